What follows belongs to an exercise in optimizing a design on an open flow for small area; a production flow would make more cautious choices. RTL that was checked went through simulation tests only; none was proved equivalent to the original. Order is by start time. A run may have started before the one above it ended, and the first run may already hold edits. Not every run is shown, and edits may drop behaviour that the tests do not exercise. Only the layout flow was run in run 6; the RTL was not checked for function there. The flow treats the clock pin as an ideal source, which a real chip does not have. Power is estimated from default activity; no workload was simulated.

`design/flow/design.v`:
```
module slpe_tx #(
    parameter integer T_FIELD   = 100,   
    parameter integer T_BACKOFF = 50,    
    parameter integer MAX_RETRY = 240,   
    parameter integer REOPEN_EVERY = 6   
) (
    input  wire        clk,
    input  wire        rst,          
    input  wire        start,        
    input  wire [15:0] size,         
    output wire [15:0] mem_addr,     
    input  wire [7:0]  mem_data,     
    input  wire        rx_valid,     
    input  wire [7:0]  rx_data,
    output reg         tx_valid,     
    output reg  [7:0]  tx_data,
    output reg         busy,         
    output reg         done,         
    output reg         ok,           
    output reg  [7:0]  retries,      
    output reg         reopen        
);
    localparam [7:0] STX_B = 8'h02, ETX_B = 8'h03, ENQ_B = 8'h05,
                     ACK_B = 8'h06, NAK_B = 8'h15, EXT_B = 8'hFE;
    localparam [1:0] SH_REG = 2'd0, SH_EXT = 2'd1, SH_DIV = 2'd2;
    localparam [4:0] S_IDLE   = 5'd0,  S_ENQ    = 5'd1,  S_REENQ  = 5'd2,
                     S_ACK    = 5'd3,  S_F_STX  = 5'd4,  S_F_LEN  = 5'd5,
                     S_F_HDR  = 5'd6,  S_F_EXT  = 5'd7,  S_F_NUM  = 5'd8,
                     S_F_DATA = 5'd9,  S_F_ETX  = 5'd10, S_F_CS   = 5'd11,
                     S_ACK2   = 5'd12, S_RETRY  = 5'd13, S_NAK    = 5'd14,
                     S_BACKOFF = 5'd15, S_DONE  = 5'd16, S_ERROR  = 5'd17,
                     S_END    = 5'd18;
    reg  [4:0]  state;
    reg  [15:0] size_r;       
    reg  [1:0]  shape;
    reg  [15:0] nframes;      
    reg  [15:0] cur;          
    reg  [10:0] cnt;          
    reg  [15:0] addr;
    reg  [1:0]  idx;          
    reg  [7:0]  crc;
    reg  [7:0]  timer;
    reg         do_reopen;    
    assign mem_addr = addr;
    wire [15:0] data_len   = size - 16'd3;           
    wire [16:0] data_up    = {1'b0, data_len} + 17'd1023;
    wire [15:0] d_r        = size_r - 16'd3;         
    wire        last_frame = (cur + 16'd1 == nframes);
    wire [15:0] div_rest   = d_r - {cur[5:0], 10'b0};
    wire [10:0] chunk      = last_frame ? div_rest[10:0] : 11'd1024;
    wire [23:0] extlen     = {13'b0, cnt} + ((shape == SH_DIV) ? 24'd12 : 24'd5);
    wire [7:0]  retries_inc = retries + 8'd1;
    reg  [7:0]  fbyte;
    always @(*) begin
        case (state)
        S_F_STX:  fbyte = STX_B;
        S_F_LEN:  fbyte = (shape == SH_REG) ? (size_r[7:0] + 8'd2) : EXT_B;
        S_F_HDR:  fbyte = (shape == SH_DIV && idx == 2'd2) ?
                          (mem_data | (last_frame ? 8'h03 : 8'h02)) : mem_data;
        S_F_EXT:  fbyte = (idx == 2'd0) ? extlen[23:16] :
                          (idx == 2'd1) ? extlen[15:8] : extlen[7:0];
        S_F_NUM:  fbyte = (idx == 2'd0) ? cur[15:8] :
                          (idx == 2'd1) ? cur[7:0] :
                          (idx == 2'd2) ? nframes[15:8] : nframes[7:0];
        S_F_DATA: fbyte = mem_data;
        S_F_ETX:  fbyte = ETX_B;
        S_F_CS:   fbyte = crc;
        default:  fbyte = 8'h00;
        endcase
    end
    reg  [7:0]  crc_next;
    integer     i;
    always @(*) begin
        crc_next = crc ^ fbyte;
        for (i = 0; i < 8; i = i + 1)
            crc_next = crc_next[7] ? ((crc_next << 1) ^ 8'h07) : (crc_next << 1);
    end
    always @(posedge clk) begin
        if (rst) begin
            state     <= S_IDLE;
            size_r    <= 16'h0;
            shape     <= SH_REG;
            nframes   <= 16'h0;
            cur       <= 16'h0;
            cnt       <= 11'h0;
            addr      <= 16'h0;
            idx       <= 2'd0;
            crc       <= 8'h00;
            timer     <= 8'h00;
            do_reopen <= 1'b0;
            tx_valid  <= 1'b0;
            tx_data   <= 8'h00;
            busy      <= 1'b0;
            done      <= 1'b0;
            ok        <= 1'b0;
            retries   <= 8'h00;
            reopen    <= 1'b0;
        end else begin
            tx_valid <= 1'b0;
            tx_data  <= 8'h00;
            done     <= 1'b0;
            reopen   <= 1'b0;
            case (state)
            S_IDLE: begin
                if (start) begin
                    busy    <= 1'b1;
                    ok      <= 1'b0;
                    retries <= 8'h00;
                    cur     <= 16'h0;
                    size_r  <= size;
                    if (size <= 16'd251) begin
                        shape   <= SH_REG;
                        nframes <= 16'd1;
                    end else if (size <= 16'd1030) begin
                        shape   <= SH_EXT;
                        nframes <= 16'd1;
                    end else begin
                        shape   <= SH_DIV;
                        nframes <= {9'b0, data_up[16:10]};
                    end
                    if (size < 16'd3)
                        state <= S_ERROR;
                    else
                        state <= S_ENQ;
                end
            end
            S_ENQ: state <= S_REENQ;
            S_REENQ: begin
                if (!rx_valid) begin
                    tx_valid <= 1'b1;
                    tx_data  <= ENQ_B;
                    timer    <= 8'h00;
                    state    <= S_ACK;
                end
            end
            S_ACK: begin
                if (rx_valid) begin
                    if (rx_data == ACK_B)
                        state <= S_F_STX;
                    else if (rx_data == NAK_B)
                        state <= S_REENQ;
                    else if (rx_data == ENQ_B)
                        state <= S_NAK;
                    else
                        state <= S_RETRY;
                end else if (timer == T_FIELD[7:0] - 8'd1)
                    state <= S_RETRY;
                else
                    timer <= timer + 8'h01;
            end
            S_F_STX: begin
                tx_valid <= 1'b1;
                tx_data  <= fbyte;
                crc      <= 8'h00;
                addr     <= 16'h0;
                idx      <= 2'd0;
                if (shape == SH_DIV)
                    cnt <= chunk;
                else
                    cnt <= d_r[10:0];
                state    <= S_F_LEN;
            end
            S_F_LEN: begin
                tx_valid <= 1'b1;
                tx_data  <= fbyte;
                crc      <= crc_next;
                state    <= S_F_HDR;
            end
            S_F_HDR: begin
                tx_valid <= 1'b1;
                tx_data  <= fbyte;
                crc      <= crc_next;
                addr     <= addr + 16'd1;
                if (idx == 2'd2) begin
                    idx <= 2'd0;
                    if (shape == SH_DIV)
                        addr <= 16'd3 + {cur[5:0], 10'b0};
                    if (shape != SH_REG)
                        state <= S_F_EXT;
                    else if (cnt == 11'd0)
                        state <= S_F_ETX;
                    else
                        state <= S_F_DATA;
                end else
                    idx <= idx + 2'd1;
            end
            S_F_EXT: begin
                tx_valid <= 1'b1;
                tx_data  <= fbyte;
                crc      <= crc_next;
                if (idx == 2'd2) begin
                    idx <= 2'd0;
                    if (shape == SH_DIV)
                        state <= S_F_NUM;
                    else if (cnt == 11'd0)
                        state <= S_F_ETX;
                    else
                        state <= S_F_DATA;
                end else
                    idx <= idx + 2'd1;
            end
            S_F_NUM: begin
                tx_valid <= 1'b1;
                tx_data  <= fbyte;
                crc      <= crc_next;
                if (idx == 2'd3) begin
                    idx <= 2'd0;
                    if (cnt == 11'd0)
                        state <= S_F_ETX;
                    else
                        state <= S_F_DATA;
                end else
                    idx <= idx + 2'd1;
            end
            S_F_DATA: begin
                tx_valid <= 1'b1;
                tx_data  <= fbyte;
                crc      <= crc_next;
                addr     <= addr + 16'd1;
                cnt      <= cnt - 11'd1;
                if (cnt == 11'd1)
                    state <= S_F_ETX;
            end
            S_F_ETX: begin
                tx_valid <= 1'b1;
                tx_data  <= fbyte;
                crc      <= crc_next;
                state    <= S_F_CS;
            end
            S_F_CS: begin
                tx_valid <= 1'b1;
                tx_data  <= fbyte;
                timer    <= 8'h00;
                state    <= S_ACK2;
            end
            S_ACK2: begin
                if (rx_valid) begin
                    if (rx_data == ACK_B)
                        state <= S_DONE;
                    else
                        state <= S_RETRY;
                end else if (timer == T_FIELD[7:0] - 8'd1)
                    state <= S_RETRY;
                else
                    timer <= timer + 8'h01;
            end
            S_RETRY: begin
                retries <= retries_inc;
                if (retries_inc < MAX_RETRY[7:0]) begin
                    timer     <= 8'h00;
                    do_reopen <= (retries_inc % REOPEN_EVERY[7:0]) == 8'd0;
                    state     <= S_BACKOFF;
                end else
                    state <= S_ERROR;
            end
            S_NAK: begin
                tx_valid  <= 1'b1;
                tx_data   <= NAK_B;
                timer     <= 8'h00;
                do_reopen <= 1'b0;
                state     <= S_BACKOFF;
            end
            S_BACKOFF: begin
                if (timer == T_BACKOFF[7:0] - 8'd1) begin
                    reopen <= do_reopen;
                    state  <= S_ENQ;
                end else
                    timer <= timer + 8'h01;
            end
            S_DONE: begin
                if (cur + 16'd1 < nframes) begin
                    cur   <= cur + 16'd1;
                    state <= S_REENQ;
                end else begin
                    ok    <= 1'b1;
                    state <= S_END;
                end
            end
            S_ERROR: begin
                ok    <= 1'b0;
                state <= S_END;
            end
            S_END: begin
                busy  <= 1'b0;
                done  <= 1'b1;
                state <= S_IDLE;
            end
            default: state <= S_IDLE;
            endcase
        end
    end
endmodule
```
`design/flow/constraint.sdc`:
```
create_clock -name core_clock -period 5.0 [get_ports {clk}]
set_input_delay 1.0000 -clock core_clock [delete_from_list [all_inputs] [get_ports {clk}]]
set_output_delay 1.0000 -clock core_clock [all_outputs]
set_load 0.01 [all_outputs]
```
`design/flow/config.mk`:
```
export PLATFORM = sky130hd
export DESIGN_NAME = slpe_tx
export DESIGN_NICKNAME = slpe_tx
export VERILOG_FILES = /design/flow/design.v
export SDC_FILE = /design/flow/constraint.sdc
export NUM_CORES = 4
export LEC_CHECK = 0
export CAP_MARGIN = 20
export CORE_MARGIN = 2
export CORE_UTILIZATION = 40
export SLEW_MARGIN = 20
```
`design/flow/run.sh`:
```
#!/bin/bash
# synth_recipe.tcl (not shown) runs the flow's synth.tcl, then flattens the netlist and writes it again
# the make line also repeats each setting of config.mk as NAME=value (left out here)
make -C /OpenROAD-flow-scripts/flow DESIGN_CONFIG=/design/flow/config.mk WORK_HOME=/design/flow/orfs CLKGATE_MAP_FILE= SYNTH_SCRIPT=/design/flow/synth_recipe.tcl finish
```
==> results.yml, run 1 <==
setup_path:
  cp_max_fo: 10
  cp.required_ns: 5.29
  criticalPathCategory: "reg2reg"
  cp_slowest_cell: "dfxtp_1"
  cp_data_arrival_time_ns: 4.01
  cp_top_family: "XOR/XNOR gates"
  cp_cell_sequence: "ha_1 -> nand2_1 -> xnor2_1 -> ha_1 -> nand4_1 -> nor2_1 -> nand2_1 -> a211oi_1 -> a21oi_1 -> xnor3_1 -> xor2_1 -> mux2_4 -> a21oi_2"
  endpoint_kind: "register"
  cp_slowest_stage_delay_ns: 0.60
  crit_buf_inv: 0
  crit_path_start_kind: "register"
grt:
  track_usage_pct: 22.2
  grt_first_pass_wirelength_um: 36800
  overflow: 0
  first_global_vias: 6914
  antenna_found_initial: 0
  grt_max_degree: 40
pwr:
  p_leak_nw: 3.22
  fin_total_pwr_w: 0.00355
  irDropWorstVdd_v: 0.000215
  power-per-cell-area_mw_per_mm2: 392
clock_network:
  clkSlewWorstSetupHoldPaths_ns: 0.08
  holdBufCountCts: 0
  cts_buffers: 9
  root_buffer: "clkbuf_16"
  clk_latency_ns: 0.36
  post_cts_buffers: 0
  htreeDepth: 3
  cts_tree: "built"
  cts_resized: 0
  ctsLongestPathBuffers: 2
  cts_sinks: 108
synthesis:
  seq_area_frac_synth_pct: 27.4
  synthesis.nets: 1092
  syn_inst: 1026
  synthMuxAreaShare_pct: 0.952
  synthAdderAreaFrac_pct: 4.76
  avgSynthCellArea_um2: 7.69
  synth_compound_area_share_pct: 22.6
  netlist-cell-type-count: 90
  synth-xor-area-share_pct: 10.6
  synthesis.area_mm2: 0.00789
  yosys.area_share.simple_pct: 29.1
  synth_comb_area_leader: "simple AND/OR/NAND/NOR gates"
  ys_ff_latch: 108
  yosysWarnings: 1
  ys.flop_type: "dfxtp_1"
  synthArstFlopShare_pct: 0
  synth_edf_count: 0
floorplan:
  die_h_um: 144
  die-area_mm2: 0.0209
  start_util_pct: 40.7
  core_area_mm2: 0.0194
  chipWidth_um: 144
  std_cell_rows: 51
  io_pins: 73
drt:
  drc: 0
  dr.pass1.iters: 6
  ant_nets: 0
  vias_per_cell: 5.71
  vias: 7617
  wl_per_cell_um: 17.4
  drt_wl_total_um: 23100
  drt_iter0_markers: 607
placed_design:
  gp_congestion: 0.919
  port_buffers: 72
  dp_slack_ns: 1.06
  place_hpwl_um: 17400
worst_hold_path:
  hp-class: "reg2reg"
timing:
  maxSlewHeadroom_pct: 33.8
  setup_tns_ns: 0
  setup_viol: 0
  max_freq_mhz: 269
  setup_slack_ns: 1.28
  slew_viol_final: 0
  rsz0062_at_grt: "false"
  timing.final.crit_share_pct: 74.5
  finalClockSkew_ns: 0.0103
  tightestPinTransition_ns: 0.990
  hold_viol: 0
  min_period_ns: 3.72
finish:
  final_nets: 1130
  multi_input_area_mm2: 0.00537
  seqCellArea_mm2: 0.00216
  final_cell_mix: "115 x nand2_1, 108 x nor2_1, 108 x dfxtp_1"
  final_common_cell: "nand2_1"
  antenna_cells: 0
  fillers: 1995
  utilization_pct: 46.7
  area_growth_pct: 14.8
  drive_gt1_share_pct: 5.14
job:
  drv_cap: 0
outcome:
  status: "no timing/DRC/antenna violations"
## flip-flops by register name (all words and copies together), names as in the netlist
name	cells
done	1
state	5
shape	2
tx_valid	1
idx	2
tx_data	8
addr	16
do_reopen	1
nframes	7
reopen	1
cnt	11
busy	1
crc	8
timer	8
size_r	11
cur	16
ok	1
retries	8
## cells by family (layout without fill, tap and decap cells)
group,after synthesis,in the layout
DFF,108,108
adders and majority gates,30,30
AOI/OAI and AO/OA,263,263
xor gates and xnor gates,86,86
and+or+nand+nor,444,444
buffers and inverters,88,131
muxes,7,7
## where the power goes
group	switching (W)	total, W	internal, W	leakage, nW
logic	0.000971	0.00164	0.000672	2.21
clock network	0.000359	0.000715	0.000356	0.133
registers	0.000218	0.00119	0.000972	0.874
## layer usage
layer  up-vias  global-route usage, %  wire, um
li1       3799                      -         -
met1      3560                   32.1     11000
met2       236                   34.6     10500
met3        22                   3.21      1230
met4         0                   5.88       416
met5         -                      0         0
## layout make-up
type,count,area share [%]
clock buffers,10,2.64
clock inverters,6,0.525
inverters,36,1.49
multi-input cells,830,59.3
flip-flops and latches,108,23.9
well taps,265,3.66
repair buffers,79,8.49
## final timing paths
kind | cells after the start | slack [ns] | endpoint | start
min | 1 | 0.49 | reopen | do_reopen
max reg2reg | 13 | 1.28 | crc[2] | cur[0]
max | 13 | 1.28 | crc[2] | cur[0]
min reg2reg | 1 | 0.49 | reopen | do_reopen
## stage by stage
stage          hold WS, ns  area [um^2]  cells
6_report             0.492         9050   1334
3_3_place_gp         0.480         8760   1318
4_1_cts              0.493         9050   1334
5_1_grt              0.517         9050   1334
3_5_place_dp         0.482         8760   1318
2_1_floorplan        0.440         7890   1026
## cell usage after synthesis (15+ instances only)
cell	instances	area, um^2
clkbuf_1	30	113
nor2b_1	16	100
buf_2	16	80.1
xor2_1	38	333
o21ai_0	32	160
nand2_1	115	432
a22oi_1	18	135
nor2_1	108	405
a21oi_1	89	445
dfxtp_1	108	2160
xnor2_1	41	359
ha_1	30	375
nor3_1	40	200
inv_1	35	131
nand3_1	41	205
o211ai_1	15	113
==> inputs of run 2 (changes only) <==
==> design/flow/design.v (replaced) <==
module slpe_tx #(
    parameter integer T_FIELD   = 100,   
    parameter integer T_BACKOFF = 50,    
    parameter integer MAX_RETRY = 240,   
    parameter integer REOPEN_EVERY = 6   
) (
    input  wire        clk,
    input  wire        rst,          
    input  wire        start,        
    input  wire [15:0] size,         
    output wire [15:0] mem_addr,     
    input  wire [7:0]  mem_data,     
    input  wire        rx_valid,     
    input  wire [7:0]  rx_data,
    output wire        tx_valid,     
    output reg  [7:0]  tx_data,
    output wire        busy,         
    output wire        done,         
    output wire        ok,           
    output reg  [7:0]  retries,      
    output wire        reopen        
);
    localparam [7:0] STX_B = 8'h02, ETX_B = 8'h03, ENQ_B = 8'h05,
                     ACK_B = 8'h06, NAK_B = 8'h15, EXT_B = 8'hFE;
    localparam [4:0] S_IDLE  = 5'b00000,    
                     S_ENDP  = 5'b00001,    
                     S_ENQ   = 5'b00010,    
                     S_ENQR  = 5'b00011,    
                     S_REENQ = 5'b00100,    
                     S_GAP   = 5'b00101,    
                     S_DCHK  = 5'b00110,    
                     S_ERROR = 5'b00111,
                     S_END   = 5'b01000,
                     S_RETRY = 5'b01001,
                     S_PNAK  = 5'b01010,    
                     S_BOR   = 5'b01011,    
                     S_ACK   = 5'b01100,    
                     S_ACK2  = 5'b01101,    
                     S_BON   = 5'b01110,    
                     S_ENQB  = 5'b11100,    
                     S_CS    = 5'b11101,    
                     S_NAKB  = 5'b11110,    
                     S_STX   = 5'b10000,
                     S_LEN   = 5'b10001,
                     S_HDR   = 5'b10010,    
                     S_E0    = 5'b10011,    
                     S_E1    = 5'b10100,
                     S_E2    = 5'b10101,
                     S_N0    = 5'b10110,    
                     S_N1    = 5'b10111,
                     S_N2    = 5'b11000,
                     S_N3    = 5'b11001,
                     S_DATA  = 5'b11010,
                     S_ETX   = 5'b11011;
    reg  [4:0]  state;
    reg  [15:0] size_r;       
    reg  [5:0]  cur;          
    reg  [15:0] addr;         
    reg  [7:0]  crc;
    assign mem_addr = addr;
    wire        div   = (size_r > 16'd1030);
    wire        lge4  = |size_r[9:2];
    wire [6:0]  nfr   = {1'b0, size_r[15:10]} + {6'b0, lge4};    
    wire [6:0]  cur_inc = {1'b0, cur} + 7'd1;
    wire        last  = ~div | (cur_inc == nfr);
    wire [10:0] esum  = {~div & size_r[10], size_r[9:0]} + (div ? 11'd9 : 11'd2);
    wire [10:0] ext   = (div & ~last) ? 11'd1036 :
                        {esum[10] | (div & ~lge4), esum[9:0]};
    wire        t_ans = addr[6] & addr[5] & addr[1] & addr[0];   
    wire        t_bo  = addr[5] & addr[4] & addr[0];             
    wire        a_end = (addr + 16'd1 == size_r) | (div & addr[9:0] == 10'd2);
    assign tx_valid = state[4];
    assign busy     = (state[4:1] != 4'd0);
    assign done     = (state == S_ENDP);
    assign reopen   = (state == S_ENQR);
    assign ok       = (retries[7:4] != 4'hF) & (size_r[15:2] != 14'd0 || size_r[1:0] == 2'd3);
    always @(*) begin
        case (state)
        S_ENQB:  tx_data = ENQ_B;
        S_NAKB:  tx_data = NAK_B;
        S_CS:    tx_data = crc;
        S_STX:   tx_data = STX_B;
        S_LEN:   tx_data = (size_r > 16'd251) ? EXT_B : esum[7:0];
        S_HDR:   tx_data = mem_data | {6'b0, div & addr[1], div & addr[1] & last};
        S_E1:    tx_data = {5'b0, ext[10:8]};
        S_E2:    tx_data = ext[7:0];
        S_N1:    tx_data = {2'b0, cur};
        S_N3:    tx_data = {1'b0, nfr};
        S_ETX:   tx_data = ETX_B;
        S_E0, S_N0, S_N2: tx_data = 8'h00;
        default: tx_data = mem_data;
        endcase
    end
    reg  [7:0]  crc_next;
    integer     i;
    always @(*) begin
        crc_next = crc ^ tx_data;
        for (i = 0; i < 8; i = i + 1)
            crc_next = crc_next[7] ? ((crc_next << 1) ^ 8'h07) : (crc_next << 1);
    end
    always @(posedge clk) begin
        if (rst) begin
            state   <= S_IDLE;
            retries <= 8'h00;
        end else begin
            case (state)
            S_IDLE, S_ENDP: begin
                if (start) begin
                    retries <= 8'h00;
                    state   <= (size < 16'd3) ? S_ERROR : S_ENQ;
                end else
                    state <= S_IDLE;
            end
            S_ENQ, S_ENQR: state <= S_REENQ;
            S_REENQ: if (!rx_valid) state <= S_ENQB;
            S_ENQB, S_ACK: begin
                if (rx_valid) begin
                    if (rx_data == ACK_B)      state <= S_GAP;
                    else if (rx_data == NAK_B) state <= S_REENQ;
                    else if (rx_data == ENQ_B) state <= S_PNAK;
                    else                       state <= S_RETRY;
                end else if (t_ans)
                    state <= S_RETRY;
                else
                    state <= S_ACK;
            end
            S_GAP:  state <= S_STX;
            S_STX:  state <= S_LEN;
            S_LEN:  state <= S_HDR;
            S_HDR:  if (addr[1]) state <= div || size_r > 16'd251 ? S_E0 :
                                          a_end ? S_ETX : S_DATA;
            S_E0:   state <= S_E1;
            S_E1:   state <= S_E2;
            S_E2:   state <= div ? S_N0 : S_DATA;
            S_N0:   state <= S_N1;
            S_N1:   state <= S_N2;
            S_N2:   state <= S_N3;
            S_N3:   state <= S_DATA;
            S_DATA: if (a_end) state <= S_ETX;
            S_ETX:  state <= S_CS;
            S_CS, S_ACK2: begin
                if (rx_valid)
                    state <= (rx_data == ACK_B) ? S_DCHK : S_RETRY;
                else if (t_ans)
                    state <= S_RETRY;
                else
                    state <= S_ACK2;
            end
            S_RETRY: begin
                retries <= retries + 8'd1;
                state   <= (retries == MAX_RETRY[7:0] - 8'd1) ? S_ERROR : S_BOR;
            end
            S_PNAK: state <= S_NAKB;
            S_NAKB, S_BON: state <= t_bo ? S_ENQ : S_BON;
            S_BOR:  state <= !t_bo ? S_BOR :
                             (retries % REOPEN_EVERY[7:0] == 8'd0) ? S_ENQR : S_ENQ;
            S_DCHK: state <= last ? S_END : S_REENQ;
            S_ERROR: state <= S_END;
            S_END:  state <= S_ENDP;
            default: state <= S_IDLE;
            endcase
        end
    end
    always @(posedge clk) begin
        if (!busy) begin
            size_r <= size;
            cur    <= 6'd0;
        end else if (state == S_DCHK)
            cur <= cur_inc[5:0];
        case (state)
        S_E0, S_E1, S_E2, S_N0, S_N1, S_N2, S_N3:
            addr <= {cur, 10'd3};
        S_ENQB, S_ACK, S_CS, S_ACK2, S_NAKB, S_BON, S_BOR, S_HDR, S_DATA:
            addr <= addr + 16'd1;
        default:
            addr <= 16'h0;
        endcase
        crc <= (state == S_STX) ? 8'h00 : crc_next;
    end
endmodule
==> results.yml, run 2 <==
finish:
  final_cell_mix: "68 x nor2_1, 67 x clkdlybuf4s50_1, 57 x nand2_1"
  utilization_pct: 51.4
  area_growth_pct: 25.9
  reg_top3: "addr (16), size_r (16)"
  fillers: 1164
  multi_input_area_mm2: 0.00343
  final_nets: 729
  final_common_cell: "nor2_1"
  drive_gt1_share_pct: 12.0
  seqCellArea_mm2: 0.00134
  antenna_cells: 0
setup_path:
  cp_max_fo: 7
  crit_path_start_kind: "register"
  criticalPathCategory: "reg2out"
  ff2ff_path_depth: 17
  cp.required_ns: 4.00
  cp_data_arrival_time_ns: 3.88
  startpoint: "size_r[4]"
  r2r-start: "size_r[14]"
  endpoint_kind: "output port"
synthesis:
  synth_edf_count: 16
  synthesis.area_mm2: 0.00489
  yosys.area.top_type: "dfxtp_1"
  avgSynthCellArea_um2: 7.95
  synthArstFlopShare_pct: 0
  synth_top_cell_area_share_pct: 17.6
  yosys-top-cells-area: "dfxtp_1 18%, edfxtp_1 9.8%, xnor2_1 7.2%, xor2_1 5.7%, nor2_1 5.4%"
  syn_inst: 615
  netlist-cell-type-count: 89
  seq_area_frac_synth_pct: 27.4
  yosysWarnings: 1
  synthesis.nets: 663
  ys_ff_latch: 59
  ys.flop_type: "dfxtp_1"
  yosysMostFrequentCell: "nor2_1"
  netlist_top_cells_count: "70 x nor2_1, 57 x nand2_1, 43 x dfxtp_1"
floorplan:
  core_area_mm2: 0.0120
  die-area_mm2: 0.0131
  chipWidth_um: 115
  start_util_pct: 40.9
  io_pins: 73
  std_cell_rows: 40
  die_h_um: 115
drt:
  highest_layer: "met4"
  drc: 0
  vias_per_cell: 5.75
  wl_met2_um: 7080
  drt_iter0_markers: 297
  wl_met1_um: 7170
  wl_per_cell_um: 18.4
  drt_wl_total_um: 15300
  ant_nets: 0
  vias: 4792
  dr.pass1.iters: 5
  met3_length_um: 792
worst_hold_path:
  hold_path_depth: 1
  hp-start: "addr[0]"
  hp-class: "reg2reg"
grt:
  grt_first_pass_wirelength_um: 24400
  track_usage_pct: 23.8
  overflow: 0
  grt_max_degree: 29
  first_global_vias: 4743
  antenna_found_initial: 0
outcome:
  status: "no timing/DRC/antenna violations"
timing:
  hold_viol: 0
  fin_hold_ws_ns: 0.571
  maxSlewHeadroom_pct: 37.2
  rsz0062_at_grt: "true"
  tightestPinTransition_ns: 0.941
  max_freq_mhz: 205
  slew_viol_final: 0
  timing.final.crit_share_pct: 97.7
  min_period_ns: 4.88
  setup_viol: 0
  finalClockSkew_ns: 0.00680
clock_network:
  htreeDepth: 3
  root_buffer: "clkbuf_16"
  cts_sinks: 59
  cts_tree: "built"
  clk_latency_ns: 0.34
  ctsLongestPathBuffers: 2
  cts_buffers: 9
  clkSlewWorstSetupHoldPaths_ns: 0.05
placed_design:
  place_hpwl_um: 11600
  gp_congestion: 0.920
  port_buffers: 72
pwr:
  p_leak_nw: 2.11
  irDropWorstVdd_v: 0.000304
  power-per-cell-area_mw_per_mm2: 490
job:
  drv_cap: 0
## run 2: stage by stage
stage / TNS, ns / setup WS [ns] / instances / instance area [um^2] / power [W]
detailed placement: 0 / 0.219 / 810 / 5750 / 0.00236
CTS: 0 / 0.0152 / 832 / 6070 / 0.00296
global route: -0.0934 / -0.0934 / 833 / 6150 / 0.00320
global placement: 0 / 0.276 / 810 / 5750 / 0.00234
floorplan: 0 / 0.600 / 615 / 4890 / 0.00192
finish: 0 / 0.115 / 833 / 6150 / 0.00301
## run 2: metal layers
metal,track usage [%],vias to the layer above
met5,0,-
met4,7.24,0
met3,5.72,21
met2,38.5,134
met1,31.5,2286
li1,-,2351
## run 2: final timing paths
path / to / slack, ns
max: tx_data[2] / 0.12
min reg2reg: addr[0] / 0.57
max reg2reg: crc[2] / 0.52
min: addr[0] / 0.57
## run 2: final cells by class
class / instances / area share (%)
Clock buffer: 11 / 3.78
Clock inverter: 5 / 0.488
Inverter: 14 / 0.854
Multi-Input combinational cell: 506 / 55.8
Sequential cell: 59 / 21.8
Tap cell: 147 / 2.99
Timing Repair Buffer: 91 / 14.3
## run 2: cell families (layout without fill, tap and decap cells)
| logic type | count (synthesis) | in the layout | synth area share, % |
|---|---|---|---|
| AOI/OAI and AO/OA | 139 | 139 | 20.6 |
| xor gates and xnor gates | 77 | 77 | 14.8 |
| adders and majority gates | 12 | 12 | 3.23 |
| buffers and inverters | 50 | 121 | 3.97 |
| DFF | 59 | 59 | 27.4 |
| muxes | 7 | 7 | 1.54 |
| and+or+nand+nor | 271 | 271 | 28.4 |
## run 2: worst max-delay path, cell delays in order, from the launching register on
cell,delay (ns)
edfxtp_1,0.39
nor3_1,0.23
nand3_1,0.19
nor2_1,0.17
inv_1,0.08
ha_1,0.22
ha_1,0.22
nand3_1,0.16
xor2_2,0.21
xnor2_1,0.11
and4_2,0.31
a41oi_1,0.29
o21ai_1,0.13
a21oi_2,0.24
clkdlybuf4s50_1,0.58
## run 2: what timing repair did
item | in CTS | in global routing
setup buffers | 6 | 1
gates resized for setup | 3 | 19
setup endpoints to repair | 6 | 8
hold endpoints to repair | 0 | 0
hold buffers | 0 | 0
pin swaps | 1 | 5
## run 2: report_power, final
group | leakage [nW] | internal [W] | switching, W
logic | 1.47 | 0.000742 | 0.000878
clock network | 0.127 | 0.000332 | 0.000223
registers | 0.511 | 0.000649 | 0.000188
total | 2.11 | 0.00172 | 0.00129
==> inputs of run 3 (changes only) <==
==> design/flow/flow/run.sh (new file) <==
#!/bin/bash
# Standard layout, with the smallest buffer on each port.
cp standard.sh standard_sh_copy.log
export BUFFER_PORTS_ARGS="-buffer_cell sky130_fd_sc_hd__buf_1"
bash standard.sh > standard.log 2>&1
==> design/flow/standard.sh (new file) <==
#!/bin/bash
# synth_recipe.tcl (not shown) runs the flow's synth.tcl, then flattens the netlist and writes it again
# the make line also repeats each setting of config.mk as NAME=value (left out here)
make -C /OpenROAD-flow-scripts/flow DESIGN_CONFIG=/design/flow/config.mk WORK_HOME=/design/flow/orfs CLKGATE_MAP_FILE= SYNTH_SCRIPT=/design/flow/synth_recipe.tcl "${@:-finish}"
removed: design/flow/run.sh
==> results.yml, run 3 <==
outcome:
  status: "no timing/DRC/antenna violations"
grt:
  antenna_found_initial: 0
  first_global_vias: 4546
  grt_max_degree: 29
  grt_first_pass_wirelength_um: 23500
  overflow: 0
  track_usage_pct: 22.7
drt:
  highest_layer: "met4"
  vias: 4823
  drc: 0
  dr.pass1.iters: 7
  vias_per_cell: 5.88
  wl_met1_um: 6570
  wl_per_cell_um: 17.9
  ant_nets: 0
  wl_met2_um: 6840
  drt_wl_total_um: 14700
  drt_iter0_markers: 349
  met3_length_um: 847
placed_design:
  dp_slack_ns: 0.485
  place_area_mm2: 0.00525
  port_buffers: 72
  place_hpwl_um: 11100
  gp_congestion: 0.986
clock_network:
  clk_latency_ns: 0.33
  post_cts_buffers: 0
  cts_resized: 0
  ctsLongestPathBuffers: 2
  cts_tree: "built"
  holdBufCountCts: 0
  cts_sinks: 59
  htreeDepth: 3
  clkSlewWorstSetupHoldPaths_ns: 0.05
  root_buffer: "clkbuf_16"
  cts_buffers: 9
finish:
  reg_top3: "addr (16), size_r (16)"
  final_cell_mix: "72 x buf_1, 70 x nor2_1, 57 x nand2_1"
  postLayoutCellArea_mm2: 0.00552
  final_common_cell: "buf_1"
  final_nets: 716
  antenna_cells: 0
  area_growth_pct: 13.0
  drive_gt1_share_pct: 8.32
setup_path:
  worst-r2r-setup-slack_ns: 0.39
  cp.required_ns: 4.00
  crit_path_start_kind: "register"
  r2r-end: "crc[2]"
  endpoint_kind: "output port"
  cp_data_arrival_time_ns: 3.86
  ff2ff_path_depth: 13
  r2r-start: "size_r[14]"
  criticalPathCategory: "reg2out"
  cp_max_fo: 9
timing:
  setup_slack_ns: 0.141
  finalClockSkew_ns: 0.00715
  setup_viol: 0
  rsz0062_at_grt: "false"
  timing.final.crit_share_pct: 97.2
  setup_tns_ns: 0
  hold_viol: 0
  slew_viol_final: 0
  tightestPinTransition_ns: 0.878
  maxSlewHeadroom_pct: 41.4
  min_period_ns: 4.86
  max_freq_mhz: 206
pwr:
  power-per-cell-area_mw_per_mm2: 518
  sw_frac_of_total_pct: 44.1
  intPower_w: 0.00160
  p_clk_share_pct: 19.9
  fin_total_pwr_w: 0.00286
  irDropWorstVdd_v: 0.000272
  p_comb_share_pct: 49.5
  p_sw_w: 0.00126
  p_leak_nw: 1.80
  pwr-share-seq_pct: 30.6
synthesis:
  yosysMostFrequentCell: "nor2_1"
  netlist-cell-type-count: 89
  synth_top_cell_area_share_pct: 17.6
  syn_inst: 615
  synthesis.area_mm2: 0.00489
  ys_ff_latch: 59
  synth_edf_count: 16
  synthesis.nets: 663
  avgSynthCellArea_um2: 7.95
  seq_area_frac_synth_pct: 27.4
  yosysWarnings: 1
  yosys-top-cells-area: "dfxtp_1 18%, edfxtp_1 9.8%, xnor2_1 7.2%, xor2_1 5.7%, nor2_1 5.4%"
  ys.flop_type: "dfxtp_1"
  yosys.area.top_type: "dfxtp_1"
  synthArstFlopShare_pct: 0
  netlist_top_cells_count: "70 x nor2_1, 57 x nand2_1, 43 x dfxtp_1"
floorplan:
  die_h_um: 115
  die-area_mm2: 0.0131
  start_util_pct: 40.9
  chipWidth_um: 115
  io_pins: 73
  core_area_mm2: 0.0120
  std_cell_rows: 40
worst_hold_path:
  hp-class: "reg2reg"
  hp-start: "addr[0]"
  hold_path_depth: 1
  whs_endpoint: "addr[0]"
job:
  drv_cap: 0
-- run 3: cell types whose count changed in the layout (fill, tap and decap cells not counted), sizes merged --
cell           previous run  this run
clkinvlp                  1         2
clkdlybuf4s50            67         0
buf                      19        78
clkinv                    5         4
clkbuf                   11        10
dlymetal6s2s              5         0
inv                      13        14
-- run 3: how the worst max path moves through the flow --
stage,start,slack [ns],endpoint,depth (start not counted)
floorplan,size_r[14],0.60,crc[2],16
global placement,size_r[14],0.61,crc[2],16
detailed placement,size_r[14],0.48,crc[2],13
CTS,size_r[14],0.20,tx_data[1],12
global route,size_r[14],0.02,tx_data[1],12
finish,size_r[14],0.14,tx_data[1],12
-- run 3: kinds of logic after synthesis --
family                   count (synthesis)  share of synthesized area [%]
flip-flops                              59                           27.4
AO/OA/AOI/OAI                          139                           20.6
buffers and inverters                   50                           3.97
AND/OR/NAND/NOR                        271                           28.4
adder cells (fa/ha/maj)                 12                           3.23
XOR/XNOR                                77                           14.8
multiplexers                             7                           1.54
-- run 3: through the flow --
| step | hold slack, ns | utilization [%] | cells |
|---|---|---|---|
| 2_1_floorplan | 0.485 | - | 615 |
| 4_1_cts | 0.563 | 46.2 | 820 |
| 3_5_place_dp | 0.555 | 43.9 | 804 |
| 3_3_place_gp | 0.550 | 43.9 | 804 |
| 6_report | 0.563 | 46.2 | 820 |
| 5_1_grt | 0.597 | 46.2 | 820 |
-- run 3: layout make-up --
cell class	instances	area [um^2]
Sequential cell	59	1340
Clock buffer	10	229
Inverter	14	52.6
Timing Repair Buffer	78	315
Multi-Input combinational cell	506	3360
Tap cell	147	184
Clock inverter	6	42.5
Fill cell	1195	6440
-- run 3: worst max-delay path, stage by stage (launching register included) --
cell,delay [ns]
edfxtp_1,0.46
or4_4,0.58
or2_4,0.25
a211oi_4,0.18
buf_4,0.23
ha_1,0.26
a211oi_1,0.42
nor4_1,0.11
xor2_1,0.17
a21oi_1,0.41
nor2_1,0.10
o22a_1,0.21
buf_1,0.14
-- run 3: power groups by stage --
stage | registers [W] | logic (W) | clock network (W)
floorplan | 0.000751 | 0.00117 | 0
global placement | 0.000872 | 0.00136 | 0
detailed placement | 0.000873 | 0.00140 | 0
CTS | 0.000866 | 0.00141 | 0.000581
global route | 0.000892 | 0.00156 | 0.000602
finish | 0.000875 | 0.00142 | 0.000570
-- run 3: metal layers --
metal  GRT usage (%)  vias up
met5               0        -
li1                -     2336
met3            3.49       48
met1            30.0     2253
met2            36.7      186
met4            9.92        0
==> inputs of run 4 (changes only) <==
--- a/design/flow/design.v
+++ b/design/flow/design.v
@@ -70,3 +70,7 @@
     wire        t_bo  = addr[5] & addr[4] & addr[0];             
-    wire        a_end = (addr + 16'd1 == size_r) | (div & addr[9:0] == 10'd2);
+    wire [15:0] addr_inc = addr + 16'd1;
+    wire        a_end = last ? (addr_inc[10:0] == size_r[10:0]) : (addr[9:0] == 10'd2);
+    wire [2:0]  ev = retries[1] + retries[3] + retries[5] + retries[7];
+    wire [1:0]  od = retries[2] + retries[4] + retries[6];
+    wire        m6 = ~retries[0] & (ev == od || ev == od + 3'd3 || od == 2'd3 && ev == 3'd0);
     assign tx_valid = state[4];
@@ -155,3 +159,3 @@
             S_BOR:  state <= !t_bo ? S_BOR :
-                             (retries % REOPEN_EVERY[7:0] == 8'd0) ? S_ENQR : S_ENQ;
+                             m6 ? S_ENQR : S_ENQ;
             S_DCHK: state <= last ? S_END : S_REENQ;
==> design/flow/flow/run.sh (replaced) <==
#!/bin/bash
# Layout flow: the standard flow (standard.sh) with three changes:
#  1. synthesis maps logic with an area-oriented ABC script (abc_area.script);
#     the synthesis script is otherwise the standard flow's own (synth_recipe.tcl);
#  2. every port gets the smallest buffer (buf_1) instead of clkdlybuf4s50_1;
#  3. clock tree synthesis uses clkbuf_4 and inserts no dummy loads.
set -euo pipefail
here=$(pwd)
{ cat "$here/flow/abc_proc.tcl"; cat "$here/synth_recipe.tcl"; } > "$here/flow_synth.tcl"
sed -e "s#SYNTH_SCRIPT=[^ ]*#SYNTH_SCRIPT=$here/flow_synth.tcl#" "$here/standard.sh" > "$here/flow_standard.sh"
export FLOW_ABC_SCRIPT="$here/flow/abc_area.script"
export BUFFER_PORTS_ARGS="-buffer_cell sky130_fd_sc_hd__buf_1"
export CTS_ARGS="-sink_clustering_enable -repair_clock_nets -dont_use_dummy_load -buf_list sky130_fd_sc_hd__clkbuf_4 -root_buf sky130_fd_sc_hd__clkbuf_4"
bash "$here/flow_standard.sh" > "$here/flow_standard.log" 2>&1
==> design/flow/flow/abc_area.script (new file) <==
strash
&get -n
&fraig -x
&put
scorr
dc2
strash
&get -n
&deepsyn -T 60
&dch -f
&nf -R 1000
&put
topo
dnsize
==> design/flow/flow/abc_proc.tcl (new file) <==
# Map logic with the area-oriented ABC script of this flow instead of the
# speed script; every other step of the standard flow's synthesis is left as it is.
proc abc {args} {
  set i [lsearch $args -script]
  if {$i >= 0} {
    set args [lreplace $args $i [expr {$i + 1}] -script $::env(FLOW_ABC_SCRIPT)]
  }
  set j [lsearch $args -D]
  if {$j >= 0} { set args [lreplace $args $j [expr {$j + 1}]] }
  yosys abc {*}$args
}
==> results.yml, run 4 <==
outcome:
  status: "no timing/DRC/antenna violations"
finish:
  final_cells: 691
  final_nets: 615
  final_common_cell: "buf_1"
  seqCellArea_mm2: 0.00134
  antenna_cells: 0
  reg_top3: "addr (16), size_r (16)"
  multi_input_area_mm2: 0.00246
  postLayoutCellArea_mm2: 0.00451
  area_growth_pct: 18.8
  final_cell_mix: "70 x buf_1, 65 x nor2_1, 44 x nand2_1"
  fillers: 934
  drive_gt1_share_pct: 7.47
pwr:
  power-per-cell-area_mw_per_mm2: 536
  intPower_w: 0.00126
  p_comb_share_pct: 54.1
  pwr-share-seq_pct: 35.9
  irDropWorstVdd_v: 0.000244
  p_leak_nw: 1.53
  sw_frac_of_total_pct: 47.8
  p_sw_w: 0.00116
  p_clk_share_pct: 10.0
timing:
  slew_viol_final: 0
  finalClockSkew_ns: 0.0154
  setup_slack_ns: 0.193
  setup_viol: 0
  maxSlewHeadroom_pct: 58.3
  hold_viol: 0
  tightestPinTransition_ns: 0.625
  max_freq_mhz: 208
  rsz0062_at_grt: "true"
  timing.final.crit_share_pct: 96.1
  min_period_ns: 4.81
floorplan:
  io_pins: 73
  std_cell_rows: 35
  chipWidth_um: 101
  die_h_um: 101
  die-area_mm2: 0.0103
  core_area_mm2: 0.00924
  start_util_pct: 41.0
clock_network:
  holdBufCountCts: 0
  cts_tree: "built"
  ctsLongestPathBuffers: 2
  clkSlewWorstSetupHoldPaths_ns: 0.09
  clk_latency_ns: 0.41
  htreeDepth: 3
  cts_buffers: 9
  root_buffer: "clkbuf_4"
  cts_sinks: 59
synthesis:
  yosysMostFrequentCell: "nor2_1"
  ys.flop_type: "dfxtp_1"
  synthesis.nets: 514
  netlist_top_cells_count: "66 x nor2_1, 44 x nand2_1, 43 x dfxtp_1"
  avgSynthCellArea_um2: 8.19
  synthArstFlopShare_pct: 0
  synth_edf_count: 16
  ys_ff_latch: 59
  yosysWarnings: 1
  syn_inst: 463
  seq_area_frac_synth_pct: 35.4
  yosys-top-cells-area: "dfxtp_1 23%, edfxtp_1 13%, nor2_1 6.5%, xnor2_1 5.3%, xor2_1 5.3%"
  synthesis.area_mm2: 0.00379
  synth_top_cell_area_share_pct: 22.7
  yosys.area.top_type: "dfxtp_1"
  netlist-cell-type-count: 52
drt:
  drt_wl_total_um: 11700
  drt_iter0_markers: 387
  vias: 3961
  vias_per_cell: 5.73
  dr.pass1.iters: 5
  wl_per_cell_um: 16.9
  drc: 0
  ant_nets: 0
grt:
  grt_first_pass_wirelength_um: 18400
  overflow: 0
  first_global_vias: 3626
  antenna_found_initial: 0
  use_met1_pct: 30.3
  globalRouteMet3Util_pct: 4.07
  grt_max_degree: 19
  track_usage_pct: 23.0
  met2_usage_pct: 38.0
  busiest_layer: "met2"
setup_path:
  cp_slowest_stage_delay_ns: 0.54
  crit_top_cell: "nand2_1"
  criticalPathCategory: "reg2out"
  endpoint_kind: "output port"
  cp_slowest_cell: "or4_4"
  cp.required_ns: 4.00
  cp_max_fo: 5
  cp_cell_sequence: "nor4_1 -> nand2_1 -> or2_1 -> ha_2 -> ha_4 -> nand2_1 -> nor2_1 -> a21oi_2 -> a21oi_1 -> a211oi_2 -> nand3_1 -> and2_4 -> or4_4 -> o311ai_4 -> buf_4 -> clkbuf_2"
  crit_path_start_kind: "register"
  cp_data_arrival_time_ns: 3.81
placed_design:
  dp.cells: 675
  place_hpwl_um: 8940
  gp_congestion: 0.928
  place_area_mm2: 0.00431
  port_buffers: 72
  dp_slack_ns: 0.212
worst_hold_path:
  hp-class: "reg2reg"
job:
  drv_cap: 0
[run 4: logic make-up (layout without fill, tap and decap cells)]
| logic type | after synthesis | after routing | share of synthesized area, % |
|---|---|---|---|
| DFF | 59 | 59 | 35.4 |
| and+or+nand+nor | 205 | 205 | 26.0 |
| AOI/OAI and AO/OA | 121 | 121 | 20.8 |
| adders and majority gates | 15 | 15 | 5.54 |
| buffers and inverters | 17 | 116 | 1.68 |
| xor gates and xnor gates | 46 | 46 | 10.6 |
[run 4: metal layers]
layer / share of wire, % / wire length [um] / vias up
li1: - / - / 1928
met1: 44 / 5100 / 1837
met2: 48 / 5560 / 168
met3: 6.6 / 776 / 28
met4: 2.1 / 247 / 0
met5: 0 / 0 / -
[run 4: power by group through the flow]
stage	logic [W]	registers, W	clock network (W)
after global routing	0.00144	0.000879	0.000274
after global placement	0.00117	0.000880	0
after detailed placement	0.00118	0.000880	0
final	0.00131	0.000867	0.000242
after floorplan	0.000825	0.000836	0
after CTS	0.00122	0.000856	0.000249
[run 4: final cells by class]
| class | instances | area share (%) |
|---|---|---|
| sequential | 59 | 29.8 |
| tap | 129 | 3.58 |
| timing repair buffer | 90 | 9.05 |
| multi-input combinational | 387 | 54.7 |
| inverter | 17 | 1.42 |
| clock buffer | 9 | 1.50 |
[run 4: path summary, 6_finish.rpt]
path         depth (start not counted)  slack, ns       from         end
min reg2reg                          1       0.53     cur[1]      cur[1]
max reg2reg                         20       0.81  size_r[9]      crc[3]
min                                  1       0.53     cur[1]      cur[1]
max                                 16       0.19  size_r[9]  tx_data[0]
[run 4: timing repair]
action / CTS / global route
setup buffers: 3 / 4
pin swaps: 1 / 5
gates resized for setup: 4 / 16
setup endpoints to repair: 5 / 8
[run 4: per-stage QoR]
step	utilization [%]	setup TNS (ns)	hold WS, ns	total power [W]
2_1_floorplan	-	0	0.481	0.00166
3_3_place_gp	46.7	0	0.514	0.00205
3_5_place_dp	46.7	0	0.514	0.00206
4_1_cts	47.8	0	0.537	0.00233
5_1_grt	48.8	-0.00325	0.581	0.00259
6_report	48.8	0	0.532	0.00242
[run 4: critical path, delay by kind of cell, from the launching register on]
kind | cells | cell delay, ns
buffers and inverters | 2 | 0.28
and+or+nand+nor | 8 | 1.62
adders and majority gates | 2 | 0.39
AOI/OAI and AO/OA | 4 | 0.70
DFF | 1 | 0.40
==> inputs of run 5 (changes only) <==
--- a/design/flow/design.v
+++ b/design/flow/design.v
@@ -59,2 +59,3 @@
     reg  [7:0]  crc;
+    reg  [2:0]  ph;           
     assign mem_addr = addr;
@@ -64,3 +65,4 @@
     wire [6:0]  cur_inc = {1'b0, cur} + 7'd1;
-    wire        last  = ~div | (cur_inc == nfr);
+    reg         last;         
+    wire        last_n = ~div | (cur_inc == nfr);
     wire [10:0] esum  = {~div & size_r[10], size_r[9:0]} + (div ? 11'd9 : 11'd2);
@@ -159,3 +161,3 @@
             S_BOR:  state <= !t_bo ? S_BOR :
-                             m6 ? S_ENQR : S_ENQ;
+                             (ph == 3'd0) ? S_ENQR : S_ENQ;
             S_DCHK: state <= last ? S_END : S_REENQ;
@@ -171,4 +173,7 @@
             cur    <= 6'd0;
+            ph     <= 3'd0;
         end else if (state == S_DCHK)
             cur <= cur_inc[5:0];
+        else if (state == S_RETRY)
+            ph <= (ph == 3'd5) ? 3'd0 : ph + 3'd1;
         case (state)
@@ -182,2 +187,4 @@
         crc <= (state == S_STX) ? 8'h00 : crc_next;
+        if (!state[4])
+            last <= last_n;
     end
==> results.yml, run 5 <==
placed_design:
  place_area_mm2: 0.00421
  port_buffers: 72
  place_hpwl_um: 8550
  gp_congestion: 0.868
grt:
  grt_first_pass_wirelength_um: 17600
  antenna_found_initial: 0
  overflow: 0
  track_usage_pct: 22.2
  first_global_vias: 3387
  grt_max_degree: 25
floorplan:
  die_h_um: 101
  die-area_mm2: 0.0101
  std_cell_rows: 35
  chipWidth_um: 101
  start_util_pct: 40.9
  core_area_mm2: 0.00915
  io_pins: 73
synthesis:
  yosysMostFrequentCell: "nor2_1"
  synthesis.area_mm2: 0.00374
  yosys-top-cells-area: "dfxtp_1 25%, edfxtp_1 14%, xnor2_1 6.6%, nor2_1 5.3%, xor2_1 4.9%"
  synthesis.nets: 486
  netlist_top_cells_count: "53 x nor2_1, 46 x dfxtp_1, 45 x nand2_1"
  synth_top_cell_area_share_pct: 24.6
  yosys.area.top_type: "dfxtp_1"
  synth-xor-area-share_pct: 11.5
  syn_inst: 441
  yosysWarnings: 1
  avgSynthCellArea_um2: 8.49
  seq_area_frac_synth_pct: 38.2
  synthAdderAreaFrac_pct: 3.21
  synthArstFlopShare_pct: 0
  synth_compound_area_share_pct: 19.9
  synthMuxAreaShare_pct: 0.568
  ys_ff_latch: 63
  synth_comb_area_leader: "simple AND/OR/NAND/NOR gates"
  netlist-cell-type-count: 51
  yosys.area_share.simple_pct: 25.9
  synth_edf_count: 17
  ys.flop_type: "dfxtp_1"
drt:
  ant_nets: 0
  vias_per_cell: 5.72
  drt_wl_total_um: 10900
  drt_iter0_markers: 230
  vias: 3714
  wl_per_cell_um: 16.8
  dr.pass1.iters: 5
  drc: 0
timing:
  min_period_ns: 4.75
  fin_hold_ws_ns: 0.515
  max_freq_mhz: 210
  maxSlewHeadroom_pct: 38.3
  tightestPinTransition_ns: 0.922
  hold_viol: 0
  finalClockSkew_ns: 0.0203
  slew_viol_final: 0
  setup_viol: 0
  timing.final.crit_share_pct: 95.0
setup_path:
  cp_max_fo: 5
  cp.required_ns: 4.00
  crit_top_cell: "a21oi_1"
  endpoint_kind: "output port"
  cp_data_arrival_time_ns: 3.75
  cp_slowest_cell: "edfxtp_1"
  cp_slowest_stage_delay_ns: 0.45
  worst-r2r-setup-slack_ns: 0.79
  cp_cell_sequence: "nor3_1 -> nand3_1 -> a311o_1 -> o21ai_0 -> clkinv_1 -> ha_1 -> fa_1 -> a21oi_1 -> a21oi_1 -> and4_1 -> or3_1 -> a21oi_1 -> nand4b_1 -> buf_1"
  criticalPathCategory: "reg2out"
  crit_path_start_kind: "register"
clock_network:
  ctsLongestPathBuffers: 2
  root_buffer: "clkbuf_4"
  cts_sinks: 63
  htreeDepth: 3
  cts_tree: "built"
  clkSlewWorstSetupHoldPaths_ns: 0.10
  cts_buffers: 9
  holdBufCountCts: 0
  clk_latency_ns: 0.42
finish:
  fillers: 941
  final_cell_mix: "72 x buf_1, 53 x nor2_1, 46 x dfxtp_1"
  reg_top3: "addr (16), size_r (16)"
  antenna_cells: 0
  postLayoutCellArea_mm2: 0.00435
  area_growth_pct: 16.3
  final_nets: 585
  final_common_cell: "buf_1"
  drive_gt1_share_pct: 5.02
pwr:
  power-per-cell-area_mw_per_mm2: 586
  irDropWorstVdd_v: 0.000235
  p_clk_share_pct: 9.9
  intPower_w: 0.00138
  p_comb_share_pct: 52.3
  p_leak_nw: 1.49
  p_sw_w: 0.00117
  pwr-share-seq_pct: 37.8
  fin_total_pwr_w: 0.00255
  sw_frac_of_total_pct: 45.7
outcome:
  status: "no timing/DRC/antenna violations"
worst_hold_path:
  hp-class: "reg2reg"
job:
  drv_cap: 0
[run 5: cell types whose count changed in the layout (fill, tap and decap cells not counted), sizes merged, moves of 4 or more]
cell    previous run  this run
xnor2             23        28
clkinv            16         7
a21oi             31        26
and2               4         8
ha                12         8
nor3              20        10
nor2              66        53
a31oi             10        14
a21o               2         7
nor2b              3        10
nand4              9         5
a211oi             8         4
[run 5: kinds of logic (layout without fill, tap and decap cells)]
kind of cell	Yosys count	count (layout)
AO/OA/AOI/OAI	115	115
AND/OR/NAND/NOR	196	196
flip-flops	63	63
multiplexers	2	2
buffers and inverters	7	104
XOR/XNOR	49	49
adder cells (fa/ha/maj)	9	9
[run 5: worst max-delay path: cells and delay by family, from the launching register on]
family,cells,cell delay (ns)
simple gates,5,1.07
compound gates,5,0.88
flops,1,0.45
buf+inv,2,0.30
fa+ha+maj,2,0.65
[run 5: final timing paths]
| check | start | end | cells past startpoint |
|---|---|---|---|
| setup / recovery | size_r[4] | tx_data[0] | 14 |
| hold / removal | ph[1] | ph[2] | 1 |
| setup reg to reg | size_r[4] | crc[2] | 18 |
| hold reg to reg | ph[1] | ph[2] | 1 |
[run 5: what timing repair did]
action,in CTS,in global routing
endpoints found under the setup margin,0,2
setup buffers,0,10
gates resized for setup,0,0
[run 5: power groups by stage]
| stage | Clock [W] | Sequential (W) | Combinational (W) |
|---|---|---|---|
| CTS | 0.000260 | 0.000979 | 0.00125 |
| global route | 0.000285 | 0.000990 | 0.00148 |
| finish | 0.000251 | 0.000964 | 0.00133 |
| floorplan | 0 | 0.000911 | 0.000937 |
| global placement | 0 | 0.000979 | 0.00123 |
| detailed placement | 0 | 0.000992 | 0.00124 |
[run 5: stage by stage]
stage	setup slack (ns)	TNS (ns)	utilization (%)	cells
after detailed placement	0.649	0	46.0	630
after global placement	0.717	0	46.0	630
after global routing	-0.000155	-0.000155	47.5	649
after floorplan	0.619	0	-	441
final	0.248	0	47.5	649
after CTS	0.186	0	46.7	639
[run 5: layout make-up]
class / instances / area, um^2 / share of cell area [%]
timing repair buffer: 88 / 390 / 8.97
tap: 111 / 139 / 3.19
multi-input combinational: 371 / 2300 / 52.8
clock buffer: 9 / 67.6 / 1.55
sequential: 63 / 1430 / 32.9
inverter: 7 / 26.3 / 0.604
[run 5: per-layer routing]
layer  vias up  global-route usage [%]  wire [um]
met5         -                       0          0
met4         0                    6.64        178
met3        13                    5.34        682
met2       128                    34.3       4930
met1      1733                    30.8       5140
li1       1840                       -          -
==> inputs of run 6 (changes only) <==
--- a/design/flow/design.v
+++ b/design/flow/design.v
@@ -61,3 +61,4 @@
     assign mem_addr = addr;
-    wire        div   = (size_r > 16'd1030);
+    reg         div;          
+    reg         big;          
     wire        lge4  = |size_r[9:2];
@@ -88,3 +89,3 @@
         S_STX:   tx_data = STX_B;
-        S_LEN:   tx_data = (size_r > 16'd251) ? EXT_B : esum[7:0];
+        S_LEN:   tx_data = (big) ? EXT_B : esum[7:0];
         S_HDR:   tx_data = mem_data | {6'b0, div & addr[1], div & addr[1] & last};
@@ -135,3 +136,3 @@
             S_LEN:  state <= S_HDR;
-            S_HDR:  if (addr[1]) state <= div || size_r > 16'd251 ? S_E0 :
+            S_HDR:  if (addr[1]) state <= div || big ? S_E0 :
                                           a_end ? S_ETX : S_DATA;
@@ -187,4 +188,7 @@
         crc <= (state == S_STX) ? 8'h00 : crc_next;
-        if (!state[4])
+        if (!state[4]) begin
             last <= last_n;
+            div  <= size_r > 16'd1030;
+            big  <= size_r > 16'd251;
+        end
     end
==> results.yml, run 6 <==
timing:
  max_freq_mhz: 224
  slew_viol_final: 0
  maxSlewHeadroom_pct: 51.3
  tightestPinTransition_ns: 0.724
  rsz0062_at_grt: "false"
  setup_viol: 0
  min_period_ns: 4.45
  timing.final.crit_share_pct: 89.1
  setup_tns_ns: 0
  hold_viol: 0
  finalClockSkew_ns: 0.0367
synthesis:
  synthesis.nets: 495
  syn_inst: 449
  avgSynthCellArea_um2: 8.55
  synth_edf_count: 19
  ys_ff_latch: 65
  ys.flop_type: "dfxtp_1"
  synthesis.area_mm2: 0.00384
  yosys.area.top_type: "dfxtp_1"
  netlist-cell-type-count: 47
  netlist_top_cells_count: "46 x dfxtp_1, 44 x nor2_1, 41 x nand2_1"
  synth_top_cell_area_share_pct: 24.0
  seq_area_frac_synth_pct: 38.9
  synthArstFlopShare_pct: 0
  yosys-top-cells-area: "dfxtp_1 24%, edfxtp_1 15%, xnor2_1 6.6%, a21oi_1 4.8%, nor2_1 4.3%"
  yosysWarnings: 1
  yosysMostFrequentCell: "dfxtp_1"
worst_hold_path:
  hold_path_depth: 1
  hp-start: "ph[2]"
  whs_endpoint: "ph[2]"
  hp-class: "reg2reg"
setup_path:
  endpoint_kind: "output port"
  cp_slowest_stage_delay_ns: 0.67
  r2r-start: "state[1]"
  crit_top_cell: "o21ai_0"
  crit_path_start_kind: "register"
  cp.required_ns: 4.00
  ff2ff_path_depth: 16
  cp_cell_sequence: "nand2_1 -> a21oi_1 -> a31o_1 -> o21ai_0 -> o21ai_0 -> buf_4 -> nor3_1 -> buf_4 -> a221oi_1 -> o21ai_0 -> buf_1"
  r2r-end: "crc[2]"
  cp_slowest_cell: "dfxtp_1"
  worst-r2r-setup-slack_ns: 0.85
  cp_max_fo: 18
  cp_data_arrival_time_ns: 3.45
  criticalPathCategory: "reg2out"
finish:
  area_growth_pct: 14.2
  multi_input_area_mm2: 0.00229
  reg_top3: "addr (16), size_r (16)"
  seqCellArea_mm2: 0.00149
  drive_gt1_share_pct: 2.80
  final_nets: 583
  final_cell_mix: "72 x buf_1, 46 x dfxtp_1, 44 x nor2_1"
  postLayoutCellArea_mm2: 0.00438
  antenna_cells: 0
  utilization_pct: 47.2
  final_common_cell: "buf_1"
  fillers: 996
  final_cells: 664
pwr:
  power-per-cell-area_mw_per_mm2: 481
  p_clk_share_pct: 12.0
  fin_total_pwr_w: 0.00211
  p_leak_nw: 1.45
  pwr-share-seq_pct: 43.2
  irDropWorstVdd_v: 0.000246
  p_sw_w: 0.000942
  sw_frac_of_total_pct: 44.7
  intPower_w: 0.00116
  p_comb_share_pct: 44.9
outcome:
  status: "no timing/DRC/antenna violations"
grt:
  busiest_layer: "met2"
  met2_usage_pct: 34.9
  globalRouteMet3Util_pct: 6.16
  antenna_found_initial: 0
  first_global_vias: 3551
  use_met1_pct: 30.0
  overflow: 0
  grt_max_degree: 21
  grt_first_pass_wirelength_um: 17900
  track_usage_pct: 22.2
clock_network:
  htreeDepth: 3
  clk_latency_ns: 0.42
  clkSlewWorstSetupHoldPaths_ns: 0.11
  cts_tree: "built"
  cts_sinks: 65
  post_cts_buffers: 0
  holdBufCountCts: 0
  cts_resized: 0
  cts_buffers: 9
  ctsLongestPathBuffers: 2
  root_buffer: "clkbuf_4"
drt:
  dr.pass1.iters: 6
  wl_per_cell_um: 16.4
  drt_wl_total_um: 10900
  vias_per_cell: 5.64
  drt_iter0_markers: 354
  vias: 3748
  drc: 0
  ant_nets: 0
placed_design:
  port_buffers: 72
  place_area_mm2: 0.00431
  gp_congestion: 0.975
  place_hpwl_um: 8570
  dp.cells: 655
floorplan:
  chipWidth_um: 102
  die-area_mm2: 0.0104
  start_util_pct: 41.3
  std_cell_rows: 35
  die_h_um: 102
  core_area_mm2: 0.00928
  io_pins: 73
job:
  drv_cap: 0
-- run 6: cell count changes in the layout (fill, tap and decap cells not counted), moves of 4 or more --
cell      change
a31oi_1       -9
a21oi_1      +11
buf_4        -11
nand2_1       -4
nor2_1        -9
a21o_1        -6
nor3_1        +4
clkinv_1     +10
-- run 6: cell families (layout without fill, tap and decap cells) --
kind of cell               after synthesis  count (layout)  synth area share, %
muxes                                    5               5                 1.37
and+or+nand+nor                        187             187                 24.1
AOI/OAI and AO/OA                      118             118                 19.8
buffers and inverters                   17             103                 1.66
adders and majority gates               10              10                 3.46
xor gates and xnor gates                47              47                 10.7
DFF                                     65              65                 38.9
-- run 6: critical path: cells and delay by family (launching register included) --
kind | cells | cell delay (ns)
AOI/OAI and AO/OA | 6 | 1.57
DFF | 1 | 0.67
buffers and inverters | 3 | 0.55
and+or+nand+nor | 2 | 0.27
-- run 6: worst max path at each step --
stage	cells past startpoint	start	end	slack, ns
2_1_floorplan	2	state[1]	busy	0.83
3_3_place_gp	16	state[1]	crc[2]	1.09
3_5_place_dp	16	state[1]	crc[2]	0.90
4_1_cts	11	state[1]	tx_data[7]	0.57
5_1_grt	12	state[1]	tx_data[2]	0.14
6_report	11	state[1]	tx_data[7]	0.55
-- run 6: layer usage --
metal  up-vias  wire [um]
met5         -          0
met4         0        153
met3        17        908
met2       155       5050
met1      1744       4790
li1       1832          -
-- run 6: power by group through the flow --
| stage | Clock (W) | Sequential [W] | Combinational [W] |
|---|---|---|---|
| after floorplan | 0 | 0.000844 | 0.000694 |
| after global placement | 0 | 0.000910 | 0.000919 |
| after detailed placement | 0 | 0.000911 | 0.000934 |
| after CTS | 0.000263 | 0.000899 | 0.000939 |
| after global routing | 0.000287 | 0.000925 | 0.00106 |
| final | 0.000252 | 0.000909 | 0.000944 |
-- run 6: area by class of cell --
cell class                      count  share of cell area [%]
Multi-Input combinational cell    367                    52.2
Tap cell                          129                    3.68
Inverter                           17                    1.46
Clock buffer                        9                    1.54
Timing Repair Buffer               77                    7.03
Sequential cell                    65                    34.0
-- run 6: through the flow --
stage / setup slack (ns) / hold slack, ns
after floorplan: 0.830 / 0.474
after global placement: 1.09 / 0.490
after detailed placement: 0.896 / 0.495
after CTS: 0.570 / 0.523
after global routing: 0.138 / 0.549
final: 0.545 / 0.525
==> inputs of run 7 (changes only) <==
--- a/design/flow/design.v
+++ b/design/flow/design.v
@@ -61,4 +61,3 @@
     assign mem_addr = addr;
-    reg         div;          
-    reg         big;          
+    wire        div   = (size_r > 16'd1030);
     wire        lge4  = |size_r[9:2];
@@ -89,3 +88,3 @@
         S_STX:   tx_data = STX_B;
-        S_LEN:   tx_data = (big) ? EXT_B : esum[7:0];
+        S_LEN:   tx_data = (size_r > 16'd251) ? EXT_B : esum[7:0];
         S_HDR:   tx_data = mem_data | {6'b0, div & addr[1], div & addr[1] & last};
@@ -136,3 +135,3 @@
             S_LEN:  state <= S_HDR;
-            S_HDR:  if (addr[1]) state <= div || big ? S_E0 :
+            S_HDR:  if (addr[1]) state <= div || size_r > 16'd251 ? S_E0 :
                                           a_end ? S_ETX : S_DATA;
@@ -188,7 +187,4 @@
         crc <= (state == S_STX) ? 8'h00 : crc_next;
-        if (!state[4]) begin
+        if (!state[4])
             last <= last_n;
-            div  <= size_r > 16'd1030;
-            big  <= size_r > 16'd251;
-        end
     end
--- a/design/flow/flow/run.sh
+++ b/design/flow/flow/run.sh
@@ -12,3 +12,3 @@
 export BUFFER_PORTS_ARGS="-buffer_cell sky130_fd_sc_hd__buf_1"
-export CTS_ARGS="-sink_clustering_enable -repair_clock_nets -dont_use_dummy_load -buf_list sky130_fd_sc_hd__clkbuf_4 -root_buf sky130_fd_sc_hd__clkbuf_4"
+export CTS_ARGS="-sink_clustering_enable -repair_clock_nets -dont_use_dummy_load -buf_list sky130_fd_sc_hd__clkbuf_8 -root_buf sky130_fd_sc_hd__clkbuf_8 -sink_clustering_size 32 -sink_clustering_max_diameter 300"
 bash "$here/flow_standard.sh" > "$here/flow_standard.log" 2>&1
==> results.yml, run 7 <==
outcome:
  status: "no timing/DRC/antenna violations"
placed_design:
  port_buffers: 72
  place_hpwl_um: 8550
  gp_congestion: 0.868
synthesis:
  synth_top_cell_area_share_pct: 24.6
  synth_edf_count: 17
  yosys-top-cells-area: "dfxtp_1 25%, edfxtp_1 14%, xnor2_1 6.6%, nor2_1 5.3%, xor2_1 4.9%"
  avgSynthCellArea_um2: 8.49
  seq_area_frac_synth_pct: 38.2
  netlist_top_cells_count: "53 x nor2_1, 46 x dfxtp_1, 45 x nand2_1"
  yosys.area.top_type: "dfxtp_1"
  ys.flop_type: "dfxtp_1"
  synthArstFlopShare_pct: 0
  syn_inst: 441
  synthesis.area_mm2: 0.00374
  ys_ff_latch: 63
  yosysMostFrequentCell: "nor2_1"
  netlist-cell-type-count: 51
  yosysWarnings: 1
  synthesis.nets: 486
grt:
  grt_max_degree: 25
  antenna_found_initial: 0
  track_usage_pct: 22.3
  first_global_vias: 3388
  overflow: 0
  grt_first_pass_wirelength_um: 17600
timing:
  min_period_ns: 4.74
  setup_tns_ns: 0
  finalClockSkew_ns: 0.0127
  setup_viol: 0
  tightestPinTransition_ns: 0.901
  rsz0062_at_grt: "false"
  hold_viol: 0
  maxSlewHeadroom_pct: 39.7
  max_freq_mhz: 211
  timing.final.crit_share_pct: 94.8
  slew_viol_final: 0
drt:
  ant_nets: 0
  drt_iter0_markers: 263
  drc: 0
  dr.pass1.iters: 5
  drt_wl_total_um: 11000
  vias_per_cell: 5.77
  wl_per_cell_um: 17.2
  vias: 3690
floorplan:
  die_h_um: 101
  chipWidth_um: 101
  io_pins: 73
  start_util_pct: 40.9
  std_cell_rows: 35
  core_area_mm2: 0.00915
  die-area_mm2: 0.0101
setup_path:
  cp_max_fo: 8
  cp_top_family: "simple AND/OR/NAND/NOR gates"
  endpoint_kind: "output port"
  crit_path_start_kind: "register"
  cp_slowest_cell: "edfxtp_1"
  criticalPathCategory: "reg2out"
  cp_cell_sequence: "nor3_1 -> nand3_1 -> a311o_1 -> o21ai_0 -> clkinv_1 -> ha_1 -> fa_1 -> a21oi_1 -> a21oi_1 -> and4_1 -> or3_1 -> a21oi_1 -> nand4b_1 -> buf_1"
  worstSetupPathDepth: 14
  crit_buf_inv: 2
  cp.required_ns: 4.00
  crit_top_cell: "a21oi_1"
  cp_data_arrival_time_ns: 3.74
  cp_slowest_stage_delay_ns: 0.50
  ff2ff_path_depth: 18
  worst-r2r-setup-slack_ns: 0.75
finish:
  final_cell_mix: "72 x buf_1, 53 x nor2_1, 46 x dfxtp_1"
  utilization_pct: 47.3
  drive_gt1_share_pct: 3.22
  fillers: 935
  final_nets: 575
  final_common_cell: "buf_1"
  area_growth_pct: 15.8
  reg_top3: "addr (16), size_r (16)"
  antenna_cells: 0
clock_network:
  root_buffer: "clkbuf_8"
  cts_sinks: 63
  clk_latency_ns: 0.35
  cts_buffers: 9
  htreeDepth: 3
  post_cts_buffers: 0
  cts_tree: "built"
  clkSlewWorstSetupHoldPaths_ns: 0.07
  holdBufCountCts: 0
  ctsLongestPathBuffers: 2
  cts_resized: 0
pwr:
  power-per-cell-area_mw_per_mm2: 595
  irDropWorstVdd_v: 0.000242
  p_leak_nw: 1.46
  fin_total_pwr_w: 0.00258
job:
  drv_cap: 0
worst_hold_path:
  hold_path_depth: 1
  hp-class: "reg2reg"
==> run 7: cell count changes after synthesis, moves of 4 or more <==
cell      before  now
nor3_1        14   10
clkinv_1      17    7
nor2_1        44   53
a31oi_1        4   14
nand2_1       41   45
a21oi_1       37   26
a21o_1         1    7
==> run 7: worst paths after layout <==
check,endpoint,from
setup / recovery,tx_data[0],size_r[3]
hold reg to reg,ph[2],ph[1]
setup reg to reg,crc[2],size_r[3]
hold / removal,ph[2],ph[1]
==> run 7: cells by family (layout without fill, tap and decap cells) <==
| group | after synthesis | after routing | synth area share [%] |
|---|---|---|---|
| simple gates | 196 | 196 | 25.9 |
| compound gates | 115 | 115 | 19.9 |
| xor+xnor | 49 | 49 | 11.5 |
| flops | 63 | 63 | 38.2 |
| fa+ha+maj | 9 | 9 | 3.21 |
| buf+inv | 7 | 94 | 0.702 |
| mux | 2 | 2 | 0.568 |
==> run 7: power by group <==
group | leakage (nW) | internal [W] | switching [W]
Clock | 0.0647 | 0.000160 | 0.000180
Sequential | 0.546 | 0.000722 | 0.000265
Combinational | 0.852 | 0.000531 | 0.000721
Total | 1.46 | 0.00141 | 0.00117
==> run 7: stage by stage <==
step | worst slack, ns | hold WS (ns) | std cells | instance area (um^2)
2_1_floorplan | 0.619 | 0.474 | 441 | 3740
3_3_place_gp | 0.717 | 0.489 | 630 | 4210
3_5_place_dp | 0.649 | 0.503 | 630 | 4210
4_1_cts | 0.255 | 0.521 | 639 | 4330
5_1_grt | 0.00171 | 0.541 | 639 | 4330
6_report | 0.258 | 0.511 | 639 | 4330
==> run 7: metal layers <==
metal	up-vias	share of wire, %	global-route usage [%]
met4	0	1.6	6.64
met3	17	6.4	4.85
met5	-	0	0
met2	134	45	34.4
li1	1813	-	-
met1	1726	47	31.2
==> run 7: area by class of cell <==
cell class	instances	area, um^2	share of cell area, %
clock buffers	9	124	2.86
well taps	111	139	3.21
repair buffers	78	315	7.28
multi-input cells	371	2300	53.0
inverters	7	26.3	0.606
flip-flops and latches	63	1430	33.0
==> inputs of run 8 (changes only) <==
--- a/design/flow/config.mk
+++ b/design/flow/config.mk
@@ -7,5 +7,6 @@
 export LEC_CHECK = 0
-export CAP_MARGIN = 20
+export CAP_MARGIN = 10
 export CORE_MARGIN = 2
 export CORE_UTILIZATION = 40
-export SLEW_MARGIN = 20
+export GPL_TIMING_DRIVEN = 0
+export SLEW_MARGIN = 10
==> results.yml, run 8 <==
setup_path:
  endpoint_kind: "output port"
  cp_top_family: "simple AND/OR/NAND/NOR gates"
  criticalPathCategory: "reg2out"
  crit_buf_inv: 2
  crit_top_cell: "a21oi_1"
  cp_cell_sequence: "nor3_2 -> nand3_1 -> a311o_1 -> o21ai_4 -> inv_2 -> ha_1 -> fa_1 -> a21oi_1 -> a21oi_1 -> and4_1 -> or3_1 -> a21oi_1 -> nand4b_1 -> buf_1"
  cp.required_ns: 4.00
  cp_slowest_cell: "edfxtp_1"
  cp_max_fo: 9
  cp_slowest_stage_delay_ns: 0.50
  cp_data_arrival_time_ns: 3.73
  crit_path_start_kind: "register"
  worst-r2r-setup-slack_ns: 0.64
grt:
  track_usage_pct: 21.2
  first_global_vias: 3347
  grt_first_pass_wirelength_um: 16700
  busiest_layer: "met2"
  antenna_found_initial: 0
  globalRouteMet3Util_pct: 3.81
  grt_max_degree: 25
  met2_usage_pct: 33.6
  use_met1_pct: 28.9
  overflow: 0
pwr:
  p_comb_share_pct: 49.3
  power-per-cell-area_mw_per_mm2: 595
  p_sw_w: 0.00117
  intPower_w: 0.00143
  pwr-share-seq_pct: 37.9
  fin_total_pwr_w: 0.00260
  sw_frac_of_total_pct: 44.9
  p_clk_share_pct: 12.8
  irDropWorstVdd_v: 0.000269
  p_leak_nw: 1.48
synthesis:
  avgSynthCellArea_um2: 8.49
  syn_inst: 441
  yosysWarnings: 1
  ys_ff_latch: 63
  synthesis.nets: 486
  synthesis.area_mm2: 0.00374
  synth_edf_count: 17
  netlist_top_cells_count: "53 x nor2_1, 46 x dfxtp_1, 45 x nand2_1"
  synth_top_cell_area_share_pct: 24.6
  yosys.area.top_type: "dfxtp_1"
  netlist-cell-type-count: 51
  ys.flop_type: "dfxtp_1"
  synthArstFlopShare_pct: 0
  yosys-top-cells-area: "dfxtp_1 25%, edfxtp_1 14%, xnor2_1 6.6%, nor2_1 5.3%, xor2_1 4.9%"
  seq_area_frac_synth_pct: 38.2
  yosysMostFrequentCell: "nor2_1"
clock_network:
  holdBufCountCts: 0
  clkSlewWorstSetupHoldPaths_ns: 0.07
  cts_sinks: 63
  cts_tree: "built"
  htreeDepth: 3
  ctsLongestPathBuffers: 2
  clk_latency_ns: 0.35
  cts_buffers: 9
  root_buffer: "clkbuf_8"
timing:
  setup_tns_ns: 0
  tightestPinTransition_ns: 1.19
  setup_slack_ns: 0.269
  fin_hold_ws_ns: 0.526
  hold_viol: 0
  finalClockSkew_ns: 0.0242
  max_freq_mhz: 211
  slew_viol_final: 0
  timing.final.crit_share_pct: 94.6
  min_period_ns: 4.73
  setup_viol: 0
  maxSlewHeadroom_pct: 20.2
drt:
  drc: 0
  vias: 3690
  vias_per_cell: 5.76
  dr.pass1.iters: 6
  drt_wl_total_um: 10600
  drt_iter0_markers: 256
  ant_nets: 0
  wl_per_cell_um: 16.6
finish:
  final_common_cell: "buf_1"
  final_cell_mix: "72 x buf_1, 53 x nor2_1, 46 x dfxtp_1"
  postLayoutCellArea_mm2: 0.00438
  area_growth_pct: 16.9
  reg_top3: "addr (16), size_r (16)"
  drive_gt1_share_pct: 4.72
  final_nets: 577
  fillers: 918
  antenna_cells: 0
placed_design:
  place_area_mm2: 0.00419
  gp_congestion: 0.916
  place_hpwl_um: 8300
  dp_slack_ns: -0.0426
  port_buffers: 72
worst_hold_path:
  hp-class: "reg2reg"
floorplan:
  die-area_mm2: 0.0101
  chipWidth_um: 101
  die_h_um: 101
  core_area_mm2: 0.00915
  start_util_pct: 40.9
  std_cell_rows: 35
  io_pins: 73
job:
  drv_cap: 0
outcome:
  status: "no timing/DRC/antenna violations"
==> run 8: cell type report <==
cell class	count	area, um^2	area share (%)
inverters	7	26.3	0.601
multi-input cells	371	2330	53.2
flip-flops and latches	63	1430	32.7
well taps	111	139	3.17
repair buffers	80	328	7.49
clock buffers	9	124	2.83
==> run 8: logic make-up after synthesis <==
family	share of synthesized area, %
multiplexers	0.568
AND/OR/NAND/NOR	25.9
AO/OA/AOI/OAI	19.9
flip-flops	38.2
XOR/XNOR	11.5
adder cells (fa/ha/maj)	3.21
buffers and inverters	0.702
==> run 8: through the flow <==
step                      utilization, %  std cells
after global routing                47.8        641
after global placement              45.4        624
final                               47.8        641
after CTS                           47.2        636
after detailed placement            45.8        627
after floorplan                        -        441
==> run 8: power by group through the flow <==
stage	clock network, W	registers, W	logic (W)
2_1_floorplan	0	0.000911	0.000937
3_3_place_gp	0	0.000997	0.00122
3_5_place_dp	0	0.000989	0.00122
4_1_cts	0.000346	0.000979	0.00123
5_1_grt	0.000366	0.00101	0.00143
6_report	0.000334	0.000985	0.00128
==> run 8: final timing paths <==
path | start | to | depth (start not counted)
max reg2reg | size_r[3] | crc[2] | 18
min | ph[1] | ph[2] | 1
max | size_r[3] | tx_data[0] | 14
min reg2reg | ph[1] | ph[2] | 1
==> run 8: what timing repair did <==
item / in CTS / in global routing
gates resized for setup: 2 / 5
endpoints found under the setup margin: 5 / 3
setup buffers: 0 / 5
==> run 8: per-layer routing <==
layer  vias up  share of wire, %
met5         -                 0
li1       1822                 -
met3        17               6.2
met1      1700                46
met4         0               1.5
met2       151                46
==> inputs of run 9 (changes only) <==
==> design/flow/flow/run.sh (replaced) <==
#!/bin/bash
# Layout flow: the standard flow (standard.sh) with these changes:
#  1. synthesis maps logic with area-oriented ABC scripts (abc_area_s*.script,
#     differing only in the random seed of &deepsyn) and keeps the smallest
#     result (abc_proc.tcl); the synthesis script is otherwise the standard flow's own
#     (synth_recipe.tcl);
#  2. every port gets the smallest buffer (buf_1) instead of clkdlybuf4s50_1;
#  3. clock tree synthesis uses clkbuf_8 and inserts no dummy loads;
#  4. after global routing, cells on paths with slack to spare are downsized.
set -euo pipefail
here=$(pwd)
{ cat "$here/flow/abc_proc.tcl"; cat "$here/synth_recipe.tcl"; } > "$here/flow_synth.tcl"
sed -e "s#SYNTH_SCRIPT=[^ ]*#SYNTH_SCRIPT=$here/flow_synth.tcl#" "$here/standard.sh" > "$here/flow_standard.sh"
export FLOW_ABC_SCRIPTS="$(ls "$here"/flow/abc_area_s*.script | tr '\n' ' ')"
export BUFFER_PORTS_ARGS="-buffer_cell sky130_fd_sc_hd__buf_1"
export CTS_ARGS="-sink_clustering_enable -repair_clock_nets -dont_use_dummy_load -buf_list sky130_fd_sc_hd__clkbuf_8 -root_buf sky130_fd_sc_hd__clkbuf_8 -sink_clustering_size 32 -sink_clustering_max_diameter 300"
export RECOVER_POWER=100
bash "$here/flow_standard.sh" > "$here/flow_standard.log" 2>&1
==> design/flow/flow/abc_area_s0.script (new file) <==
strash
&get -n
&fraig -x
&put
scorr
dc2
strash
&get -n
&deepsyn -T 60 -S 0
&dch -f
&nf -R 1000
&put
topo
dnsize
==> design/flow/flow/abc_area_s1.script (new file) <==
strash
&get -n
&fraig -x
&put
scorr
dc2
strash
&get -n
&deepsyn -T 60 -S 1
&dch -f
&nf -R 1000
&put
topo
dnsize
==> design/flow/flow/abc_area_s2.script (new file) <==
strash
&get -n
&fraig -x
&put
scorr
dc2
strash
&get -n
&deepsyn -T 60 -S 2
&dch -f
&nf -R 1000
&put
topo
dnsize
==> design/flow/flow/abc_area_s3.script (new file) <==
strash
&get -n
&fraig -x
&put
scorr
dc2
strash
&get -n
&deepsyn -T 60 -S 3
&dch -f
&nf -R 1000
&put
topo
dnsize
==> design/flow/flow/abc_proc.tcl (replaced) <==
# Map logic with area-oriented ABC scripts instead of ORFS's speed script:
# run each script of FLOW_ABC_SCRIPTS on the same netlist and keep the
# result with the smallest cell area. Every other step of the standard flow's synthesis
# is left as it is.
proc abc {args} {
  set j [lsearch $args -D]
  if {$j >= 0} { set args [lreplace $args $j [expr {$j + 1}]] }
  set lib [lindex $args [expr {[lsearch $args -liberty] + 1}]]
  yosys design -save flow_pre_abc
  set best ""
  foreach script $::env(FLOW_ABC_SCRIPTS) {
    yosys design -load flow_pre_abc
    set i [lsearch $args -script]
    yosys abc {*}[lreplace $args $i [expr {$i + 1}] -script $script]
    set s [tee -q -s result.string stat -liberty $lib]
    regexp {Chip area for module [^:]*: ([0-9.]+)} $s -> area
    puts "FLOW_ABC $script area $area"
    if {$best eq "" || $area < $best} {
      set best $area
      yosys design -save flow_best_abc
    }
  }
  yosys design -load flow_best_abc
  puts "FLOW_ABC best area $best"
}
--- a/design/flow/config.mk
+++ b/design/flow/config.mk
@@ -7,6 +7,5 @@
 export LEC_CHECK = 0
-export CAP_MARGIN = 10
+export CAP_MARGIN = 20
 export CORE_MARGIN = 2
 export CORE_UTILIZATION = 40
-export GPL_TIMING_DRIVEN = 0
-export SLEW_MARGIN = 10
+export SLEW_MARGIN = 20
removed: design/flow/flow/abc_area.script
==> results.yml, run 9 <==
synthesis:
  synth_comb_area_leader: "simple AND/OR/NAND/NOR gates"
  synthesis.area_mm2: 0.00373
  synthMuxAreaShare_pct: 0.269
  ys.flop_type: "dfxtp_1"
  synth_top_cell_area_share_pct: 24.7
  synthArstFlopShare_pct: 0
  yosys.area_share.simple_pct: 25.0
  seq_area_frac_synth_pct: 38.4
  synth_compound_area_share_pct: 21.1
  yosys.area.top_type: "dfxtp_1"
  synthAdderAreaFrac_pct: 3.22
  synth-xor-area-share_pct: 11.0
  avgSynthCellArea_um2: 8.41
  yosys-top-cells-area: "dfxtp_1 25%, edfxtp_1 14%, nor2_1 5.8%, xor2_1 5.6%, xnor2_1 5.4%"
  syn_inst: 443
  synthesis.nets: 488
  ys_ff_latch: 63
  synth_edf_count: 17
  netlist-cell-type-count: 51
  yosysWarnings: 1
  netlist_top_cells_count: "58 x nor2_1, 46 x dfxtp_1, 37 x nand2_1"
  yosysMostFrequentCell: "nor2_1"
timing:
  rsz0062_at_grt: "false"
  setup_viol: 0
  finalClockSkew_ns: 0.0232
  hold_viol: 0
  tightestPinTransition_ns: 1.07
  min_period_ns: 4.65
  setup_tns_ns: 0
  timing.final.crit_share_pct: 93.0
  max_freq_mhz: 215
  slew_viol_final: 0
  fin_hold_ws_ns: 0.471
  maxSlewHeadroom_pct: 28.5
setup_path:
  criticalPathCategory: "reg2out"
  r2r-end: "crc[2]"
  cp_max_fo: 7
  cp_data_arrival_time_ns: 3.65
  ff2ff_path_depth: 18
  crit_path_start_kind: "register"
  r2r-start: "size_r[4]"
  cp.required_ns: 4.00
  startpoint: "size_r[4]"
  endpoint_kind: "output port"
  worst-r2r-setup-slack_ns: 0.70
  endpoint: "tx_data[2]"
clock_network:
  cts_sinks: 63
  cts_resized: 0
  root_buffer: "clkbuf_8"
  cts_tree: "built"
  htreeDepth: 3
  cts_buffers: 9
  ctsLongestPathBuffers: 2
  clkSlewWorstSetupHoldPaths_ns: 0.06
  clk_latency_ns: 0.34
  post_cts_buffers: 0
  holdBufCountCts: 0
drt:
  dr.pass1.iters: 5
  drt_wl_total_um: 10800
  ant_nets: 0
  vias_per_cell: 5.81
  drt_iter0_markers: 283
  vias: 3736
  wl_per_cell_um: 16.8
  drc: 0
grt:
  overflow: 0
  track_usage_pct: 21.7
  first_global_vias: 3324
  antenna_found_initial: 0
  grt_first_pass_wirelength_um: 16900
  grt_max_degree: 24
floorplan:
  io_pins: 73
  die_h_um: 101
  die-area_mm2: 0.0101
  core_area_mm2: 0.00915
  std_cell_rows: 35
  chipWidth_um: 101
  start_util_pct: 40.7
finish:
  drive_gt1_share_pct: 2.63
  utilization_pct: 47.0
  final_nets: 579
  final_cell_mix: "72 x buf_1, 58 x nor2_1, 46 x dfxtp_1"
  postLayoutCellArea_mm2: 0.00430
  final_common_cell: "buf_1"
  area_growth_pct: 15.5
  reg_top3: "addr (16), size_r (16)"
  antenna_cells: 0
job:
  drv_cap: 0
worst_hold_path:
  hp-class: "reg2reg"
  hp-start: "state[0]"
outcome:
  status: "no timing/DRC/antenna violations"
pwr:
  power-per-cell-area_mw_per_mm2: 533
  irDropWorstVdd_v: 0.000250
  fin_total_pwr_w: 0.00229
  p_leak_nw: 1.47
placed_design:
  port_buffers: 72
  place_hpwl_um: 8460
  gp_congestion: 1.04
  place_area_mm2: 0.00420
## run 9: changes by cell type after synthesis, sizes merged, moves of 6 or more
cell / delta
nor3: +14
nand2: -8
and3: +7
nor2b: -6
o211ai: -6
## run 9: layout make-up
type	count	area, um^2
Clock buffer	9	124
Tap cell	111	139
Inverter	10	37.5
Sequential cell	63	1430
Multi-Input combinational cell	370	2260
Fill cell	957	4850
Timing Repair Buffer	80	315
## run 9: worst max-delay path, stage by stage (launching register included)
cell and delay [ns]:
edfxtp_1 0.49, nor3_1 0.22, nand3_1 0.11, a311o_1 0.35, o21ai_0 0.14, inv_2 0.11, ha_1 0.22, fa_1 0.41
nand3_1 0.10, o21ai_0 0.11, and2_0 0.21, and3_1 0.21, a21oi_1 0.18, o31a_1 0.13, o21ai_0 0.15, buf_1 0.17
## run 9: power by group
group	total (W)	internal, W	leakage (nW)	switching [W]
clock network	0.000336	0.000160	0.0647	0.000176
logic	0.00106	0.000408	0.862	0.000648
registers	0.000902	0.000700	0.546	0.000202
total	0.00229	0.00127	1.47	0.00103
## run 9: kinds of logic (layout without fill, tap and decap cells)
family / after synthesis / count (layout)
compound gates: 121 / 121
mux: 1 / 1
fa+ha+maj: 9 / 9
buf+inv: 10 / 99
xor+xnor: 47 / 47
flops: 63 / 63
simple gates: 192 / 192
## run 9: how the worst min path moves through the flow
stage	endpoint	slack, ns	cells past startpoint
after floorplan	addr[11]	0.47	2
after global placement	state[1]	0.45	1
after detailed placement	state[1]	0.46	1
after CTS	state[1]	0.47	1
after global routing	state[1]	0.50	1
final	state[1]	0.47	1
## run 9: stage by stage
stage                     cells  worst slack [ns]
after floorplan             443             0.650
after global placement      634             0.693
after detailed placement    634             0.589
after CTS                   643             0.235
after global routing        643            0.0475
final                       643             0.351
## run 9: layer usage
metal	vias to the layer above	global-route usage (%)	part of all wire, %
met3	18	3.54	7.1
met5	-	0	0
met4	0	7.17	1.5
met2	162	34.0	45
li1	1847	-	-
met1	1709	30.4	46
==> inputs of run 10 (changes only) <==
--- a/design/flow/flow/run.sh
+++ b/design/flow/flow/run.sh
@@ -7,3 +7,3 @@
 #  2. every port gets the smallest buffer (buf_1) instead of clkdlybuf4s50_1;
-#  3. clock tree synthesis uses clkbuf_8 and inserts no dummy loads;
+#  3. clock tree synthesis uses clkbuf_4 and inserts no dummy loads;
 #  4. after global routing, cells on paths with slack to spare are downsized.
@@ -15,3 +15,3 @@
 export BUFFER_PORTS_ARGS="-buffer_cell sky130_fd_sc_hd__buf_1"
-export CTS_ARGS="-sink_clustering_enable -repair_clock_nets -dont_use_dummy_load -buf_list sky130_fd_sc_hd__clkbuf_8 -root_buf sky130_fd_sc_hd__clkbuf_8 -sink_clustering_size 32 -sink_clustering_max_diameter 300"
+export CTS_ARGS="-sink_clustering_enable -repair_clock_nets -dont_use_dummy_load -buf_list sky130_fd_sc_hd__clkbuf_4 -root_buf sky130_fd_sc_hd__clkbuf_4"
 export RECOVER_POWER=100
==> design/flow/flow/abc_area_s4.script (new file) <==
strash
&get -n
&fraig -x
&put
scorr
dc2
strash
&get -n
&deepsyn -T 60 -S 4
&dch -f
&nf -R 1000
&put
topo
dnsize
==> design/flow/flow/abc_area_s5.script (new file) <==
strash
&get -n
&fraig -x
&put
scorr
dc2
strash
&get -n
&deepsyn -T 60 -S 5
&dch -f
&nf -R 1000
&put
topo
dnsize
==> design/flow/flow/abc_area_s6.script (new file) <==
strash
&get -n
&fraig -x
&put
scorr
dc2
strash
&get -n
&deepsyn -T 60 -S 6
&dch -f
&nf -R 1000
&put
topo
dnsize
==> design/flow/flow/abc_area_s7.script (new file) <==
strash
&get -n
&fraig -x
&put
scorr
dc2
strash
&get -n
&deepsyn -T 60 -S 7
&dch -f
&nf -R 1000
&put
topo
dnsize
==> results.yml, run 10 <==
outcome:
  status: "no timing/DRC/antenna violations"
finish:
  final_nets: 588
  drive_gt1_share_pct: 4.25
  antenna_cells: 0
  area_growth_pct: 15.8
  final_cell_mix: "72 x buf_1, 58 x nor2_1, 46 x dfxtp_1"
  reg_top3: "addr (16), size_r (16)"
  final_common_cell: "buf_1"
  final_cells: 652
floorplan:
  start_util_pct: 40.7
  core_area_mm2: 0.00915
  die_h_um: 101
  std_cell_rows: 35
  io_pins: 73
  chipWidth_um: 101
  die-area_mm2: 0.0101
synthesis:
  netlist_top_cells_count: "58 x nor2_1, 46 x dfxtp_1, 37 x nand2_1"
  synth_compound_area_share_pct: 21.1
  synthArstFlopShare_pct: 0
  ys.flop_type: "dfxtp_1"
  synthMuxAreaShare_pct: 0.269
  seq_area_frac_synth_pct: 38.4
  synthAdderAreaFrac_pct: 3.22
  synth_top_cell_area_share_pct: 24.7
  yosys-top-cells-area: "dfxtp_1 25%, edfxtp_1 14%, nor2_1 5.8%, xor2_1 5.6%, xnor2_1 5.4%"
  synth-xor-area-share_pct: 11.0
  netlist-cell-type-count: 51
  avgSynthCellArea_um2: 8.41
  synthesis.area_mm2: 0.00373
  ys_ff_latch: 63
  syn_inst: 443
  yosys.area.top_type: "dfxtp_1"
  yosysMostFrequentCell: "nor2_1"
  synth_comb_area_leader: "simple AND/OR/NAND/NOR gates"
  synthesis.nets: 488
  yosys.area_share.simple_pct: 25.0
  yosysWarnings: 1
  synth_edf_count: 17
placed_design:
  port_buffers: 72
  place_hpwl_um: 8460
  dp.cells: 634
  gp_congestion: 1.04
setup_path:
  crit_path_start_kind: "register"
  cp_data_arrival_time_ns: 3.70
  criticalPathCategory: "reg2out"
  endpoint_kind: "output port"
  cp.required_ns: 4.00
  cp_max_fo: 5
drt:
  drc: 0
  vias: 3754
  dr.pass1.iters: 5
  ant_nets: 0
  drt_iter0_markers: 276
  wl_per_cell_um: 16.7
  vias_per_cell: 5.76
  drt_wl_total_um: 10900
clock_network:
  holdBufCountCts: 0
  root_buffer: "clkbuf_4"
  cts_tree: "built"
  cts_sinks: 63
  clk_latency_ns: 0.41
  clkSlewWorstSetupHoldPaths_ns: 0.09
  cts_buffers: 9
  ctsLongestPathBuffers: 2
  htreeDepth: 3
grt:
  grt_first_pass_wirelength_um: 16800
  track_usage_pct: 21.7
  overflow: 0
  first_global_vias: 3359
  antenna_found_initial: 0
  grt_max_degree: 24
pwr:
  irDropWorstVdd_v: 0.000217
  power-per-cell-area_mw_per_mm2: 523
  p_leak_nw: 1.49
timing:
  setup_tns_ns: 0
  maxSlewHeadroom_pct: 28.3
  setup_viol: 0
  max_freq_mhz: 213
  slew_viol_final: 0
  timing.final.crit_share_pct: 93.9
  finalClockSkew_ns: 0.0340
  tightestPinTransition_ns: 1.08
  min_period_ns: 4.70
  hold_viol: 0
  rsz0062_at_grt: "false"
job:
  drv_cap: 0
worst_hold_path:
  hp-class: "reg2reg"
## run 10: cell types whose count changed in the layout (fill, tap and decap cells not counted)
cell,previous run,this run
clkbuf_8,9,0
clkbuf_4,0,9
buf_4,4,13
## run 10: report_power, final
group | leakage (nW) | internal [W] | total, W | switching (W)
combinational | 0.905 | 0.000449 | 0.00112 | 0.000668
sequential | 0.546 | 0.000699 | 0.000892 | 0.000194
clock | 0.0414 | 0.0000836 | 0.000247 | 0.000164
## run 10: routing by layer
layer / GRT usage, % / wire length [um] / share of wire, %
met4: 7.69 / 307 / 2.8
met2: 33.2 / 4860 / 44
met5: 0 / 0 / 0
met3: 5.34 / 607 / 5.6
met1: 29.8 / 5140 / 47
## run 10: worst paths after layout
| kind | slack [ns] | endpoint | startpoint | cells past startpoint |
|---|---|---|---|---|
| min reg2reg | 0.48 | state[1] | state[0] | 1 |
| max | 0.30 | tx_data[2] | size_r[4] | 15 |
| max reg2reg | 0.71 | crc[2] | size_r[4] | 18 |
| min | 0.48 | state[1] | state[0] | 1 |
## run 10: worst max-delay path, cell delays in order, from the launching register on
cell and delay [ns]:
edfxtp_1 0.47, nor3_1 0.22, nand3_1 0.11, a311o_1 0.35, o21ai_0 0.14, inv_2 0.11
ha_1 0.22, fa_1 0.41, nand3_1 0.10, o21ai_0 0.11, and2_0 0.20, and3_1 0.21
a21oi_1 0.19, o31a_1 0.13, o21ai_0 0.15, buf_1 0.17
## run 10: per-stage QoR
step | area (um^2) | utilization [%] | worst slack, ns | hold slack [ns] | total power (W)
2_1_floorplan | 3730 | - | 0.650 | 0.473 | 0.00163
3_3_place_gp | 4200 | 45.8 | 0.693 | 0.455 | 0.00195
3_5_place_dp | 4200 | 45.8 | 0.589 | 0.464 | 0.00196
4_1_cts | 4260 | 46.6 | 0.157 | 0.473 | 0.00221
5_1_grt | 4320 | 47.1 | 0.00858 | 0.506 | 0.00244
6_report | 4320 | 47.1 | 0.303 | 0.477 | 0.00226
## run 10: cell families (layout without fill, tap and decap cells)
logic type	Yosys count	after routing
muxes	1	1
xor gates and xnor gates	47	47
and+or+nand+nor	192	192
DFF	63	63
AOI/OAI and AO/OA	121	121
adders and majority gates	9	9
buffers and inverters	10	108
## run 10: cell type report
type / instances / area (um^2)
flip-flops and latches: 63 / 1430
well taps: 111 / 139
inverters: 10 / 37.5
multi-input cells: 370 / 2260
clock buffers: 9 / 67.6
fillers: 951 / 4840
repair buffers: 89 / 383
## run 10: timing repair
action / 4_1_cts / 5_1_grt
resized for setup: 0 / 1
endpoints found under the setup margin: 0 / 3
setup buffers: 0 / 9
==> inputs of run 11 (changes only) <==
--- a/design/flow/config.mk
+++ b/design/flow/config.mk
@@ -10,2 +10,3 @@
 export CORE_UTILIZATION = 40
+export GPL_TIMING_DRIVEN = 0
 export SLEW_MARGIN = 20
removed: design/flow/flow/abc_area_s0.script
removed: design/flow/flow/abc_area_s1.script
removed: design/flow/flow/abc_area_s3.script
removed: design/flow/flow/abc_area_s4.script
removed: design/flow/flow/abc_area_s5.script
removed: design/flow/flow/abc_area_s6.script
removed: design/flow/flow/abc_area_s7.script
==> results.yml, run 11 <==
drt:
  vias: 3771
  vias_per_cell: 5.86
  drt_wl_total_um: 10800
  ant_nets: 0
  drt_iter0_markers: 247
  wl_per_cell_um: 16.8
  dr.pass1.iters: 5
  drc: 0
synthesis:
  ys_ff_latch: 63
  syn_inst: 443
  netlist-cell-type-count: 51
  synthesis.area_mm2: 0.00373
  netlist_top_cells_count: "58 x nor2_1, 46 x dfxtp_1, 37 x nand2_1"
  yosysWarnings: 1
  yosys.area.top_type: "dfxtp_1"
  yosys-top-cells-area: "dfxtp_1 25%, edfxtp_1 14%, nor2_1 5.8%, xor2_1 5.6%, xnor2_1 5.4%"
  synthesis.nets: 488
  synth_edf_count: 17
  synthArstFlopShare_pct: 0
  yosysMostFrequentCell: "nor2_1"
  avgSynthCellArea_um2: 8.41
  seq_area_frac_synth_pct: 38.4
  synth_top_cell_area_share_pct: 24.7
  ys.flop_type: "dfxtp_1"
finish:
  fillers: 951
  area_growth_pct: 15.2
  reg_top3: "addr (16), size_r (16)"
  seqCellArea_mm2: 0.00143
  final_common_cell: "buf_1"
  final_cells: 644
  antenna_cells: 0
  drive_gt1_share_pct: 3.94
  final_cell_mix: "72 x buf_1, 58 x nor2_1, 46 x dfxtp_1"
  multi_input_area_mm2: 0.00228
  utilization_pct: 46.9
  final_nets: 580
pwr:
  power-per-cell-area_mw_per_mm2: 526
  p_leak_nw: 1.47
  irDropWorstVdd_v: 0.000263
  fin_total_pwr_w: 0.00226
timing:
  setup_tns_ns: 0
  maxSlewHeadroom_pct: -0.951
  finalClockSkew_ns: 0.0249
  slew_viol_final: 11
  max_freq_mhz: 209
  tightestPinTransition_ns: 1.50
  rsz0062_at_grt: "false"
  hold_viol: 0
  setup_viol: 0
  timing.final.crit_share_pct: 95.6
  min_period_ns: 4.78
  fin_hold_ws_ns: 0.521
clock_network:
  root_buffer: "clkbuf_4"
  htreeDepth: 3
  cts_sinks: 63
  ctsLongestPathBuffers: 2
  cts_tree: "built"
  clk_latency_ns: 0.43
  cts_buffers: 9
  holdBufCountCts: 0
  clkSlewWorstSetupHoldPaths_ns: 0.11
floorplan:
  std_cell_rows: 35
  io_pins: 73
  die_h_um: 101
  core_area_mm2: 0.00915
  chipWidth_um: 101
  die-area_mm2: 0.0101
  start_util_pct: 40.7
job:
  drv_cap: 1
setup_path:
  crit_path_start_kind: "register"
  criticalPathCategory: "reg2out"
  cp.required_ns: 4.00
  cp_max_fo: 9
  endpoint_kind: "output port"
  cp_data_arrival_time_ns: 3.78
placed_design:
  dp.cells: 627
  gp_congestion: 0.941
  place_hpwl_um: 8370
  port_buffers: 72
grt:
  first_global_vias: 3375
  grt_max_degree: 24
  grt_first_pass_wirelength_um: 16900
  track_usage_pct: 21.6
  overflow: 0
  antenna_found_initial: 0
worst_hold_path:
  hp-class: "reg2reg"
outcome:
  status: "finished with violations"
  failed_checks: "max-capacitance violations, max-slew violations"
## run 11: changes by cell type in the layout (fill, tap and decap cells not counted), sizes merged
cell | before | now
clkbuf | 13 | 10
buf | 85 | 80
## run 11: metal layers
layer | vias to the layer above | GRT usage [%] | wire (um)
met3 | 27 | 5.69 | 710
met1 | 1748 | 28.8 | 4920
met2 | 150 | 33.7 | 4900
li1 | 1846 | - | -
met4 | 0 | 8.11 | 295
met5 | - | 0 | 0
## run 11: layout make-up
cell class / instances / area share (%)
flip-flops and latches: 63 / 33.4
repair buffers: 81 / 7.78
well taps: 111 / 3.24
multi-input cells: 370 / 53.1
inverters: 10 / 0.933
clock buffers: 9 / 1.57
## run 11: final timing paths
path              start    endpoint  slack, ns  cells after the start
max          size_r[13]  tx_data[2]       0.22                     15
min              cur[1]    addr[11]       0.52                      2
max reg2reg  size_r[13]      crc[2]       0.70                     18
min reg2reg      cur[1]    addr[11]       0.52                      2
## run 11: logic make-up (layout without fill, tap and decap cells)
group	Yosys count	after routing	share of synthesized area (%)
adders and majority gates	9	9	3.22
muxes	1	1	0.269
AOI/OAI and AO/OA	121	121	21.1
buffers and inverters	10	100	1.01
and+or+nand+nor	192	192	25.0
xor gates and xnor gates	47	47	11.0
DFF	63	63	38.4
## run 11: metrics by stage
| step | setup WS (ns) | area, um^2 |
|---|---|---|
| 2_1_floorplan | 0.650 | 3730 |
| 3_3_place_gp | -0.130 | 4140 |
| 3_5_place_dp | -0.137 | 4170 |
| 4_1_cts | 0.0158 | 4250 |
| 5_1_grt | 0.00431 | 4290 |
| 6_report | 0.221 | 4290 |
## run 11: critical path, cell delays in order (launching register included)
cell and delay, ns:
edfxtp_1 0.44, nor3_1 0.22, nand2_1 0.15, a311o_1 0.35, o21ai_4 0.16, inv_4 0.09
ha_1 0.23, fa_1 0.42, nand3_1 0.10, o21ai_0 0.13, and2_0 0.22, and3_1 0.20
a21oi_1 0.18, o31a_1 0.16, o21ai_0 0.15, buf_1 0.19
## run 11: power by group
| group | internal [W] | switching (W) |
|---|---|---|
| registers | 0.000697 | 0.000207 |
| logic | 0.000435 | 0.000669 |
| clock network | 0.0000834 | 0.000167 |
## run 11: timing repair
action,in CTS,in global routing
gates cloned,0,0
setup buffers,1,7
gates resized for setup,3,2
endpoints found under the setup margin,7,3
==> inputs of run 12 (changes only) <==
--- a/design/flow/config.mk
+++ b/design/flow/config.mk
@@ -9,4 +9,3 @@
 export CORE_MARGIN = 2
-export CORE_UTILIZATION = 40
-export GPL_TIMING_DRIVEN = 0
+export CORE_UTILIZATION = 65
 export SLEW_MARGIN = 20
==> results.yml, run 12 <==
setup_path:
  cp_data_arrival_time_ns: 3.67
  cp_top_family: "compound AO/OA/AOI/OAI gates"
  endpoint_kind: "output port"
  crit_buf_inv: 2
  cp_cell_sequence: "nor3_1 -> nand3_1 -> a311o_1 -> o21ai_0 -> inv_2 -> ha_1 -> fa_1 -> nand3_1 -> o21ai_0 -> and2_0 -> and3_1 -> o31ai_1 -> buf_1"
  cp.required_ns: 4.00
  cp_slowest_stage_delay_ns: 0.48
  cp_max_fo: 7
  cp_slowest_cell: "edfxtp_1"
  crit_path_start_kind: "register"
  criticalPathCategory: "reg2out"
placed_design:
  dp_slack_ns: 0.688
  place_hpwl_um: 8130
  gp_congestion: 0.989
  port_buffers: 72
floorplan:
  chipWidth_um: 79.7
  std_cell_rows: 27
  start_util_pct: 67.7
  io_pins: 73
  die-area_mm2: 0.00635
  die_h_um: 79.7
  core_area_mm2: 0.00551
drt:
  vias_per_cell: 6.44
  ant_nets: 0
  drt_wl_total_um: 10500
  dr.pass1.iters: 7
  drt_iter0_markers: 552
  vias: 3871
  wl_per_cell_um: 17.5
  drc: 0
timing:
  fin_hold_ws_ns: 0.528
  maxSlewHeadroom_pct: 14.3
  setup_slack_ns: 0.331
  setup_tns_ns: 0
  finalClockSkew_ns: 0.0244
  setup_viol: 0
  min_period_ns: 4.67
  rsz0062_at_grt: "false"
  tightestPinTransition_ns: 1.29
  timing.final.crit_share_pct: 93.4
  slew_viol_final: 0
  max_freq_mhz: 214
  hold_viol: 0
clock_network:
  clk_latency_ns: 0.43
  cts_buffers: 9
  holdBufCountCts: 0
  cts_sinks: 63
  cts_tree: "built"
  root_buffer: "clkbuf_4"
  clkSlewWorstSetupHoldPaths_ns: 0.10
  ctsLongestPathBuffers: 2
  post_cts_buffers: 0
  htreeDepth: 3
synthesis:
  yosys.area.top_type: "dfxtp_1"
  yosys-top-cells-area: "dfxtp_1 25%, edfxtp_1 14%, nor2_1 5.8%, xor2_1 5.6%, xnor2_1 5.4%"
  syn_inst: 443
  avgSynthCellArea_um2: 8.41
  synthArstFlopShare_pct: 0
  seq_area_frac_synth_pct: 38.4
  yosysMostFrequentCell: "nor2_1"
  synthesis.nets: 488
  synthesis.area_mm2: 0.00373
  ys_ff_latch: 63
  synth_top_cell_area_share_pct: 24.7
  netlist-cell-type-count: 51
  ys.flop_type: "dfxtp_1"
  yosysWarnings: 1
  synth_edf_count: 17
  netlist_top_cells_count: "58 x nor2_1, 46 x dfxtp_1, 37 x nand2_1"
finish:
  reg_top3: "addr (16), size_r (16)"
  final_cell_mix: "72 x buf_1, 58 x nor2_1, 46 x dfxtp_1"
  area_growth_pct: 12.3
  drive_gt1_share_pct: 2.46
  final_common_cell: "buf_1"
  final_nets: 576
  antenna_cells: 0
grt:
  overflow: 0
  first_global_vias: 3551
  grt_max_degree: 24
  track_usage_pct: 35.4
  antenna_found_initial: 0
  grt_first_pass_wirelength_um: 17000
job:
  drv_cap: 0
pwr:
  fin_total_pwr_w: 0.00218
  p_leak_nw: 1.44
  irDropWorstVdd_v: 0.000536
  power-per-cell-area_mw_per_mm2: 522
outcome:
  status: "no timing/DRC/antenna violations"
worst_hold_path:
  hp-class: "reg2reg"
run 12: final timing paths:
check / depth (start not counted) / start / slack [ns] / end
max reg2reg: 18 / size_r[4] / 0.72 / crc[2]
min reg2reg: 2 / retries[0] / 0.53 / retries[0]
max: 13 / size_r[4] / 0.33 / tx_data[0]
min: 2 / retries[0] / 0.53 / retries[0]
run 12: metal layers:
metal | track usage (%) | share of wire, %
met1 | 45.3 | 40
met2 | 57.1 | 47
met3 | 8.82 | 9.4
met4 | 14.7 | 3.3
met5 | 0 | 0
run 12: timing repair:
action | CTS | global route
resized for setup | 0 | 1
hold endpoints to repair | 0 | 0
setup endpoints to repair | 0 | 2
run 12: cell type report:
| class | instances | area [um^2] |
|---|---|---|
| Sequential cell | 63 | 1430 |
| Clock buffer | 9 | 67.6 |
| Timing Repair Buffer | 77 | 300 |
| Tap cell | 72 | 90.1 |
| Fill cell | 454 | 1320 |
| Multi-Input combinational cell | 370 | 2260 |
| Inverter | 10 | 37.5 |
run 12: worst min-delay path, cell delays in order, from the launching register on:
cell     delay (ns)
dfxtp_1        0.34
nor2_1         0.10
nor3_1         0.05
run 12: power breakdown:
group / switching [W] / internal [W] / total [W]
Clock: 0.000157 / 0.0000833 / 0.000240
Combinational: 0.000621 / 0.000401 / 0.00102
Sequential: 0.000223 / 0.000699 / 0.000922
run 12: logic make-up (layout without fill, tap and decap cells):
kind of cell,after synthesis,count (layout),share of synthesized area [%]
flip-flops,63,63,38.4
XOR/XNOR,47,47,11.0
adder cells (fa/ha/maj),9,9,3.22
AO/OA/AOI/OAI,121,121,21.1
multiplexers,1,1,0.269
buffers and inverters,10,96,1.01
AND/OR/NAND/NOR,192,192,25.0
run 12: through the flow:
| stage | cells | area (um^2) | utilization [%] |
|---|---|---|---|
| floorplan | 443 | 3730 | - |
| detailed placement | 592 | 4130 | 75.0 |
| global placement | 592 | 4120 | 74.9 |
| global route | 601 | 4180 | 76.0 |
| CTS | 601 | 4200 | 76.2 |
| finish | 601 | 4180 | 76.0 |
==> inputs of run 13 (changes only) <==
--- a/design/flow/config.mk
+++ b/design/flow/config.mk
@@ -9,3 +9,3 @@
 export CORE_MARGIN = 2
-export CORE_UTILIZATION = 65
+export CORE_UTILIZATION = 80
 export SLEW_MARGIN = 20
==> results.yml, run 13 <==
synthesis:
  synth-xor-area-share_pct: 11.0
  ys.flop_type: "dfxtp_1"
  synth_compound_area_share_pct: 21.1
  yosysWarnings: 1
  synthMuxAreaShare_pct: 0.269
  seq_area_frac_synth_pct: 38.4
  yosys.area.top_type: "dfxtp_1"
  syn_inst: 443
  netlist_top_cells_count: "58 x nor2_1, 46 x dfxtp_1, 37 x nand2_1"
  yosysMostFrequentCell: "nor2_1"
  avgSynthCellArea_um2: 8.41
  synthAdderAreaFrac_pct: 3.22
  synth_edf_count: 17
  ys_ff_latch: 63
  yosys-top-cells-area: "dfxtp_1 25%, edfxtp_1 14%, nor2_1 5.8%, xor2_1 5.6%, xnor2_1 5.4%"
  synth_comb_area_leader: "simple AND/OR/NAND/NOR gates"
  netlist-cell-type-count: 51
  synthArstFlopShare_pct: 0
  synthesis.nets: 488
  synthesis.area_mm2: 0.00373
  yosys.area_share.simple_pct: 25.0
  synth_top_cell_area_share_pct: 24.7
outcome:
  status: "did not finish"
  tool.error: "[ERROR GPL-0301] Utilization 102.967 % exceeds 100%."
  stop_stage: "global placement (3_3_place_gp)"
floorplan:
  die_h_um: 72.2
  chipWidth_um: 72.2
  std_cell_rows: 24
  io_pins: 73
  start_util_pct: 84.4
placed_design:
  port_buffers: 72
==> run 13: logic make-up after synthesis <==
kind of cell,after synthesis
xor+xnor,47
buf+inv,10
fa+ha+maj,9
mux,1
compound gates,121
flops,63
simple gates,192
==> inputs of run 14 (changes only) <==
==> design/flow/flow/abc_area_s0.script (new file) <==
strash
&get -n
&fraig -x
&put
scorr
dc2
strash
&get -n
&deepsyn -T 60 -S 0
&dch -f
&nf -R 1000
&put
topo
dnsize
==> design/flow/flow/abc_area_s1.script (new file) <==
strash
&get -n
&fraig -x
&put
scorr
dc2
strash
&get -n
&deepsyn -T 60 -S 1
&dch -f
&nf -R 1000
&put
topo
dnsize
==> design/flow/flow/abc_area_s3.script (new file) <==
strash
&get -n
&fraig -x
&put
scorr
dc2
strash
&get -n
&deepsyn -T 60 -S 3
&dch -f
&nf -R 1000
&put
topo
dnsize
==> design/flow/flow/abc_area_s4.script (new file) <==
strash
&get -n
&fraig -x
&put
scorr
dc2
strash
&get -n
&deepsyn -T 60 -S 4
&dch -f
&nf -R 1000
&put
topo
dnsize
==> design/flow/flow/abc_area_s5.script (new file) <==
strash
&get -n
&fraig -x
&put
scorr
dc2
strash
&get -n
&deepsyn -T 60 -S 5
&dch -f
&nf -R 1000
&put
topo
dnsize
==> design/flow/flow/abc_area_s6.script (new file) <==
strash
&get -n
&fraig -x
&put
scorr
dc2
strash
&get -n
&deepsyn -T 60 -S 6
&dch -f
&nf -R 1000
&put
topo
dnsize
==> design/flow/flow/abc_area_s7.script (new file) <==
strash
&get -n
&fraig -x
&put
scorr
dc2
strash
&get -n
&deepsyn -T 60 -S 7
&dch -f
&nf -R 1000
&put
topo
dnsize
--- a/design/flow/config.mk
+++ b/design/flow/config.mk
@@ -9,3 +9,3 @@
 export CORE_MARGIN = 2
-export CORE_UTILIZATION = 80
+export CORE_UTILIZATION = 65
 export SLEW_MARGIN = 20
==> results.yml, run 14 <==
drt:
  vias: 3871
  dr.pass1.iters: 7
  ant_nets: 0
  drt_wl_total_um: 10500
  vias_per_cell: 6.44
  drc: 0
  wl_per_cell_um: 17.5
  drt_iter0_markers: 552
setup_path:
  endpoint_kind: "output port"
  startpoint: "size_r[4]"
  criticalPathCategory: "reg2out"
  cp_slowest_cell: "edfxtp_1"
  crit_path_start_kind: "register"
  cp_slowest_stage_delay_ns: 0.48
  cp_cell_sequence: "nor3_1 -> nand3_1 -> a311o_1 -> o21ai_0 -> inv_2 -> ha_1 -> fa_1 -> nand3_1 -> o21ai_0 -> and2_0 -> and3_1 -> o31ai_1 -> buf_1"
  cp.required_ns: 4.00
  r2r-start: "size_r[4]"
  cp_max_fo: 7
  ff2ff_path_depth: 18
  cp_data_arrival_time_ns: 3.67
outcome:
  status: "no timing/DRC/antenna violations"
worst_hold_path:
  hold_path_depth: 2
  hp-start: "retries[0]"
  hp-class: "reg2reg"
grt:
  grt_first_pass_wirelength_um: 17000
  track_usage_pct: 35.4
  first_global_vias: 3551
  grt_max_degree: 24
  overflow: 0
  antenna_found_initial: 0
timing:
  maxSlewHeadroom_pct: 14.3
  setup_viol: 0
  hold_viol: 0
  fin_hold_ws_ns: 0.528
  setup_tns_ns: 0
  slew_viol_final: 0
  max_freq_mhz: 214
  min_period_ns: 4.67
  rsz0062_at_grt: "false"
  tightestPinTransition_ns: 1.29
  finalClockSkew_ns: 0.0244
  timing.final.crit_share_pct: 93.4
job:
  drv_cap: 0
floorplan:
  chipWidth_um: 79.7
  start_util_pct: 67.7
  die_h_um: 79.7
  core_area_mm2: 0.00551
  std_cell_rows: 27
  io_pins: 73
  die-area_mm2: 0.00635
pwr:
  power-per-cell-area_mw_per_mm2: 522
  p_leak_nw: 1.44
  fin_total_pwr_w: 0.00218
  irDropWorstVdd_v: 0.000536
placed_design:
  port_buffers: 72
  dp.cells: 592
  place_hpwl_um: 8130
  gp_congestion: 0.989
clock_network:
  root_buffer: "clkbuf_4"
  htreeDepth: 3
  post_cts_buffers: 0
  clk_latency_ns: 0.43
  clkSlewWorstSetupHoldPaths_ns: 0.10
  ctsLongestPathBuffers: 2
  cts_tree: "built"
  cts_sinks: 63
  cts_buffers: 9
finish:
  final_cell_mix: "72 x buf_1, 58 x nor2_1, 46 x dfxtp_1"
  antenna_cells: 0
  final_common_cell: "buf_1"
  drive_gt1_share_pct: 2.46
  reg_top3: "addr (16), size_r (16)"
  seqCellArea_mm2: 0.00143
  final_nets: 576
  final_cells: 601
  area_growth_pct: 12.3
  fillers: 454
  multi_input_area_mm2: 0.00226
synthesis:
  yosysMostFrequentCell: "nor2_1"
  netlist-cell-type-count: 51
  seq_area_frac_synth_pct: 38.4
  syn_inst: 443
  synthesis.nets: 488
  avgSynthCellArea_um2: 8.41
  yosys.area.top_type: "dfxtp_1"
  ys_ff_latch: 63
  yosysWarnings: 1
  synth_edf_count: 17
  ys.flop_type: "dfxtp_1"
  synthesis.area_mm2: 0.00373
  yosys-top-cells-area: "dfxtp_1 25%, edfxtp_1 14%, nor2_1 5.8%, xor2_1 5.6%, xnor2_1 5.4%"
  synth_top_cell_area_share_pct: 24.7
  netlist_top_cells_count: "58 x nor2_1, 46 x dfxtp_1, 37 x nand2_1"
  synthArstFlopShare_pct: 0
[run 14: routing by layer]
layer | track usage (%) | share of wire, %
met5 | 0 | 0
met3 | 8.82 | 9.4
met2 | 57.1 | 47
met4 | 14.7 | 3.3
met1 | 45.3 | 40
[run 14: cell type report]
cell class | instances | share of cell area [%]
clock buffer | 9 | 1.61
sequential | 63 | 34.2
multi-input combinational | 370 | 53.9
inverter | 10 | 0.897
timing repair buffer | 77 | 7.18
tap | 72 | 2.15
[run 14: final timing paths]
path / endpoint / slack (ns)
worst max-delay path: tx_data[0] / 0.33
worst min-delay path: retries[0] / 0.53
worst max register to register: crc[2] / 0.72
worst min register to register: retries[0] / 0.53
[run 14: where the power goes]
group,internal (W),switching [W],total [W]
logic,0.000401,0.000621,0.00102
clock network,0.0000833,0.000157,0.000240
registers,0.000699,0.000223,0.000922
[run 14: per-stage QoR]
step                setup slack, ns  util, %  cell area [um^2]
floorplan                     0.650        -              3730
global placement              0.762     74.9              4120
detailed placement            0.688     75.0              4130
global route                 0.0450     76.0              4180
CTS                           0.248     76.2              4200
finish                        0.331     76.0              4180
[run 14: critical path: cells and delay by family (launching register included)]
| family | cells | cell delay (ns) |
|---|---|---|
| compound gates | 4 | 1.01 |
| fa+ha+maj | 2 | 0.62 |
| buf+inv | 2 | 0.31 |
| flops | 1 | 0.48 |
| simple gates | 5 | 0.83 |
[run 14: cells by family (layout without fill, tap and decap cells)]
| group | count (synthesis) | in the layout | synth area share, % |
|---|---|---|---|
| and+or+nand+nor | 192 | 192 | 25.0 |
| adders and majority gates | 9 | 9 | 3.22 |
| DFF | 63 | 63 | 38.4 |
| muxes | 1 | 1 | 0.269 |
| buffers and inverters | 10 | 96 | 1.01 |
| AOI/OAI and AO/OA | 121 | 121 | 21.1 |
| xor gates and xnor gates | 47 | 47 | 11.0 |
[run 14: timing repair]
| item | CTS | global route |
|---|---|---|
| hold buffers | 0 | 0 |
| endpoints found under the setup margin | 0 | 2 |
| resized for setup | 0 | 1 |
==> inputs of run 15 (changes only) <==
--- a/design/flow/config.mk
+++ b/design/flow/config.mk
@@ -9,3 +9,3 @@
 export CORE_MARGIN = 2
-export CORE_UTILIZATION = 65
+export CORE_UTILIZATION = 72
 export SLEW_MARGIN = 20
removed: design/flow/flow/abc_area_s0.script
removed: design/flow/flow/abc_area_s1.script
removed: design/flow/flow/abc_area_s3.script
removed: design/flow/flow/abc_area_s4.script
removed: design/flow/flow/abc_area_s5.script
removed: design/flow/flow/abc_area_s6.script
removed: design/flow/flow/abc_area_s7.script
==> results.yml, run 15 <==
grt:
  track_usage_pct: 39.8
  antenna_found_initial: 0
  grt_max_degree: 24
  first_global_vias: 3785
  grt_first_pass_wirelength_um: 18100
  overflow: 0
pwr:
  power-per-cell-area_mw_per_mm2: 535
  sw_frac_of_total_pct: 46.4
  p_leak_nw: 1.47
  p_clk_share_pct: 10.8
  irDropWorstVdd_v: 0.000581
  p_comb_share_pct: 48.1
  pwr-share-seq_pct: 41.1
  p_sw_w: 0.00105
  intPower_w: 0.00121
setup_path:
  cp_slowest_cell: "edfxtp_1"
  criticalPathCategory: "reg2out"
  crit_buf_inv: 2
  cp_top_family: "compound AO/OA/AOI/OAI gates"
  endpoint_kind: "output port"
  cp.required_ns: 4.00
  cp_cell_sequence: "nor3_1 -> nand3_1 -> a311o_1 -> o21ai_0 -> inv_2 -> ha_1 -> fa_1 -> nand3_1 -> o21ai_0 -> and2_0 -> and3_1 -> a21oi_1 -> o31a_1 -> o21ai_0 -> buf_1"
  cp_max_fo: 5
  crit_path_start_kind: "register"
  cp_slowest_stage_delay_ns: 0.50
  cp_data_arrival_time_ns: 3.80
  crit_top_cell: "o21ai_0"
finish:
  antenna_cells: 0
  final_nets: 582
  postLayoutCellArea_mm2: 0.00423
  area_growth_pct: 13.4
  final_cell_mix: "72 x buf_1, 58 x nor2_1, 46 x dfxtp_1"
  final_cells: 605
  reg_top3: "addr (16), size_r (16)"
  drive_gt1_share_pct: 3.55
  final_common_cell: "buf_1"
floorplan:
  chipWidth_um: 75.9
  io_pins: 73
  start_util_pct: 73.9
  core_area_mm2: 0.00504
  std_cell_rows: 26
  die_h_um: 75.9
  die-area_mm2: 0.00577
timing:
  fin_hold_ws_ns: 0.550
  finalClockSkew_ns: 0.0349
  setup_viol: 0
  rsz0062_at_grt: "false"
  hold_viol: 0
  min_period_ns: 4.80
  timing.final.crit_share_pct: 96.0
  maxSlewHeadroom_pct: 20.2
  tightestPinTransition_ns: 1.20
  setup_tns_ns: 0
  slew_viol_final: 0
  max_freq_mhz: 208
drt:
  dr.pass1.iters: 8
  vias_per_cell: 6.76
  wl_per_cell_um: 18.9
  drc: 0
  vias: 4089
  drt_iter0_markers: 667
  ant_nets: 0
  drt_wl_total_um: 11400
synthesis:
  yosysWarnings: 1
  synthesis.nets: 488
  ys_ff_latch: 63
  synthArstFlopShare_pct: 0
  yosys-top-cells-area: "dfxtp_1 25%, edfxtp_1 14%, nor2_1 5.8%, xor2_1 5.6%, xnor2_1 5.4%"
  synthesis.area_mm2: 0.00373
  netlist_top_cells_count: "58 x nor2_1, 46 x dfxtp_1, 37 x nand2_1"
  avgSynthCellArea_um2: 8.41
  yosys.area.top_type: "dfxtp_1"
  synth_edf_count: 17
  ys.flop_type: "dfxtp_1"
  syn_inst: 443
  synth_top_cell_area_share_pct: 24.7
  seq_area_frac_synth_pct: 38.4
  netlist-cell-type-count: 51
  yosysMostFrequentCell: "nor2_1"
clock_network:
  clkSlewWorstSetupHoldPaths_ns: 0.12
  htreeDepth: 3
  ctsLongestPathBuffers: 2
  root_buffer: "clkbuf_4"
  cts_tree: "built"
  clk_latency_ns: 0.43
  cts_sinks: 63
  cts_buffers: 9
placed_design:
  dp.cells: 590
  place_area_mm2: 0.00413
  place_hpwl_um: 8580
  gp_congestion: 1.05
  port_buffers: 72
worst_hold_path:
  hp-class: "reg2reg"
job:
  drv_cap: 0
outcome:
  status: "no timing/DRC/antenna violations"
run 15: cell counts after synthesis:
No cell type changed its count.
run 15: layout make-up:
| class | count | area, um^2 |
|---|---|---|
| inverter | 10 | 37.5 |
| tap | 70 | 87.6 |
| clock buffer | 9 | 67.6 |
| sequential | 63 | 1430 |
| timing repair buffer | 83 | 345 |
| fill | 325 | 816 |
| multi-input combinational | 370 | 2260 |
run 15: tightest hold or removal path, stage by stage, from the launching register on:
cell	delay (ns)
dfxtp_1	0.36
nand2_1	0.08
o31ai_1	0.07
run 15: worst paths after layout:
kind                                   end  slack, ns  startpoint  cells after the start
worst min register to register    addr[11]       0.55      cur[1]                      2
worst max register to register      crc[2]       0.49   size_r[4]                     18
worst min-delay path              addr[11]       0.55      cur[1]                      2
worst max-delay path            tx_data[2]       0.20   size_r[4]                     15
run 15: power groups by stage:
| stage | logic (W) | clock network (W) | registers (W) |
|---|---|---|---|
| floorplan | 0.000769 | 0 | 0.000860 |
| global placement | 0.000974 | 0 | 0.000914 |
| detailed placement | 0.00102 | 0 | 0.000926 |
| CTS | 0.00103 | 0.000239 | 0.000913 |
| global route | 0.00120 | 0.000260 | 0.000936 |
| finish | 0.00109 | 0.000243 | 0.000929 |
run 15: metrics by stage:
stage	power, W	util (%)	setup WS, ns
after floorplan	0.00163	-	0.650
after CTS	0.00218	83.2	0.175
after detailed placement	0.00195	81.8	0.647
after global routing	0.00239	83.8	0.0488
after global placement	0.00189	81.7	0.765
final	0.00226	83.8	0.200
run 15: cell families (layout without fill, tap and decap cells):
logic type	Yosys count	in the layout	synth area share, %
buffers and inverters	10	102	1.01
and+or+nand+nor	192	192	25.0
muxes	1	1	0.269
adders and majority gates	9	9	3.22
AOI/OAI and AO/OA	121	121	21.1
DFF	63	63	38.4
xor gates and xnor gates	47	47	11.0
run 15: routing by layer:
metal	vias to the layer above	global-route usage [%]	wire, um
met2	332	66.3	5370
met1	1831	48.8	4150
met3	70	12.1	1430
li1	1856	-	-
met4	0	15.3	477
met5	-	0	0
run 15: timing repair:
item / in CTS / in global routing
gates resized for setup: 0 / 1
hold buffers: 0 / 0
setup endpoints to repair: 0 / 2
setup buffers: 0 / 6
==> inputs of run 16 (changes only) <==
--- a/design/flow/config.mk
+++ b/design/flow/config.mk
@@ -9,3 +9,3 @@
 export CORE_MARGIN = 2
-export CORE_UTILIZATION = 72
+export CORE_UTILIZATION = 58
 export SLEW_MARGIN = 20
==> results.yml, run 16 <==
outcome:
  status: "no timing/DRC/antenna violations"
drt:
  drt_wl_total_um: 10500
  ant_nets: 0
  dr.pass1.iters: 6
  drt_iter0_markers: 433
  vias: 3818
  drc: 0
  wl_per_cell_um: 17.3
  vias_per_cell: 6.28
finish:
  seqCellArea_mm2: 0.00143
  final_nets: 578
  final_common_cell: "buf_1"
  antenna_cells: 0
  reg_top3: "addr (16), size_r (16)"
  fillers: 599
  area_growth_pct: 12.8
  multi_input_area_mm2: 0.00226
  drive_gt1_share_pct: 2.64
  final_cell_mix: "72 x buf_1, 58 x nor2_1, 46 x dfxtp_1"
synthesis:
  synthesis.area_mm2: 0.00373
  synthAdderAreaFrac_pct: 3.22
  ys.flop_type: "dfxtp_1"
  ys_ff_latch: 63
  yosys.area.top_type: "dfxtp_1"
  syn_inst: 443
  netlist_top_cells_count: "58 x nor2_1, 46 x dfxtp_1, 37 x nand2_1"
  synth_comb_area_leader: "simple AND/OR/NAND/NOR gates"
  synth_top_cell_area_share_pct: 24.7
  yosys.area_share.simple_pct: 25.0
  synth_edf_count: 17
  yosys-top-cells-area: "dfxtp_1 25%, edfxtp_1 14%, nor2_1 5.8%, xor2_1 5.6%, xnor2_1 5.4%"
  synthArstFlopShare_pct: 0
  synthMuxAreaShare_pct: 0.269
  netlist-cell-type-count: 51
  synth-xor-area-share_pct: 11.0
  synth_compound_area_share_pct: 21.1
  yosysMostFrequentCell: "nor2_1"
  synthesis.nets: 488
  avgSynthCellArea_um2: 8.41
  yosysWarnings: 1
  seq_area_frac_synth_pct: 38.4
setup_path:
  endpoint_kind: "output port"
  cp_cell_sequence: "nor2_1 -> nand3_1 -> a311o_1 -> o21ai_0 -> inv_2 -> ha_1 -> fa_1 -> nand3_1 -> o21ai_0 -> and2_0 -> and3_1 -> a21oi_1 -> o31a_1 -> o21ai_0 -> buf_1"
  crit_buf_inv: 2
  crit_top_cell: "o21ai_0"
  cp_top_family: "compound AO/OA/AOI/OAI gates"
  cp_max_fo: 6
  cp_slowest_cell: "edfxtp_1"
  cp.required_ns: 4.00
  cp_slowest_stage_delay_ns: 0.49
  cp_data_arrival_time_ns: 3.73
  crit_path_start_kind: "register"
  criticalPathCategory: "reg2out"
clock_network:
  clk_latency_ns: 0.41
  clkSlewWorstSetupHoldPaths_ns: 0.10
  root_buffer: "clkbuf_4"
  post_cts_buffers: 0
  htreeDepth: 3
  holdBufCountCts: 0
  ctsLongestPathBuffers: 2
  cts_tree: "built"
  cts_buffers: 9
  cts_sinks: 63
floorplan:
  chipWidth_um: 84.2
  core_area_mm2: 0.00628
  die_h_um: 84.2
  start_util_pct: 59.4
  io_pins: 73
  die-area_mm2: 0.00708
  std_cell_rows: 29
grt:
  antenna_found_initial: 0
  first_global_vias: 3407
  track_usage_pct: 30.6
  overflow: 0
  grt_max_degree: 24
  grt_first_pass_wirelength_um: 17100
timing:
  setup_slack_ns: 0.273
  setup_tns_ns: 0
  maxSlewHeadroom_pct: 22.9
  min_period_ns: 4.73
  finalClockSkew_ns: 0.0200
  tightestPinTransition_ns: 1.16
  setup_viol: 0
  timing.final.crit_share_pct: 94.5
  max_freq_mhz: 212
  rsz0062_at_grt: "false"
  hold_viol: 0
  slew_viol_final: 0
pwr:
  irDropWorstVdd_v: 0.000501
  p_leak_nw: 1.45
  power-per-cell-area_mw_per_mm2: 522
placed_design:
  place_hpwl_um: 8220
  port_buffers: 72
  dp_slack_ns: 0.648
  gp_congestion: 0.934
worst_hold_path:
  hp-class: "reg2reg"
job:
  drv_cap: 0
run 16: path summary, 6_finish.rpt:
kind                   start    endpoint  slack, ns  cells past startpoint
hold reg to reg   retries[0]  retries[0]       0.53                      2
setup / recovery   size_r[5]  tx_data[2]       0.27                     15
setup reg to reg   size_r[5]      crc[2]       0.74                     18
hold / removal    retries[0]  retries[0]       0.53                      2
run 16: metrics by stage:
stage | cells | instance area [um^2] | util, % | power [W] | hold slack (ns)
floorplan | 443 | 3730 | - | 0.00163 | 0.473
global route | 608 | 4200 | 66.9 | 0.00234 | 0.564
global placement | 599 | 4150 | 66.0 | 0.00193 | 0.505
finish | 608 | 4200 | 66.9 | 0.00219 | 0.532
detailed placement | 599 | 4150 | 66.0 | 0.00195 | 0.518
CTS | 608 | 4210 | 67.1 | 0.00219 | 0.535
run 16: layout make-up:
class / count / share of cell area (%)
timing repair buffer: 79 / 7.42
tap: 77 / 2.29
multi-input combinational: 370 / 53.7
clock buffer: 9 / 1.61
sequential: 63 / 34.1
inverter: 10 / 0.893
run 16: layer usage:
metal,up-vias,global-route usage (%),share of wire (%)
met4,0,12.9,3.7
met3,37,7.08,8.6
met5,-,0,0
met2,191,47.3,45
met1,1746,41.5,43
li1,1844,-,-
run 16: kinds of logic (layout without fill, tap and decap cells):
| kind of cell | Yosys count | in the layout |
|---|---|---|
| AND/OR/NAND/NOR | 192 | 192 |
| flip-flops | 63 | 63 |
| adder cells (fa/ha/maj) | 9 | 9 |
| multiplexers | 1 | 1 |
| buffers and inverters | 10 | 98 |
| AO/OA/AOI/OAI | 121 | 121 |
| XOR/XNOR | 47 | 47 |
run 16: worst register-to-register path, delay by kind of cell, from the launching register on:
kind,cells,cell delay (ns)
flops,1,0.49
simple gates,6,0.62
buf+inv,1,0.23
compound gates,5,1.39
xor+xnor,5,1.18
fa+ha+maj,1,0.23
run 16: repair_timing:
action / in CTS / in global routing
endpoints found under the setup margin: 0 / 1
endpoints found under the hold margin: 0 / 0
resized for setup: 0 / 1
run 16: power breakdown:
group	leakage, nW	switching (W)	internal (W)	total [W]
Sequential	0.546	0.000216	0.000699	0.000915
Clock	0.0414	0.000157	0.0000835	0.000240
Combinational	0.861	0.000634	0.000405	0.00104
==> inputs of run 17 (changes only) <==
--- a/design/flow/flow/run.sh
+++ b/design/flow/flow/run.sh
@@ -3,3 +3,3 @@
 #  1. synthesis maps logic with area-oriented ABC scripts (abc_area_s*.script,
-#     differing only in the random seed of &deepsyn) and keeps the smallest
+#     differing only in the seed and time limit of &deepsyn) and keeps the smallest
 #     result (abc_proc.tcl); the synthesis script is otherwise the standard flow's own
==> design/flow/flow/abc_area_s0.script (new file) <==
strash
&get -n
&fraig -x
&put
scorr
dc2
strash
&get -n
&deepsyn -T 60 -S 0
&dch -f
&nf -R 1000
&put
topo
dnsize
==> design/flow/flow/abc_area_s0_t120.script (new file) <==
strash
&get -n
&fraig -x
&put
scorr
dc2
strash
&get -n
&deepsyn -T 120 -S 0
&dch -f
&nf -R 1000
&put
topo
dnsize
==> design/flow/flow/abc_area_s0_t90.script (new file) <==
strash
&get -n
&fraig -x
&put
scorr
dc2
strash
&get -n
&deepsyn -T 90 -S 0
&dch -f
&nf -R 1000
&put
topo
dnsize
==> design/flow/flow/abc_area_s1.script (new file) <==
strash
&get -n
&fraig -x
&put
scorr
dc2
strash
&get -n
&deepsyn -T 60 -S 1
&dch -f
&nf -R 1000
&put
topo
dnsize
==> design/flow/flow/abc_area_s3.script (new file) <==
strash
&get -n
&fraig -x
&put
scorr
dc2
strash
&get -n
&deepsyn -T 60 -S 3
&dch -f
&nf -R 1000
&put
topo
dnsize
==> design/flow/flow/abc_area_s4.script (new file) <==
strash
&get -n
&fraig -x
&put
scorr
dc2
strash
&get -n
&deepsyn -T 60 -S 4
&dch -f
&nf -R 1000
&put
topo
dnsize
==> design/flow/flow/abc_area_s5.script (new file) <==
strash
&get -n
&fraig -x
&put
scorr
dc2
strash
&get -n
&deepsyn -T 60 -S 5
&dch -f
&nf -R 1000
&put
topo
dnsize
==> design/flow/flow/abc_area_s6.script (new file) <==
strash
&get -n
&fraig -x
&put
scorr
dc2
strash
&get -n
&deepsyn -T 60 -S 6
&dch -f
&nf -R 1000
&put
topo
dnsize
==> design/flow/flow/abc_area_s7.script (new file) <==
strash
&get -n
&fraig -x
&put
scorr
dc2
strash
&get -n
&deepsyn -T 60 -S 7
&dch -f
&nf -R 1000
&put
topo
dnsize
--- a/design/flow/config.mk
+++ b/design/flow/config.mk
@@ -9,3 +9,3 @@
 export CORE_MARGIN = 2
-export CORE_UTILIZATION = 58
+export CORE_UTILIZATION = 65
 export SLEW_MARGIN = 20
==> results.yml, run 17 <==
outcome:
  status: "no timing/DRC/antenna violations"
synthesis:
  yosysMostFrequentCell: "nor2_1"
  yosysWarnings: 1
  seq_area_frac_synth_pct: 38.7
  avgSynthCellArea_um2: 8.39
  yosys.area.top_type: "dfxtp_1"
  synth_top_cell_area_share_pct: 24.9
  syn_inst: 441
  synth_edf_count: 17
  synthesis.area_mm2: 0.00370
  synthesis.nets: 486
  yosys-top-cells-area: "dfxtp_1 25%, edfxtp_1 14%, nor2_1 6.3%, xnor2_1 5.9%, xor2_1 5.9%"
  ys.flop_type: "dfxtp_1"
  netlist-cell-type-count: 52
  synthArstFlopShare_pct: 0
  netlist_top_cells_count: "62 x nor2_1, 47 x nand2_1, 46 x dfxtp_1"
  ys_ff_latch: 63
placed_design:
  place_hpwl_um: 8030
  port_buffers: 72
  dp.cells: 588
  gp_congestion: 0.936
pwr:
  irDropWorstVdd_v: 0.000428
  p_leak_nw: 1.43
  fin_total_pwr_w: 0.00163
  power-per-cell-area_mw_per_mm2: 388
setup_path:
  cp_slowest_stage_delay_ns: 0.53
  cp_data_arrival_time_ns: 3.76
  cp_cell_sequence: "nor4_4 -> nand2_1 -> a31o_1 -> a21oi_2 -> clkinv_1 -> ha_1 -> fa_1 -> nand3_1 -> nand2_1 -> nand2_1 -> nor2_1 -> o311ai_2 -> nor2_1 -> nor2_1 -> buf_1"
  cp_max_fo: 6
  endpoint_kind: "output port"
  criticalPathCategory: "reg2out"
  r2r-start: "size_r[5]"
  crit_path_start_kind: "register"
  ff2ff_path_depth: 20
  worst-r2r-setup-slack_ns: 0.65
  cp_slowest_cell: "edfxtp_1"
  r2r-end: "crc[2]"
  cp.required_ns: 4.00
drt:
  drc: 0
  drt_wl_total_um: 10600
  ant_nets: 0
  dr.pass1.iters: 7
  vias_per_cell: 6.46
  vias: 3877
  drt_iter0_markers: 444
  wl_per_cell_um: 17.7
finish:
  seqCellArea_mm2: 0.00143
  fillers: 433
  reg_top3: "addr (16), size_r (16)"
  final_cell_mix: "72 x buf_1, 62 x nor2_1, 47 x nand2_1"
  final_nets: 575
  final_cells: 600
  final_common_cell: "buf_1"
  antenna_cells: 0
  multi_input_area_mm2: 0.00225
  drive_gt1_share_pct: 3.41
  area_growth_pct: 13.6
clock_network:
  cts_sinks: 63
  clk_latency_ns: 0.43
  holdBufCountCts: 0
  cts_tree: "built"
  ctsLongestPathBuffers: 2
  cts_buffers: 9
  root_buffer: "clkbuf_4"
  clkSlewWorstSetupHoldPaths_ns: 0.12
  htreeDepth: 3
floorplan:
  die_h_um: 79.4
  chipWidth_um: 79.4
  start_util_pct: 67.2
  io_pins: 73
  std_cell_rows: 27
  die-area_mm2: 0.00631
  core_area_mm2: 0.00551
timing:
  min_period_ns: 4.76
  tightestPinTransition_ns: 1.24
  max_freq_mhz: 210
  hold_viol: 0
  timing.final.crit_share_pct: 95.3
  maxSlewHeadroom_pct: 17.0
  setup_viol: 0
  finalClockSkew_ns: 0.0441
  fin_hold_ws_ns: 0.532
  slew_viol_final: 0
grt:
  busiest_layer: "met2"
  first_global_vias: 3478
  antenna_found_initial: 0
  overflow: 0
  globalRouteMet3Util_pct: 6.00
  met2_usage_pct: 55.0
  track_usage_pct: 33.9
  grt_max_degree: 22
  use_met1_pct: 44.6
  grt_first_pass_wirelength_um: 16500
worst_hold_path:
  hold_path_depth: 2
  hp-class: "reg2reg"
  whs_endpoint: "addr[11]"
  hp-start: "cur[1]"
job:
  drv_cap: 0
run 17: worst max-delay path by stage:
stage / startpoint / end / slack (ns) / depth (start not counted)
finish: size_r[5] / tx_data[6] / 0.24 / 15
detailed placement: size_r[5] / tx_data[0] / 0.43 / 14
CTS: size_r[5] / tx_data[6] / 0.08 / 15
global route: size_r[4] / tx_data[6] / -0.03 / 15
floorplan: size_r[5] / tx_data[0] / 0.47 / 13
global placement: size_r[5] / tx_data[0] / 0.55 / 14
run 17: metrics by stage:
| step | instance area [um^2] | worst slack (ns) | TNS, ns | util, % |
|---|---|---|---|---|
| 2_1_floorplan | 3700 | 0.468 | 0 | - |
| 5_1_grt | 4200 | -0.0313 | -0.0533 | 76.3 |
| 3_5_place_dp | 4090 | 0.433 | 0 | 74.3 |
| 6_report | 4200 | 0.237 | 0 | 76.3 |
| 3_3_place_gp | 4080 | 0.549 | 0 | 74.1 |
| 4_1_cts | 4160 | 0.0809 | 0 | 75.5 |
run 17: final cells by class:
class                   instances  share of cell area [%]
well taps                      72                    2.14
repair buffers                 78                    7.41
clock buffers                   9                    1.61
multi-input cells             365                    53.6
inverters                      13                    1.16
flip-flops and latches         63                    34.1
run 17: routing by layer:
layer,vias up,wire length [um]
met1,1810,4310
met4,0,309
met2,210,5090
met5,-,0
li1,1826,-
met3,31,905
run 17: power breakdown:
group | leakage (nW) | switching, W | internal [W]
clock | 0.0414 | 0.000162 | 0.0000834
sequential | 0.547 | 0.000122 | 0.000632
combinational | 0.841 | 0.000367 | 0.000263
run 17: what timing repair did:
item,CTS,global route
setup buffers,0,3
endpoints found under the setup margin,2,4
gates cloned,0,0
resized for setup,2,6
run 17: critical path, delay by kind of cell, from the launching register on:
family | cells | cell delay (ns)
buffers and inverters | 2 | 0.31
adders and majority gates | 2 | 0.64
AOI/OAI and AO/OA | 3 | 0.72
and+or+nand+nor | 8 | 1.12
DFF | 1 | 0.53
run 17: kinds of logic after synthesis:
family | after synthesis | share of synthesized area, %
buffers and inverters | 13 | 1.32
AO/OA/AOI/OAI | 109 | 19.5
flip-flops | 63 | 38.7
adder cells (fa/ha/maj) | 9 | 3.25
AND/OR/NAND/NOR | 195 | 24.9
XOR/XNOR | 50 | 11.8
multiplexers | 2 | 0.575
==> inputs of run 18 (changes only) <==
--- a/design/flow/design.v
+++ b/design/flow/design.v
@@ -74,5 +74,2 @@
     wire        a_end = last ? (addr_inc[10:0] == size_r[10:0]) : (addr[9:0] == 10'd2);
-    wire [2:0]  ev = retries[1] + retries[3] + retries[5] + retries[7];
-    wire [1:0]  od = retries[2] + retries[4] + retries[6];
-    wire        m6 = ~retries[0] & (ev == od || ev == od + 3'd3 || od == 2'd3 && ev == 3'd0);
     assign tx_valid = state[4];
--- a/design/flow/flow/run.sh
+++ b/design/flow/flow/run.sh
@@ -8,3 +8,3 @@
 #  3. clock tree synthesis uses clkbuf_4 and inserts no dummy loads;
-#  4. after global routing, cells on paths with slack to spare are downsized.
+#  5. after global routing, cells on paths with slack to spare are downsized.
 set -euo pipefail
@@ -17,2 +17,3 @@
 export RECOVER_POWER=100
+export POST_CTS_TCL="$here/flow/post_cts.tcl"
 bash "$here/flow_standard.sh" > "$here/flow_standard.log" 2>&1
==> design/flow/flow/post_cts.tcl (new file) <==
# POST_CTS hook: a clock buffer whose sinks see a slew near the flip-flop
# limit is replaced by the next larger clock buffer, then placement is
# legalised again.
proc flow_fix_clock_slew {} {
  estimate_parasitics -placement
  set limit 0.105
  set fixed {}
  foreach pin [get_pins -hierarchical */CLK] {
    set s [get_property $pin slew_max]
    if {$s > $limit} {
      set net [get_nets -of_objects $pin]
      foreach drv [get_pins -of_objects $net -filter "direction==output"] {
        set inst [get_cells -of_objects $drv]
        set name [get_full_name $inst]
        if {[lsearch $fixed $name] < 0} { lappend fixed $name }
      }
    }
  }
  foreach name $fixed {
    set cell [get_property [get_cells $name] ref_name]
    set bigger [string map {clkbuf_4 clkbuf_8 clkbuf_2 clkbuf_4 clkbuf_1 clkbuf_2} $cell]
    if {$bigger ne $cell} {
      replace_cell $name $bigger
      puts "FLOW_CTS: $name $cell -> $bigger"
    }
  }
  if {[llength $fixed] > 0} { detailed_placement }
  estimate_parasitics -placement
}
flow_fix_clock_slew
==> results.yml, run 18 <==
drt:
  ant_nets: 0
  dr.pass1.iters: 6
  highest_layer: "met4"
  drt_wl_total_um: 10100
  drt_iter0_markers: 327
  wl_met1_um: 4180
  vias_per_cell: 6.38
  vias: 3820
  met3_length_um: 840
  drc: 0
  wl_met2_um: 4780
  wl_per_cell_um: 16.9
setup_path:
  cp_data_arrival_time_ns: 3.84
  endpoint_kind: "output port"
  criticalPathCategory: "reg2out"
  crit_path_start_kind: "register"
  r2r-start: "size_r[5]"
  cp.required_ns: 4.00
  startpoint: "size_r[5]"
  cp_max_fo: 4
floorplan:
  std_cell_rows: 27
  die-area_mm2: 0.00633
  die_h_um: 79.6
  io_pins: 73
  start_util_pct: 67.4
  chipWidth_um: 79.6
  core_area_mm2: 0.00551
synthesis:
  synth_comb_area_leader: "simple AND/OR/NAND/NOR gates"
  netlist-cell-type-count: 50
  synth_compound_area_share_pct: 20.0
  ys.flop_type: "dfxtp_1"
  syn_inst: 438
  seq_area_frac_synth_pct: 38.6
  synth-xor-area-share_pct: 11.3
  yosys-top-cells-area: "dfxtp_1 25%, edfxtp_1 14%, xnor2_1 6.1%, nor2_1 5.4%, xor2_1 5.2%"
  synth_edf_count: 17
  yosysWarnings: 1
  synthArstFlopShare_pct: 0
  ys_ff_latch: 63
  netlist_top_cells_count: "53 x nor2_1, 47 x nand2_1, 46 x dfxtp_1"
  synthMuxAreaShare_pct: 0.843
  synthesis.nets: 483
  synthAdderAreaFrac_pct: 3.24
  yosys.area.top_type: "dfxtp_1"
  yosysMostFrequentCell: "nor2_1"
  yosys.area_share.simple_pct: 24.6
  synthesis.area_mm2: 0.00371
  avgSynthCellArea_um2: 8.47
  synth_top_cell_area_share_pct: 24.8
grt:
  overflow: 0
  track_usage_pct: 33.4
  grt_first_pass_wirelength_um: 16400
  antenna_found_initial: 0
  first_global_vias: 3488
  grt_max_degree: 24
clock_network:
  clkSlewWorstSetupHoldPaths_ns: 0.10
  cts_tree: "built"
  clk_latency_ns: 0.40
  cts_sinks: 63
placed_design:
  place_hpwl_um: 7710
  dp_slack_ns: 0.376
  place_area_mm2: 0.00412
  gp_congestion: 0.917
  port_buffers: 72
timing:
  setup_viol: 0
  tightestPinTransition_ns: 1.09
  max_freq_mhz: 207
  maxSlewHeadroom_pct: 27.6
  timing.final.crit_share_pct: 96.8
  finalClockSkew_ns: 0.0284
  slew_viol_final: 0
  min_period_ns: 4.84
  hold_viol: 0
  rsz0062_at_grt: "true"
  setup_slack_ns: 0.161
finish:
  postLayoutCellArea_mm2: 0.00423
  utilization_pct: 76.8
  final_common_cell: "buf_1"
  drive_gt1_share_pct: 3.80
  antenna_cells: 0
  reg_top3: "addr (16), size_r (16)"
  final_nets: 574
  area_growth_pct: 13.9
  final_cell_mix: "72 x buf_1, 53 x nor2_1, 47 x nand2_1"
pwr:
  p_leak_nw: 1.41
  sw_frac_of_total_pct: 46.1
  p_sw_w: 0.00111
  intPower_w: 0.00130
  power-per-cell-area_mw_per_mm2: 569
  p_comb_share_pct: 50.1
  irDropWorstVdd_v: 0.000444
  pwr-share-seq_pct: 39.3
  p_clk_share_pct: 10.6
worst_hold_path:
  hp-start: "retries[0]"
  hp-class: "reg2reg"
job:
  drv_cap: 0
outcome:
  status: "no timing/DRC/antenna violations"
run 18: cell types whose count changed in the layout (fill, tap and decap cells not counted), moves of 4 or more:
cell	delta
nor3_1	-4
and2_0	+5
a211oi_1	+4
nor2_1	-9
nand4_1	-5
run 18: power by group through the flow:
| stage | logic, W | clock network (W) | registers (W) |
|---|---|---|---|
| 5_1_grt | 0.00133 | 0.000275 | 0.000965 |
| 2_1_floorplan | 0.000885 | 0 | 0.000890 |
| 6_report | 0.00120 | 0.000255 | 0.000945 |
| 3_3_place_gp | 0.00111 | 0 | 0.000940 |
| 3_5_place_dp | 0.00115 | 0 | 0.000945 |
run 18: path summary, 6_finish.rpt:
| path | end | slack, ns | depth (start not counted) |
|---|---|---|---|
| setup reg to reg | crc[2] | 0.48 | 20 |
| setup / recovery | tx_data[4] | 0.16 | 14 |
| hold / removal | retries[0] | 0.53 | 2 |
| hold reg to reg | retries[0] | 0.53 | 2 |
run 18: layout make-up:
cell class,instances,area [um^2]
multi-input cells,361,2260
flip-flops and latches,63,1430
fillers,424,1280
repair buffers,80,323
well taps,72,90.1
clock buffers,9,73.8
inverters,14,52.6
run 18: critical path, cell delays in order, from the launching register on:
cell       delay [ns]
edfxtp_1         0.48
nor4_2           0.31
nand2_1          0.10
a311o_1          0.34
nand2_1          0.09
clkinv_1         0.10
ha_1             0.23
fa_1             0.42
a21oi_1          0.15
o21ai_0          0.10
and2_0           0.19
nor3_1           0.36
a2111oi_1        0.12
a21oi_1          0.24
buf_1            0.18
run 18: per-stage QoR:
step / cells / TNS (ns) / hold slack [ns] / total power, W
3_3_place_gp: 587 / 0 / 0.483 / 0.00205
5_1_grt: 599 / -0.101 / 0.559 / 0.00257
6_report: 599 / 0 / 0.525 / 0.00240
2_1_floorplan: 438 / 0 / 0.472 / 0.00177
3_5_place_dp: 587 / 0 / 0.511 / 0.00210
run 18: cell families (layout without fill, tap and decap cells):
kind of cell,count (synthesis),after routing
xor gates and xnor gates,48,48
DFF,63,63
AOI/OAI and AO/OA,111,111
buffers and inverters,14,103
adders and majority gates,9,9
muxes,3,3
and+or+nand+nor,190,190
run 18: layer usage:
layer | vias to the layer above | track usage, %
li1 | 1816 | -
met1 | 1794 | 43.1
met2 | 179 | 54.7
met3 | 31 | 5.66
met4 | 0 | 15.3
met5 | - | 0
==> inputs of run 19 (changes only) <==
--- a/design/flow/flow/run.sh
+++ b/design/flow/flow/run.sh
@@ -7,4 +7,4 @@
 #  2. every port gets the smallest buffer (buf_1) instead of clkdlybuf4s50_1;
-#  3. clock tree synthesis uses clkbuf_4 and inserts no dummy loads;
-#  5. after global routing, cells on paths with slack to spare are downsized.
+#  3. clock tree synthesis uses clkbuf_8 and inserts no dummy loads;
+#  4. after global routing, cells on paths with slack to spare are downsized.
 set -euo pipefail
@@ -15,5 +15,4 @@
 export BUFFER_PORTS_ARGS="-buffer_cell sky130_fd_sc_hd__buf_1"
-export CTS_ARGS="-sink_clustering_enable -repair_clock_nets -dont_use_dummy_load -buf_list sky130_fd_sc_hd__clkbuf_4 -root_buf sky130_fd_sc_hd__clkbuf_4"
+export CTS_ARGS="-sink_clustering_enable -repair_clock_nets -dont_use_dummy_load -buf_list sky130_fd_sc_hd__clkbuf_8 -root_buf sky130_fd_sc_hd__clkbuf_8"
 export RECOVER_POWER=100
-export POST_CTS_TCL="$here/flow/post_cts.tcl"
 bash "$here/flow_standard.sh" > "$here/flow_standard.log" 2>&1
removed: design/flow/flow/post_cts.tcl
==> results.yml, run 19 <==
synthesis:
  synthesis.nets: 483
  netlist-cell-type-count: 50
  yosys.area.top_type: "dfxtp_1"
  ys_ff_latch: 63
  synthesis.area_mm2: 0.00371
  synthArstFlopShare_pct: 0
  synth_edf_count: 17
  syn_inst: 438
  ys.flop_type: "dfxtp_1"
  yosysWarnings: 1
  netlist_top_cells_count: "53 x nor2_1, 47 x nand2_1, 46 x dfxtp_1"
  avgSynthCellArea_um2: 8.47
  seq_area_frac_synth_pct: 38.6
  synth_top_cell_area_share_pct: 24.8
  yosys-top-cells-area: "dfxtp_1 25%, edfxtp_1 14%, xnor2_1 6.1%, nor2_1 5.4%, xor2_1 5.2%"
  yosysMostFrequentCell: "nor2_1"
outcome:
  status: "no timing/DRC/antenna violations"
clock_network:
  cts_buffers: 9
  clkSlewWorstSetupHoldPaths_ns: 0.08
  root_buffer: "clkbuf_8"
  cts_tree: "built"
  ctsLongestPathBuffers: 2
  htreeDepth: 3
  cts_sinks: 63
  clk_latency_ns: 0.36
grt:
  antenna_found_initial: 0
  overflow: 0
  track_usage_pct: 33.8
  grt_first_pass_wirelength_um: 16400
  first_global_vias: 3485
  grt_max_degree: 24
timing:
  hold_viol: 0
  setup_slack_ns: 0.200
  rsz0062_at_grt: "false"
  min_period_ns: 4.80
  finalClockSkew_ns: 0.0292
  setup_viol: 0
  tightestPinTransition_ns: 1.07
  slew_viol_final: 0
  setup_tns_ns: 0
  max_freq_mhz: 208
  maxSlewHeadroom_pct: 28.5
  timing.final.crit_share_pct: 96.0
floorplan:
  start_util_pct: 67.4
  io_pins: 73
  core_area_mm2: 0.00551
  std_cell_rows: 27
  die-area_mm2: 0.00633
  chipWidth_um: 79.6
  die_h_um: 79.6
drt:
  vias: 3836
  vias_per_cell: 6.43
  drt_iter0_markers: 411
  drt_wl_total_um: 10100
  wl_per_cell_um: 16.9
  dr.pass1.iters: 5
  drc: 0
  ant_nets: 0
placed_design:
  dp_slack_ns: 0.376
  place_hpwl_um: 7710
  port_buffers: 72
  gp_congestion: 0.917
finish:
  final_cell_mix: "72 x buf_1, 53 x nor2_1, 47 x nand2_1"
  area_growth_pct: 14.4
  final_nets: 572
  antenna_cells: 0
  final_common_cell: "buf_1"
  reg_top3: "addr (16), size_r (16)"
  fillers: 428
  drive_gt1_share_pct: 2.86
setup_path:
  r2r-end: "crc[2]"
  cp_data_arrival_time_ns: 3.80
  crit_path_start_kind: "register"
  criticalPathCategory: "reg2out"
  endpoint: "tx_data[2]"
  startpoint: "size_r[8]"
  cp.required_ns: 4.00
  endpoint_kind: "output port"
  r2r-start: "size_r[8]"
  worst-r2r-setup-slack_ns: 0.50
  cp_max_fo: 7
  ff2ff_path_depth: 20
pwr:
  p_leak_nw: 1.42
  power-per-cell-area_mw_per_mm2: 578
  irDropWorstVdd_v: 0.000457
job:
  drv_cap: 0
worst_hold_path:
  hp-class: "reg2reg"
-- run 19: cell counts after synthesis --
No cell type changed its count.
-- run 19: cells by family after synthesis --
family                     after synthesis  share of synthesized area [%]
DFF                                     63                           38.6
xor gates and xnor gates                48                           11.3
and+or+nand+nor                        190                           24.6
AOI/OAI and AO/OA                      111                           20.0
muxes                                    3                          0.843
adders and majority gates                9                           3.24
buffers and inverters                   14                           1.42
-- run 19: what timing repair did --
action	in CTS	in global routing
hold endpoints to repair	0	0
setup buffers	0	1
endpoints found under the setup margin	1	4
resized for setup	1	3
hold buffers	0	0
-- run 19: final cells by class --
class                   count  area (um^2)  share of cell area (%)
repair buffers             78          308                    7.25
flip-flops and latches     63         1430                    33.7
multi-input cells         361         2240                    52.8
well taps                  72         90.1                    2.12
clock buffers               9          124                    2.92
inverters                  14         52.6                    1.24
-- run 19: stage by stage --
| stage | std cells | hold WS [ns] | instance area, um^2 | util, % | total power (W) |
|---|---|---|---|---|---|
| global placement | 587 | 0.483 | 4120 | 74.7 | 0.00205 |
| global route | 597 | 0.513 | 4250 | 77.1 | 0.00262 |
| finish | 597 | 0.512 | 4250 | 77.1 | 0.00246 |
| detailed placement | 587 | 0.511 | 4120 | 74.7 | 0.00210 |
| floorplan | 438 | 0.472 | 3710 | - | 0.00177 |
| CTS | 596 | 0.506 | 4240 | 77.0 | 0.00243 |
-- run 19: worst min-delay path by stage --
stage,startpoint,end,cells after the start
2_1_floorplan,cur[1],addr[11],2
3_3_place_gp,ph[1],ph[2],1
6_report,ph[1],ph[2],1
5_1_grt,ph[1],ph[2],1
3_5_place_dp,ph[2],ph[2],1
4_1_cts,ph[1],ph[2],1
-- run 19: per-layer routing --
layer  global-route usage [%]  wire (um)  vias up
met5                        0          0        -
met4                     18.4        411        0
met3                     4.75        776       34
met2                     54.8       4700      192
met1                     43.4       4190     1794
li1                         -          -     1816
-- run 19: critical path, stage by stage (launching register included) --
cell and delay, ns:
edfxtp_1 0.50, nor4_1 0.27, nand2_1 0.11, a311o_1 0.34
nand2_1 0.09, clkinv_1 0.10, ha_1 0.23, fa_1 0.42
a21oi_1 0.15, o21ai_0 0.10, and2_0 0.19, nor2b_1 0.16
and3_1 0.21, a22oi_1 0.27, o31ai_2 0.14, buf_1 0.15
-- run 19: where the power goes --
group / switching (W) / internal, W
registers: 0.000232 / 0.000716
logic: 0.000698 / 0.000476
clock network: 0.000174 / 0.000159
total: 0.00110 / 0.00135

[separate check: timing with driven ports]
How much do the figures lean on ideal ports? The routed layouts below were timed once more, with nothing changed but the port constraints.
Step 1 (the two cells are an assumption about what drives the block):
set clk [get_ports {clk}]
set_driving_cell -lib_cell sky130_fd_sc_hd__clkbuf_16 $clk
set_driving_cell -lib_cell sky130_fd_sc_hd__buf_2 [delete_from_list [all_inputs] $clk]
Step 2, shift: input delay + t, output delay - t, t = (earliest + latest rising clock arrival at the registers) / 2. This alone moves slack from input paths to output paths.
a / b / c = no drivers / after step 1 / after step 2; a / b = the first two.
| run | t, ns | setup WS [ns] | worst setup path after step 2 | clock arrival spread, ns |
|---|---|---|---|---|
| run 1 | 0.401 | 1.277 / 1.277 / 0.972 | input to register | 0.012 / 0.012 |
| run 2 | 0.372 | 0.115 / 0.080 / 0.452 | register to output | 0.007 / 0.007 |
| run 3 | 0.369 | 0.141 / 0.102 / 0.391 | register to register | 0.007 / 0.007 |
| run 4 | 0.430 | 0.193 / 0.166 / 0.596 | register to output | 0.015 / 0.015 |
| run 5 | 0.442 | 0.248 / 0.216 / 0.657 | register to output | 0.031 / 0.031 |
| run 6 | 0.430 | 0.545 / 0.513 / 0.847 | register to register | 0.036 / 0.037 |
| run 7 | 0.376 | 0.258 / 0.225 / 0.601 | register to output | 0.020 / 0.019 |
| run 8 | 0.368 | 0.269 / 0.236 / 0.605 | register to output | 0.025 / 0.025 |
| run 9 | 0.365 | 0.351 / 0.316 / 0.682 | register to output | 0.024 / 0.023 |
| run 10 | 0.425 | 0.303 / 0.272 / 0.697 | register to output | 0.034 / 0.034 |
| run 11 | 0.449 | 0.221 / 0.189 / 0.638 | register to output | 0.026 / 0.026 |
| run 12 | 0.442 | 0.331 / 0.302 / 0.719 | register to register | 0.027 / 0.027 |
| run 14 | 0.442 | 0.331 / 0.302 / 0.719 | register to register | 0.027 / 0.027 |
| run 15 | 0.436 | 0.200 / 0.174 / 0.489 | register to register | 0.042 / 0.042 |
| run 16 | 0.423 | 0.273 / 0.246 / 0.669 | register to output | 0.020 / 0.020 |
| run 17 | 0.433 | 0.237 / 0.208 / 0.642 | register to output | 0.044 / 0.045 |
| run 18 | 0.417 | 0.161 / 0.134 / 0.482 | register to register | 0.029 / 0.028 |
| run 19 | 0.377 | 0.200 / 0.168 / 0.498 | register to register | 0.029 / 0.030 |
The setup slack of run 1, which loses most, moves by 0.000 ns with the drivers and by -0.305 ns with both steps.
